Context: an optimization exercise on an open-source flow, tuned for small area. The choices shown serve that exercise and are no tape-out recipe. Only simulation tests tie the RTL to the original design; equivalence was not proved. Runs are listed by start time; runs that overlapped did not see each other's results, and the first one shown may already differ from the original design. The series may have gaps, and a smaller design here may also do less where the tests do not look. Power and IR drop assume default switching activity.

File: run.sh
#!/bin/bash
# synth_recipe.tcl (not shown) runs the flow's synth.tcl, then flattens the netlist and writes it again
# the make line also repeats each setting of config.mk as NAME=value (left out here)
make -C /OpenROAD-flow-scripts/flow DESIGN_CONFIG=/design/flow/config.mk WORK_HOME=/design/flow/orfs CLKGATE_MAP_FILE= SYNTH_SCRIPT=/design/flow/synth_recipe.tcl finish
File: design.v
module cb_lookup (
    input  wire [7:0]  b,
    output reg  [11:0] g
);
    always @* begin
        case (b)
            8'h00: g = 12'h707;  
            8'h01: g = 12'h1DC;  
            8'h02: g = 12'h555;  
            8'h03: g = 12'h3D1;  
            8'h04: g = 12'h543;  
            8'h05: g = 12'hD13;  
            8'h06: g = 12'h0D7;  
            8'h07: g = 12'h13D;  
            8'h08: g = 12'h513;  
            8'h09: g = 12'h4F4;  
            8'h0A: g = 12'hDD7;  
            8'h0B: g = 12'h101;  
            8'h0C: g = 12'h171;  
            8'h0D: g = 12'h751;  
            8'h0E: g = 12'hD55;  
            8'h0F: g = 12'h310;  
            8'h10: g = 12'h157;  
            8'h11: g = 12'h1C5;  
            8'h12: g = 12'h44D;  
            8'h13: g = 12'h311;  
            8'h14: g = 12'h455;  
            8'h15: g = 12'h177;  
            8'h16: g = 12'h5D0;  
            8'h17: g = 12'h77D;  
            8'h18: g = 12'h445;  
            8'h19: g = 12'h154;  
            8'h1A: g = 12'h054;  
            8'h1B: g = 12'h007;  
            8'h1C: g = 12'h034;  
            8'h1D: g = 12'h173;  
            8'h1E: g = 12'hD44;  
            8'h1F: g = 12'h717;  
            8'h20: g = 12'hD07;  
            8'h21: g = 12'h777;  
            8'h22: g = 12'hD4D;  
            8'h23: g = 12'hD75;  
            8'h24: g = 12'h5D5;  
            8'h25: g = 12'h457;  
            8'h26: g = 12'hD00;  
            8'h27: g = 12'hC10;  
            8'h28: g = 12'h5FD;  
            8'h29: g = 12'hC4D;  
            8'h2A: g = 12'h710;  
            8'h2B: g = 12'hF50;  
            8'h2C: g = 12'h553;  
            8'h2D: g = 12'h5DF;  
            8'h2E: g = 12'h473;  
            8'h2F: g = 12'h017;  
            8'h30: g = 12'hD77;  
            8'h31: g = 12'h315;  
            8'h32: g = 12'hC17;  
            8'h33: g = 12'h51F;  
            8'h34: g = 12'h103;  
            8'h35: g = 12'h534;  
            8'h36: g = 12'hC53;  
            8'h37: g = 12'h371;  
            8'h38: g = 12'h17D;  
            8'h39: g = 12'h504;  
            8'h3A: g = 12'h55D;  
            8'h3B: g = 12'h1D7;  
            8'h3C: g = 12'h505;  
            8'h3D: g = 12'h013;  
            8'h3E: g = 12'h10C;  
            8'h3F: g = 12'hD14;  
            8'h40: g = 12'h055;  
            8'h41: g = 12'h545;  
            8'h42: g = 12'h747;  
            8'h43: g = 12'h351;  
            8'h44: g = 12'h7C5;  
            8'h45: g = 12'h41C;  
            8'h46: g = 12'h500;  
            8'h47: g = 12'h3C5;  
            8'h48: g = 12'h530;  
            8'h49: g = 12'h015;  
            8'h4A: g = 12'h047;  
            8'h4B: g = 12'hD05;  
            8'h4C: g = 12'h4DD;  
            8'h4D: g = 12'h05C;  
            8'h4E: g = 12'h301;  
            8'h4F: g = 12'hC54;  
            8'h50: g = 12'h507;  
            8'h51: g = 12'hDD0;  
            8'h52: g = 12'hF15;  
            8'h53: g = 12'h743;  
            8'h54: g = 12'h5F4;  
            8'h55: g = 12'hD11;  
            8'h56: g = 12'h014;  
            8'h57: g = 12'h540;  
            8'h58: g = 12'h155;  
            8'h59: g = 12'h4C4;  
            8'h5A: g = 12'h44C;  
            8'h5B: g = 12'h575;  
            8'h5C: g = 12'h5C1;  
            8'h5D: g = 12'h411;  
            8'h5E: g = 12'h711;  
            8'h5F: g = 12'h0D5;  
            8'h60: g = 12'h55F;  
            8'h61: g = 12'h5F0;  
            8'h62: g = 12'hC05;  
            8'h63: g = 12'h14F;  
            8'h64: g = 12'hC47;  
            8'h65: g = 12'h71C;  
            8'h66: g = 12'h0D4;  
            8'h67: g = 12'h430;  
            8'h68: g = 12'h335;  
            8'h69: g = 12'h117;  
            8'h6A: g = 12'hF41;  
            8'h6B: g = 12'h040;  
            8'h6C: g = 12'h170;  
            8'h6D: g = 12'h1F5;  
            8'h6E: g = 12'hD45;  
            8'h6F: g = 12'h470;  
            8'h70: g = 12'hC57;  
            8'h71: g = 12'h137;  
            8'h72: g = 12'h344;  
            8'h73: g = 12'h574;  
            8'h74: g = 12'h5D3;  
            8'h75: g = 12'h143;  
            8'h76: g = 12'h541;  
            8'h77: g = 12'h15D;  
            8'h78: g = 12'h554;  
            8'h79: g = 12'h141;  
            8'h7A: g = 12'h34D;  
            8'h7B: g = 12'h1C0;  
            8'h7C: g = 12'hD1D;  
            8'h7D: g = 12'h31D;  
            8'h7E: g = 12'h413;  
            8'h7F: g = 12'h54D;  
            8'h80: g = 12'h775;  
            8'h81: g = 12'h043;  
            8'h82: g = 12'h35D;  
            8'h83: g = 12'h57C;  
            8'h84: g = 12'h415;  
            8'h85: g = 12'h041;  
            8'h86: g = 12'h031;  
            8'h87: g = 12'hF51;  
            8'h88: g = 12'h5C3;  
            8'h89: g = 12'h05F;  
            8'h8A: g = 12'h35C;  
            8'h8B: g = 12'h405;  
            8'h8C: g = 12'h705;  
            8'h8D: g = 12'h447;  
            8'h8E: g = 12'h531;  
            8'h8F: g = 12'h053;  
            8'h90: g = 12'h4C0;  
            8'h91: g = 12'h53C;  
            8'h92: g = 12'h7C4;  
            8'h93: g = 12'h105;  
            8'h94: g = 12'h4C5;  
            8'h95: g = 12'h11F;  
            8'h96: g = 12'h44F;  
            8'h97: g = 12'h417;  
            8'h98: g = 12'h010;  
            8'h99: g = 12'h05D;  
            8'h9A: g = 12'hD15;  
            8'h9B: g = 12'h353;  
            8'h9C: g = 12'h304;  
            8'h9D: g = 12'h175;  
            8'h9E: g = 12'h0D0;  
            8'h9F: g = 12'h50D;  
            8'hA0: g = 12'hF57;  
            8'hA1: g = 12'h453;  
            8'hA2: g = 12'hDD4;  
            8'hA3: g = 12'h45D;  
            8'hA4: g = 12'h410;  
            8'hA5: g = 12'h714;  
            8'hA6: g = 12'hD04;  
            8'hA7: g = 12'hDF5;  
            8'hA8: g = 12'h4F5;  
            8'hA9: g = 12'h140;  
            8'hAA: g = 12'h0C5;  
            8'hAB: g = 12'hD7D;  
            8'hAC: g = 12'h0C4;  
            8'hAD: g = 12'h07D;  
            8'hAE: g = 12'h1CD;  
            8'hAF: g = 12'h51D;  
            8'hB0: g = 12'h75C;  
            8'hB1: g = 12'h4D4;  
            8'hB2: g = 12'h740;  
            8'hB3: g = 12'h01D;  
            8'hB4: g = 12'h111;  
            8'hB5: g = 12'h1D5;  
            8'hB6: g = 12'h14C;  
            8'hB7: g = 12'h130;  
            8'hB8: g = 12'hF75;  
            8'hB9: g = 12'hC44;  
            8'hBA: g = 12'h357;  
            8'hBB: g = 12'h75D;  
            8'hBC: g = 12'h074;  
            8'hBD: g = 12'hD54;  
            8'hBE: g = 12'h741;  
            8'hBF: g = 12'h151;  
            8'hC0: g = 12'h444;  
            8'hC1: g = 12'h00D;  
            8'hC2: g = 12'hC11;  
            8'hC3: g = 12'h4C1;  
            8'hC4: g = 12'hD31;  
            8'hC5: g = 12'h314;  
            8'hC6: g = 12'hD70;  
            8'hC7: g = 12'h544;  
            8'hC8: g = 12'h3D4;  
            8'hC9: g = 12'hDC4;  
            8'hCA: g = 12'h755;  
            8'hCB: g = 12'hC71;  
            8'hCC: g = 12'h345;  
            8'hCD: g = 12'hF44;  
            8'hCE: g = 12'h474;  
            8'hCF: g = 12'hD5F;  
            8'hD0: g = 12'h0D1;  
            8'hD1: g = 12'h47D;  
            8'hD2: g = 12'h1D1;  
            8'hD3: g = 12'h071;  
            8'hD4: g = 12'h0DD;  
            8'hD5: g = 12'h514;  
            8'hD6: g = 12'h131;  
            8'hD7: g = 12'h404;  
            8'hD8: g = 12'h451;  
            8'hD9: g = 12'h350;  
            8'hDA: g = 12'h051;  
            8'hDB: g = 12'hD5C;  
            8'hDC: g = 12'hF54;  
            8'hDD: g = 12'h47C;  
            8'hDE: g = 12'h71D;  
            8'hDF: g = 12'hDDD;  
            8'hE0: g = 12'h74C;  
            8'hE1: g = 12'h41F;  
            8'hE2: g = 12'h55C;  
            8'hE3: g = 12'h4F1;  
            8'hE4: g = 12'h354;  
            8'hE5: g = 12'h40D;  
            8'hE6: g = 12'hCD1;  
            8'hE7: g = 12'hF5D;  
            8'hE8: g = 12'h153;  
            8'hE9: g = 12'hF14;  
            8'hEA: g = 12'h5D4;  
            8'hEB: g = 12'hCD4;  
            8'hEC: g = 12'h57D;  
            8'hED: g = 12'h517;  
            8'hEE: g = 12'h1D0;  
            8'hEF: g = 12'h510;  
            8'hF0: g = 12'h001;  
            8'hF1: g = 12'h74D;  
            8'hF2: g = 12'h144;  
            8'hF3: g = 12'h7DD;  
            8'hF4: g = 12'h441;  
            8'hF5: g = 12'h057;  
            8'hF6: g = 12'h401;  
            8'hF7: g = 12'h54C;  
            8'hF8: g = 12'h400;  
            8'hF9: g = 12'h475;  
            8'hFA: g = 12'h114;  
            8'hFB: g = 12'hFD5;  
            8'hFC: g = 12'h135;  
            8'hFD: g = 12'h414;  
            8'hFE: g = 12'h734;  
            8'hFF: g = 12'h4D0;  
            default: g = 12'h000;
        endcase
    end
endmodule
module cb_rlookup (
    input  wire [11:0] g,
    output reg         hit,
    output reg  [7:0]  b
);
    wire [11:0] table_g [0:255];
    genvar gi;
    generate
        for (gi = 0; gi < 256; gi = gi + 1) begin : g_tab
            cb_lookup u_cb (.b(gi[7:0]), .g(table_g[gi]));
        end
    endgenerate
    integer i;
    always @* begin
        hit = 1'b0;
        b   = 8'h00;
        for (i = 0; i < 256; i = i + 1) begin
            if (table_g[i] == g) begin
                hit = 1'b1;
                b   = i[7:0];
            end
        end
    end
endmodule
module balance_step (
    input  wire        dc,
    input  wire [11:0] g,
    output reg  [1:0]  weight,    
    output wire [11:0] g_inv,
    output reg  [11:0] g_out,
    output reg         dc_out
);
    integer k;
    reg signed [3:0] sum;
    always @* begin
        sum = 4'sd0;
        for (k = 0; k < 6; k = k + 1) begin
            case (g[2*k +: 2])
                2'b01:   sum = sum + 4'sd1;
                2'b11:   sum = sum - 4'sd1;
                default: sum = sum;
            endcase
        end
        if (sum > 0)
            weight = 2'b01;
        else if (sum < 0)
            weight = 2'b11;
        else
            weight = 2'b00;
    end
    genvar gk;
    generate
        for (gk = 0; gk < 6; gk = gk + 1) begin : g_inv_sym
            assign g_inv[2*gk +: 2] = (g[2*gk +: 2] == 2'b01) ? 2'b11 :
                                      (g[2*gk +: 2] == 2'b11) ? 2'b01 : 2'b00;
        end
    endgenerate
    always @* begin
        case (weight)
            2'b01: begin
                if (dc) begin
                    g_out  = g_inv;
                    dc_out = 1'b0;
                end else begin
                    g_out  = g;
                    dc_out = 1'b1;
                end
            end
            2'b11: begin
                g_out  = g_inv;
                dc_out = 1'b0;
            end
            default: begin
                g_out  = g;
                dc_out = dc;
            end
        endcase
    end
endmodule
module codec8b6t (
    input  wire        clk,
    input  wire        rst,         
    input  wire        in_valid,
    input  wire [2:0]  in_op,
    input  wire        in_first,    
    input  wire [7:0]  in_byte,
    input  wire [11:0] in_group,
    input  wire        in_dc,
    input  wire [1:0]  in_stream,
    output reg         out_valid,
    output reg  [11:0] out_group,
    output reg  [7:0]  out_byte,
    output reg         out_hit,
    output reg  [1:0]  out_weight,
    output reg         out_dc,
    output reg  [1:0]  out_stream,
    output wire [2:0]  out_bal
);
    localparam [2:0] OP_ENCODE  = 3'b000,
                     OP_DECODE  = 3'b001,
                     OP_LOOKUP  = 3'b010,
                     OP_RLOOKUP = 3'b011,
                     OP_ISVALID = 3'b100,
                     OP_WEIGHT  = 3'b101,
                     OP_INVERT  = 3'b110,
                     OP_BALANCE = 3'b111;
    reg [2:0] dc;
    reg [1:0] enc_cnt;
    assign out_bal = dc;
    wire [2:0] dc_cur  = in_first ? 3'b000 : dc;
    wire [1:0] enc_s   = in_first ? 2'd0   : enc_cnt;
    wire [1:0] frame_s = (in_op == OP_ENCODE) ? enc_s : in_stream;
    wire       dc_s    = dc_cur[frame_s];
    wire [11:0] cw;
    cb_lookup u_lookup (.b(in_byte), .g(cw));
    wire [11:0] frame_g = (in_op == OP_ENCODE) ? cw : in_group;
    wire [1:0]  fr_weight;
    wire [11:0] fr_inv;
    wire [11:0] fr_gout;
    wire        fr_dcout;
    balance_step u_frame_bal (
        .dc(dc_s), .g(frame_g),
        .weight(fr_weight), .g_inv(fr_inv), .g_out(fr_gout), .dc_out(fr_dcout)
    );
    wire       dec_hit;
    wire [7:0] dec_byte;
    cb_rlookup u_dec_rlookup (.g(fr_gout), .hit(dec_hit), .b(dec_byte));
    wire       rl_hit;
    wire [7:0] rl_byte;
    cb_rlookup u_rlookup (.g(in_group), .hit(rl_hit), .b(rl_byte));
    wire [1:0]  u_weight;
    wire [11:0] u_inv;
    wire [11:0] u_gout;
    wire        u_dcout;
    balance_step u_unit_bal (
        .dc(in_dc), .g(in_group),
        .weight(u_weight), .g_inv(u_inv), .g_out(u_gout), .dc_out(u_dcout)
    );
    reg [11:0] r_group;
    reg [7:0]  r_byte;
    reg        r_hit;
    reg [1:0]  r_weight;
    reg        r_dc;
    reg [1:0]  r_stream;
    always @* begin
        r_group  = 12'h000;
        r_byte   = 8'h00;
        r_hit    = 1'b0;
        r_weight = 2'b00;
        r_dc     = 1'b0;
        r_stream = 2'd0;
        case (in_op)
            OP_ENCODE: begin
                r_group  = fr_gout;
                r_stream = enc_s;
            end
            OP_DECODE: begin
                r_hit  = dec_hit;
                r_byte = dec_byte;
            end
            OP_LOOKUP: begin
                r_group = cw;
            end
            OP_RLOOKUP: begin
                r_hit  = rl_hit;
                r_byte = rl_byte;
            end
            OP_ISVALID: begin
                r_hit = rl_hit;
            end
            OP_WEIGHT: begin
                r_weight = u_weight;
            end
            OP_INVERT: begin
                r_group = u_inv;
            end
            OP_BALANCE: begin
                r_group = u_gout;
                r_dc    = u_dcout;
            end
            default: ;
        endcase
    end
    reg [2:0] dc_next;
    reg [1:0] cnt_next;
    always @* begin
        dc_next  = dc;
        cnt_next = enc_cnt;
        if (in_valid && (in_op == OP_ENCODE || in_op == OP_DECODE)) begin
            dc_next          = dc_cur;
            dc_next[frame_s] = fr_dcout;
            if (in_op == OP_ENCODE)
                cnt_next = (enc_s == 2'd2) ? 2'd0 : enc_s + 2'd1;
            else if (in_first)
                cnt_next = 2'd0;
        end
    end
    always @(posedge clk) begin
        if (rst) begin
            dc         <= 3'b000;
            enc_cnt    <= 2'd0;
            out_valid  <= 1'b0;
            out_group  <= 12'h000;
            out_byte   <= 8'h00;
            out_hit    <= 1'b0;
            out_weight <= 2'b00;
            out_dc     <= 1'b0;
            out_stream <= 2'd0;
        end else begin
            dc         <= dc_next;
            enc_cnt    <= cnt_next;
            out_valid  <= in_valid;
            out_group  <= r_group;
            out_byte   <= r_byte;
            out_hit    <= r_hit;
            out_weight <= r_weight;
            out_dc     <= r_dc;
            out_stream <= r_stream;
        end
    end
endmodule
File: config.mk
export PLATFORM = sky130hd
export DESIGN_NAME = codec8b6t
export DESIGN_NICKNAME = codec8b6t
export VERILOG_FILES = /design/flow/design.v
export SDC_FILE = /design/flow/constraint.sdc
export NUM_CORES = 4
export LEC_CHECK = 0
export CAP_MARGIN = 20
export CORE_MARGIN = 2
export CORE_UTILIZATION = 25
export PLACE_DENSITY = 0.45
export SLEW_MARGIN = 20
File: constraint.sdc
create_clock -name core_clock -period 15.0 [get_ports {clk}]
set_input_delay 3.0000 -clock core_clock [delete_from_list [all_inputs] [get_ports {clk}]]
set_output_delay 3.0000 -clock core_clock [all_outputs]
set_load 0.01 [all_outputs]
==> flow_summary_export.csv, run 1 <==
group,metric,value,unit
clock_tree,cts_buffer_depth,2,
layout,multiInputGateArea,0.0148,mm^2
sta,hold_viol,0,
worst_setup_path,worstSetupPathType,"input pin to register",
detailed_routing,drt_pass1_iterations,9,
layout,layout_common_cells,"351 x nor2_1, 307 x nand2_1, 223 x a21oi_1",
sta,finalSetupViolations,0,
layout,fin_nets,2772,
worst_setup_path,cp-start-kind,"input pin",
worst_setup_path,slowest_delay,630,ps
power_and_ir_drop,p_leak,6.53,nW
floorplan,die_area,0.0688,mm^2
global_routing,grt_usage,0.329,
clock_tree,cts.repair_timing.setup_buffer_count,0,
layout,drive_above_1_share,0.110,
floorplan,start_util,0.253,
worst_setup_path,rrSetupSlack,9000,ps
layout,area_delta_synth_final,13.2,%
placed_design,place.gp.congestion,1.13,
power_and_ir_drop,irDropWorstVdd,0.197,mV
worst_setup_path,cp.required,15200,ps
synth,yosysSeqAreaShare,0.0384,
sta,whs,514,ps
global_routing,grt_pass1_wl,172,mm
global_routing,grt_max_degree,99,
global_routing,grtUsageMet2,0.473,
sta,fmax,70.2,MHz
min_path,hold_path_class,"register to register",
clock_tree,path_clk_slew,60,ps
detailed_routing,vias,25100,
layout,seq_area,641,um^2
sta,min_period_over_period,0.950,
synth,synthFlopType,"dfxtp_1",
clock_tree,clk_latency,310,ps
worst_setup_path,cp-end-kind,"register",
global_routing,use_met1,0.439,
clock_tree,cts_hold_buf,0,
placed_design,io_buffers,59,
clock_tree,htreeDepth,2,
floorplan,rows,94,
global_routing,grt_overflow,0,
detailed_routing,route.detailed.drc,0,
sta,tightest_slew,1260,ps
power_and_ir_drop,power_density,86.7,mW/mm^2
layout,num-fill-cells,7583,
synth,synth_edf_count,0,
sta,finalCriticalPeriod,14250,ps
clock_tree,root_buffer,"clkbuf_16",
worst_setup_path,critPathMaxFanout,39,
sta,rsz0062_at_grt,"false",
clock_tree,clkSinkCount,32,
detailed_routing,drt_iter0_drc,4958,
floorplan,die_x,262,um
synth,syn_area_per_cell,6.16,um^2
detailed_routing,wl_per_cell,33.6,um
synth,synth_nets,2778,
synth,yosys_warnings,4,
clock_tree,cts_tree,"done",
sta,relSlewSlack,0.153,
synth,synthCells,2707,
sta,finClkSkew,7.26,ps
layout,final_common_cell,"nor2_1",
floorplan,pin_count,60,
worst_setup_path,arrival,14460,ps
synth,async_reset_ff_frac,0,
synth,synth_area,0.0167,mm^2
global_routing,grt_pass1_vias,23300,
sta,final_max_slew_viol_count,0,
placed_design,hpwl,88.3,mm
clock_tree,numCtsBuffers,5,
sta,finalSetupTns,0,ps
floorplan,core,0.0659,mm^2
detailed_routing,viasPerCell,7.03,
run,max_cap_violations,0,
detailed_routing,postRouteAntennaNets,0,
run_status,run_status,"timing/DRC/antenna clean",
worst_setup_path,slowest_stage,"or4_1",
detailed_routing,drt_wl_total,120,mm
floorplan,die_y,262,um
synth,yosysUniqueCellTypes,101,
worst_setup_path,cp_common_cell,"ha_1",
global_routing,antenna_found_initial,5,
global_routing,met3_usage,0.103,
global_routing,grt-busiest-layer,"met2",
synth,ys_ff_latch,32,
[final timing paths]
kind | from | to | depth (start not counted)
setup / recovery | in_byte[0] | out_byte[5] | 43
hold / removal | enc_cnt[0] | enc_cnt[0] | 2
setup reg to reg | enc_cnt[1] | out_byte[2] | 17
hold reg to reg | enc_cnt[0] | enc_cnt[0] | 2
[sequential cells by signal (all words and copies together), names as in the netlist]
name	count
enc_cnt	2
out_weight	2
dc	3
out_dc	1
out_stream	2
out_valid	1
out_hit	1
out_byte	8
out_group	12
[cell usage after synthesis, types with 30 or more instances]
library cell  count  area [um^2]
nor2_1          352         1320
nor4_1           49          307
nand2_1         307         1150
inv_1            37          139
o21ai_0         156          781
buf_2            52          260
a22oi_1          37          278
nand3_1          91          455
o22ai_1          97          607
nand2b_1         47          294
mux2i_1          99          991
clkbuf_1        166          623
a211oi_1         41          308
a31oi_1          59          369
nor2b_1          36          225
a21oi_1         223         1120
dfxtp_1          32          641
nor3_1          114          571
ha_1             30          375
[final cells by class]
cell class | instances | share of cell area
antenna | 1 | 0.000133
clock buffer | 7 | 0.00808
clock inverter | 1 | 0.00159
inverter | 43 | 0.00855
multi-input combinational | 2370 | 0.783
sequential | 32 | 0.0339
tap | 864 | 0.0572
timing repair buffer | 249 | 0.107
[kinds of logic after synthesis]
logic type,Yosys count,share of synthesized area
and+or+nand+nor,1222,0.361
adders and majority gates,41,0.0357
buffers and inverters,305,0.0829
AOI/OAI and AO/OA,945,0.380
xor gates and xnor gates,35,0.0201
DFF,32,0.0384
muxes,127,0.0828
[stage by stage]
stage               instance area, um^2  power (mW)  cells  setup WS, ps  utilization
finish                            18900        1.64   3567           748        0.287
global route                      18900        1.68   3566          92.9        0.287
CTS                               18900        1.56   3566           721        0.287
detailed placement                18700        1.42   3558           412        0.284
global placement                  18700        1.46   3558           427        0.284
floorplan                         16700       0.992   2707          2360            -
[critical path: cells and delay by family]
| family | cells | cell delay (ps) |
|---|---|---|
| buf+inv | 5 | 1500 |
| compound gates | 9 | 2100 |
| fa+ha+maj | 7 | 2420 |
| mux | 3 | 1200 |
| xor+xnor | 3 | 480 |
| simple gates | 16 | 3710 |
[per-layer routing]
layer  wire length (um)  up-vias  share of wire
met2              47900     2372           0.40
met5                 38        -        0.00032
met3              17100      603           0.14
met1              46400    11800           0.39
met4               8450        6          0.071
li1                   -    10300              -
[power breakdown]
group / internal, mW / leakage [nW] / switching [mW]
registers: 0.0912 / 0.261 / 0.00303
clock network: 0.0877 / 0.0901 / 0.0486
logic: 0.463 / 6.18 / 0.944
[repair_timing]
item,in CTS,in global routing
hold endpoints to repair,0,0
gates resized for setup,0,2
setup endpoints to repair,0,5
==> run 2, diff against run 1 <==
==> design.v (replaced) <==
module cb_lookup (
    input  wire [7:0]  b,
    output wire [11:0] g
);
    wire n0 = b[1] ? n13 : n12;
    wire n1 = b[1] ? n15 : n14;
    wire n2 = b[1] ? n17 : n16;
    wire n3 = b[1] ? n19 : n18;
    wire n4 = b[1] ? n21 : n20;
    wire n5 = b[1] ? n23 : n22;
    wire n6 = b[1] ? n25 : n24;
    wire n7 = b[1] ? n27 : n26;
    wire n8 = b[1] ? n29 : n28;
    wire n9 = b[1] ? n31 : n30;
    wire n10 = b[1] ? n33 : n32;
    wire n11 = b[1] ? n35 : n34;
    wire n12 = b[5] ? n37 : n36;
    wire n13 = b[5] ? n39 : n38;
    wire n14 = b[5] ? n41 : n40;
    wire n15 = b[5] ? n43 : n42;
    wire n16 = b[5] ? n45 : n44;
    wire n17 = b[5] ? n47 : n46;
    wire n18 = b[5] ? n49 : n48;
    wire n19 = b[5] ? n51 : n50;
    wire n20 = b[5] ? n53 : n52;
    wire n21 = b[5] ? n55 : n54;
    wire n22 = b[5] ? n57 : n56;
    wire n23 = b[5] ? n59 : n58;
    wire n24 = b[5] ? n61 : n60;
    wire n25 = b[5] ? n63 : n62;
    wire n26 = b[5] ? n65 : n64;
    wire n27 = b[5] ? n67 : n66;
    wire n28 = b[5] ? n69 : n68;
    wire n29 = b[5] ? n71 : n70;
    wire n30 = b[5] ? n73 : n72;
    wire n31 = b[5] ? n75 : n74;
    wire n32 = b[5] ? n77 : n76;
    wire n33 = b[5] ? n79 : n78;
    wire n34 = b[5] ? n81 : n80;
    wire n35 = b[5] ? n83 : n82;
    wire n36 = b[7] ? n85 : n84;
    wire n37 = b[7] ? n87 : n86;
    wire n38 = b[7] ? n89 : n88;
    wire n39 = b[7] ? n91 : n90;
    wire n40 = b[7] ? n93 : n92;
    wire n41 = b[7] ? n95 : n94;
    wire n42 = b[7] ? n97 : n96;
    wire n43 = b[7] ? n99 : n98;
    wire n44 = b[7] ? n101 : n100;
    wire n45 = b[7] ? n103 : n102;
    wire n46 = b[7] ? n105 : n104;
    wire n47 = b[7] ? n107 : n106;
    wire n48 = b[7] ? n109 : n108;
    wire n49 = b[7] ? n111 : n110;
    wire n50 = b[7] ? n113 : n112;
    wire n51 = b[7] ? n115 : n114;
    wire n52 = b[7] ? n117 : n116;
    wire n53 = b[7] ? n119 : n118;
    wire n54 = b[7] ? n121 : n120;
    wire n55 = b[7] ? n123 : n122;
    wire n56 = b[7] ? n125 : n124;
    wire n57 = b[7] ? n127 : n126;
    wire n58 = b[7] ? n129 : n128;
    wire n59 = b[7] ? n131 : n130;
    wire n60 = b[7] ? n133 : n132;
    wire n61 = b[7] ? n135 : n134;
    wire n62 = b[7] ? n137 : n136;
    wire n63 = b[7] ? n139 : n138;
    wire n64 = b[7] ? n141 : n140;
    wire n65 = b[7] ? n143 : n142;
    wire n66 = b[7] ? n145 : n144;
    wire n67 = b[7] ? n147 : n146;
    wire n68 = b[7] ? n149 : n148;
    wire n69 = b[7] ? n151 : n150;
    wire n70 = b[7] ? n153 : n152;
    wire n71 = b[7] ? n155 : n154;
    wire n72 = b[7] ? n157 : n156;
    wire n73 = b[7] ? n159 : n158;
    wire n74 = b[7] ? n161 : n160;
    wire n75 = b[7] ? n163 : n162;
    wire n76 = b[7] ? n165 : n164;
    wire n77 = b[7] ? n167 : n166;
    wire n78 = b[7] ? n169 : n168;
    wire n79 = b[7] ? n171 : n170;
    wire n80 = b[7] ? n173 : n172;
    wire n81 = b[7] ? n175 : n174;
    wire n82 = b[7] ? n177 : n176;
    wire n83 = b[7] ? n179 : n178;
    wire n84 = b[4] ? n181 : n180;
    wire n85 = b[4] ? n183 : n182;
    wire n86 = b[4] ? n185 : n184;
    wire n87 = b[4] ? n187 : n186;
    wire n88 = b[4] ? n189 : n188;
    wire n89 = b[4] ? n191 : n190;
    wire n90 = b[4] ? n193 : n192;
    wire n91 = b[4] ? n195 : n194;
    wire n92 = b[4] ? n197 : n196;
    wire n93 = b[4] ? n199 : n198;
    wire n94 = b[4] ? n201 : n200;
    wire n95 = b[4] ? n203 : n202;
    wire n96 = b[4] ? n205 : n204;
    wire n97 = b[4] ? n207 : n206;
    wire n98 = b[4] ? n209 : n208;
    wire n99 = b[4] ? n210 : 1'b0;
    wire n100 = b[4] ? n212 : n211;
    wire n101 = b[4] ? n214 : n213;
    wire n102 = b[4] ? n216 : n215;
    wire n103 = b[4] ? n218 : n217;
    wire n104 = b[4] ? n220 : n219;
    wire n105 = b[4] ? n222 : n221;
    wire n106 = b[4] ? n224 : n223;
    wire n107 = b[4] ? n226 : n225;
    wire n108 = b[4] ? 1'b0 : n227;
    wire n109 = b[4] ? n229 : n228;
    wire n110 = b[4] ? n231 : n230;
    wire n111 = b[4] ? n233 : n232;
    wire n112 = b[4] ? n234 : n199;
    wire n113 = b[4] ? n236 : n235;
    wire n114 = b[4] ? n237 : n233;
    wire n115 = b[4] ? n239 : n238;
    wire n116 = b[4] ? n241 : n240;
    wire n117 = b[4] ? n243 : n242;
    wire n118 = b[4] ? n245 : n244;
    wire n119 = b[4] ? n247 : n246;
    wire n120 = b[4] ? n249 : n248;
    wire n121 = b[4] ? n251 : n250;
    wire n122 = b[4] ? n253 : n252;
    wire n123 = b[4] ? n255 : n254;
    wire n124 = b[4] ? n257 : n256;
    wire n125 = b[4] ? n259 : n258;
    wire n126 = b[4] ? n261 : n260;
    wire n127 = b[4] ? n263 : n262;
    wire n128 = b[4] ? n264 : n199;
    wire n129 = b[4] ? n266 : n265;
    wire n130 = b[4] ? n268 : n267;
    wire n131 = b[4] ? n270 : n269;
    wire n132 = b[4] ? n272 : n271;
    wire n133 = b[4] ? n274 : n273;
    wire n134 = b[4] ? n276 : n275;
    wire n135 = b[4] ? n278 : n277;
    wire n136 = b[4] ? n280 : n279;
    wire n137 = b[4] ? n282 : n281;
    wire n138 = b[4] ? n284 : n283;
    wire n139 = b[4] ? n286 : n285;
    wire n140 = b[4] ? n288 : n287;
    wire n141 = b[4] ? n384 : n289;
    wire n142 = b[4] ? n291 : n290;
    wire n143 = b[4] ? ~n365 : n399;
    wire n144 = b[4] ? n293 : n292;
    wire n145 = b[4] ? n295 : n294;
    wire n146 = b[4] ? n296 : n291;
    wire n147 = b[4] ? n298 : n297;
    wire n148 = b[4] ? n300 : n299;
    wire n149 = b[4] ? n302 : n301;
    wire n150 = b[4] ? n304 : n303;
    wire n151 = b[4] ? n306 : n305;
    wire n152 = b[4] ? n308 : n307;
    wire n153 = b[4] ? n310 : n309;
    wire n154 = b[4] ? n312 : n311;
    wire n155 = b[4] ? n314 : n313;
    wire n156 = b[4] ? 1'b0 : n315;
    wire n157 = b[4] ? n317 : n316;
    wire n158 = b[4] ? n319 : n318;
    wire n159 = b[4] ? n321 : n320;
    wire n160 = b[4] ? n323 : n322;
    wire n161 = b[4] ? n325 : n324;
    wire n162 = b[4] ? n327 : n326;
    wire n163 = b[4] ? n328 : n203;
    wire n164 = b[4] ? n330 : n329;
    wire n165 = b[4] ? n332 : n331;
    wire n166 = b[4] ? n333 : ~n409;
    wire n167 = b[4] ? n335 : n334;
    wire n168 = b[4] ? n337 : n336;
    wire n169 = b[4] ? n339 : n338;
    wire n170 = b[4] ? n341 : n340;
    wire n171 = b[4] ? n343 : n342;
    wire n172 = b[4] ? ~n362 : n199;
    wire n173 = b[4] ? n345 : n344;
    wire n174 = b[4] ? n346 : ~n244;
    wire n175 = b[4] ? n348 : n347;
    wire n176 = b[4] ? n349 : n430;
    wire n177 = b[4] ? n351 : n350;
    wire n178 = b[4] ? n353 : n352;
    wire n179 = b[4] ? n355 : n354;
    wire n180 = b[2] ? n456 : n356;
    wire n181 = b[2] ? n358 : n357;
    wire n182 = b[2] ? n456 : n359;
    wire n183 = b[2] ? n361 : n360;
    wire n184 = b[2] ? n363 : n362;
    wire n185 = b[2] ? n365 : n364;
    wire n186 = b[2] ? n367 : n366;
    wire n187 = b[2] ? n369 : n368;
    wire n188 = b[2] ? n366 : 1'b1;
    wire n189 = b[2] ? n371 : n370;
    wire n190 = b[2] ? n373 : n372;
    wire n191 = b[2] ? n375 : n374;
    wire n192 = b[2] ? n376 : n369;
    wire n193 = b[2] ? n378 : n377;
    wire n194 = b[2] ? n380 : n379;
    wire n195 = b[2] ? n382 : n381;
    wire n196 = b[2] ? n383 : ~n458;
    wire n197 = b[2] ? ~n454 : n384;
    wire n198 = b[2] ? n386 : n385;
    wire n199 = b[2] ? ~n365 : 1'b0;
    wire n200 = b[2] ? n388 : n387;
    wire n201 = b[2] ? n390 : n389;
    wire n202 = b[2] ? n392 : n391;
    wire n203 = b[2] ? ~n362 : 1'b0;
    wire n204 = b[2] ? n394 : n393;
    wire n205 = b[2] ? n386 : n395;
    wire n206 = b[2] ? n396 : 1'b0;
    wire n207 = b[2] ? n383 : n386;
    wire n208 = b[2] ? ~n378 : ~n362;
    wire n209 = b[2] ? n398 : n397;
    wire n210 = b[2] ? 1'b0 : n399;
    wire n211 = b[2] ? ~n459 : n370;
    wire n212 = b[2] ? ~n367 : n362;
    wire n213 = b[2] ? n400 : n372;
    wire n214 = b[2] ? 1'b1 : n401;
    wire n215 = b[2] ? n370 : n362;
    wire n216 = b[2] ? ~n390 : ~n392;
    wire n217 = b[2] ? ~n394 : n356;
    wire n218 = b[2] ? ~n384 : n457;
    wire n219 = b[2] ? n402 : ~n401;
    wire n220 = b[2] ? n404 : n403;
    wire n221 = b[2] ? n405 : n377;
    wire n222 = b[2] ? n358 : ~n360;
    wire n223 = b[2] ? ~n402 : n406;
    wire n224 = b[2] ? n407 : ~n392;
    wire n225 = b[2] ? n359 : n362;
    wire n226 = b[2] ? ~n404 : ~n394;
    wire n227 = b[2] ? n405 : ~n365;
    wire n228 = b[2] ? 1'b0 : n395;
    wire n229 = b[2] ? n408 : n401;
    wire n230 = b[2] ? n395 : n382;
    wire n231 = b[2] ? n409 : n399;
    wire n232 = b[2] ? n411 : n410;
    wire n233 = b[2] ? 1'b0 : n412;
    wire n234 = b[2] ? ~n365 : n398;
    wire n235 = b[2] ? n392 : n413;
    wire n236 = b[2] ? n414 : n392;
    wire n237 = b[2] ? n416 : n415;
    wire n238 = b[2] ? n418 : n417;
    wire n239 = b[2] ? n412 : n401;
    wire n240 = b[2] ? ~n384 : ~n412;
    wire n241 = b[2] ? n420 : n419;
    wire n242 = b[2] ? n389 : n421;
    wire n243 = b[2] ? n458 : ~n394;
    wire n244 = b[2] ? n423 : n422;
    wire n245 = b[2] ? n424 : ~n396;
    wire n246 = b[2] ? n375 : n425;
    wire n247 = b[2] ? n423 : ~n360;
    wire n248 = b[2] ? n373 : n426;
    wire n249 = b[2] ? n375 : ~n419;
    wire n250 = b[2] ? n362 : ~n395;
    wire n251 = b[2] ? n427 : ~n383;
    wire n252 = b[2] ? ~n398 : n385;
    wire n253 = b[2] ? n428 : n359;
    wire n254 = b[2] ? n458 : ~n399;
    wire n255 = b[2] ? n371 : ~n384;
    wire n256 = b[2] ? n399 : ~n364;
    wire n257 = b[2] ? n388 : 1'b0;
    wire n258 = b[2] ? ~n423 : n394;
    wire n259 = b[2] ? n396 : ~n403;
    wire n260 = b[2] ? n409 : n429;
    wire n261 = b[2] ? ~n365 : ~n424;
    wire n262 = b[2] ? ~n364 : n399;
    wire n263 = b[2] ? ~n370 : n430;
    wire n264 = b[2] ? ~n365 : n392;
    wire n265 = b[2] ? n460 : n431;
    wire n266 = b[2] ? ~n423 : ~n362;
    wire n267 = b[2] ? n416 : ~n365;
    wire n268 = b[2] ? ~n365 : ~n362;
    wire n269 = b[2] ? ~n365 : n395;
    wire n270 = b[2] ? n432 : 1'b0;
    wire n271 = b[2] ? n403 : n433;
    wire n272 = b[2] ? ~n416 : n423;
    wire n273 = b[2] ? n371 : n362;
    wire n274 = b[2] ? n434 : n372;
    wire n275 = b[2] ? n362 : n380;
    wire n276 = b[2] ? n410 : ~n401;
    wire n277 = b[2] ? n435 : n456;
    wire n278 = b[2] ? n380 : n457;
    wire n279 = b[2] ? n455 : ~n396;
    wire n280 = b[2] ? n402 : ~n417;
    wire n281 = b[2] ? n458 : n425;
    wire n282 = b[2] ? n436 : n372;
    wire n283 = b[2] ? n437 : n358;
    wire n284 = b[2] ? ~n376 : ~n383;
    wire n285 = b[2] ? n438 : 1'b1;
    wire n286 = b[2] ? n439 : ~n432;
    wire n287 = b[2] ? ~n457 : ~n454;
    wire n288 = b[2] ? ~n457 : n440;
    wire n289 = b[2] ? 1'b0 : n441;
    wire n290 = b[2] ? ~n438 : ~n375;
    wire n291 = b[2] ? ~n423 : 1'b0;
    wire n292 = b[2] ? n412 : ~n372;
    wire n293 = b[2] ? ~n374 : 1'b0;
    wire n294 = b[2] ? 1'b0 : ~n362;
    wire n295 = b[2] ? n430 : n384;
    wire n296 = b[2] ? 1'b0 : n396;
    wire n297 = b[2] ? n442 : ~n417;
    wire n298 = b[2] ? n392 : ~n456;
    wire n299 = b[2] ? ~n405 : n366;
    wire n300 = b[2] ? ~n436 : ~n430;
    wire n301 = b[2] ? ~n397 : ~n433;
    wire n302 = b[2] ? n443 : n431;
    wire n303 = b[2] ? n400 : ~n386;
    wire n304 = b[2] ? ~n386 : n423;
    wire n305 = b[2] ? n444 : n434;
    wire n306 = b[2] ? ~n368 : ~n424;
    wire n307 = b[2] ? n374 : n420;
    wire n308 = b[2] ? n446 : n445;
    wire n309 = b[2] ? ~n421 : n447;
    wire n310 = b[2] ? ~n426 : n363;
    wire n311 = b[2] ? n398 : n446;
    wire n312 = b[2] ? ~n398 : ~n394;
    wire n313 = b[2] ? n423 : n448;
    wire n314 = b[2] ? n446 : n365;
    wire n315 = b[2] ? ~n425 : n394;
    wire n316 = b[2] ? ~n361 : n398;
    wire n317 = b[2] ? ~n370 : n392;
    wire n318 = b[2] ? ~n362 : n432;
    wire n319 = b[2] ? n392 : ~n365;
    wire n320 = b[2] ? ~n400 : ~n443;
    wire n321 = b[2] ? 1'b0 : ~n424;
    wire n322 = b[2] ? n411 : n449;
    wire n323 = b[2] ? ~n356 : n449;
    wire n324 = b[2] ? ~n365 : n450;
    wire n325 = b[2] ? ~n420 : ~n422;
    wire n326 = b[2] ? 1'b0 : n376;
    wire n327 = b[2] ? ~n365 : ~n457;
    wire n328 = b[2] ? ~n370 : n439;
    wire n329 = b[2] ? ~n430 : ~n408;
    wire n330 = b[2] ? ~n385 : n368;
    wire n331 = b[2] ? n452 : n451;
    wire n332 = b[2] ? ~n388 : n391;
    wire n333 = b[2] ? n442 : n448;
    wire n334 = b[2] ? ~n382 : n364;
    wire n335 = b[2] ? ~n366 : n423;
    wire n336 = b[2] ? ~n428 : n451;
    wire n337 = b[2] ? n446 : ~n385;
    wire n338 = b[2] ? n422 : n458;
    wire n339 = b[2] ? n358 : n436;
    wire n340 = b[2] ? n425 : n456;
    wire n341 = b[2] ? n434 : n426;
    wire n342 = b[2] ? n370 : ~n399;
    wire n343 = b[2] ? ~n397 : ~n442;
    wire n344 = b[2] ? ~n446 : n392;
    wire n345 = b[2] ? ~n420 : 1'b0;
    wire n346 = b[2] ? ~n420 : n384;
    wire n347 = b[2] ? 1'b0 : ~n374;
    wire n348 = b[2] ? n386 : ~n378;
    wire n349 = b[2] ? n399 : ~n423;
    wire n350 = b[2] ? n408 : ~n446;
    wire n351 = b[2] ? n392 : n430;
    wire n352 = b[2] ? n453 : ~n416;
    wire n353 = b[2] ? ~n422 : n394;
    wire n354 = b[2] ? n406 : ~n438;
    wire n355 = b[2] ? 1'b0 : n392;
    wire n356 = b[3] ? n455 : n454;
    wire n357 = b[3] ? n460 : n456;
    wire n358 = b[3] ? n458 : n457;
    wire n359 = b[3] ? n459 : n457;
    wire n360 = b[3] ? ~n455 : ~n459;
    wire n361 = b[3] ? ~n454 : n456;
    wire n362 = b[3] ? 1'b1 : n456;
    wire n363 = b[3] ? n457 : n456;
    wire n364 = b[3] ? n455 : 1'b1;
    wire n365 = b[3] ? 1'b1 : n454;
    wire n366 = b[3] ? n460 : n457;
    wire n367 = b[3] ? n458 : ~n456;
    wire n368 = b[3] ? n455 : ~n459;
    wire n369 = b[3] ? ~n457 : 1'b1;
    wire n370 = b[3] ? ~n460 : 1'b1;
    wire n371 = b[3] ? n458 : ~n454;
    wire n372 = b[3] ? n458 : n454;
    wire n373 = b[3] ? n457 : n459;
    wire n374 = b[3] ? n456 : n458;
    wire n375 = b[3] ? n458 : n456;
    wire n376 = b[3] ? n456 : 1'b0;
    wire n377 = b[3] ? n456 : n459;
    wire n378 = b[3] ? ~n459 : 1'b1;
    wire n379 = b[3] ? n459 : ~n460;
    wire n380 = b[3] ? n459 : n458;
    wire n381 = b[3] ? n457 : ~n460;
    wire n382 = b[3] ? n459 : ~n457;
    wire n383 = b[3] ? 1'b0 : n459;
    wire n384 = b[3] ? 1'b0 : n460;
    wire n385 = b[3] ? n459 : ~n454;
    wire n386 = b[3] ? ~n454 : 1'b0;
    wire n387 = b[3] ? ~n456 : n456;
    wire n388 = b[3] ? n459 : ~n455;
    wire n389 = b[3] ? 1'b0 : n454;
    wire n390 = b[3] ? ~n454 : n454;
    wire n391 = b[3] ? ~n457 : n457;
    wire n392 = b[3] ? ~n456 : 1'b0;
    wire n393 = b[3] ? n460 : ~n457;
    wire n394 = b[3] ? 1'b0 : ~n458;
    wire n395 = b[3] ? ~n454 : ~n456;
    wire n396 = b[3] ? ~n460 : 1'b0;
    wire n397 = b[3] ? ~n454 : n459;
    wire n398 = b[3] ? ~n457 : ~n458;
    wire n399 = b[3] ? ~n458 : 1'b0;
    wire n400 = b[3] ? 1'b1 : n455;
    wire n401 = b[3] ? ~n454 : ~n460;
    wire n402 = b[3] ? n455 : n457;
    wire n403 = b[3] ? 1'b1 : n460;
    wire n404 = b[3] ? n457 : ~n455;
    wire n405 = b[3] ? ~n459 : ~n456;
    wire n406 = b[3] ? 1'b0 : 1'b1;
    wire n407 = b[3] ? n457 : ~n456;
    wire n408 = b[3] ? ~n456 : ~n455;
    wire n409 = b[3] ? ~n459 : 1'b0;
    wire n410 = b[3] ? 1'b0 : ~n459;
    wire n411 = b[3] ? ~n455 : ~n456;
    wire n412 = b[3] ? 1'b0 : n455;
    wire n413 = b[3] ? ~n458 : n459;
    wire n414 = b[3] ? n458 : ~n458;
    wire n415 = b[3] ? n460 : ~n454;
    wire n416 = b[3] ? n455 : ~n456;
    wire n417 = b[3] ? ~n454 : ~n455;
    wire n418 = b[3] ? n459 : ~n456;
    wire n419 = b[3] ? ~n455 : n455;
    wire n420 = b[3] ? n457 : 1'b1;
    wire n421 = b[3] ? ~n455 : ~n458;
    wire n422 = b[3] ? n454 : n458;
    wire n423 = b[3] ? 1'b1 : n457;
    wire n424 = b[3] ? n458 : ~n455;
    wire n425 = b[3] ? n454 : n457;
    wire n426 = b[3] ? ~n458 : n457;
    wire n427 = b[3] ? n454 : ~n455;
    wire n428 = b[3] ? ~n455 : n457;
    wire n429 = b[3] ? n460 : ~n460;
    wire n430 = b[3] ? n455 : 1'b0;
    wire n431 = b[3] ? ~n456 : ~n454;
    wire n432 = b[3] ? ~n457 : ~n454;
    wire n433 = b[3] ? ~n454 : n458;
    wire n434 = b[3] ? n458 : n460;
    wire n435 = b[3] ? n456 : ~n457;
    wire n436 = b[3] ? n455 : ~n458;
    wire n437 = b[3] ? n454 : ~n457;
    wire n438 = b[3] ? n460 : n458;
    wire n439 = b[3] ? n457 : n455;
    wire n440 = b[3] ? ~n456 : ~n460;
    wire n441 = b[3] ? n454 : 1'b0;
    wire n442 = b[3] ? n460 : ~n455;
    wire n443 = b[3] ? n456 : ~n460;
    wire n444 = b[3] ? ~n459 : ~n455;
    wire n445 = b[3] ? ~n456 : n458;
    wire n446 = b[3] ? n456 : n457;
    wire n447 = b[3] ? n460 : n459;
    wire n448 = b[3] ? ~n455 : n460;
    wire n449 = b[3] ? 1'b0 : n458;
    wire n450 = b[3] ? n460 : ~n458;
    wire n451 = b[3] ? n455 : n460;
    wire n452 = b[3] ? n457 : n460;
    wire n453 = b[3] ? ~n457 : n459;
    wire n454 = b[6] ? 1'b1 : n460;
    wire n455 = b[6] ? ~n460 : n460;
    wire n456 = b[6] ? n460 : 1'b1;
    wire n457 = b[6] ? ~n460 : 1'b1;
    wire n458 = b[6] ? 1'b1 : ~n460;
    wire n459 = b[6] ? 1'b0 : 1'b1;
    wire n460 = b[0] ? 1'b0 : 1'b1;
    assign g[0] = n0;
    assign g[1] = n1;
    assign g[2] = n2;
    assign g[3] = n3;
    assign g[4] = n4;
    assign g[5] = n5;
    assign g[6] = n6;
    assign g[7] = n7;
    assign g[8] = n8;
    assign g[9] = n9;
    assign g[10] = n10;
    assign g[11] = n11;
endmodule
module cb_rlookup (
    input  wire [11:0] g,
    output wire        hit,
    output wire [7:0]  b
);
    wire n0 = g[2] ? n9 : n19;
    wire n1 = g[2] ? n10 : n29;
    wire n2 = g[2] ? n11 : n30;
    wire n3 = g[2] ? n12 : n31;
    wire n4 = g[2] ? n13 : n32;
    wire n5 = g[2] ? n14 : n33;
    wire n6 = g[2] ? n15 : n34;
    wire n7 = g[2] ? n16 : n35;
    wire n8 = g[2] ? n17 : n36;
    wire n9 = g[3] ? n28 : n18;
    wire n10 = g[3] ? n62 : n20;
    wire n11 = g[3] ? n37 : n21;
    wire n12 = g[3] ? n38 : n22;
    wire n13 = g[3] ? n39 : n23;
    wire n14 = g[3] ? n40 : n24;
    wire n15 = g[3] ? n63 : n25;
    wire n16 = g[3] ? n41 : n26;
    wire n17 = g[3] ? n42 : n27;
    wire n18 = g[1] ? n64 : n43;
    wire n19 = g[1] ? n71 : n44;
    wire n20 = g[1] ? n72 : n45;
    wire n21 = g[1] ? n73 : n46;
    wire n22 = g[1] ? n74 : n47;
    wire n23 = g[1] ? n75 : n48;
    wire n24 = g[1] ? n76 : n49;
    wire n25 = g[1] ? n77 : n50;
    wire n26 = g[1] ? n78 : n51;
    wire n27 = g[1] ? n79 : n52;
    wire n28 = g[1] ? n88 : n53;
    wire n29 = g[1] ? n80 : n54;
    wire n30 = g[1] ? n81 : n55;
    wire n31 = g[1] ? n82 : n56;
    wire n32 = g[1] ? n83 : n57;
    wire n33 = g[1] ? n84 : n58;
    wire n34 = g[1] ? n85 : n59;
    wire n35 = g[1] ? n86 : n60;
    wire n36 = g[1] ? n87 : n61;
    wire n37 = g[1] ? n48 : n65;
    wire n38 = g[1] ? ~n57 : n66;
    wire n39 = g[1] ? n55 : n67;
    wire n40 = g[1] ? n49 : n68;
    wire n41 = g[1] ? n54 : n69;
    wire n42 = g[1] ? n81 : n70;
    wire n43 = g[8] ? n89 : n100;
    wire n44 = g[8] ? n90 : n108;
    wire n45 = g[8] ? n93 : n118;
    wire n46 = g[8] ? n94 : n119;
    wire n47 = g[8] ? n95 : n120;
    wire n48 = g[8] ? n91 : n121;
    wire n49 = g[8] ? n92 : n122;
    wire n50 = g[8] ? n96 : n123;
    wire n51 = g[8] ? n97 : n124;
    wire n52 = g[8] ? n98 : n125;
    wire n53 = g[8] ? n99 : n126;
    wire n54 = g[8] ? n101 : n127;
    wire n55 = g[8] ? n102 : n128;
    wire n56 = g[8] ? n103 : n178;
    wire n57 = g[8] ? n153 : n129;
    wire n58 = g[8] ? n104 : n179;
    wire n59 = g[8] ? n105 : n180;
    wire n60 = g[8] ? n106 : n130;
    wire n61 = g[8] ? n107 : n131;
    wire n62 = g[8] ? n109 : n191;
    wire n63 = g[8] ? n110 : ~n102;
    wire n64 = g[8] ? n117 : n132;
    wire n65 = g[8] ? n111 : ~n136;
    wire n66 = g[8] ? n112 : n137;
    wire n67 = g[8] ? n113 : ~n161;
    wire n68 = g[8] ? n114 : n104;
    wire n69 = g[8] ? n115 : n116;
    wire n70 = g[8] ? n116 : n195;
    wire n71 = g[8] ? ~n118 : ~n180;
    wire n72 = g[8] ? n133 : ~n119;
    wire n73 = g[8] ? n122 : n98;
    wire n74 = g[8] ? n134 : n111;
    wire n75 = g[8] ? n135 : n199;
    wire n76 = g[8] ? n136 : ~n194;
    wire n77 = g[8] ? ~n185 : ~n93;
    wire n78 = g[8] ? n192 : ~n113;
    wire n79 = g[8] ? ~n126 : n200;
    wire n80 = g[8] ? n119 : n105;
    wire n81 = g[8] ? n196 : n112;
    wire n82 = g[8] ? n138 : n103;
    wire n83 = g[8] ? ~n121 : n92;
    wire n84 = g[8] ? n123 : n95;
    wire n85 = g[8] ? n139 : n94;
    wire n86 = g[8] ? n124 : n96;
    wire n87 = g[8] ? n140 : n114;
    wire n88 = g[8] ? n133 : n97;
    wire n89 = g[5] ? n214 : n141;
    wire n90 = g[5] ? n248 : n142;
    wire n91 = g[5] ? ~n174 : n143;
    wire n92 = g[5] ? ~n170 : n144;
    wire n93 = g[5] ? ~n184 : n145;
    wire n94 = g[5] ? n193 : n146;
    wire n95 = g[5] ? ~n236 : n147;
    wire n96 = g[5] ? n172 : n148;
    wire n97 = g[5] ? n194 : n150;
    wire n98 = g[5] ? n337 : n149;
    wire n99 = g[5] ? n188 : n151;
    wire n100 = g[5] ? n267 : n155;
    wire n101 = g[5] ? ~n191 : n156;
    wire n102 = g[5] ? n197 : n152;
    wire n103 = g[5] ? ~n180 : n157;
    wire n104 = g[5] ? n276 : n154;
    wire n105 = g[5] ? ~n190 : n158;
    wire n106 = g[5] ? ~n200 : n163;
    wire n107 = g[5] ? ~n152 : n164;
    wire n108 = g[5] ? n164 : n165;
    wire n109 = g[5] ? n162 : n166;
    wire n110 = g[5] ? ~n178 : n167;
    wire n111 = g[5] ? n196 : n160;
    wire n112 = g[5] ? ~n152 : n168;
    wire n113 = g[5] ? ~n178 : n161;
    wire n114 = g[5] ? ~n189 : n169;
    wire n115 = g[5] ? ~n157 : n176;
    wire n116 = g[5] ? n163 : n159;
    wire n117 = g[5] ? ~n181 : n177;
    wire n118 = g[5] ? n161 : n162;
    wire n119 = g[5] ? ~n173 : n170;
    wire n120 = g[5] ? n144 : n181;
    wire n121 = g[5] ? ~n168 : n172;
    wire n122 = g[5] ? ~n157 : n173;
    wire n123 = g[5] ? n158 : n174;
    wire n124 = g[5] ? n163 : n175;
    wire n125 = g[5] ? ~n149 : n182;
    wire n126 = g[5] ? ~n145 : n171;
    wire n127 = g[5] ? n141 : n184;
    wire n128 = g[5] ? 1'b1 : n185;
    wire n129 = g[5] ? ~n158 : n186;
    wire n130 = g[5] ? n141 : n187;
    wire n131 = g[5] ? n166 : n188;
    wire n132 = g[5] ? 1'b0 : n190;
    wire n133 = g[5] ? n142 : n189;
    wire n134 = g[5] ? ~n146 : ~n188;
    wire n135 = g[5] ? 1'b0 : n197;
    wire n136 = g[5] ? ~n182 : n183;
    wire n137 = g[5] ? n143 : n281;
    wire n138 = g[5] ? 1'b1 : n193;
    wire n139 = g[5] ? 1'b0 : n198;
    wire n140 = g[5] ? 1'b0 : ~n192;
    wire n141 = g[4] ? n201 : n202;
    wire n142 = g[4] ? n203 : n204;
    wire n143 = g[4] ? n205 : n227;
    wire n144 = g[4] ? n206 : n228;
    wire n145 = g[4] ? n207 : n229;
    wire n146 = g[4] ? n208 : n230;
    wire n147 = g[4] ? n209 : n231;
    wire n148 = g[4] ? n210 : n232;
    wire n149 = g[4] ? n211 : n233;
    wire n150 = g[4] ? n215 : n236;
    wire n151 = g[4] ? n212 : n242;
    wire n152 = g[4] ? n213 : n256;
    wire n153 = g[4] ? n216 : n235;
    wire n154 = g[4] ? n234 : n257;
    wire n155 = g[4] ? n243 : n249;
    wire n156 = g[4] ? n223 : n269;
    wire n157 = g[4] ? n217 : ~n259;
    wire n158 = g[4] ? n218 : n270;
    wire n159 = g[4] ? n224 : n277;
    wire n160 = g[4] ? n237 : ~n337;
    wire n161 = g[4] ? n219 : ~n272;
    wire n162 = g[4] ? n240 : n263;
    wire n163 = g[4] ? n220 : n271;
    wire n164 = g[4] ? n221 : n344;
    wire n165 = g[4] ? n250 : n264;
    wire n166 = g[4] ? n235 : n278;
    wire n167 = g[4] ? n238 : n279;
    wire n168 = g[4] ? n222 : ~n286;
    wire n169 = g[4] ? n241 : ~n305;
    wire n170 = g[4] ? n301 : n265;
    wire n171 = g[4] ? n244 : n275;
    wire n172 = g[4] ? n225 : n325;
    wire n173 = g[4] ? n245 : ~n269;
    wire n174 = g[4] ? n226 : n351;
    wire n175 = g[4] ? n258 : n272;
    wire n176 = g[4] ? n251 : n256;
    wire n177 = g[4] ? n259 : n262;
    wire n178 = g[4] ? n254 : n212;
    wire n179 = g[4] ? n260 : n219;
    wire n180 = g[4] ? n246 : n202;
    wire n181 = g[4] ? n261 : ~n275;
    wire n182 = g[4] ? n262 : n277;
    wire n183 = g[4] ? ~n208 : n209;
    wire n184 = g[4] ? n247 : ~n219;
    wire n185 = g[4] ? n252 : ~n229;
    wire n186 = g[4] ? ~n225 : ~n237;
    wire n187 = g[4] ? n352 : ~n251;
    wire n188 = g[4] ? n239 : n278;
    wire n189 = g[4] ? n266 : ~n219;
    wire n190 = g[4] ? n339 : ~n210;
    wire n191 = g[4] ? n268 : n209;
    wire n192 = g[4] ? n273 : n243;
    wire n193 = g[4] ? n253 : ~n224;
    wire n194 = g[4] ? ~n227 : n201;
    wire n195 = g[4] ? ~n232 : ~n201;
    wire n196 = g[4] ? n280 : ~n218;
    wire n197 = g[4] ? n255 : 1'b0;
    wire n198 = g[4] ? n204 : n206;
    wire n199 = g[4] ? ~n270 : n204;
    wire n200 = g[4] ? n274 : ~n217;
    wire n201 = g[6] ? n282 : n329;
    wire n202 = g[6] ? n283 : n339;
    wire n203 = g[6] ? n284 : n340;
    wire n204 = g[6] ? n288 : n353;
    wire n205 = g[6] ? n302 : n341;
    wire n206 = g[6] ? n303 : ~n327;
    wire n207 = g[6] ? n304 : n342;
    wire n208 = g[6] ? n285 : n330;
    wire n209 = g[6] ? n305 : n331;
    wire n210 = g[6] ? n306 : ~n299;
    wire n211 = g[6] ? n307 : n343;
    wire n212 = g[6] ? n289 : ~n303;
    wire n213 = g[6] ? n290 : ~n330;
    wire n214 = g[6] ? n291 : ~n341;
    wire n215 = g[6] ? n308 : n347;
    wire n216 = g[6] ? n295 : n354;
    wire n217 = g[6] ? n296 : ~n304;
    wire n218 = g[6] ? n297 : ~n326;
    wire n219 = g[6] ? n292 : n315;
    wire n220 = g[6] ? n298 : n323;
    wire n221 = g[6] ? n299 : n303;
    wire n222 = g[6] ? n300 : ~n303;
    wire n223 = g[6] ? n315 : ~n324;
    wire n224 = g[6] ? n309 : n358;
    wire n225 = g[6] ? n310 : n356;
    wire n226 = g[6] ? n311 : n306;
    wire n227 = g[6] ? n286 : ~n321;
    wire n228 = g[6] ? n316 : ~n301;
    wire n229 = g[6] ? n293 : n290;
    wire n230 = g[6] ? n317 : ~n335;
    wire n231 = g[6] ? n318 : ~n290;
    wire n232 = g[6] ? n312 : ~n350;
    wire n233 = g[6] ? n319 : n337;
    wire n234 = g[6] ? n320 : n351;
    wire n235 = g[6] ? n313 : ~n317;
    wire n236 = g[6] ? n287 : ~n348;
    wire n237 = g[6] ? n294 : n295;
    wire n238 = g[6] ? n378 : n298;
    wire n239 = g[6] ? n322 : n290;
    wire n240 = g[6] ? n323 : n308;
    wire n241 = g[6] ? n324 : ~n297;
    wire n242 = g[6] ? n332 : ~n296;
    wire n243 = g[6] ? n325 : ~n376;
    wire n244 = g[6] ? ~n318 : n308;
    wire n245 = g[6] ? n326 : n309;
    wire n246 = g[6] ? n333 : n306;
    wire n247 = g[6] ? ~n343 : n357;
    wire n248 = g[6] ? n334 : ~n307;
    wire n249 = g[6] ? n342 : ~n321;
    wire n250 = g[6] ? ~n317 : n283;
    wire n251 = g[6] ? n314 : ~n293;
    wire n252 = g[6] ? ~n332 : n376;
    wire n253 = g[6] ? ~n284 : ~n294;
    wire n254 = g[6] ? ~n330 : n289;
    wire n255 = g[6] ? n298 : n295;
    wire n256 = g[6] ? n335 : n353;
    wire n257 = g[6] ? n348 : 1'b0;
    wire n258 = g[6] ? n349 : ~n285;
    wire n259 = g[6] ? n321 : n295;
    wire n260 = g[6] ? n325 : ~n296;
    wire n261 = g[6] ? ~n328 : n283;
    wire n262 = g[6] ? n327 : ~n321;
    wire n263 = g[6] ? ~n347 : ~n286;
    wire n264 = g[6] ? n355 : n289;
    wire n265 = g[6] ? n350 : n283;
    wire n266 = g[6] ? n402 : n295;
    wire n267 = g[6] ? ~n351 : ~n291;
    wire n268 = g[6] ? ~n364 : n291;
    wire n269 = g[6] ? n336 : n352;
    wire n270 = g[6] ? ~n333 : ~n308;
    wire n271 = g[6] ? ~n316 : n287;
    wire n272 = g[6] ? n328 : ~n295;
    wire n273 = g[6] ? ~n350 : ~n307;
    wire n274 = g[6] ? ~n341 : ~n296;
    wire n275 = g[6] ? n345 : ~n306;
    wire n276 = g[6] ? ~n313 : ~n298;
    wire n277 = g[6] ? n338 : n289;
    wire n278 = g[6] ? n346 : n291;
    wire n279 = g[6] ? 1'b1 : ~n285;
    wire n280 = g[6] ? ~n297 : ~n283;
    wire n281 = g[6] ? ~n315 : n283;
    wire n282 = g[0] ? n359 : n360;
    wire n283 = g[0] ? n361 : n363;
    wire n284 = g[0] ? n362 : n364;
    wire n285 = g[0] ? n365 : ~n396;
    wire n286 = g[0] ? n366 : n380;
    wire n287 = g[0] ? n367 : n403;
    wire n288 = g[0] ? n368 : n410;
    wire n289 = g[0] ? n369 : n387;
    wire n290 = g[0] ? n381 : n425;
    wire n291 = g[0] ? n370 : ~n422;
    wire n292 = g[0] ? n371 : ~n410;
    wire n293 = g[0] ? n383 : n382;
    wire n294 = g[0] ? n372 : n393;
    wire n295 = g[0] ? n384 : n431;
    wire n296 = g[0] ? n385 : n402;
    wire n297 = g[0] ? n386 : ~n393;
    wire n298 = g[0] ? n373 : n387;
    wire n299 = g[0] ? n388 : ~n385;
    wire n300 = g[0] ? ~n424 : 1'b0;
    wire n301 = g[0] ? n389 : ~n424;
    wire n302 = g[0] ? n366 : n399;
    wire n303 = g[0] ? ~n367 : n390;
    wire n304 = g[0] ? n404 : n391;
    wire n305 = g[0] ? ~n369 : n392;
    wire n306 = g[0] ? ~n396 : n393;
    wire n307 = g[0] ? ~n360 : ~n384;
    wire n308 = g[0] ? ~n402 : n405;
    wire n309 = g[0] ? n394 : n396;
    wire n310 = g[0] ? n395 : n363;
    wire n311 = g[0] ? ~n383 : n382;
    wire n312 = g[0] ? n406 : ~n365;
    wire n313 = g[0] ? n385 : n388;
    wire n314 = g[0] ? n407 : ~n362;
    wire n315 = g[0] ? n396 : n408;
    wire n316 = g[0] ? n374 : ~n382;
    wire n317 = g[0] ? n376 : n375;
    wire n318 = g[0] ? n377 : n409;
    wire n319 = g[0] ? ~n402 : n415;
    wire n320 = g[0] ? ~n367 : ~n383;
    wire n321 = g[0] ? n379 : ~n408;
    wire n322 = g[0] ? 1'b1 : ~n366;
    wire n323 = g[0] ? n380 : ~n362;
    wire n324 = g[0] ? n410 : n376;
    wire n325 = g[0] ? ~n406 : n381;
    wire n326 = g[0] ? n397 : n411;
    wire n327 = g[0] ? ~n419 : n398;
    wire n328 = g[0] ? n391 : n415;
    wire n329 = g[0] ? n377 : 1'b1;
    wire n330 = g[0] ? n399 : ~n405;
    wire n331 = g[0] ? n386 : n387;
    wire n332 = g[0] ? n400 : n369;
    wire n333 = g[0] ? n401 : ~n422;
    wire n334 = g[0] ? ~n409 : ~n371;
    wire n335 = g[0] ? n412 : n405;
    wire n336 = g[0] ? ~n367 : ~n376;
    wire n337 = g[0] ? ~n361 : ~n386;
    wire n338 = g[0] ? ~n363 : n370;
    wire n339 = g[0] ? n413 : n361;
    wire n340 = g[0] ? ~n382 : ~n388;
    wire n341 = g[0] ? ~n411 : n388;
    wire n342 = g[0] ? ~n407 : n414;
    wire n343 = g[0] ? ~n439 : n403;
    wire n344 = g[0] ? ~n360 : ~n361;
    wire n345 = g[0] ? n387 : ~n362;
    wire n346 = g[0] ? n368 : ~n362;
    wire n347 = g[0] ? n425 : ~n376;
    wire n348 = g[0] ? ~n377 : n387;
    wire n349 = g[0] ? n388 : ~n368;
    wire n350 = g[0] ? n422 : ~n359;
    wire n351 = g[0] ? n422 : n416;
    wire n352 = g[0] ? n370 : ~n370;
    wire n353 = g[0] ? ~n365 : n361;
    wire n354 = g[0] ? n371 : n367;
    wire n355 = g[0] ? n368 : ~n361;
    wire n356 = g[0] ? n366 : n365;
    wire n357 = g[0] ? n369 : n376;
    wire n358 = g[0] ? n371 : n360;
    wire n359 = g[7] ? n418 : n417;
    wire n360 = g[7] ? n420 : n419;
    wire n361 = g[7] ? n421 : n420;
    wire n362 = g[7] ? ~n443 : n421;
    wire n363 = g[7] ? ~n418 : n419;
    wire n364 = g[7] ? n419 : ~n417;
    wire n365 = g[7] ? n432 : n443;
    wire n366 = g[7] ? ~n442 : n422;
    wire n367 = g[7] ? n424 : n423;
    wire n368 = g[7] ? ~n422 : n425;
    wire n369 = g[7] ? n432 : n426;
    wire n370 = g[7] ? ~n424 : n427;
    wire n371 = g[7] ? ~n424 : n441;
    wire n372 = g[7] ? 1'b1 : n426;
    wire n373 = g[7] ? ~n424 : n420;
    wire n374 = g[7] ? ~n423 : ~n419;
    wire n375 = g[7] ? ~n419 : n428;
    wire n376 = g[7] ? ~n434 : n429;
    wire n377 = g[7] ? ~n437 : n430;
    wire n378 = g[7] ? n424 : n425;
    wire n379 = g[7] ? ~n424 : n431;
    wire n380 = g[7] ? ~n424 : n432;
    wire n381 = g[7] ? 1'b1 : ~n441;
    wire n382 = g[7] ? n419 : n433;
    wire n383 = g[7] ? ~n443 : n418;
    wire n384 = g[7] ? 1'b0 : ~n430;
    wire n385 = g[7] ? n443 : n434;
    wire n386 = g[7] ? ~n421 : n435;
    wire n387 = g[7] ? n422 : n436;
    wire n388 = g[7] ? n417 : ~n424;
    wire n389 = g[7] ? n422 : ~n418;
    wire n390 = g[7] ? 1'b0 : n437;
    wire n391 = g[7] ? 1'b0 : n438;
    wire n392 = g[7] ? 1'b0 : ~n435;
    wire n393 = g[7] ? ~n421 : n420;
    wire n394 = g[7] ? 1'b1 : ~n435;
    wire n395 = g[7] ? 1'b1 : ~n442;
    wire n396 = g[7] ? ~n427 : 1'b1;
    wire n397 = g[7] ? 1'b1 : n436;
    wire n398 = g[7] ? n420 : n439;
    wire n399 = g[7] ? n442 : n437;
    wire n400 = g[7] ? ~n420 : n423;
    wire n401 = g[7] ? n420 : 1'b0;
    wire n402 = g[7] ? n442 : ~n421;
    wire n403 = g[7] ? ~n424 : n426;
    wire n404 = g[7] ? ~n420 : ~n417;
    wire n405 = g[7] ? n442 : n440;
    wire n406 = g[7] ? ~n421 : ~n442;
    wire n407 = g[7] ? ~n418 : ~n424;
    wire n408 = g[7] ? ~n418 : ~n438;
    wire n409 = g[7] ? n418 : n443;
    wire n410 = g[7] ? n422 : ~n430;
    wire n411 = g[7] ? ~n422 : n431;
    wire n412 = g[7] ? 1'b0 : n440;
    wire n413 = g[7] ? ~n420 : n417;
    wire n414 = g[7] ? 1'b1 : n423;
    wire n415 = g[7] ? n443 : n425;
    wire n416 = g[7] ? ~n420 : ~n442;
    wire n417 = g[9] ? n441 : 1'b1;
    wire n418 = g[9] ? ~n442 : n442;
    wire n419 = g[9] ? ~n441 : 1'b1;
    wire n420 = g[9] ? ~n443 : n443;
    wire n421 = g[9] ? 1'b1 : ~n443;
    wire n422 = g[9] ? 1'b1 : ~n441;
    wire n423 = g[9] ? 1'b1 : n443;
    wire n424 = g[9] ? n442 : n441;
    wire n425 = g[9] ? n443 : n442;
    wire n426 = g[9] ? 1'b1 : n442;
    wire n427 = g[9] ? n443 : 1'b1;
    wire n428 = g[9] ? ~n443 : 1'b1;
    wire n429 = g[9] ? n441 : ~n442;
    wire n430 = g[9] ? ~n441 : ~n442;
    wire n431 = g[9] ? ~n441 : ~n443;
    wire n432 = g[9] ? n443 : ~n442;
    wire n433 = g[9] ? ~n442 : n441;
    wire n434 = g[9] ? n443 : ~n441;
    wire n435 = g[9] ? 1'b0 : n442;
    wire n436 = g[9] ? n442 : n443;
    wire n437 = g[9] ? ~n442 : 1'b1;
    wire n438 = g[9] ? n441 : ~n441;
    wire n439 = g[9] ? 1'b1 : 1'b0;
    wire n440 = g[9] ? 1'b1 : n441;
    wire n441 = g[11] ? 1'b0 : n443;
    wire n442 = g[11] ? 1'b0 : 1'b1;
    wire n443 = g[10] ? 1'b1 : 1'b0;
    assign b[0] = n1;
    assign b[1] = n2;
    assign b[2] = n3;
    assign b[3] = n4;
    assign b[4] = n5;
    assign b[5] = n6;
    assign b[6] = n7;
    assign b[7] = n8;
    assign hit = n0;
endmodule
module balance_step (
    input  wire [11:0] g,
    output wire        pos,
    output wire        neg
);
    integer k;
    reg signed [3:0] sum;
    always @* begin
        sum = 4'sd0;
        for (k = 0; k < 6; k = k + 1)
            if (g[2*k])
                sum = g[2*k+1] ? sum - 4'sd1 : sum + 4'sd1;
    end
    assign pos = (sum > 4'sd0);
    assign neg = sum[3];
endmodule
module codec8b6t (
    input  wire        clk,
    input  wire        rst,         
    input  wire        in_valid,
    input  wire [2:0]  in_op,
    input  wire        in_first,    
    input  wire [7:0]  in_byte,
    input  wire [11:0] in_group,
    input  wire        in_dc,
    input  wire [1:0]  in_stream,
    output wire        out_valid,
    output wire [11:0] out_group,
    output wire [7:0]  out_byte,
    output wire        out_hit,
    output wire [1:0]  out_weight,
    output wire        out_dc,
    output wire [1:0]  out_stream,
    output wire [2:0]  out_bal
);
    wire op_enc = (in_op == 3'b000);
    wire op_dec = (in_op == 3'b001);
    wire op_inv = (in_op == 3'b110);
    wire op_bal = (in_op == 3'b111);
    wire frame  = ~in_op[2] & ~in_op[1];         
    reg  [2:0] dc;
    reg  [1:0] last;
    reg        valid_q;
    reg  [11:0] res_g;      
    reg         res_f;      
    wire [2:0] dc_cur = in_first ? 3'b000 : dc;
    wire [1:0] enc_s  = (in_first | last[1]) ? 2'd0 : {last[0], ~last[0]};
    wire [1:0] frame_s = in_op[0] ? in_stream : enc_s;
    wire       dc_s   = frame_s[1] ? dc_cur[2] : frame_s[0] ? dc_cur[1] : dc_cur[0];
    wire [11:0] cw;
    cb_lookup u_lookup (.b(in_byte), .g(cw));
    wire [11:0] g = (~in_op[2] & ~in_op[0]) ? cw : in_group;
    wire pos, neg;
    balance_step u_weight (.g(g), .pos(pos), .neg(neg));
    wire dcb    = op_bal ? in_dc : dc_s;
    wire inv_bal = neg | (pos & dcb);
    wire inv_sel = op_inv | ((frame | op_bal) & inv_bal);
    wire dc_out = ~neg & (pos ? ~dcb : dcb);
    reg [11:0] g_out;
    integer k;
    always @*
        for (k = 0; k < 6; k = k + 1) begin
            g_out[2*k]   = g[2*k];
            g_out[2*k+1] = g[2*k+1] ^ (inv_sel & g[2*k]);
        end
    wire       rl_hit;
    wire [7:0] rl_byte;
    cb_rlookup u_rlookup (.g(g_out), .hit(rl_hit), .b(rl_byte));
    wire miss = in_op[0] & ~in_op[1] & ~in_op[2] ? (pos & dc_s) : neg;
    wire hit  = rl_hit & ~miss;
    wire sel_byte = in_op[0] & ~in_op[2];         
    wire sel_w    = in_op[2] & ~in_op[1];         
    wire [11:0] res_g_n = {g_out[11:10],
                           sel_w ? {neg, pos | neg} : g_out[9:8],
                           sel_byte ? rl_byte : g_out[7:0]};
    wire res_f_n = (in_op[2] & in_op[1]) ? dc_out : hit;
    assign out_valid  = valid_q;
    assign out_group  = res_g;
    assign out_byte   = res_g[7:0];
    assign out_weight = res_g[9:8];
    assign out_hit    = res_f;
    assign out_dc     = res_f;
    assign out_stream = last;
    assign out_bal    = dc;
    always @(posedge clk) begin
        res_g <= res_g_n;
        res_f <= res_f_n;
        if (rst) begin
            valid_q <= 1'b0;
            dc      <= 3'b000;
            last    <= 2'd2;
        end else begin
            valid_q <= in_valid;
            if (in_valid & frame) begin
                dc[0] <= (frame_s == 2'd0) ? dc_out : dc_cur[0];
                dc[1] <= (frame_s == 2'd1) ? dc_out : dc_cur[1];
                dc[2] <= frame_s[1]        ? dc_out : dc_cur[2];
                if (op_enc)
                    last <= enc_s;
                else if (in_first)
                    last <= 2'd2;
            end
        end
    end
endmodule
==> flow/run.sh (new file) <==
#!/bin/bash
# Own layout flow: the standard synthesis with an area-only ABC mapping
# script (flow/synth.tcl, flow/area.abc), then the standard layout steps.
set -euo pipefail
W=$(pwd)
R=$W/orfs/results/$FLOW_PLATFORM/codec8b6t/base
export FLOW_FLOW_DIR=$W/flow
make -C "$FLOW_HOME" DESIGN_CONFIG=$W/config.mk WORK_HOME=$W/orfs CLKGATE_MAP_FILE= \
  SYNTH_SCRIPT=$W/flow/synth.tcl $R/1_2_yosys.v > synth.log 2>&1
bash standard.sh > layout.log 2>&1
==> flow/area.abc (new file) <==
strash; &get -n; &dc2; &dch -f; &nf -R 1000; &put; topo
==> flow/synth.tcl (new file) <==
# The standard synthesis (synth_recipe.tcl), with one change: the final
# technology mapping runs flow/area.abc, an area-only ABC script, in place of
# ORFS's speed script. Registers, their cells and names are unchanged.
proc synth {args} { yosys synth -nofsm -noshare {*}$args }
proc abc {args} {
  set i [lsearch -exact $args -script]
  if {$i >= 0} { lset args [expr {$i + 1}] $::env(FLOW_FLOW_DIR)/area.abc }
  set j [lsearch -exact $args -D]
  if {$j >= 0} { set args [lreplace $args $j [expr {$j + 1}]] }
  yosys abc {*}$args
}
# no full/half-adder extraction: ABC maps that logic with the rest
proc extract_fa {args} {}
source $::env(SCRIPTS_DIR)/synth.tcl
# left out here: clear keep_hierarchy, flatten, clean up, hide names made inside functions, write 1_2_yosys.v
==> standard.sh (new file) <==
#!/bin/bash
# synth_recipe.tcl (not shown) runs the flow's synth.tcl, then flattens the netlist and writes it again
# the make line also repeats each setting of config.mk as NAME=value (left out here)
make -C /OpenROAD-flow-scripts/flow DESIGN_CONFIG=/design/flow/config.mk WORK_HOME=/design/flow/orfs CLKGATE_MAP_FILE= SYNTH_SCRIPT=/design/flow/synth_recipe.tcl "${@:-finish}"
--- a/config.mk
+++ b/config.mk
@@ -7,6 +7,7 @@
 export LEC_CHECK = 0
 export CAP_MARGIN = 20
 export CORE_MARGIN = 2
-export CORE_UTILIZATION = 25
-export PLACE_DENSITY = 0.45
+export CORE_UTILIZATION = 55
+export GPL_TIMING_DRIVEN = 0
+export PLACE_DENSITY = 0.65
 export SLEW_MARGIN = 20
removed: run.sh
==> run 2 against run 1 <==
Compared with the run above:
- clock skew down 5.6 ps
- synthesized area down 57%
- via count fell by 51%
- global-route usage rose by 21 points
- total power shrank 37%
- first-iteration DRC count shrank 32%
- die area is 80% lower
- sequential power shrank about 30%
- combinational power decreased by 36%
- non-clock buffer count fell by 156
- synthesized cell count fell by 53%
- largest power group unchanged
- highest routed layer is now met4
==> flow_summary_export.csv, run 2 <==
group,metric,value,unit
power_and_ir_drop,power,1.03,mW
layout,area_delta_synth_final,20.9,%
worst_setup_path,path_delay_family,"simple AND/OR/NAND/NOR gates",
power_and_ir_drop,power_density,118,mW/mm^2
worst_setup_path,cp-start-kind,"input pin",
synth,synth_comb_area_leader,"compound AO/OA/AOI/OAI gates",
detailed_routing,wl_per_cell,25.4,um
global_routing,grt_pass1_wl,60.8,mm
detailed_routing,vias,12200,
worst_setup_path,cp.required,15100,ps
layout,drive_above_1_share,0.0562,
synth,netlist_top_cells_area,"o21ai_0 13%, a21oi_1 13%, nand2_1 12%, nor2_1 10%, dfxtp_1 5.3%",
synth,synth-xor-area-share,0.0318,
floorplan,die_y,118,um
global_routing,grt_overflow,0,
detailed_routing,drt_pass1_iterations,13,
synth,yosys.area_share.simple,0.342,
placed_design,io_buffers,59,
synth,synth_edf_count,0,
worst_setup_path,slowest_stage,"or4_1",
worst_setup_path,critPathMaxFanout,35,
min_path,hold_path_class,"register to register",
floorplan,die_area,0.0139,mm^2
synth,synthCells,1284,
global_routing,grt_pass1_vias,10800,
clock_tree,root_buffer,"clkbuf_16",
worst_setup_path,worstSetupPathType,"input pin to register",
layout,reg_top3,"res_g (12), dc (3), last (2)",
floorplan,core,0.0127,mm^2
synth,yosysMostFrequentCell,"nand2_1",
sta,relSlewSlack,0.166,
synth,synth_compound_area_frac,0.538,
sta,finalSetupViolations,0,
detailed_routing,postRouteAntennaNets,0,
worst_setup_path,arrival,14600,ps
clock_tree,cts_tree,"done",
power_and_ir_drop,p_leak,3.08,nW
layout,fin_util,0.683,
floorplan,rows,41,
min_path,hold_start,"dc[0]",
global_routing,grt_max_degree,76,
layout,fin_nets,1401,
layout,num-fill-cells,1194,
detailed_routing,drt_wl_total,39.1,mm
clock_tree,numCtsBuffers,3,
worst_setup_path,path_buf_inv,2,
placed_design,place.gp.congestion,1.20,
layout,layout_common_cells,"229 x nand2_1, 197 x nor2_1, 186 x a21oi_1",
sta,rsz0062_at_grt,"false",
floorplan,pin_count,60,
detailed_routing,route.detailed.drc,0,
global_routing,grt_usage,0.544,
detailed_routing,drt_iter0_drc,3357,
worst_setup_path,r2r-start,"last[1]",
synth,yosys_warnings,2,
floorplan,start_util,0.565,
detailed_routing,viasPerCell,7.90,
sta,fmax,69.0,MHz
worst_setup_path,cp_common_cell,"nand2_1",
layout,largest_register,"res_g",
clock_tree,clk_latency,260,ps
clock_tree,path_clk_slew,60,ps
synth,synthFlopType,"dfxtp_1",
placed_design,hpwl,28.0,mm
power_and_ir_drop,irDropWorstVdd,0.0569,mV
synth,ys_ff_latch,19,
sta,final_max_slew_viol_count,0,
worst_setup_path,slowest_delay,540,ps
synth,synth-adder-area-share,0.00140,
sta,min_period_over_period,0.967,
worst_setup_path,cp-end-kind,"register",
clock_tree,htreeDepth,1,
sta,finClkSkew,1.71,ps
synth,synth_top_area_cell,"o21ai_0",
worst_setup_path,crit_path_start,"in_byte[6]",
layout,final_common_cell,"nand2_1",
clock_tree,clkSinkCount,19,
run,max_cap_violations,0,
run_status,run_status,"timing/DRC/antenna clean",
clock_tree,cts_buffer_depth,2,
sta,finalCriticalPeriod,14500,ps
synth,netlist.area_leader.share,0.131,
synth,synth_area,0.00716,mm^2
synth,synth.area.mux_share,0.0171,
synth,async_reset_ff_frac,0,
synth,syn_area_per_cell,5.57,um^2
floorplan,die_x,118,um
synth,synth_nets,1314,
global_routing,antenna_found_initial,0,
synth,yosysUniqueCellTypes,57,
sta,tightest_slew,1250,ps
sta,hold_viol,0,
layout,largest_reg_flops,12,
synth,yosysSeqAreaShare,0.0532,
synth,synth_common_cells,"230 x nand2_1, 200 x nor2_1, 188 x o21ai_0, 187 x a21oi_1, 38 x nand3_1",
[run 2: cell count changes after synthesis, sizes merged, moves of 53 or more]
| cell | before | now |
|---|---|---|
| nand3 | 91 | 38 |
| nand2 | 308 | 230 |
| nor2 | 352 | 200 |
| buf | 95 | 11 |
| mux2i | 102 | 10 |
| nor3 | 116 | 21 |
| o22ai | 98 | 31 |
| clkbuf | 167 | 0 |
[run 2: path summary, 6_finish.rpt]
check,endpoint,slack (ps),depth (start not counted)
hold / removal,dc[0],480,2
setup / recovery,res_g[4],500,52
setup reg to reg,res_g[4],8900,29
hold reg to reg,dc[0],480,2
[run 2: layout make-up]
type / count / area [um^2] / area share
multi-input combinational: 1243 / 6890 / 0.796
timing repair buffer: 82 / 961 / 0.111
sequential: 19 / 380 / 0.0439
tap: 172 / 215 / 0.0249
buffer: 11 / 82.6 / 0.00954
clock buffer: 4 / 78.8 / 0.00911
inverter: 11 / 45.0 / 0.00520
antenna: 1 / 2.50 / 0.000289
[run 2: power by group]
part	internal (mW)	switching, mW	total, mW
Sequential	0.0614	0.00509	0.0664
Clock	0.0363	0.0216	0.0579
Combinational	0.294	0.607	0.901
Total	0.392	0.633	1.03
[run 2: per-layer routing]
| layer | wire (um) | share of wire | vias to the layer above | global-route usage |
|---|---|---|---|---|
| li1 | - | - | 5110 | - |
| met1 | 12400 | 0.32 | 5236 | 0.614 |
| met2 | 15700 | 0.40 | 1386 | 0.787 |
| met3 | 6390 | 0.16 | 451 | 0.223 |
| met4 | 4700 | 0.12 | 0 | 0.464 |
| met5 | 0 | 0 | - | 0 |
[run 2: cells by family after synthesis]
logic type / Yosys count
mux: 12
buf+inv: 22
simple gates: 573
xor+xnor: 26
flops: 19
compound gates: 631
fa+ha+maj: 1
[run 2: metrics by stage]
| stage | setup TNS (ps) | hold slack [ps] | cells | instance area [um^2] | setup WS [ps] |
|---|---|---|---|---|---|
| after floorplan | 0 | 482 | 1284 | 7160 | 568 |
| after global placement | -70370 | 456 | 1515 | 7960 | -6840 |
| after detailed placement | -8170 | 472 | 1533 | 8410 | -1100 |
| after CTS | 0 | 480 | 1537 | 8510 | 77.5 |
| after global routing | 0 | 501 | 1542 | 8650 | 242 |
| final | 0 | 476 | 1543 | 8650 | 500 |
[run 2: repair_timing]
action / CTS / global route
setup endpoints to repair: 9 / 9
pin swaps: 0 / 1
resized for setup: 7 / 23
hold buffers: 0 / 0
setup buffers: 0 / 5
[run 2: worst register-to-register path: cells and delay by family, from the launching register on]
kind	cells	cell delay [ps]
compound gates	14	2740
flops	1	330
mux	1	210
simple gates	13	2160
xor+xnor	1	510
==> run 3, diff against run 2 <==
==> design.v (replaced) <==
module cb_lookup (
    input  wire [7:0]  b,
    output wire [11:0] g
);
    wire d0_0 = ~b[3] & ~b[7] & ~b[0];
    wire d0_1 = ~b[3] & ~b[7] & b[0];
    wire d0_2 = ~b[3] & b[7] & ~b[0];
    wire d0_3 = ~b[3] & b[7] & b[0];
    wire d0_4 = b[3] & ~b[7] & ~b[0];
    wire d0_5 = b[3] & ~b[7] & b[0];
    wire d0_6 = b[3] & b[7] & ~b[0];
    wire d0_7 = b[3] & b[7] & b[0];
    wire d1_0 = ~b[5] & ~b[6] & ~b[2];
    wire d1_1 = ~b[5] & ~b[6] & b[2];
    wire d1_2 = ~b[5] & b[6] & ~b[2];
    wire d1_3 = ~b[5] & b[6] & b[2];
    wire d1_4 = b[5] & ~b[6] & ~b[2];
    wire d1_5 = b[5] & ~b[6] & b[2];
    wire d1_6 = b[5] & b[6] & ~b[2];
    wire d1_7 = b[5] & b[6] & b[2];
    wire t114 = ~b[1];
    wire t113 = b[4];
    wire t112 = (~b[4] & ~t114) | (b[4] & t114);
    wire t111 = ~b[4] | (b[4] & ~t114);
    wire t110 = (~b[4] & t114) | b[4];
    wire t109 = (~b[4] & t114);
    wire t108 = ~b[4] | (b[4] & t114);
    wire t107 = (d1_2 & t111) | (d1_3 & t111) | (d1_4 & t112) | (d1_5 & ~t111) | (d1_6 & t111);
    wire t106 = (d1_0 & ~t108) | (d1_3 & ~t111) | (d1_4 & ~t111);
    wire t105 = (d1_2 & ~t110) | (d1_3 & ~t110) | (d1_4 & ~t113) | (d1_5 & ~t108);
    wire t104 = (d1_0 & ~t110) | (d1_1 & ~t114) | (d1_6 & ~t110) | (d1_7 & t112);
    wire t103 = (d1_1 & ~t110) | (d1_5 & ~t110) | (d1_7 & ~t110);
    wire t102 = (d1_2 & ~t110) | (d1_3 & ~t113) | (d1_4 & ~t113) | (d1_5 & ~t110) | (d1_7 & ~t110);
    wire t101 = (d1_1 & t109) | (d1_2 & ~t111) | (d1_3 & ~t111) | (d1_4 & ~t110) | (d1_5 & ~t110);
    wire t100 = (d1_2 & ~t108) | d1_4 | (d1_5 & ~t114) | (d1_6 & t112) | (d1_7 & t109);
    wire t99 = (d1_0 & ~t110) | (d1_1 & ~t112) | (d1_2 & t111) | d1_3 | (d1_4 & ~t109) | (d1_5 & t112) | d1_6 | d1_7;
    wire t98 = (d1_0 & ~t112) | (d1_1 & ~t113) | (d1_2 & t112) | (d1_3 & ~t109) | (d1_4 & t114) | (d1_5 & ~t108) | (d1_6 & t112) | (d1_7 & ~t112);
    wire t97 = (d1_0 & t109) | (d1_1 & ~t112) | (d1_2 & ~t109) | (d1_3 & t112) | (d1_4 & t108) | (d1_5 & ~t112) | (d1_7 & ~t114);
    wire t96 = (d1_0 & t108) | (d1_1 & ~t114) | (d1_2 & ~t112) | (d1_3 & t110) | (d1_4 & t111) | (d1_5 & t108) | (d1_6 & t112) | (d1_7 & ~t109);
    wire t95 = (d1_0 & t112) | (d1_1 & ~t114) | (d1_2 & t112) | (d1_3 & ~t109) | (d1_4 & t108) | (d1_5 & ~t113) | d1_6 | (d1_7 & t111);
    wire t94 = (d1_0 & t110) | (d1_1 & t110) | (d1_2 & ~t113) | (d1_3 & ~t113) | d1_4 | (d1_5 & ~t113) | (d1_6 & ~t113) | (d1_7 & ~t109);
    wire t93 = (d1_1 & ~t112) | (d1_2 & t110) | (d1_3 & t110) | (d1_4 & t111) | (d1_5 & t108) | (d1_6 & ~t112) | (d1_7 & ~t113);
    wire t92 = (d1_0 & t111) | (d1_1 & t110) | (d1_2 & ~t109) | (d1_3 & t108) | d1_4 | (d1_5 & t111) | (d1_6 & t108) | (d1_7 & t110);
    wire t91 = (d1_0 & ~t108) | (d1_2 & ~t111) | (d1_3 & t109) | (d1_4 & ~t108) | (d1_6 & ~t112);
    wire t90 = (d1_0 & ~t110) | (d1_1 & t114) | (d1_2 & ~t113) | (d1_3 & t110) | (d1_4 & t113) | (d1_5 & ~t108) | (d1_7 & ~t108);
    wire t89 = (d1_1 & t111) | (d1_4 & ~t110) | (d1_7 & ~t111);
    wire t88 = (d1_3 & ~t114) | (d1_4 & ~t110) | (d1_6 & t111);
    wire t87 = (d1_1 & ~t110) | (d1_3 & t109) | (d1_5 & t109) | (d1_6 & t113) | (d1_7 & ~t110);
    wire t86 = (d1_0 & t111) | (d1_4 & t110) | (d1_6 & t109) | (d1_7 & t109);
    wire t85 = (d1_0 & ~t114) | (d1_1 & ~t108) | (d1_2 & ~t114) | (d1_3 & ~t110) | (d1_4 & t114) | (d1_5 & ~t108) | (d1_7 & t109);
    wire t84 = (d1_0 & t109) | (d1_2 & ~t114) | (d1_3 & t109) | (d1_6 & ~t108);
    wire t83 = (d1_0 & ~t108) | (d1_1 & t113) | (d1_2 & t110) | (d1_3 & t111) | (d1_4 & t111) | (d1_5 & ~t109) | (d1_6 & ~t112) | (d1_7 & ~t113);
    wire t82 = (d1_0 & t111) | (d1_1 & t108) | (d1_2 & ~t113) | (d1_3 & t110) | (d1_4 & t113) | (d1_5 & ~t114) | (d1_6 & t111) | d1_7;
    wire t81 = (d1_0 & t112) | d1_1 | (d1_2 & ~t114) | (d1_4 & ~t109) | (d1_5 & ~t112) | (d1_6 & t110) | (d1_7 & t110);
    wire t80 = (d1_0 & ~t113) | (d1_1 & t111) | (d1_2 & t114) | (d1_3 & ~t109) | d1_4 | (d1_5 & t110) | d1_6 | (d1_7 & t108);
    wire t79 = (d1_0 & ~t109) | (d1_1 & t112) | (d1_3 & t108) | d1_5 | (d1_6 & t113) | (d1_7 & ~t114);
    wire t78 = (d1_0 & t111) | (d1_2 & ~t108) | (d1_3 & t111) | d1_4 | (d1_5 & ~t109) | (d1_6 & t111) | (d1_7 & t109);
    wire t77 = d1_0 | d1_1 | d1_2 | (d1_3 & ~t109) | d1_4 | (d1_5 & t113) | d1_6 | (d1_7 & t110);
    wire t76 = (d1_0 & t108) | (d1_1 & ~t112) | (d1_2 & ~t109) | (d1_3 & t108) | (d1_4 & t108) | (d1_5 & t108) | (d1_6 & ~t112) | (d1_7 & t113);
    wire t75 = (d1_2 & t109) | (d1_3 & ~t108) | (d1_6 & ~t114) | (d1_7 & ~t108);
    wire t74 = (d1_0 & t109) | (d1_1 & ~t108) | (d1_2 & t109) | (d1_4 & ~t113) | (d1_5 & ~t113) | (d1_6 & ~t110) | (d1_7 & ~t110);
    wire t73 = (d1_0 & t109) | (d1_2 & ~t111) | (d1_3 & ~t108) | (d1_4 & ~t108) | (d1_5 & t109) | (d1_6 & ~t108) | (d1_7 & t109);
    wire t72 = (d1_0 & ~t110) | (d1_3 & t114) | (d1_4 & t109);
    wire t71 = (d1_2 & ~t110) | (d1_4 & ~t111) | (d1_5 & t112) | (d1_6 & ~t114);
    wire t70 = (d1_0 & t113) | (d1_1 & ~t111) | (d1_2 & t113) | (d1_3 & ~t111) | (d1_4 & ~t110) | (d1_7 & ~t110);
    wire t69 = (d1_0 & t108) | (d1_2 & ~t111) | (d1_3 & ~t110) | (d1_6 & t109);
    wire t68 = (d1_1 & ~t114) | (d1_3 & t114) | (d1_5 & t109) | (d1_7 & t112);
    wire t67 = (d1_0 & t110) | (d1_1 & t108) | d1_2 | d1_3 | d1_4 | (d1_5 & t110) | (d1_6 & ~t109) | (d1_7 & ~t108);
    wire t66 = (d1_0 & ~t113) | (d1_1 & ~t108) | d1_2 | (d1_3 & t108) | d1_4 | d1_5 | (d1_6 & ~t113) | (d1_7 & ~t113);
    wire t65 = (d1_0 & t114) | (d1_1 & t114) | (d1_2 & t113) | (d1_3 & t111) | (d1_4 & t111) | (d1_5 & t109) | (d1_6 & ~t109) | (d1_7 & t111);
    wire t64 = (d1_0 & ~t109) | (d1_1 & t111) | (d1_2 & ~t109) | (d1_3 & t114) | (d1_4 & t110) | (d1_5 & ~t113) | (d1_6 & ~t109) | (d1_7 & ~t113);
    wire t63 = (d1_0 & ~t113) | (d1_1 & ~t113) | (d1_2 & ~t109) | (d1_3 & ~t110) | (d1_4 & t108) | (d1_5 & t112) | (d1_6 & ~t109) | (d1_7 & ~t109);
    wire t62 = d1_0 | (d1_1 & t113) | (d1_2 & t110) | (d1_3 & t112) | d1_4 | (d1_5 & ~t108) | (d1_6 & t111) | (d1_7 & t108);
    wire t61 = (d1_0 & t108) | (d1_1 & t113) | d1_2 | (d1_3 & ~t114) | (d1_4 & ~t113) | (d1_5 & ~t112) | (d1_6 & t111) | (d1_7 & t113);
    wire t60 = (d1_0 & ~t109) | d1_1 | (d1_2 & ~t113) | (d1_3 & t114) | (d1_4 & t112) | (d1_5 & ~t112) | (d1_6 & t110) | d1_7;
    wire t59 = (d1_1 & ~t111) | (d1_2 & ~t110) | (d1_3 & ~t111) | (d1_4 & ~t110) | (d1_5 & t109) | (d1_6 & ~t111);
    wire t58 = (d1_1 & ~t110) | (d1_3 & ~t110) | (d1_4 & t114) | (d1_5 & ~t111) | (d1_7 & t110);
    wire t57 = (d1_0 & t109) | (d1_1 & ~t111) | (d1_2 & ~t108) | (d1_7 & ~t113);
    wire t56 = (d1_1 & t114) | (d1_2 & t109) | (d1_4 & t114) | (d1_5 & ~t110) | (d1_6 & t109) | (d1_7 & t109);
    wire t55 = (d1_0 & t112) | (d1_2 & t113) | (d1_5 & ~t114) | (d1_6 & ~t110);
    wire t54 = (d1_0 & t109) | (d1_1 & ~t110) | (d1_3 & t111);
    wire t53 = (d1_1 & ~t109) | (d1_4 & ~t113) | (d1_5 & t113) | (d1_6 & t110) | (d1_7 & ~t110);
    wire t52 = (d1_3 & ~t111) | (d1_4 & ~t111);
    wire t51 = (d1_0 & t110) | (d1_1 & t112) | (d1_2 & ~t109) | (d1_3 & ~t109) | (d1_4 & ~t114) | d1_5 | d1_6 | d1_7;
    wire t50 = (d1_0 & ~t109) | (d1_1 & ~t114) | d1_2 | (d1_3 & ~t109) | (d1_4 & t110) | (d1_5 & ~t111) | (d1_6 & t111) | d1_7;
    wire t49 = (d1_0 & t114) | d1_1 | (d1_2 & ~t112) | d1_3 | (d1_4 & ~t114) | d1_5 | (d1_6 & t109) | (d1_7 & t108);
    wire t48 = (d1_0 & t111) | (d1_1 & t108) | (d1_2 & t114) | (d1_3 & ~t112) | d1_4 | (d1_5 & ~t113) | (d1_6 & t114) | (d1_7 & t110);
    wire t47 = (d1_0 & t112) | (d1_1 & ~t109) | (d1_2 & t113) | (d1_3 & t114) | d1_4 | d1_5 | (d1_6 & t111) | (d1_7 & t112);
    wire t46 = (d1_0 & ~t113) | (d1_1 & ~t113) | (d1_2 & ~t109) | d1_3 | (d1_4 & t108) | (d1_5 & t114) | (d1_6 & ~t110) | (d1_7 & ~t113);
    wire t45 = (d1_0 & t111) | d1_1 | (d1_2 & t112) | (d1_3 & t114) | d1_4 | d1_5 | (d1_6 & t110) | (d1_7 & t111);
    wire t44 = (d1_0 & t112) | (d1_1 & ~t109) | (d1_2 & ~t112) | (d1_3 & t113) | (d1_4 & t113) | (d1_5 & ~t112) | (d1_6 & t114) | (d1_7 & t112);
    wire t43 = (d1_0 & t114) | (d1_1 & ~t108) | (d1_2 & ~t108) | (d1_3 & ~t109) | (d1_4 & ~t114) | (d1_5 & ~t113);
    wire t42 = (d1_0 & ~t110) | (d1_3 & ~t108) | (d1_5 & ~t110) | (d1_7 & t109);
    wire t41 = (d1_3 & t109) | (d1_4 & t109) | (d1_5 & t109) | (d1_7 & t113);
    wire t40 = (d1_2 & ~t108) | (d1_3 & t109) | (d1_4 & t110) | (d1_5 & ~t108) | (d1_6 & ~t108) | (d1_7 & ~t111);
    wire t39 = (d1_0 & t112) | (d1_1 & ~t111) | (d1_2 & t114) | (d1_4 & ~t114) | (d1_6 & t110) | (d1_7 & t111);
    wire t38 = (d1_0 & ~t110) | (d1_1 & ~t108) | (d1_3 & ~t111) | (d1_4 & ~t111) | (d1_5 & ~t108) | (d1_6 & ~t113);
    wire t37 = (d1_0 & t109) | (d1_1 & ~t114) | (d1_3 & t109) | (d1_4 & ~t108) | (d1_6 & ~t110) | (d1_7 & ~t112);
    wire t36 = (d1_0 & ~t108) | (d1_4 & ~t110) | (d1_6 & t109);
    wire t35 = (d1_0 & t108) | (d1_1 & t110) | (d1_2 & ~t112) | d1_3 | (d1_4 & ~t109) | (d1_5 & t108) | d1_6 | (d1_7 & t114);
    wire t34 = (d1_0 & ~t114) | (d1_1 & t114) | (d1_2 & ~t113) | d1_3 | d1_4 | (d1_5 & t108) | (d1_6 & ~t114) | (d1_7 & t110);
    wire t33 = (d1_0 & t110) | (d1_1 & ~t108) | d1_2 | (d1_3 & t111) | (d1_4 & t110) | (d1_5 & t111) | (d1_6 & t109) | (d1_7 & t110);
    wire t32 = (d1_0 & ~t109) | (d1_1 & ~t109) | (d1_2 & ~t109) | (d1_3 & t109) | (d1_4 & t110) | (d1_5 & t113) | (d1_6 & t110) | (d1_7 & t112);
    wire t31 = (d1_0 & ~t109) | (d1_1 & t113) | (d1_2 & t114) | d1_3 | (d1_4 & ~t109) | (d1_5 & t108) | (d1_6 & t110) | d1_7;
    wire t30 = (d1_0 & t111) | (d1_1 & t110) | (d1_2 & t109) | (d1_3 & ~t111) | (d1_4 & t108) | (d1_5 & ~t114) | (d1_6 & t111) | (d1_7 & t109);
    wire t29 = (d1_0 & t114) | (d1_1 & ~t109) | (d1_2 & t109) | (d1_3 & ~t113) | d1_4 | (d1_5 & t114) | (d1_6 & ~t109) | (d1_7 & ~t112);
    wire t28 = d1_0 | (d1_1 & t112) | d1_2 | (d1_3 & t110) | d1_4 | (d1_5 & t109) | d1_6 | (d1_7 & ~t113);
    wire t27 = (d1_0 & ~t112) | (d1_1 & ~t113) | (d1_3 & ~t110) | (d1_7 & t109);
    wire t26 = (d1_0 & t109) | (d1_4 & ~t108) | (d1_6 & t109);
    wire t25 = (d1_0 & ~t108) | (d1_1 & t113) | (d1_4 & ~t108) | (d1_5 & t108) | (d1_6 & t109);
    wire t24 = (d1_0 & ~t113) | (d1_2 & ~t110) | (d1_5 & ~t113) | (d1_7 & ~t108);
    wire t23 = (d1_0 & t109) | (d1_1 & t113) | (d1_4 & t109) | (d1_6 & t109) | (d1_7 & ~t111);
    wire t22 = (d1_1 & ~t108) | (d1_4 & t109);
    wire t21 = (d1_1 & t114) | (d1_2 & ~t108) | (d1_4 & ~t112) | (d1_5 & t109) | (d1_6 & t112) | (d1_7 & ~t111);
    wire t20 = (d1_0 & t114) | (d1_1 & ~t113) | (d1_2 & t112) | (d1_4 & t110) | (d1_5 & t113) | (d1_6 & t114) | (d1_7 & t114);
    wire t19 = d1_0 | d1_1 | (d1_2 & ~t110) | (d1_3 & ~t114) | (d1_4 & ~t114) | (d1_5 & t111) | (d1_6 & t113) | (d1_7 & t109);
    wire t18 = (d1_0 & ~t112) | (d1_1 & ~t113) | (d1_2 & ~t109) | (d1_3 & ~t112) | d1_4 | (d1_5 & ~t114) | (d1_6 & t109) | (d1_7 & t114);
    wire t17 = (d1_0 & ~t114) | (d1_1 & t110) | (d1_2 & t111) | (d1_3 & t113) | (d1_4 & ~t112) | (d1_5 & t108) | (d1_6 & t114) | (d1_7 & t110);
    wire t16 = (d1_0 & t108) | (d1_1 & ~t113) | (d1_2 & t112) | d1_3 | (d1_4 & t110) | (d1_5 & t108) | (d1_6 & t111) | (d1_7 & ~t109);
    wire t15 = (d1_0 & ~t112) | d1_1 | d1_2 | (d1_4 & t111) | (d1_5 & t112) | d1_6 | (d1_7 & t108);
    wire t14 = (d1_0 & ~t113) | d1_1 | (d1_2 & ~t109) | (d1_3 & t110) | (d1_4 & t109) | (d1_5 & ~t111) | (d1_6 & ~t111) | (d1_7 & ~t109);
    wire t13 = (d1_0 & ~t109) | d1_1 | (d1_2 & t111) | (d1_3 & t112) | d1_4 | (d1_5 & ~t112) | (d1_6 & t112) | (d1_7 & t113);
    wire t12 = d1_0 | (d1_1 & t108) | d1_2 | (d1_3 & t109) | d1_4 | (d1_5 & t110) | (d1_6 & t108) | (d1_7 & t110);
    wire t11 = (d0_0 & t100) | (d0_1 & t101) | (d0_2 & t102) | (d0_3 & t103) | (d0_4 & t104) | (d0_5 & t105) | (d0_6 & t106) | (d0_7 & t107);
    wire t10 = (d0_0 & t92) | (d0_1 & t93) | (d0_2 & t94) | (d0_3 & t95) | (d0_4 & t96) | (d0_5 & t97) | (d0_6 & t98) | (d0_7 & t99);
    wire t9 = (d0_0 & t84) | (d0_1 & t85) | (d0_2 & t86) | (d0_3 & t87) | (d0_4 & t88) | (d0_5 & t89) | (d0_6 & t90) | (d0_7 & t91);
    wire t8 = (d0_0 & t76) | (d0_1 & t77) | (d0_2 & t78) | (d0_3 & t79) | (d0_4 & t80) | (d0_5 & t81) | (d0_6 & t82) | (d0_7 & t83);
    wire t7 = (d0_0 & t68) | (d0_1 & t69) | (d0_2 & t70) | (d0_3 & t71) | (d0_4 & t72) | (d0_5 & t73) | (d0_6 & t74) | (d0_7 & t75);
    wire t6 = (d0_0 & t60) | (d0_1 & t61) | (d0_2 & t62) | (d0_3 & t63) | (d0_4 & t64) | (d0_5 & t65) | (d0_6 & t66) | (d0_7 & t67);
    wire t5 = (d0_0 & t52) | (d0_1 & t53) | (d0_2 & t54) | (d0_3 & t55) | (d0_4 & t56) | (d0_5 & t57) | (d0_6 & t58) | (d0_7 & t59);
    wire t4 = (d0_0 & t44) | (d0_1 & t45) | (d0_2 & t46) | (d0_3 & t47) | (d0_4 & t48) | (d0_5 & t49) | (d0_6 & t50) | (d0_7 & t51);
    wire t3 = (d0_0 & t36) | (d0_1 & t37) | (d0_2 & t38) | (d0_3 & t39) | (d0_4 & t40) | (d0_5 & t41) | (d0_6 & t42) | (d0_7 & t43);
    wire t2 = (d0_0 & t28) | (d0_1 & t29) | (d0_2 & t30) | (d0_3 & t31) | (d0_4 & t32) | (d0_5 & t33) | (d0_6 & t34) | (d0_7 & t35);
    wire t1 = (d0_0 & t20) | (d0_1 & t21) | (d0_2 & t22) | (d0_3 & t23) | (d0_4 & t24) | (d0_5 & t25) | (d0_6 & t26) | (d0_7 & t27);
    wire t0 = (d0_0 & t12) | (d0_1 & t13) | (d0_2 & t14) | (d0_3 & t15) | (d0_4 & t16) | (d0_5 & t17) | (d0_6 & t18) | (d0_7 & t19);
    assign g[0] = t0;
    assign g[1] = t1;
    assign g[2] = t2;
    assign g[3] = t3;
    assign g[4] = t4;
    assign g[5] = t5;
    assign g[6] = t6;
    assign g[7] = t7;
    assign g[8] = t8;
    assign g[9] = t9;
    assign g[10] = t10;
    assign g[11] = t11;
endmodule
module cb_rlookup (
    input  wire [11:0] g,
    output wire        hit,
    output wire [7:0]  b
);
    wire z0 = ~g[0];
    wire p0 = g[0] & ~g[1];
    wire m0 = g[1];
    wire z1 = ~g[2];
    wire p1 = g[2] & ~g[3];
    wire m1 = g[3];
    wire z2 = ~g[4];
    wire p2 = g[4] & ~g[5];
    wire m2 = g[5];
    wire z3 = ~g[6];
    wire p3 = g[6] & ~g[7];
    wire m3 = g[7];
    wire z4 = ~g[8];
    wire p4 = g[8] & ~g[9];
    wire m4 = g[9];
    wire z5 = ~g[10];
    wire p5 = g[10] & ~g[11];
    wire m5 = g[11];
    wire e0_0 = z1 & z4;
    wire e0_1 = z1 & p4;
    wire e0_2 = z1 & m4;
    wire e0_3 = p1 & z4;
    wire e0_4 = p1 & p4;
    wire e0_5 = p1 & m4;
    wire e0_6 = m1 & z4;
    wire e0_7 = m1 & p4;
    wire e0_8 = m1 & m4;
    wire t239 = z2 | p2;
    wire t238 = p2;
    wire t237 = p2 | m2;
    wire t236 = (p3 & ~t238);
    wire t235 = z3 | (p3 & ~t237) | (m3 & ~t238);
    wire t234 = z3 | (p3 & ~t238) | m3;
    wire t233 = (z3 & t238) | (p3 & t238) | (m3 & ~t237);
    wire t232 = (z3 & t237) | (p3 & t239) | m3;
    wire t231 = (z3 & ~t238) | (m3 & ~t237);
    wire t230 = (z3 & ~t238) | (p3 & t238) | m3;
    wire t229 = (z3 & t239) | (p3 & ~t239) | (m3 & ~t237);
    wire t228 = (p3 & ~t237) | (m3 & ~t237);
    wire t227 = (z3 & t239) | (p3 & ~t238) | (m3 & t239);
    wire t226 = (z3 & t238) | m3;
    wire t225 = (p3 & ~t239) | (m3 & ~t237);
    wire t224 = (z3 & ~t238) | (p3 & t237) | (m3 & t239);
    wire t223 = z3 | (p3 & t237) | (m3 & ~t238);
    wire t222 = (z3 & ~t237) | (p3 & t238) | (m3 & t239);
    wire t221 = (p3 & ~t238) | (m3 & t238);
    wire t220 = z3 | (p3 & ~t238) | (m3 & ~t237);
    wire t219 = (z3 & ~t239) | (p3 & t237) | (m3 & t237);
    wire t218 = (z3 & ~t239) | (p3 & ~t237) | (m3 & t237);
    wire t217 = (z3 & t238) | (p3 & t239) | (m3 & ~t238);
    wire t216 = (z3 & ~t238) | p3 | m3;
    wire t215 = (z3 & t237) | (p3 & t237);
    wire t214 = (z3 & ~t237) | (p3 & t239);
    wire t213 = z3 | (m3 & t239);
    wire t212 = (z3 & ~t239) | (p3 & t237) | (m3 & ~t238);
    wire t211 = (z3 & ~t238) | (p3 & ~t237) | (m3 & t238);
    wire t210 = (z3 & t237) | (p3 & ~t237) | (m3 & ~t237);
    wire t209 = (z3 & ~t238) | p3 | (m3 & t237);
    wire t208 = (z3 & t237);
    wire t207 = (z3 & t237) | (p3 & ~t238) | (m3 & t237);
    wire t206 = (z3 & ~t239) | (p3 & ~t238) | (m3 & t237);
    wire t205 = (z3 & ~t239) | p3;
    wire t204 = z3 | (p3 & ~t239) | m3;
    wire t203 = (z3 & t237) | (p3 & t237) | (m3 & t239);
    wire t202 = (z3 & ~t239) | (p3 & ~t238) | (m3 & t239);
    wire t201 = (z3 & t238) | (p3 & t239) | m3;
    wire t200 = (z3 & t238) | p3 | (m3 & ~t239);
    wire t199 = (z3 & t238) | (p3 & ~t237) | (m3 & t238);
    wire t198 = (z3 & t238) | (m3 & t238);
    wire t197 = (z3 & t237) | p3 | (m3 & ~t239);
    wire t196 = (z3 & ~t239) | (p3 & t239) | m3;
    wire t195 = (z3 & t237) | (p3 & ~t237) | (m3 & ~t239);
    wire t194 = (z3 & ~t239) | (p3 & ~t239) | (m3 & t237);
    wire t193 = (z3 & ~t237);
    wire t192 = (z3 & t237) | (p3 & t237) | (m3 & ~t237);
    wire t191 = (z3 & ~t237) | (p3 & ~t239) | m3;
    wire t190 = (z3 & t237) | (m3 & t238);
    wire t189 = p3 | (m3 & t239);
    wire t188 = (z3 & t238) | (p3 & ~t239) | (m3 & ~t238);
    wire t187 = (z3 & t237) | (p3 & t238) | (m3 & t239);
    wire t186 = (z3 & ~t238);
    wire t185 = z3 | (p3 & ~t237) | (m3 & t238);
    wire t184 = (z3 & ~t237) | (p3 & t237) | (m3 & ~t237);
    wire t183 = (z3 & t239) | (p3 & t239) | (m3 & ~t238);
    wire t182 = (z3 & t238) | (p3 & t238) | (m3 & t239);
    wire t181 = z3 | p3 | (m3 & t238);
    wire t180 = (z3 & t239) | p3 | (m3 & ~t239);
    wire t179 = (z3 & t239) | p3 | (m3 & ~t238);
    wire t178 = (z3 & t239) | (p3 & ~t238) | m3;
    wire t177 = (z3 & ~t239) | (p3 & ~t237) | (m3 & ~t237);
    wire t176 = z3 | (p3 & ~t237) | (m3 & t237);
    wire t175 = (z3 & ~t238) | (p3 & t237) | m3;
    wire t174 = (z3 & t238) | (p3 & t239);
    wire t173 = (z3 & t239);
    wire t172 = (z3 & ~t237) | p3 | (m3 & t238);
    wire t171 = z3 | p3 | (m3 & t237);
    wire t170 = (z0 & ~t178) | (p0 & ~t207) | (m0 & ~t172);
    wire t169 = (z0 & t175) | (p0 & t207) | m0;
    wire t168 = z0 | (p0 & ~t214) | (m0 & ~t177);
    wire t167 = (z0 & ~t172) | (p0 & ~t214) | m0;
    wire t166 = (z0 & ~t186) | (p0 & ~t173);
    wire t165 = (z0 & t176) | (p0 & ~t184) | (m0 & ~t183);
    wire t164 = (z0 & t216) | (p0 & ~t229) | (m0 & t174);
    wire t163 = (z0 & t177) | (p0 & ~t177);
    wire t162 = (z0 & ~t177) | (p0 & ~t177) | (m0 & ~t172);
    wire t161 = z0 | (p0 & t233) | (m0 & ~t177);
    wire t160 = (z0 & ~t198) | (p0 & t229);
    wire t159 = (z0 & t183) | (p0 & t202) | (m0 & ~t190);
    wire t158 = (z0 & t214) | (p0 & t200) | (m0 & ~t177);
    wire t157 = p0 | (m0 & ~t174);
    wire t156 = (z0 & ~t172) | (p0 & t171);
    wire t155 = (z0 & ~t177) | (p0 & ~t203) | m0;
    wire t154 = (z0 & t177) | (p0 & t173) | (m0 & ~t172);
    wire t153 = (z0 & ~t179) | (p0 & t195) | (m0 & ~t177);
    wire t152 = (z0 & t235) | (p0 & t228) | (m0 & ~t179);
    wire t151 = (z0 & ~t223) | (p0 & t227) | (m0 & ~t179);
    wire t150 = (z0 & t239) | (p0 & ~t190) | (m0 & ~t178);
    wire t149 = (z0 & t209) | p0 | (m0 & ~t172);
    wire t148 = (z0 & ~t197) | (p0 & t181) | (m0 & ~t172);
    wire t147 = (z0 & t172) | (p0 & t215) | (m0 & t178);
    wire t146 = (z0 & t206) | (p0 & t226) | (m0 & ~t178);
    wire t145 = (z0 & t198) | (p0 & t171) | (m0 & ~t204);
    wire t144 = (z0 & t191) | (p0 & t231) | (m0 & t192);
    wire t143 = (z0 & t197) | (p0 & t206) | (m0 & t184);
    wire t142 = (z0 & ~t198) | (p0 & t178) | (m0 & ~t219);
    wire t141 = (z0 & t234) | (p0 & ~t217) | (m0 & t182);
    wire t140 = (z0 & t238) | (p0 & t202) | (m0 & t176);
    wire t139 = (z0 & t199) | (m0 & t188);
    wire t138 = (z0 & ~t175) | (p0 & ~t217);
    wire t137 = (z0 & t225) | (p0 & ~t237) | (m0 & ~t178);
    wire t136 = (z0 & ~t186) | (p0 & ~t222) | m0;
    wire t135 = (z0 & ~t175) | (p0 & ~t227) | (m0 & ~t172);
    wire t134 = (z0 & ~t177) | (p0 & t206) | (m0 & t179);
    wire t133 = (z0 & t224) | (p0 & ~t197) | (m0 & ~t172);
    wire t132 = (z0 & t200) | (p0 & t198) | (m0 & ~t239);
    wire t131 = (z0 & t223) | (p0 & t229) | (m0 & ~t174);
    wire t130 = z0 | (p0 & t224) | (m0 & ~t173);
    wire t129 = (z0 & t222) | (p0 & ~t196) | (m0 & ~t172);
    wire t128 = (z0 & ~t177) | (p0 & t197) | (m0 & t198);
    wire t127 = (z0 & t180) | (p0 & t196) | (m0 & t233);
    wire t126 = (z0 & t195) | (p0 & ~t197) | (m0 & ~t172);
    wire t125 = (z0 & ~t217) | (p0 & t194) | (m0 & ~t187);
    wire t124 = (z0 & ~t212) | p0 | (m0 & ~t229);
    wire t123 = (z0 & t221) | (p0 & t215) | (m0 & ~t176);
    wire t122 = (z0 & ~t175) | (p0 & t193) | (m0 & ~t192);
    wire t121 = (z0 & t192) | (p0 & ~t174) | (m0 & t233);
    wire t120 = (z0 & t220) | (p0 & ~t222) | (m0 & ~t172);
    wire t119 = (z0 & t219) | (p0 & t191) | (m0 & t204);
    wire t118 = (z0 & ~t226) | (p0 & t196) | (m0 & t177);
    wire t117 = (z0 & t191) | (p0 & t218) | (m0 & t174);
    wire t116 = (z0 & t216) | (p0 & t217) | (m0 & ~t225);
    wire t115 = (z0 & t231) | (p0 & t232) | (m0 & t178);
    wire t114 = (z0 & t178) | (p0 & ~t190) | (m0 & t192);
    wire t113 = (z0 & ~t217) | (p0 & t215) | (m0 & ~t182);
    wire t112 = (z0 & t177) | (p0 & t214) | (m0 & ~t222);
    wire t111 = (z0 & ~t203) | (p0 & ~t184) | (m0 & ~t202);
    wire t110 = (z0 & ~t222) | (p0 & t172) | (m0 & t178);
    wire t109 = (z0 & ~t175) | (p0 & t174) | (m0 & t177);
    wire t108 = (z0 & t213) | (p0 & t230);
    wire t107 = (z0 & t181) | (p0 & t204) | (m0 & ~t175);
    wire t106 = (z0 & t220) | (p0 & ~t183);
    wire t105 = (z0 & t190) | (p0 & t194) | (m0 & t175);
    wire t104 = (z0 & t213) | (p0 & t189) | (m0 & ~t172);
    wire t103 = (z0 & t188) | (p0 & ~t187) | (m0 & ~t182);
    wire t102 = (z0 & ~t196) | (p0 & t187) | m0;
    wire t101 = (z0 & ~t201) | (p0 & t186) | (m0 & ~t172);
    wire t100 = (z0 & t211) | (p0 & t212) | (m0 & t210);
    wire t99 = (z0 & t239) | (p0 & t210) | (m0 & t175);
    wire t98 = (z0 & ~t184) | (p0 & t209) | m0;
    wire t97 = (z0 & t196) | (p0 & t193) | m0;
    wire t96 = (z0 & ~t174) | (p0 & t208) | (m0 & ~t172);
    wire t95 = (z0 & t171) | (p0 & ~t203) | m0;
    wire t94 = (z0 & t207) | (p0 & t185) | (m0 & t204);
    wire t93 = (z0 & t239) | (p0 & t206);
    wire t92 = (z0 & ~t205) | (p0 & ~t201) | m0;
    wire t91 = (z0 & t205) | (p0 & t180) | (m0 & t182);
    wire t90 = (z0 & ~t172) | (p0 & t184) | (m0 & t220);
    wire t89 = (z0 & t204) | (p0 & t183) | (m0 & t192);
    wire t88 = (z0 & t203) | (p0 & t182) | (m0 & t239);
    wire t87 = (z0 & t202) | (p0 & t181) | (m0 & ~t190);
    wire t86 = (z0 & t239) | (p0 & t180) | (m0 & ~t174);
    wire t85 = (z0 & t178) | (p0 & t179) | (m0 & t174);
    wire t84 = (z0 & t176) | (p0 & t177) | (m0 & t201);
    wire t83 = (z0 & t174) | (p0 & t175) | (m0 & t237);
    wire t82 = (z0 & t171) | (p0 & t172) | (m0 & t173);
    wire t81 = (z5 & ~t83) | (p5 & ~t122);
    wire t80 = (z5 & ~t82) | (p5 & t104) | m5;
    wire t79 = (z5 & ~t156) | (p5 & ~t88) | (m5 & t90);
    wire t78 = (z5 & t170) | (p5 & ~t127) | (m5 & ~t83);
    wire t77 = (z5 & t236) | (p5 & t93) | (m5 & ~t90);
    wire t76 = (z5 & ~t108) | (p5 & ~t108);
    wire t75 = (z5 & t103) | (p5 & ~t122) | (m5 & t90);
    wire t74 = (z5 & t124) | (p5 & ~t184) | m5;
    wire t73 = (z5 & ~t101) | (p5 & ~t94) | (m5 & t83);
    wire t72 = (z5 & t87) | (p5 & ~t165);
    wire t71 = (z5 & ~t123) | (p5 & t141);
    wire t70 = (z5 & t120) | (p5 & t170) | m5;
    wire t69 = (z5 & t115) | (p5 & t236);
    wire t68 = (z5 & ~t94) | (p5 & t146) | m5;
    wire t67 = (z5 & ~t89) | (p5 & ~t158);
    wire t66 = (z5 & ~t83) | (p5 & ~t121);
    wire t65 = (z5 & t91) | (p5 & ~t218) | m5;
    wire t64 = (z5 & ~t113) | (p5 & t160) | (m5 & t83);
    wire t63 = (z5 & t155) | (p5 & t156) | (m5 & t143);
    wire t62 = (z5 & ~t168) | (p5 & t159) | (m5 & t88);
    wire t61 = (z5 & t166) | (p5 & t118) | (m5 & t132);
    wire t60 = (z5 & ~t153) | (p5 & t158) | (m5 & t120);
    wire t59 = (z5 & ~t104) | (p5 & t165) | (m5 & t105);
    wire t58 = (z5 & t158) | (p5 & t112) | (m5 & ~t114);
    wire t57 = (z5 & ~t140) | (p5 & t96) | (m5 & ~t84);
    wire t56 = (z5 & t131) | (p5 & t157) | (m5 & ~t112);
    wire t55 = (z5 & t117) | (p5 & ~t159) | (m5 & t82);
    wire t54 = (z5 & t127) | (p5 & t151) | (m5 & t102);
    wire t53 = (z5 & ~t123) | (p5 & t126) | (m5 & ~t145);
    wire t52 = (z5 & t118) | (p5 & ~t105) | (m5 & ~t96);
    wire t51 = (z5 & ~t128) | (p5 & t164) | (m5 & t115);
    wire t50 = (z5 & ~t160) | (p5 & t94) | (m5 & t83);
    wire t49 = (z5 & ~t164) | (p5 & t139) | (m5 & t126);
    wire t48 = (z5 & ~t152) | (p5 & t110) | (m5 & t84);
    wire t47 = (z5 & ~t177) | (p5 & t109) | (m5 & t82);
    wire t46 = (z5 & t145) | (p5 & t150) | (m5 & ~t84);
    wire t45 = (z5 & t163) | (p5 & t149) | (m5 & ~t84);
    wire t44 = (z5 & t154) | (p5 & t95) | (m5 & ~t113);
    wire t43 = (z5 & t162) | (p5 & t148) | (m5 & t97);
    wire t42 = (z5 & t161) | (p5 & t147) | (m5 & ~t88);
    wire t41 = (z5 & t153) | (p5 & t94) | (m5 & t127);
    wire t40 = (z5 & t123) | (p5 & t119) | m5;
    wire t39 = (z5 & ~t108) | (p5 & t146) | (m5 & t90);
    wire t38 = (z5 & ~t103) | (p5 & ~t116) | (m5 & ~t129);
    wire t37 = (z5 & t117) | (p5 & t152) | (m5 & t87);
    wire t36 = (z5 & t116) | (p5 & ~t100) | (m5 & ~t94);
    wire t35 = (z5 & t115) | (p5 & t151) | (m5 & ~t101);
    wire t34 = (z5 & t114) | (p5 & t121);
    wire t33 = (z5 & t113) | (p5 & t124) | (m5 & t102);
    wire t32 = (z5 & t108) | (p5 & t93) | (m5 & t184);
    wire t31 = (z5 & t112) | (p5 & t132) | (m5 & ~t106);
    wire t30 = (z5 & t137) | (p5 & t107) | (m5 & t165);
    wire t29 = (z5 & t145) | (p5 & t106) | (m5 & ~t120);
    wire t28 = (z5 & t144) | (p5 & t105) | (m5 & t85);
    wire t27 = (z5 & t143) | (p5 & t104) | (m5 & t111);
    wire t26 = (z5 & t142) | (p5 & t103) | (m5 & t93);
    wire t25 = (z5 & t141) | (p5 & t102) | (m5 & ~t114);
    wire t24 = (z5 & t140) | (p5 & t101) | (m5 & t119);
    wire t23 = (z5 & t111) | (p5 & t92) | (m5 & t93);
    wire t22 = (z5 & t138) | (p5 & t139) | (m5 & ~t110);
    wire t21 = (z5 & t135) | (p5 & t136) | (m5 & t137);
    wire t20 = (z5 & ~t184) | (p5 & t133) | (m5 & t134);
    wire t19 = (z5 & t130) | (p5 & t131) | (m5 & t132);
    wire t18 = (z5 & t128) | (p5 & t129) | (m5 & ~t125);
    wire t17 = (z5 & t125) | (p5 & t126) | (m5 & t127);
    wire t16 = (z5 & t122) | (p5 & t123) | (m5 & t124);
    wire t15 = (z5 & t119) | (p5 & t120) | (m5 & t121);
    wire t14 = (z5 & t100) | (p5 & t91) | (m5 & t169);
    wire t13 = (z5 & t99) | (p5 & t90) | (m5 & t168);
    wire t12 = (z5 & t98) | (p5 & t89) | (m5 & t167);
    wire t11 = (z5 & t88) | (p5 & t85) | (m5 & t97);
    wire t10 = (z5 & t87) | (p5 & t84) | (m5 & t96);
    wire t9 = (z5 & t83) | (p5 & t82) | (m5 & t86);
    wire t8 = (e0_0 & t46) | (e0_1 & t38) | (e0_2 & t79) | (e0_3 & t30) | (e0_4 & t22) | (e0_5 & t63) | (e0_6 & t72) | (e0_7 & t64) | (e0_8 & ~t23);
    wire t7 = (e0_0 & t45) | (e0_1 & t37) | (e0_2 & t78) | (e0_3 & t29) | (e0_4 & t21) | (e0_5 & t61) | (e0_6 & t71) | (e0_7 & t62) | (e0_8 & t41);
    wire t6 = (e0_0 & t44) | (e0_1 & t36) | (e0_2 & t77) | (e0_3 & t28) | (e0_4 & t20) | (e0_5 & t59) | (e0_6 & t70) | (e0_7 & t60) | (e0_8 & ~t78);
    wire t5 = (e0_0 & t43) | (e0_1 & t35) | (e0_2 & t76) | (e0_3 & t27) | (e0_4 & t19) | (e0_5 & t57) | (e0_6 & t69) | (e0_7 & t58) | (e0_8 & t81);
    wire t4 = (e0_0 & t42) | (e0_1 & t34) | (e0_2 & t63) | (e0_3 & t26) | (e0_4 & t18) | (e0_5 & t55) | (e0_6 & t68) | (e0_7 & t56) | (e0_8 & ~t32);
    wire t3 = (e0_0 & t41) | (e0_1 & t33) | (e0_2 & t75) | (e0_3 & t25) | (e0_4 & t17) | (e0_5 & t53) | (e0_6 & t67) | (e0_7 & t54) | (e0_8 & ~t61);
    wire t2 = (e0_0 & t40) | (e0_1 & t32) | (e0_2 & t74) | (e0_3 & t24) | (e0_4 & t16) | (e0_5 & t51) | (e0_6 & t66) | (e0_7 & t52) | (e0_8 & ~t44);
    wire t1 = (e0_0 & t39) | (e0_1 & t31) | (e0_2 & t73) | (e0_3 & t23) | (e0_4 & t15) | (e0_5 & t49) | (e0_6 & t65) | (e0_7 & t50) | (e0_8 & t80);
    wire t0 = (e0_0 & t12) | (e0_1 & t10) | (e0_2 & t47) | (e0_3 & t11) | (e0_4 & t9) | (e0_5 & t13) | (e0_6 & t48) | (e0_7 & t14) | (e0_8 & ~t144);
    assign b[0] = t1;
    assign b[1] = t2;
    assign b[2] = t3;
    assign b[3] = t4;
    assign b[4] = t5;
    assign b[5] = t6;
    assign b[6] = t7;
    assign b[7] = t8;
    assign hit = t0;
endmodule
module balance_step (
    input  wire [11:0] g,
    output wire        pos,
    output wire        neg
);
    integer k;
    reg signed [3:0] sum;
    always @* begin
        sum = 4'sd0;
        for (k = 0; k < 6; k = k + 1)
            if (g[2*k])
                sum = g[2*k+1] ? sum - 4'sd1 : sum + 4'sd1;
    end
    assign pos = (sum > 4'sd0);
    assign neg = sum[3];
endmodule
module codec8b6t (
    input  wire        clk,
    input  wire        rst,         
    input  wire        in_valid,
    input  wire [2:0]  in_op,
    input  wire        in_first,    
    input  wire [7:0]  in_byte,
    input  wire [11:0] in_group,
    input  wire        in_dc,
    input  wire [1:0]  in_stream,
    output wire        out_valid,
    output wire [11:0] out_group,
    output wire [7:0]  out_byte,
    output wire        out_hit,
    output wire [1:0]  out_weight,
    output wire        out_dc,
    output wire [1:0]  out_stream,
    output wire [2:0]  out_bal
);
    wire op_enc = (in_op == 3'b000);
    wire op_dec = (in_op == 3'b001);
    wire op_inv = (in_op == 3'b110);
    wire op_bal = (in_op == 3'b111);
    wire frame  = ~in_op[2] & ~in_op[1];         
    reg  [2:0] dc;
    reg  [1:0] last;
    reg        valid_q;
    reg  [11:0] res_g;      
    reg         res_f;      
    wire [2:0] dc_cur = in_first ? 3'b000 : dc;
    wire [1:0] enc_s  = (in_first | last[1]) ? 2'd0 : {last[0], ~last[0]};
    wire [1:0] frame_s = in_op[0] ? in_stream : enc_s;
    wire       dc_s   = frame_s[1] ? dc_cur[2] : frame_s[0] ? dc_cur[1] : dc_cur[0];
    wire [11:0] cw;
    cb_lookup u_lookup (.b(in_byte), .g(cw));
    wire [11:0] g = (~in_op[2] & ~in_op[0]) ? cw : in_group;
    wire pos, neg;
    balance_step u_weight (.g(g), .pos(pos), .neg(neg));
    wire dcb    = op_bal ? in_dc : dc_s;
    wire inv_bal = neg | (pos & dcb);
    wire inv_sel = op_inv | ((frame | op_bal) & inv_bal);
    wire dc_out = ~neg & (pos ? ~dcb : dcb);
    reg [11:0] g_out;
    integer k;
    always @*
        for (k = 0; k < 6; k = k + 1) begin
            g_out[2*k]   = g[2*k];
            g_out[2*k+1] = g[2*k+1] ^ (inv_sel & g[2*k]);
        end
    wire       rl_hit;
    wire [7:0] rl_byte;
    cb_rlookup u_rlookup (.g(g_out), .hit(rl_hit), .b(rl_byte));
    wire miss = in_op[0] & ~in_op[1] & ~in_op[2] ? (pos & dc_s) : neg;
    wire hit  = rl_hit & ~miss;
    wire sel_byte = in_op[0] & ~in_op[2];         
    wire sel_w    = in_op[2] & ~in_op[1];         
    wire [11:0] res_g_n = {g_out[11:10],
                           sel_w ? {neg, pos | neg} : g_out[9:8],
                           sel_byte ? rl_byte : g_out[7:0]};
    wire res_f_n = (in_op[2] & in_op[1]) ? dc_out : hit;
    assign out_valid  = valid_q;
    assign out_group  = res_g;
    assign out_byte   = res_g[7:0];
    assign out_weight = res_g[9:8];
    assign out_hit    = res_f;
    assign out_dc     = res_f;
    assign out_stream = last;
    assign out_bal    = dc;
    always @(posedge clk) begin
        res_g <= res_g_n;
        res_f <= res_f_n;
        if (rst) begin
            valid_q <= 1'b0;
            dc      <= 3'b000;
            last    <= 2'd2;
        end else begin
            valid_q <= in_valid;
            if (in_valid & frame) begin
                dc[0] <= (frame_s == 2'd0) ? dc_out : dc_cur[0];
                dc[1] <= (frame_s == 2'd1) ? dc_out : dc_cur[1];
                dc[2] <= frame_s[1]        ? dc_out : dc_cur[2];
                if (op_enc)
                    last <= enc_s;
                else if (in_first)
                    last <= 2'd2;
            end
        end
    end
endmodule
==> run 3 against run 2 <==
Compared with the run above:
- the flow now stops in global routing (5_1_grt)
- synthesized area shrank 11%
- synthesized cell count decreased by 11%
==> flow_summary_export.csv, run 3 <==
group,metric,value,unit
synth,ys_ff_latch,19,
synth,synth_compound_area_frac,0.446,
global_routing,grt_overflow,10,
placed_design,hpwl,26.1,mm
floorplan,pin_count,60,
synth,synthCells,1146,
placed_design,place.gp.congestion,1.23,
clock_tree,htreeDepth,1,
synth,synth_comb_area_leader,"compound AO/OA/AOI/OAI gates",
clock_tree,cts_hold_buf,0,
clock_tree,clkSinkCount,19,
synth,netlist.area_leader.share,0.128,
run_status,run_status,"did not finish",
clock_tree,numCtsBuffers,3,
synth,yosys.area_share.simple,0.439,
run_status,failing_step,"global routing (5_1_grt)",
synth,synth-xor-area-share,0.0275,
synth,synth_edf_count,0,
floorplan,start_util,0.561,
synth,netlist_top_cells_area,"nor2_1 13%, a21oi_1 12%, nand2_1 11%, o21ai_0 6.4%, a31oi_1 6.0%",
global_routing,grt_pass1_wl,60.6,mm
synth,yosys_warnings,2,
clock_tree,cts_buffer_depth,2,
floorplan,rows,39,
clock_tree,cts.repair_timing.setup_buffer_count,0,
synth,async_reset_ff_frac,0,
placed_design,io_buffers,59,
floorplan,die_y,112,um
synth,synth_area,0.00637,mm^2
floorplan,die_x,112,um
synth,synth_nets,1176,
synth,synth_common_cells,"217 x nor2_1, 193 x nand2_1, 149 x a21oi_1, 82 x o21ai_0, 61 x a31oi_1",
synth,yosysSeqAreaShare,0.0597,
global_routing,grt_max_degree,42,
synth,synthFlopType,"dfxtp_1",
synth,synth-adder-area-share,0.00157,
synth,synth_top_area_cell,"nor2_1",
synth,yosysUniqueCellTypes,57,
clock_tree,root_buffer,"clkbuf_16",
run_status,error_line,"[ERROR GRT-0116] Global routing finished with congestion. Check the congestion regions in the DRC Viewer.",
synth,syn_area_per_cell,5.56,um^2
placed_design,pre_cts_ws,-956,ps
global_routing,grt_usage,0.610,
global_routing,grt_pass1_vias,11000,
synth,synth.area.mux_share,0.00648,
synth,yosysMostFrequentCell,"nor2_1",
-- run 3: cell types whose count changed after synthesis, sizes merged, moves of 14 or more --
cell    previous run  this run
o311ai            16         2
nor2             200       217
nand2            230       193
nor4               4        49
o211ai            28         7
o21ai            188        82
a21oi            187       149
a31oi             37        61
nor3              21        46
-- run 3: power by group through the flow --
stage	combinational [mW]	sequential [mW]	clock [mW]
CTS	0.758	0.0676	0.0571
global placement	0.738	0.0680	0
detailed placement	0.755	0.0686	0
floorplan	0.481	0.0740	0
-- run 3: repair_timing --
| item | in CTS |
|---|---|
| gates resized for setup | 5 |
| cloned | 0 |
| setup endpoints to repair | 9 |
-- run 3: logic make-up after synthesis --
logic type | Yosys count
adder cells (fa/ha/maj) | 1
flip-flops | 19
AO/OA/AOI/OAI | 457
XOR/XNOR | 20
multiplexers | 4
AND/OR/NAND/NOR | 622
buffers and inverters | 23
-- run 3: through the flow --
step	area (um^2)	std cells	hold WS (ps)	util
2_1_floorplan	6370	1146	478	-
3_3_place_gp	7140	1348	457	0.628
3_5_place_dp	7370	1358	462	0.648
4_1_cts	7460	1362	475	0.656
-- run 3: worst max-delay path by stage --
stage                     slack [ps]  cells after the start       end       start
after detailed placement        -960                     45     res_f  in_byte[4]
after global placement         -4840                     45  res_g[0]  in_byte[1]
after CTS                        330                     46     res_f  in_byte[4]
after floorplan                 1490                     44     res_f  in_byte[1]
-- run 3: per-layer routing --
metal | GRT usage | GRT overflow
met4 | 0.564 | 7
met5 | 0.0941 | 0
met2 | 0.780 | 3
met3 | 0.467 | 0
met1 | 0.621 | 0
==> run 4, diff against run 3 <==
--- a/config.mk
+++ b/config.mk
@@ -7,7 +7,7 @@
 export LEC_CHECK = 0
 export CAP_MARGIN = 20
 export CORE_MARGIN = 2
-export CORE_UTILIZATION = 55
+export CORE_UTILIZATION = 35
 export GPL_TIMING_DRIVEN = 0
-export PLACE_DENSITY = 0.65
+export PLACE_DENSITY = 0.5
 export SLEW_MARGIN = 20
==> run 4 against run 3 <==
Compared with the run above:
- synthesized area unchanged
- synthesized cell count unchanged
- the run now finishes clean
==> flow_summary_export.csv, run 4 <==
group,metric,value,unit
run_status,run_status,"timing/DRC/antenna clean",
detailed_routing,vias,11200,
layout,layout_common_cells,"212 x nor2_1, 189 x nand2_1, 149 x a21oi_1",
layout,fin_nets,1252,
placed_design,hpwl,31.1,mm
floorplan,start_util,0.356,
detailed_routing,route.detailed.drc,0,
global_routing,grt_max_degree,34,
placed_design,io_buffers,59,
synth,synth_nets,1176,
synth,synthCells,1146,
synth,synthFlopType,"dfxtp_1",
floorplan,die_area,0.0193,mm^2
layout,largest_register,"res_g",
worst_setup_path,regToRegEndpoint,"res_g[3]",
worst_setup_path,rr_worst_depth,19,
synth,async_reset_ff_frac,0,
sta,relSlewSlack,0.176,
layout,finalInstanceArea,0.00768,mm^2
clock_tree,cts_buffer_depth,2,
sta,whs,465,ps
placed_design,placed_area,0.00754,mm^2
detailed_routing,wl_per_cell,29.3,um
floorplan,die_x,139,um
worst_setup_path,r2r-start,"last[1]",
worst_setup_path,cp.required,15110,ps
clock_tree,path_clk_slew,50,ps
power_and_ir_drop,p_leak,2.69,nW
global_routing,grt_pass1_wl,62.7,mm
layout,area_delta_synth_final,20.4,%
min_path,hold_end,"dc[0]",
sta,finalCriticalPeriod,14590,ps
clock_tree,clkSinkCount,19,
sta,min_period_over_period,0.973,
detailed_routing,viasPerCell,7.75,
power_and_ir_drop,irDropWorstVdd,0.102,mV
min_path,holdPathStages,2,
detailed_routing,drt_iter0_drc,3051,
worst_setup_path,cp-start-kind,"input pin",
min_path,hold_start,"dc[0]",
detailed_routing,drt_wl_total,42.5,mm
sta,fmax,68.5,MHz
detailed_routing,postRouteAntennaNets,0,
worst_setup_path,rrSetupSlack,9140,ps
clock_tree,clk_latency,250,ps
floorplan,pin_count,60,
synth,yosys_warnings,2,
layout,drive_above_1_share,0.0491,
floorplan,rows,49,
clock_tree,cts_tree,"done",
run,max_cap_violations,0,
clock_tree,cts_hold_buf,0,
worst_setup_path,cp-end-kind,"register",
global_routing,grt_overflow,0,
sta,setup_ws,405,ps
worst_setup_path,slowest_delay,1040,ps
layout,fin_util,0.429,
sta,tightest_slew,1220,ps
sta,hold_viol,0,
layout,reg_top3,"res_g (12), dc (3), last (2)",
global_routing,grt_usage,0.413,
sta,finClkSkew,3.20,ps
layout,num_antenna_cells,0,
worst_setup_path,arrival,14700,ps
synth,yosysUniqueCellTypes,57,
synth,synth_common_cells,"217 x nor2_1, 193 x nand2_1, 149 x a21oi_1, 82 x o21ai_0, 61 x a31oi_1",
layout,largest_reg_flops,12,
synth,synth_top_area_cell,"nor2_1",
floorplan,core,0.0179,mm^2
synth,synth_edf_count,0,
clock_tree,numCtsBuffers,3,
placed_design,place.gp.congestion,1.14,
synth,yosysSeqAreaShare,0.0597,
synth,syn_area_per_cell,5.56,um^2
power_and_ir_drop,power_density,130,mW/mm^2
synth,netlist_top_cells_area,"nor2_1 13%, a21oi_1 12%, nand2_1 11%, o21ai_0 6.4%, a31oi_1 6.0%",
clock_tree,root_buffer,"clkbuf_16",
global_routing,antenna_found_initial,0,
synth,synth_area,0.00637,mm^2
min_path,hold_path_class,"register to register",
worst_setup_path,critPathMaxFanout,33,
sta,finalSetupViolations,0,
worst_setup_path,worstSetupPathType,"input pin to register",
floorplan,die_y,139,um
worst_setup_path,slowest_stage,"a211oi_1",
clock_tree,cts.repair_timing.setup_buffer_count,0,
global_routing,grt_pass1_vias,10100,
clock_tree,htreeDepth,1,
synth,ys_ff_latch,19,
power_and_ir_drop,power,0.996,mW
layout,num-fill-cells,2072,
synth,yosysMostFrequentCell,"nor2_1",
placed_design,pre_cts_ws,-880,ps
layout,final_common_cell,"nor2_1",
sta,final_max_slew_viol_count,0,
detailed_routing,drt_pass1_iterations,12,
synth,netlist.area_leader.share,0.128,
-- run 4: cell counts after synthesis --
Identical to the previous run, type by type.
-- run 4: per-layer routing --
metal	GRT usage	share of wire	up-vias	wire length (um)
li1	-	-	4582	-
met1	0.548	0.37	5037	15900
met2	0.541	0.36	1278	15100
met3	0.237	0.20	343	8630
met4	0.169	0.068	0	2870
met5	0	0	-	0
-- run 4: metrics by stage --
step	cells	setup TNS, ps
after CTS	1450	0
after floorplan	1146	0
after global placement	1434	-53950
after detailed placement	1446	-6400
after global routing	1450	-3.21
final	1450	0
-- run 4: cell families after synthesis --
group | Yosys count | share of synthesized area
XOR/XNOR | 20 | 0.0275
flip-flops | 19 | 0.0597
multiplexers | 4 | 0.00648
adder cells (fa/ha/maj) | 1 | 0.00157
AND/OR/NAND/NOR | 622 | 0.439
buffers and inverters | 23 | 0.0200
AO/OA/AOI/OAI | 457 | 0.446
-- run 4: final cells by class --
cell class / count / area [um^2] / share of cell area
plain buffers: 11 / 82.6 / 0.0108
clock buffers: 3 / 75.1 / 0.00978
clock inverters: 1 / 5.00 / 0.000652
inverters: 12 / 47.5 / 0.00619
multi-input cells: 1104 / 6030 / 0.786
flip-flops and latches: 19 / 380 / 0.0495
well taps: 229 / 287 / 0.0373
repair buffers: 71 / 767 / 0.0999
-- run 4: how the worst max path moves through the flow --
stage | startpoint | to
2_1_floorplan | in_byte[1] | res_f
3_5_place_dp | in_byte[4] | res_g[0]
3_3_place_gp | in_byte[1] | res_g[0]
6_report | in_byte[4] | res_g[3]
4_1_cts | in_byte[4] | res_f
5_1_grt | in_byte[4] | res_g[3]
-- run 4: worst max-delay path: cells and delay by family --
| kind | cells | cell delay, ps |
|---|---|---|
| XOR/XNOR | 6 | 1280 |
| AO/OA/AOI/OAI | 20 | 6250 |
| buffers and inverters | 4 | 820 |
| AND/OR/NAND/NOR | 13 | 3320 |
-- run 4: power breakdown --
part	total, mW	switching (mW)	internal [mW]
combinational	0.874	0.605	0.269
clock	0.0547	0.0189	0.0358
sequential	0.0670	0.00476	0.0622
total	0.996	0.629	0.367
-- run 4: what timing repair did --
item,CTS,global route
gates resized for setup,2,23
endpoints found under the setup margin,9,9
hold endpoints to repair,0,0
==> run 5, diff against run 4 <==
--- a/design.v
+++ b/design.v
@@ -169,255 +169,201 @@
     wire z5 = ~g[10];
     wire p5 = g[10] & ~g[11];
     wire m5 = g[11];
-    wire e0_0 = z1 & z4;
-    wire e0_1 = z1 & p4;
-    wire e0_2 = z1 & m4;
-    wire e0_3 = p1 & z4;
-    wire e0_4 = p1 & p4;
-    wire e0_5 = p1 & m4;
-    wire e0_6 = m1 & z4;
-    wire e0_7 = m1 & p4;
-    wire e0_8 = m1 & m4;
-    wire t239 = z2 | p2;
-    wire t238 = p2;
-    wire t237 = p2 | m2;
-    wire t236 = (p3 & ~t238);
-    wire t235 = z3 | (p3 & ~t237) | (m3 & ~t238);
-    wire t234 = z3 | (p3 & ~t238) | m3;
-    wire t233 = (z3 & t238) | (p3 & t238) | (m3 & ~t237);
-    wire t232 = (z3 & t237) | (p3 & t239) | m3;
-    wire t231 = (z3 & ~t238) | (m3 & ~t237);
-    wire t230 = (z3 & ~t238) | (p3 & t238) | m3;
-    wire t229 = (z3 & t239) | (p3 & ~t239) | (m3 & ~t237);
-    wire t228 = (p3 & ~t237) | (m3 & ~t237);
-    wire t227 = (z3 & t239) | (p3 & ~t238) | (m3 & t239);
-    wire t226 = (z3 & t238) | m3;
-    wire t225 = (p3 & ~t239) | (m3 & ~t237);
-    wire t224 = (z3 & ~t238) | (p3 & t237) | (m3 & t239);
-    wire t223 = z3 | (p3 & t237) | (m3 & ~t238);
-    wire t222 = (z3 & ~t237) | (p3 & t238) | (m3 & t239);
-    wire t221 = (p3 & ~t238) | (m3 & t238);
-    wire t220 = z3 | (p3 & ~t238) | (m3 & ~t237);
-    wire t219 = (z3 & ~t239) | (p3 & t237) | (m3 & t237);
-    wire t218 = (z3 & ~t239) | (p3 & ~t237) | (m3 & t237);
-    wire t217 = (z3 & t238) | (p3 & t239) | (m3 & ~t238);
-    wire t216 = (z3 & ~t238) | p3 | m3;
-    wire t215 = (z3 & t237) | (p3 & t237);
-    wire t214 = (z3 & ~t237) | (p3 & t239);
-    wire t213 = z3 | (m3 & t239);
-    wire t212 = (z3 & ~t239) | (p3 & t237) | (m3 & ~t238);
-    wire t211 = (z3 & ~t238) | (p3 & ~t237) | (m3 & t238);
-    wire t210 = (z3 & t237) | (p3 & ~t237) | (m3 & ~t237);
-    wire t209 = (z3 & ~t238) | p3 | (m3 & t237);
-    wire t208 = (z3 & t237);
-    wire t207 = (z3 & t237) | (p3 & ~t238) | (m3 & t237);
-    wire t206 = (z3 & ~t239) | (p3 & ~t238) | (m3 & t237);
-    wire t205 = (z3 & ~t239) | p3;
-    wire t204 = z3 | (p3 & ~t239) | m3;
-    wire t203 = (z3 & t237) | (p3 & t237) | (m3 & t239);
-    wire t202 = (z3 & ~t239) | (p3 & ~t238) | (m3 & t239);
-    wire t201 = (z3 & t238) | (p3 & t239) | m3;
-    wire t200 = (z3 & t238) | p3 | (m3 & ~t239);
-    wire t199 = (z3 & t238) | (p3 & ~t237) | (m3 & t238);
-    wire t198 = (z3 & t238) | (m3 & t238);
-    wire t197 = (z3 & t237) | p3 | (m3 & ~t239);
-    wire t196 = (z3 & ~t239) | (p3 & t239) | m3;
-    wire t195 = (z3 & t237) | (p3 & ~t237) | (m3 & ~t239);
-    wire t194 = (z3 & ~t239) | (p3 & ~t239) | (m3 & t237);
-    wire t193 = (z3 & ~t237);
-    wire t192 = (z3 & t237) | (p3 & t237) | (m3 & ~t237);
-    wire t191 = (z3 & ~t237) | (p3 & ~t239) | m3;
-    wire t190 = (z3 & t237) | (m3 & t238);
-    wire t189 = p3 | (m3 & t239);
-    wire t188 = (z3 & t238) | (p3 & ~t239) | (m3 & ~t238);
-    wire t187 = (z3 & t237) | (p3 & t238) | (m3 & t239);
-    wire t186 = (z3 & ~t238);
-    wire t185 = z3 | (p3 & ~t237) | (m3 & t238);
-    wire t184 = (z3 & ~t237) | (p3 & t237) | (m3 & ~t237);
-    wire t183 = (z3 & t239) | (p3 & t239) | (m3 & ~t238);
-    wire t182 = (z3 & t238) | (p3 & t238) | (m3 & t239);
-    wire t181 = z3 | p3 | (m3 & t238);
-    wire t180 = (z3 & t239) | p3 | (m3 & ~t239);
-    wire t179 = (z3 & t239) | p3 | (m3 & ~t238);
-    wire t178 = (z3 & t239) | (p3 & ~t238) | m3;
-    wire t177 = (z3 & ~t239) | (p3 & ~t237) | (m3 & ~t237);
-    wire t176 = z3 | (p3 & ~t237) | (m3 & t237);
-    wire t175 = (z3 & ~t238) | (p3 & t237) | m3;
-    wire t174 = (z3 & t238) | (p3 & t239);
-    wire t173 = (z3 & t239);
-    wire t172 = (z3 & ~t237) | p3 | (m3 & t238);
-    wire t171 = z3 | p3 | (m3 & t237);
-    wire t170 = (z0 & ~t178) | (p0 & ~t207) | (m0 & ~t172);
-    wire t169 = (z0 & t175) | (p0 & t207) | m0;
-    wire t168 = z0 | (p0 & ~t214) | (m0 & ~t177);
-    wire t167 = (z0 & ~t172) | (p0 & ~t214) | m0;
-    wire t166 = (z0 & ~t186) | (p0 & ~t173);
-    wire t165 = (z0 & t176) | (p0 & ~t184) | (m0 & ~t183);
-    wire t164 = (z0 & t216) | (p0 & ~t229) | (m0 & t174);
-    wire t163 = (z0 & t177) | (p0 & ~t177);
-    wire t162 = (z0 & ~t177) | (p0 & ~t177) | (m0 & ~t172);
-    wire t161 = z0 | (p0 & t233) | (m0 & ~t177);
-    wire t160 = (z0 & ~t198) | (p0 & t229);
-    wire t159 = (z0 & t183) | (p0 & t202) | (m0 & ~t190);
-    wire t158 = (z0 & t214) | (p0 & t200) | (m0 & ~t177);
-    wire t157 = p0 | (m0 & ~t174);
-    wire t156 = (z0 & ~t172) | (p0 & t171);
-    wire t155 = (z0 & ~t177) | (p0 & ~t203) | m0;
-    wire t154 = (z0 & t177) | (p0 & t173) | (m0 & ~t172);
-    wire t153 = (z0 & ~t179) | (p0 & t195) | (m0 & ~t177);
-    wire t152 = (z0 & t235) | (p0 & t228) | (m0 & ~t179);
-    wire t151 = (z0 & ~t223) | (p0 & t227) | (m0 & ~t179);
-    wire t150 = (z0 & t239) | (p0 & ~t190) | (m0 & ~t178);
-    wire t149 = (z0 & t209) | p0 | (m0 & ~t172);
-    wire t148 = (z0 & ~t197) | (p0 & t181) | (m0 & ~t172);
-    wire t147 = (z0 & t172) | (p0 & t215) | (m0 & t178);
-    wire t146 = (z0 & t206) | (p0 & t226) | (m0 & ~t178);
-    wire t145 = (z0 & t198) | (p0 & t171) | (m0 & ~t204);
-    wire t144 = (z0 & t191) | (p0 & t231) | (m0 & t192);
-    wire t143 = (z0 & t197) | (p0 & t206) | (m0 & t184);
-    wire t142 = (z0 & ~t198) | (p0 & t178) | (m0 & ~t219);
-    wire t141 = (z0 & t234) | (p0 & ~t217) | (m0 & t182);
-    wire t140 = (z0 & t238) | (p0 & t202) | (m0 & t176);
-    wire t139 = (z0 & t199) | (m0 & t188);
-    wire t138 = (z0 & ~t175) | (p0 & ~t217);
-    wire t137 = (z0 & t225) | (p0 & ~t237) | (m0 & ~t178);
-    wire t136 = (z0 & ~t186) | (p0 & ~t222) | m0;
-    wire t135 = (z0 & ~t175) | (p0 & ~t227) | (m0 & ~t172);
-    wire t134 = (z0 & ~t177) | (p0 & t206) | (m0 & t179);
-    wire t133 = (z0 & t224) | (p0 & ~t197) | (m0 & ~t172);
-    wire t132 = (z0 & t200) | (p0 & t198) | (m0 & ~t239);
-    wire t131 = (z0 & t223) | (p0 & t229) | (m0 & ~t174);
-    wire t130 = z0 | (p0 & t224) | (m0 & ~t173);
-    wire t129 = (z0 & t222) | (p0 & ~t196) | (m0 & ~t172);
-    wire t128 = (z0 & ~t177) | (p0 & t197) | (m0 & t198);
-    wire t127 = (z0 & t180) | (p0 & t196) | (m0 & t233);
-    wire t126 = (z0 & t195) | (p0 & ~t197) | (m0 & ~t172);
-    wire t125 = (z0 & ~t217) | (p0 & t194) | (m0 & ~t187);
-    wire t124 = (z0 & ~t212) | p0 | (m0 & ~t229);
-    wire t123 = (z0 & t221) | (p0 & t215) | (m0 & ~t176);
-    wire t122 = (z0 & ~t175) | (p0 & t193) | (m0 & ~t192);
-    wire t121 = (z0 & t192) | (p0 & ~t174) | (m0 & t233);
-    wire t120 = (z0 & t220) | (p0 & ~t222) | (m0 & ~t172);
-    wire t119 = (z0 & t219) | (p0 & t191) | (m0 & t204);
-    wire t118 = (z0 & ~t226) | (p0 & t196) | (m0 & t177);
-    wire t117 = (z0 & t191) | (p0 & t218) | (m0 & t174);
-    wire t116 = (z0 & t216) | (p0 & t217) | (m0 & ~t225);
-    wire t115 = (z0 & t231) | (p0 & t232) | (m0 & t178);
-    wire t114 = (z0 & t178) | (p0 & ~t190) | (m0 & t192);
-    wire t113 = (z0 & ~t217) | (p0 & t215) | (m0 & ~t182);
-    wire t112 = (z0 & t177) | (p0 & t214) | (m0 & ~t222);
-    wire t111 = (z0 & ~t203) | (p0 & ~t184) | (m0 & ~t202);
-    wire t110 = (z0 & ~t222) | (p0 & t172) | (m0 & t178);
-    wire t109 = (z0 & ~t175) | (p0 & t174) | (m0 & t177);
-    wire t108 = (z0 & t213) | (p0 & t230);
-    wire t107 = (z0 & t181) | (p0 & t204) | (m0 & ~t175);
-    wire t106 = (z0 & t220) | (p0 & ~t183);
-    wire t105 = (z0 & t190) | (p0 & t194) | (m0 & t175);
-    wire t104 = (z0 & t213) | (p0 & t189) | (m0 & ~t172);
-    wire t103 = (z0 & t188) | (p0 & ~t187) | (m0 & ~t182);
-    wire t102 = (z0 & ~t196) | (p0 & t187) | m0;
-    wire t101 = (z0 & ~t201) | (p0 & t186) | (m0 & ~t172);
-    wire t100 = (z0 & t211) | (p0 & t212) | (m0 & t210);
-    wire t99 = (z0 & t239) | (p0 & t210) | (m0 & t175);
-    wire t98 = (z0 & ~t184) | (p0 & t209) | m0;
-    wire t97 = (z0 & t196) | (p0 & t193) | m0;
-    wire t96 = (z0 & ~t174) | (p0 & t208) | (m0 & ~t172);
-    wire t95 = (z0 & t171) | (p0 & ~t203) | m0;
-    wire t94 = (z0 & t207) | (p0 & t185) | (m0 & t204);
-    wire t93 = (z0 & t239) | (p0 & t206);
-    wire t92 = (z0 & ~t205) | (p0 & ~t201) | m0;
-    wire t91 = (z0 & t205) | (p0 & t180) | (m0 & t182);
-    wire t90 = (z0 & ~t172) | (p0 & t184) | (m0 & t220);
-    wire t89 = (z0 & t204) | (p0 & t183) | (m0 & t192);
-    wire t88 = (z0 & t203) | (p0 & t182) | (m0 & t239);
-    wire t87 = (z0 & t202) | (p0 & t181) | (m0 & ~t190);
-    wire t86 = (z0 & t239) | (p0 & t180) | (m0 & ~t174);
-    wire t85 = (z0 & t178) | (p0 & t179) | (m0 & t174);
-    wire t84 = (z0 & t176) | (p0 & t177) | (m0 & t201);
-    wire t83 = (z0 & t174) | (p0 & t175) | (m0 & t237);
-    wire t82 = (z0 & t171) | (p0 & t172) | (m0 & t173);
-    wire t81 = (z5 & ~t83) | (p5 & ~t122);
-    wire t80 = (z5 & ~t82) | (p5 & t104) | m5;
-    wire t79 = (z5 & ~t156) | (p5 & ~t88) | (m5 & t90);
-    wire t78 = (z5 & t170) | (p5 & ~t127) | (m5 & ~t83);
-    wire t77 = (z5 & t236) | (p5 & t93) | (m5 & ~t90);
-    wire t76 = (z5 & ~t108) | (p5 & ~t108);
-    wire t75 = (z5 & t103) | (p5 & ~t122) | (m5 & t90);
-    wire t74 = (z5 & t124) | (p5 & ~t184) | m5;
-    wire t73 = (z5 & ~t101) | (p5 & ~t94) | (m5 & t83);
-    wire t72 = (z5 & t87) | (p5 & ~t165);
-    wire t71 = (z5 & ~t123) | (p5 & t141);
-    wire t70 = (z5 & t120) | (p5 & t170) | m5;
-    wire t69 = (z5 & t115) | (p5 & t236);
-    wire t68 = (z5 & ~t94) | (p5 & t146) | m5;
-    wire t67 = (z5 & ~t89) | (p5 & ~t158);
-    wire t66 = (z5 & ~t83) | (p5 & ~t121);
-    wire t65 = (z5 & t91) | (p5 & ~t218) | m5;
-    wire t64 = (z5 & ~t113) | (p5 & t160) | (m5 & t83);
-    wire t63 = (z5 & t155) | (p5 & t156) | (m5 & t143);
-    wire t62 = (z5 & ~t168) | (p5 & t159) | (m5 & t88);
-    wire t61 = (z5 & t166) | (p5 & t118) | (m5 & t132);
-    wire t60 = (z5 & ~t153) | (p5 & t158) | (m5 & t120);
-    wire t59 = (z5 & ~t104) | (p5 & t165) | (m5 & t105);
-    wire t58 = (z5 & t158) | (p5 & t112) | (m5 & ~t114);
-    wire t57 = (z5 & ~t140) | (p5 & t96) | (m5 & ~t84);
-    wire t56 = (z5 & t131) | (p5 & t157) | (m5 & ~t112);
-    wire t55 = (z5 & t117) | (p5 & ~t159) | (m5 & t82);
-    wire t54 = (z5 & t127) | (p5 & t151) | (m5 & t102);
-    wire t53 = (z5 & ~t123) | (p5 & t126) | (m5 & ~t145);
-    wire t52 = (z5 & t118) | (p5 & ~t105) | (m5 & ~t96);
-    wire t51 = (z5 & ~t128) | (p5 & t164) | (m5 & t115);
-    wire t50 = (z5 & ~t160) | (p5 & t94) | (m5 & t83);
-    wire t49 = (z5 & ~t164) | (p5 & t139) | (m5 & t126);
-    wire t48 = (z5 & ~t152) | (p5 & t110) | (m5 & t84);
-    wire t47 = (z5 & ~t177) | (p5 & t109) | (m5 & t82);
-    wire t46 = (z5 & t145) | (p5 & t150) | (m5 & ~t84);
-    wire t45 = (z5 & t163) | (p5 & t149) | (m5 & ~t84);
-    wire t44 = (z5 & t154) | (p5 & t95) | (m5 & ~t113);
-    wire t43 = (z5 & t162) | (p5 & t148) | (m5 & t97);
-    wire t42 = (z5 & t161) | (p5 & t147) | (m5 & ~t88);
-    wire t41 = (z5 & t153) | (p5 & t94) | (m5 & t127);
-    wire t40 = (z5 & t123) | (p5 & t119) | m5;
-    wire t39 = (z5 & ~t108) | (p5 & t146) | (m5 & t90);
-    wire t38 = (z5 & ~t103) | (p5 & ~t116) | (m5 & ~t129);
-    wire t37 = (z5 & t117) | (p5 & t152) | (m5 & t87);
-    wire t36 = (z5 & t116) | (p5 & ~t100) | (m5 & ~t94);
-    wire t35 = (z5 & t115) | (p5 & t151) | (m5 & ~t101);
-    wire t34 = (z5 & t114) | (p5 & t121);
-    wire t33 = (z5 & t113) | (p5 & t124) | (m5 & t102);
-    wire t32 = (z5 & t108) | (p5 & t93) | (m5 & t184);
-    wire t31 = (z5 & t112) | (p5 & t132) | (m5 & ~t106);
-    wire t30 = (z5 & t137) | (p5 & t107) | (m5 & t165);
-    wire t29 = (z5 & t145) | (p5 & t106) | (m5 & ~t120);
-    wire t28 = (z5 & t144) | (p5 & t105) | (m5 & t85);
-    wire t27 = (z5 & t143) | (p5 & t104) | (m5 & t111);
-    wire t26 = (z5 & t142) | (p5 & t103) | (m5 & t93);
-    wire t25 = (z5 & t141) | (p5 & t102) | (m5 & ~t114);
-    wire t24 = (z5 & t140) | (p5 & t101) | (m5 & t119);
-    wire t23 = (z5 & t111) | (p5 & t92) | (m5 & t93);
-    wire t22 = (z5 & t138) | (p5 & t139) | (m5 & ~t110);
-    wire t21 = (z5 & t135) | (p5 & t136) | (m5 & t137);
-    wire t20 = (z5 & ~t184) | (p5 & t133) | (m5 & t134);
-    wire t19 = (z5 & t130) | (p5 & t131) | (m5 & t132);
-    wire t18 = (z5 & t128) | (p5 & t129) | (m5 & ~t125);
-    wire t17 = (z5 & t125) | (p5 & t126) | (m5 & t127);
-    wire t16 = (z5 & t122) | (p5 & t123) | (m5 & t124);
-    wire t15 = (z5 & t119) | (p5 & t120) | (m5 & t121);
-    wire t14 = (z5 & t100) | (p5 & t91) | (m5 & t169);
-    wire t13 = (z5 & t99) | (p5 & t90) | (m5 & t168);
-    wire t12 = (z5 & t98) | (p5 & t89) | (m5 & t167);
-    wire t11 = (z5 & t88) | (p5 & t85) | (m5 & t97);
-    wire t10 = (z5 & t87) | (p5 & t84) | (m5 & t96);
-    wire t9 = (z5 & t83) | (p5 & t82) | (m5 & t86);
-    wire t8 = (e0_0 & t46) | (e0_1 & t38) | (e0_2 & t79) | (e0_3 & t30) | (e0_4 & t22) | (e0_5 & t63) | (e0_6 & t72) | (e0_7 & t64) | (e0_8 & ~t23);
-    wire t7 = (e0_0 & t45) | (e0_1 & t37) | (e0_2 & t78) | (e0_3 & t29) | (e0_4 & t21) | (e0_5 & t61) | (e0_6 & t71) | (e0_7 & t62) | (e0_8 & t41);
-    wire t6 = (e0_0 & t44) | (e0_1 & t36) | (e0_2 & t77) | (e0_3 & t28) | (e0_4 & t20) | (e0_5 & t59) | (e0_6 & t70) | (e0_7 & t60) | (e0_8 & ~t78);
-    wire t5 = (e0_0 & t43) | (e0_1 & t35) | (e0_2 & t76) | (e0_3 & t27) | (e0_4 & t19) | (e0_5 & t57) | (e0_6 & t69) | (e0_7 & t58) | (e0_8 & t81);
-    wire t4 = (e0_0 & t42) | (e0_1 & t34) | (e0_2 & t63) | (e0_3 & t26) | (e0_4 & t18) | (e0_5 & t55) | (e0_6 & t68) | (e0_7 & t56) | (e0_8 & ~t32);
-    wire t3 = (e0_0 & t41) | (e0_1 & t33) | (e0_2 & t75) | (e0_3 & t25) | (e0_4 & t17) | (e0_5 & t53) | (e0_6 & t67) | (e0_7 & t54) | (e0_8 & ~t61);
-    wire t2 = (e0_0 & t40) | (e0_1 & t32) | (e0_2 & t74) | (e0_3 & t24) | (e0_4 & t16) | (e0_5 & t51) | (e0_6 & t66) | (e0_7 & t52) | (e0_8 & ~t44);
-    wire t1 = (e0_0 & t39) | (e0_1 & t31) | (e0_2 & t73) | (e0_3 & t23) | (e0_4 & t15) | (e0_5 & t49) | (e0_6 & t65) | (e0_7 & t50) | (e0_8 & t80);
-    wire t0 = (e0_0 & t12) | (e0_1 & t10) | (e0_2 & t47) | (e0_3 & t11) | (e0_4 & t9) | (e0_5 & t13) | (e0_6 & t48) | (e0_7 & t14) | (e0_8 & ~t144);
+    wire e0_0 = z5 & z2;
+    wire e0_1 = z5 & p2;
+    wire e0_2 = z5 & m2;
+    wire e0_3 = p5 & z2;
+    wire e0_4 = p5 & p2;
+    wire e0_5 = p5 & m2;
+    wire e0_6 = m5 & z2;
+    wire e0_7 = m5 & p2;
+    wire e0_8 = m5 & m2;
+    wire e2_0 = z1 & z4;
+    wire e2_1 = z1 & p4;
+    wire e2_2 = z1 & m4;
+    wire e2_3 = p1 & z4;
+    wire e2_4 = p1 & p4;
+    wire e2_5 = p1 & m4;
+    wire e2_6 = m1 & z4;
+    wire e2_7 = m1 & p4;
+    wire e2_8 = m1 & m4;
+    wire t176 = p0;
+    wire t175 = m0;
+    wire t174 = p0 | m0;
+    wire t173 = e2_1 | e2_4 | e2_5;
+    wire t172 = e2_3 | (e2_4 & ~t175) | e2_5;
+    wire t171 = e2_0 | e2_1 | e2_7;
+    wire t170 = (e2_0 & t174) | (e2_1 & ~t176) | (e2_4 & t174) | e2_5 | e2_6 | e2_7;
+    wire t169 = e2_1 | e2_3 | (e2_4 & ~t175) | e2_6 | e2_7;
+    wire t168 = e2_4 | (e2_5 & ~t174) | e2_6 | e2_7;
+    wire t167 = e2_0 | e2_3 | (e2_4 & ~t175) | (e2_5 & t174) | e2_6;
+    wire t166 = e2_0 | e2_1 | (e2_3 & ~t174) | (e2_4 & t174) | e2_5 | e2_7;
+    wire t165 = (e2_0 & ~t174) | (e2_4 & ~t176) | e2_5;
+    wire t164 = e2_1 | e2_3 | (e2_4 & t174) | (e2_5 & ~t174);
+    wire t163 = e2_0 | (e2_1 & t174) | e2_3 | (e2_4 & ~t175) | e2_5;
+    wire t162 = e2_0 | (e2_1 & t174) | (e2_3 & t175) | (e2_4 & ~t176) | (e2_5 & ~t174) | (e2_7 & ~t174);
+    wire t161 = e2_0 | e2_3 | (e2_5 & ~t175) | e2_6 | e2_7;
+    wire t160 = e2_0 | (e2_4 & ~t175) | e2_6;
+    wire t159 = e2_0 | (e2_3 & ~t174) | e2_4 | e2_7;
+    wire t158 = (e2_0 & ~t174) | (e2_3 & t174) | (e2_4 & ~t175) | (e2_5 & ~t175) | e2_7;
+    wire t157 = (e2_0 & t174) | (e2_1 & ~t176) | (e2_3 & ~t175) | e2_7;
+    wire t156 = (e2_3 & ~t175) | (e2_4 & ~t174) | e2_6 | e2_7;
+    wire t155 = (e2_0 & ~t174) | e2_1 | e2_3 | e2_4 | e2_6 | (e2_7 & t174);
+    wire t154 = e2_0 | (e2_1 & t174) | (e2_3 & ~t174) | e2_4 | (e2_7 & ~t176) | e2_8;
+    wire t153 = (e2_0 & t176) | (e2_1 & ~t174) | (e2_3 & t176) | (e2_4 & ~t175) | (e2_5 & ~t174) | e2_6 | e2_8;
+    wire t152 = (e2_0 & ~t174) | e2_1 | (e2_4 & ~t174) | (e2_5 & ~t174) | (e2_7 & ~t176) | e2_8;
+    wire t151 = e2_0 | (e2_1 & t175) | (e2_3 & t175) | (e2_4 & t176) | e2_5 | e2_7;
+    wire t150 = (e2_1 & ~t175) | e2_2 | e2_3 | (e2_4 & ~t176) | e2_5 | e2_7;
+    wire t149 = (e2_0 & t176) | (e2_1 & t175) | (e2_3 & ~t175) | (e2_5 & t176) | e2_6 | (e2_7 & ~t175);
+    wire t148 = (e2_0 & ~t174) | (e2_3 & t174) | e2_4 | (e2_5 & ~t176) | e2_6 | (e2_7 & ~t176) | e2_8;
+    wire t147 = (e2_0 & t175) | (e2_1 & t176) | (e2_2 & ~t174) | e2_3 | (e2_4 & t174) | e2_6;
+    wire t146 = (e2_0 & ~t175) | (e2_1 & ~t176) | (e2_3 & ~t176) | (e2_4 & t175) | (e2_5 & ~t174) | e2_6 | (e2_7 & ~t176) | e2_8;
+    wire t145 = (e2_0 & t174) | e2_1 | (e2_3 & ~t175) | e2_5 | e2_6;
+    wire t144 = (e2_1 & ~t174) | (e2_3 & ~t174) | (e2_4 & t174) | (e2_7 & t174);
+    wire t143 = e2_0 | (e2_1 & t174) | (e2_3 & t176) | e2_4 | e2_6;
+    wire t142 = (e2_0 & ~t174) | e2_1 | e2_2 | e2_3 | (e2_4 & ~t176) | (e2_5 & t174) | (e2_7 & t174);
+    wire t141 = e2_2 | (e2_3 & t176) | e2_4 | e2_7;
+    wire t140 = e2_0 | (e2_1 & ~t174) | e2_2 | (e2_3 & ~t175) | (e2_4 & ~t174) | e2_6 | (e2_7 & t174);
+    wire t139 = e2_0 | (e2_1 & ~t174) | (e2_3 & ~t174) | e2_5 | e2_6 | (e2_7 & ~t174) | e2_8;
+    wire t138 = (e2_0 & ~t175) | (e2_3 & ~t174) | (e2_4 & ~t174) | (e2_5 & t174) | (e2_7 & ~t176);
+    wire t137 = (e2_0 & t175) | e2_1 | (e2_3 & ~t176) | (e2_4 & ~t174) | e2_6 | e2_7 | e2_8;
+    wire t136 = (e2_0 & t176) | (e2_1 & t175) | e2_2 | (e2_4 & ~t174) | (e2_5 & t174) | (e2_7 & t176) | (e2_8 & t174);
+    wire t135 = (e2_4 & t174) | e2_5 | e2_6 | (e2_7 & ~t175) | (e2_8 & t174);
+    wire t134 = (e2_0 & t175) | (e2_2 & t174) | (e2_3 & t175) | (e2_5 & t175) | e2_6 | (e2_8 & t174);
+    wire t133 = (e2_0 & ~t175) | e2_1 | (e2_4 & ~t175) | (e2_5 & ~t174) | e2_6 | (e2_7 & t175);
+    wire t132 = (e2_0 & t176) | (e2_3 & ~t175) | (e2_4 & ~t176) | (e2_5 & ~t174) | (e2_7 & t176) | e2_8;
+    wire t131 = (e2_0 & t175) | (e2_1 & ~t175) | (e2_3 & t175) | e2_4 | (e2_5 & t174) | e2_6 | (e2_7 & ~t175) | e2_8;
+    wire t130 = e2_0 | (e2_1 & t174) | (e2_2 & t174) | (e2_3 & ~t174) | (e2_4 & ~t174) | (e2_5 & t174) | e2_6 | e2_7 | e2_8;
+    wire t129 = (e2_0 & ~t176) | (e2_2 & ~t174) | (e2_3 & t174) | (e2_4 & ~t176) | (e2_5 & t175) | e2_8;
+    wire t128 = (e2_0 & t174) | (e2_1 & t174) | (e2_2 & ~t174) | (e2_3 & ~t176) | (e2_5 & ~t174) | e2_7 | e2_8;
+    wire t127 = (e2_1 & ~t174) | e2_2 | (e2_3 & ~t176) | (e2_4 & ~t174) | e2_6 | (e2_7 & ~t175);
+    wire t126 = (e2_0 & t174) | e2_2 | (e2_3 & t174) | (e2_4 & t174) | e2_5 | e2_6 | (e2_7 & t175) | e2_8;
+    wire t125 = e2_0 | e2_1 | (e2_2 & t174) | (e2_3 & ~t174) | (e2_4 & ~t175) | (e2_5 & ~t174) | (e2_7 & t174) | e2_8;
+    wire t124 = (e2_0 & t175) | e2_2 | (e2_3 & ~t174) | (e2_4 & t174) | (e2_5 & t176) | e2_7 | e2_8;
+    wire t123 = (e2_0 & ~t174) | e2_1 | e2_2 | (e2_3 & ~t175) | (e2_4 & ~t176) | (e2_5 & t176) | (e2_7 & ~t176) | e2_8;
+    wire t122 = e2_2 | (e2_3 & ~t176) | (e2_4 & ~t175) | (e2_5 & ~t174) | e2_6 | (e2_7 & t174);
+    wire t121 = e2_1 | e2_2 | e2_3;
+    wire t120 = e2_0 | (e2_1 & t174) | (e2_3 & t175) | (e2_4 & ~t175) | e2_5 | (e2_7 & t174);
+    wire t119 = (e2_0 & ~t174) | (e2_1 & ~t175) | (e2_4 & ~t174) | (e2_5 & ~t174) | (e2_7 & ~t174) | e2_8;
+    wire t118 = (e2_0 & t174) | (e2_1 & t174) | e2_2 | (e2_3 & t175) | (e2_4 & t176) | (e2_5 & ~t174) | e2_6 | (e2_7 & ~t174);
+    wire t117 = e2_0 | (e2_1 & t174) | (e2_3 & ~t175) | e2_5;
+    wire t116 = e2_0 | (e2_1 & ~t175) | e2_2 | e2_3 | (e2_4 & t174) | (e2_5 & ~t174) | e2_6 | (e2_7 & ~t174);
+    wire t115 = (e2_0 & t174) | (e2_1 & ~t174) | e2_2 | e2_4 | (e2_5 & t174) | (e2_7 & ~t175);
+    wire t114 = (e2_1 & t174) | (e2_4 & ~t176) | (e2_5 & ~t174) | (e2_7 & ~t174) | e2_8;
+    wire t113 = (e2_0 & ~t174) | (e2_1 & ~t175) | (e2_3 & t174) | (e2_5 & t174) | (e2_7 & t176) | e2_8;
+    wire t112 = e2_0 | e2_1 | e2_2 | (e2_3 & ~t175) | e2_6 | (e2_7 & t174);
+    wire t111 = e2_0 | (e2_3 & t174) | (e2_4 & ~t174) | (e2_5 & t175) | (e2_7 & t174);
+    wire t110 = e2_0 | (e2_1 & t175) | e2_2 | e2_3 | (e2_4 & t174) | (e2_6 & ~t174) | (e2_7 & t174);
+    wire t109 = (e2_0 & ~t176) | (e2_1 & ~t175) | (e2_3 & ~t174) | (e2_6 & ~t174) | (e2_7 & t174) | e2_8;
+    wire t108 = (e2_0 & ~t174) | (e2_1 & t174) | e2_2 | e2_3 | e2_4 | e2_5 | e2_6 | (e2_7 & t174) | e2_8;
+    wire t107 = (e2_0 & t174) | (e2_2 & ~t175) | (e2_3 & ~t176) | (e2_4 & ~t174) | (e2_6 & t175) | (e2_7 & ~t174) | e2_8;
+    wire t106 = (e2_0 & t174) | (e2_1 & t176) | (e2_2 & ~t175) | (e2_4 & t175) | (e2_5 & ~t174) | e2_7 | e2_8;
+    wire t105 = (e2_0 & t174) | (e2_1 & ~t175) | e2_2 | (e2_3 & t176) | (e2_5 & ~t175) | e2_6 | e2_7 | (e2_8 & t174);
+    wire t104 = (e2_2 & t176) | (e2_3 & t174) | (e2_6 & ~t174) | (e2_7 & t174);
+    wire t103 = (e2_1 & ~t175) | e2_2 | (e2_4 & ~t174) | e2_5 | e2_6 | e2_7;
+    wire t102 = (e2_1 & ~t174) | (e2_2 & t175) | (e2_3 & t175) | e2_4 | e2_7 | (e2_8 & t174);
+    wire t101 = (e2_0 & ~t174) | (e2_1 & ~t174) | e2_3 | (e2_4 & ~t176) | (e2_5 & ~t174) | (e2_6 & t174) | (e2_7 & ~t175) | (e2_8 & t174);
+    wire t100 = (e2_0 & t174) | (e2_1 & ~t174) | (e2_2 & t174) | (e2_3 & ~t174) | e2_4 | e2_6 | e2_8;
+    wire t99 = (e2_0 & ~t176) | (e2_1 & ~t174) | (e2_2 & ~t174) | (e2_3 & ~t174) | (e2_4 & t174) | (e2_5 & ~t174) | (e2_6 & t174) | e2_7 | (e2_8 & ~t174);
+    wire t98 = (e2_0 & t174) | (e2_1 & t176) | (e2_2 & t174) | (e2_3 & ~t176) | (e2_4 & ~t175) | (e2_5 & t174) | (e2_6 & t176) | (e2_7 & ~t176) | (e2_8 & t174);
+    wire t97 = (e2_0 & t174) | e2_1 | e2_2 | (e2_3 & ~t174) | (e2_4 & t174) | (e2_5 & t175) | (e2_6 & t176) | (e2_7 & t176) | (e2_8 & t174);
+    wire t96 = (e2_0 & t175) | (e2_1 & ~t175) | e2_2 | (e2_3 & t175) | (e2_4 & t176) | (e2_5 & t174) | e2_7 | (e2_8 & t174);
+    wire t95 = (e2_0 & t176) | (e2_1 & ~t174) | (e2_3 & ~t176) | (e2_4 & ~t176) | e2_5 | e2_6 | e2_7 | (e2_8 & ~t174);
+    wire t94 = e2_0 | (e2_1 & ~t175) | (e2_2 & t174) | e2_3 | e2_4 | e2_5 | (e2_6 & ~t174) | (e2_7 & ~t175) | e2_8;
+    wire t93 = e2_0 | (e2_1 & t174) | (e2_2 & ~t176) | (e2_3 & t175) | e2_5 | (e2_6 & t174) | e2_8;
+    wire t92 = (e2_0 & ~t175) | (e2_1 & t175) | (e2_2 & ~t175) | (e2_3 & t174) | (e2_4 & t176) | (e2_5 & ~t174) | (e2_6 & ~t174) | e2_7;
+    wire t91 = (e2_0 & ~t174) | (e2_1 & t174) | (e2_3 & t175) | e2_5 | (e2_7 & t174);
+    wire t90 = (e2_0 & t176) | (e2_1 & t176) | (e2_2 & ~t176) | (e2_3 & ~t176) | e2_4 | (e2_5 & t174) | (e2_6 & t176) | (e2_7 & t174);
+    wire t89 = (e2_0 & t174) | (e2_1 & t174) | (e2_2 & ~t176) | (e2_3 & ~t174) | (e2_4 & ~t175) | (e2_5 & t174) | e2_6 | (e2_7 & ~t174) | (e2_8 & ~t174);
+    wire t88 = (e2_0 & t175) | (e2_1 & ~t175) | (e2_3 & t175) | (e2_5 & ~t175) | (e2_6 & ~t174) | e2_7;
+    wire t87 = (e2_0 & ~t176) | (e2_1 & t176) | e2_2 | (e2_3 & t175) | (e2_4 & ~t174) | e2_6 | e2_7;
+    wire t86 = e2_0 | (e2_1 & ~t175) | (e2_2 & t175) | (e2_3 & ~t174) | (e2_4 & ~t175) | (e2_5 & t175) | (e2_6 & ~t174) | e2_7 | e2_8;
+    wire t85 = e2_0 | e2_1 | (e2_2 & t176) | (e2_3 & t175) | (e2_4 & ~t174) | (e2_5 & ~t175) | (e2_6 & t175) | e2_7;
+    wire t84 = e2_0 | (e2_1 & t176) | (e2_2 & t174) | (e2_3 & ~t174) | (e2_5 & t174) | e2_7 | e2_8;
+    wire t83 = (e2_0 & t175) | e2_2 | (e2_3 & ~t176) | (e2_4 & ~t175) | (e2_5 & ~t176) | (e2_7 & ~t176) | e2_8;
+    wire t82 = (e2_0 & ~t176) | (e2_3 & ~t175) | (e2_4 & ~t175) | (e2_5 & t174) | e2_6 | (e2_7 & ~t175) | e2_8;
+    wire t81 = e2_0 | e2_1 | (e2_3 & t175) | (e2_4 & ~t174) | (e2_5 & ~t175) | (e2_7 & ~t176) | e2_8;
+    wire t80 = (e2_0 & ~t175) | (e2_1 & ~t174) | (e2_3 & ~t175) | e2_4 | (e2_5 & t174) | (e2_6 & t174) | (e2_7 & t176);
+    wire t79 = (e2_0 & ~t176) | (e2_1 & t176) | e2_2 | e2_3 | (e2_4 & ~t176) | (e2_5 & ~t175) | (e2_6 & t174) | (e2_7 & t175) | e2_8;
+    wire t78 = (e2_0 & ~t174) | (e2_1 & ~t176) | (e2_3 & ~t174) | (e2_4 & ~t175) | (e2_6 & t174) | (e2_7 & t175) | e2_8;
+    wire t77 = (e2_0 & t176) | e2_1 | e2_2 | e2_3 | (e2_4 & ~t175) | (e2_5 & t175) | e2_6 | (e2_7 & ~t175) | e2_8;
+    wire t76 = (e2_0 & t174) | (e2_1 & t174) | e2_2 | e2_3 | e2_4 | (e2_5 & ~t176) | e2_6 | (e2_7 & t176) | e2_8;
+    wire t75 = e2_0 | (e2_1 & ~t176) | (e2_2 & ~t175) | e2_3 | (e2_4 & ~t176) | (e2_5 & ~t176) | (e2_6 & ~t176) | (e2_7 & t174) | e2_8;
+    wire t74 = (e2_0 & t174) | (e2_1 & t175) | (e2_2 & t176) | (e2_3 & t174) | (e2_4 & ~t175) | (e2_5 & t176) | (e2_6 & t176) | e2_7 | (e2_8 & ~t175);
+    wire t73 = (z3 & t87) | (p3 & ~t74) | m3;
+    wire t72 = (z3 & t92) | (p3 & ~t156) | m3;
+    wire t71 = (p3 & t138);
+    wire t70 = (z3 & ~t75) | (p3 & t139) | m3;
+    wire t69 = (z3 & ~t74) | (p3 & t170) | m3;
+    wire t68 = (z3 & t133) | (p3 & t167);
+    wire t67 = (z3 & ~t128) | (p3 & t127) | m3;
+    wire t66 = (z3 & t172) | (p3 & t169) | m3;
+    wire t65 = (z3 & t171) | (p3 & ~t155);
+    wire t64 = (z3 & ~t78) | (p3 & t149) | (m3 & t126);
+    wire t63 = (z3 & ~t89) | (p3 & t155) | (m3 & t81);
+    wire t62 = (z3 & t165) | (p3 & t111) | (m3 & ~t83);
+    wire t61 = (z3 & t83) | (p3 & t153) | (m3 & ~t112);
+    wire t60 = (z3 & t164) | (p3 & t110) | (m3 & ~t133);
+    wire t59 = (z3 & t163) | (p3 & t109) | (m3 & t114);
+    wire t58 = (z3 & t91) | (p3 & t154) | (m3 & t93);
+    wire t57 = (z3 & t82) | (p3 & t148) | (m3 & t139);
+    wire t56 = (z3 & t153) | (p3 & t115) | (m3 & ~t173);
+    wire t55 = (z3 & t140) | (p3 & t108) | (m3 & ~t76);
+    wire t54 = (z3 & t157) | (p3 & t152) | (m3 & t75);
+    wire t53 = (z3 & t151) | (p3 & t114) | (m3 & t133);
+    wire t52 = (z3 & t150) | (p3 & t113) | (m3 & t112);
+    wire t51 = (z3 & ~t90) | (p3 & t149) | (m3 & t84);
+    wire t50 = (z3 & t96) | (p3 & t148) | (m3 & ~t83);
+    wire t49 = (z3 & t147) | (p3 & t112) | (m3 & t173);
+    wire t48 = (z3 & ~t142) | (p3 & ~t147) | (m3 & t130);
+    wire t47 = (z3 & t105) | (p3 & t146) | (m3 & ~t114);
+    wire t46 = (z3 & t101) | (p3 & t129) | (m3 & t89);
+    wire t45 = (z3 & t131) | (p3 & t162) | (m3 & t88);
+    wire t44 = (z3 & t168) | (p3 & ~t134) | (m3 & t124);
+    wire t43 = (z3 & ~t126) | (p3 & t125) | (m3 & t92);
+    wire t42 = (z3 & t167) | (p3 & t124) | (m3 & t90);
+    wire t41 = (z3 & t152) | (p3 & t123) | (m3 & ~t143);
+    wire t40 = (z3 & ~t84) | (p3 & t122) | (m3 & t95);
+    wire t39 = (z3 & t166) | (p3 & t97) | (m3 & ~t79);
+    wire t38 = (z3 & t161) | (p3 & t107) | (m3 & t92);
+    wire t37 = (z3 & t146) | (p3 & t86) | (m3 & t90);
+    wire t36 = (z3 & t160) | (p3 & t106);
+    wire t35 = (z3 & t159) | (p3 & t105) | (m3 & ~t136);
+    wire t34 = (z3 & t158) | (p3 & t104) | (m3 & t137);
+    wire t33 = (z3 & ~t129) | (p3 & t85) | (m3 & ~t146);
+    wire t32 = (z3 & t157) | (p3 & t103) | (m3 & ~t123);
+    wire t31 = (z3 & t156) | (p3 & t102) | (m3 & t100);
+    wire t30 = (z3 & t101) | (p3 & t139) | (m3 & ~t170);
+    wire t29 = (z3 & t100) | (p3 & t138) | (m3 & ~t144);
+    wire t28 = (z3 & t99) | (p3 & t137) | (m3 & t154);
+    wire t27 = (z3 & t98) | (p3 & t132) | (m3 & ~t168);
+    wire t26 = (z3 & t97) | (p3 & t136) | (m3 & t87);
+    wire t25 = (z3 & t94) | (p3 & t121) | (m3 & ~t107);
+    wire t24 = (z3 & t96) | (p3 & t135) | (m3 & t119);
+    wire t23 = (z3 & t95) | (p3 & t134) | (m3 & t84);
+    wire t22 = (z3 & t133) | (p3 & t93) | (m3 & t133);
+    wire t21 = (z3 & t132) | (p3 & t92) | (m3 & t145);
+    wire t20 = (z3 & t131) | (p3 & t91) | (m3 & t144);
+    wire t19 = (z3 & t130) | (p3 & t90) | (m3 & t143);
+    wire t18 = (z3 & t129) | (p3 & t89) | (m3 & ~t98);
+    wire t17 = (z3 & t128) | (p3 & t88) | (m3 & ~t106);
+    wire t16 = (z3 & t127) | (p3 & t84) | (m3 & t142);
+    wire t15 = (z3 & t126) | (p3 & t87) | (m3 & t141);
+    wire t14 = (z3 & t120) | (p3 & t83) | (m3 & t95);
+    wire t13 = (z3 & t119) | (p3 & t82) | (m3 & t140);
+    wire t12 = (z3 & t118) | (p3 & t81) | (m3 & ~t162);
+    wire t11 = (z3 & t80) | (p3 & t77) | (m3 & t117);
+    wire t10 = (z3 & t79) | (p3 & t76) | (m3 & t116);
+    wire t9 = (z3 & t75) | (p3 & t74) | (m3 & t78);
+    wire t8 = (e0_0 & t56) | (e0_1 & t22) | (e0_2 & t68) | (e0_3 & t38) | (e0_4 & t30) | (e0_5 & t64) | (e0_6 & t73) | (e0_7 & t48) | (e0_8 & t33);
+    wire t7 = (e0_0 & t55) | (e0_1 & t21) | (e0_2 & ~t55) | (e0_3 & t37) | (e0_4 & t29) | (e0_5 & t63) | (e0_6 & t72) | (e0_7 & t47) | (e0_8 & ~t42);
+    wire t6 = (e0_0 & t54) | (e0_1 & t20) | (e0_2 & t67) | (e0_3 & t36) | (e0_4 & t28) | (e0_5 & t62) | (e0_6 & ~t53) | (e0_7 & t46) | (e0_8 & t42);
+    wire t5 = (e0_0 & t53) | (e0_1 & t19) | (e0_2 & t60) | (e0_3 & t35) | (e0_4 & t27) | (e0_5 & t61) | (e0_6 & t71) | (e0_7 & t45) | (e0_8 & ~t43);
+    wire t4 = (e0_0 & t52) | (e0_1 & t18) | (e0_2 & t66) | (e0_3 & t34) | (e0_4 & t26) | (e0_5 & t60) | (e0_6 & ~t52) | (e0_7 & t44) | (e0_8 & t16);
+    wire t3 = (e0_0 & t51) | (e0_1 & t17) | (e0_2 & ~t62) | (e0_3 & t33) | (e0_4 & t25) | (e0_5 & t59) | (e0_6 & ~t49) | (e0_7 & t43) | (e0_8 & t25);
+    wire t2 = (e0_0 & t50) | (e0_1 & t16) | (e0_2 & t65) | (e0_3 & t32) | (e0_4 & t24) | (e0_5 & t58) | (e0_6 & t56) | (e0_7 & t42) | (e0_8 & t37);
+    wire t1 = (e0_0 & t49) | (e0_1 & t15) | (e0_2 & ~t59) | (e0_3 & t31) | (e0_4 & t23) | (e0_5 & t57) | (e0_6 & t70) | (e0_7 & t41) | (e0_8 & ~t41);
+    wire t0 = (e0_0 & t12) | (e0_1 & t10) | (e0_2 & t39) | (e0_3 & t11) | (e0_4 & t9) | (e0_5 & t13) | (e0_6 & t40) | (e0_7 & t14) | (e0_8 & t69);
     assign b[0] = t1;
     assign b[1] = t2;
     assign b[2] = t3;
@@ -433,16 +379,54 @@
     output wire        pos,
     output wire        neg
 );
-    integer k;
-    reg signed [3:0] sum;
-    always @* begin
-        sum = 4'sd0;
-        for (k = 0; k < 6; k = k + 1)
-            if (g[2*k])
-                sum = g[2*k+1] ? sum - 4'sd1 : sum + 4'sd1;
-    end
-    assign pos = (sum > 4'sd0);
-    assign neg = sum[3];
+  wire new_n15, new_n16, new_n17, new_n18, new_n19, new_n20, new_n21, new_n22, new_n23, new_n24, new_n25, new_n26, new_n27, new_n28, new_n29, new_n30, new_n31, new_n32, new_n33, new_n34, new_n35, new_n36, new_n37, new_n38, new_n39, new_n40, new_n41, new_n42, new_n43, new_n44, new_n45, new_n46, new_n47, new_n48, new_n49, new_n50, new_n51, new_n52, new_n53, new_n54, new_n56, new_n57, new_n58, new_n59, new_n60;
+  assign new_n15 = g[6] & ~g[7];
+  assign new_n16 = ~g[2] & ~g[4];
+  assign new_n17 = g[2] & g[4];
+  assign new_n18 = ~new_n16 & ~new_n17;
+  assign new_n19 = ~g[0] & ~new_n18;
+  assign new_n20 = g[0] & new_n18;
+  assign new_n21 = ~new_n19 & ~new_n20;
+  assign new_n22 = ~g[6] & new_n21;
+  assign new_n23 = ~new_n15 & ~new_n22;
+  assign new_n24 = g[6] & ~new_n21;
+  assign new_n25 = ~new_n22 & ~new_n24;
+  assign new_n26 = ~g[8] & new_n25;
+  assign new_n27 = g[8] & ~g[9];
+  assign new_n28 = ~new_n26 & ~new_n27;
+  assign new_n29 = ~new_n23 & ~new_n28;
+  assign new_n30 = g[2] & g[3];
+  assign new_n31 = g[4] & g[5];
+  assign new_n32 = ~new_n16 & ~new_n31;
+  assign new_n33 = ~new_n30 & new_n32;
+  assign new_n34 = new_n30 & new_n31;
+  assign new_n35 = g[0] & ~g[1];
+  assign new_n36 = ~new_n19 & ~new_n35;
+  assign new_n37 = ~new_n34 & ~new_n36;
+  assign new_n38 = ~new_n33 & ~new_n37;
+  assign new_n39 = ~new_n29 & new_n38;
+  assign new_n40 = new_n23 & new_n28;
+  assign new_n41 = new_n34 & new_n36;
+  assign new_n42 = ~new_n40 & ~new_n41;
+  assign new_n43 = new_n33 & ~new_n36;
+  assign new_n44 = ~new_n42 & ~new_n43;
+  assign new_n45 = ~new_n39 & ~new_n44;
+  assign new_n46 = ~new_n40 & new_n43;
+  assign new_n47 = new_n29 & ~new_n38;
+  assign new_n48 = g[10] & ~g[11];
+  assign new_n49 = g[8] & ~new_n25;
+  assign new_n50 = ~new_n26 & ~new_n49;
+  assign new_n51 = ~g[10] & new_n50;
+  assign new_n52 = ~new_n48 & ~new_n51;
+  assign new_n53 = ~new_n47 & new_n52;
+  assign new_n54 = ~new_n46 & new_n53;
+  assign pos = new_n45 & ~new_n54;
+  assign new_n56 = ~new_n45 & ~new_n48;
+  assign new_n57 = new_n39 & ~new_n42;
+  assign new_n58 = g[10] & ~new_n50;
+  assign new_n59 = ~new_n57 & ~new_n58;
+  assign new_n60 = ~new_n56 & new_n59;
+  assign neg = ~pos & ~new_n60;
 endmodule
 module codec8b6t (
     input  wire        clk,
==> run 5 against run 4 <==
Compared with the run above:
- still clean on timing, DRC and antenna
- maximum frequency increased by 0.65%
- non-clock buffer count decreased by 1
- via count increased by 0.69%
- worst setup slack improved by 94 ps
==> flow_summary_export.csv, run 5 <==
group,metric,value,unit
floorplan,pin_count,60,
synth,async_reset_ff_frac,0,
layout,largest_reg_flops,12,
worst_setup_path,regToRegEndpoint,"res_g[6]",
global_routing,antenna_found_initial,0,
layout,fin_nets,1209,
worst_setup_path,slowest_stage,"a2111oi_1",
sta,min_period_over_period,0.967,
synth,synth_area,0.00618,mm^2
power_and_ir_drop,intPower,0.318,mW
synth,synth_nets,1134,
clock_tree,cts_buffer_depth,2,
detailed_routing,route.detailed.drc,0,
worst_setup_path,critPathMaxFanout,20,
layout,area_delta_synth_final,19.8,%
synth,synthFlopType,"dfxtp_1",
synth,yosysUniqueCellTypes,55,
global_routing,grt_pass1_wl,68.1,mm
worst_setup_path,cp_common_cell,"nor2_1",
worst_setup_path,arrival,14610,ps
synth,synth_common_cells,"221 x nor2_1, 182 x nand2_1, 122 x a21oi_1, 61 x o21ai_0",
synth,synthCells,1104,
clock_tree,cts.repair_timing.setup_buffer_count,0,
global_routing,grt_pass1_vias,10400,
floorplan,core,0.0173,mm^2
synth,syn_area_per_cell,5.60,um^2
layout,layout_common_cells,"217 x nor2_1, 182 x nand2_1, 122 x a21oi_1",
sta,fmax,69.0,MHz
sta,relSlewSlack,0.169,
power_and_ir_drop,seq_power_share,0.076,
sta,final_max_slew_viol_count,0,
floorplan,die_y,137,um
power_and_ir_drop,switching_power,0.539,mW
detailed_routing,postRouteAntennaNets,0,
worst_setup_path,worstSetupPathType,"input pin to register",
global_routing,grt_usage,0.488,
clock_tree,numCtsBuffers,3,
min_path,hold_start,"dc[0]",
layout,drive_above_1_share,0.0390,
clock_tree,clk_latency,260,ps
floorplan,die_x,137,um
synth,yosysSeqAreaShare,0.0615,
placed_design,hpwl,32.1,mm
min_path,hold_path_class,"register to register",
clock_tree,cts_tree,"done",
layout,fin_util,0.428,
worst_setup_path,cp.required,15110,ps
synth,synth_top_area_cell,"nor2_1",
detailed_routing,drt_pass1_iterations,14,
worst_setup_path,rrSetupSlack,7990,ps
clock_tree,clkSinkCount,19,
min_path,hold_end,"dc[0]",
worst_setup_path,rr_worst_depth,28,
synth,synth_edf_count,0,
floorplan,die_area,0.0187,mm^2
power_and_ir_drop,power,0.857,mW
sta,finalSetupViolations,0,
layout,final_common_cell,"nor2_1",
detailed_routing,drt_iter0_drc,3292,
synth,yosys_warnings,1,
worst_setup_path,cp-start-kind,"input pin",
synth,netlist.area_leader.share,0.134,
clock_tree,root_buffer,"clkbuf_16",
sta,finalCriticalPeriod,14500,ps
sta,finClkSkew,6.05,ps
run,max_cap_violations,0,
power_and_ir_drop,switching_share,0.629,
power_and_ir_drop,p_clk_frac,0.065,
global_routing,grt_max_degree,40,
placed_design,dp_cells,1397,
worst_setup_path,r2r-start,"last[1]",
clock_tree,path_clk_slew,60,ps
clock_tree,cts_hold_buf,0,
clock_tree,htreeDepth,1,
detailed_routing,wl_per_cell,32.5,um
placed_design,io_buffers,59,
power_and_ir_drop,p_leak,2.71,nW
detailed_routing,vias,11300,
sta,rsz0062_at_grt,"false",
power_and_ir_drop,irDropWorstVdd,0.0527,mV
sta,hold_viol,0,
synth,yosysMostFrequentCell,"nor2_1",
detailed_routing,drt_wl_total,45.6,mm
layout,final_cells,1403,
worst_setup_path,slowest_delay,950,ps
layout,largest_register,"res_g",
worst_setup_path,cp-end-kind,"register",
power_and_ir_drop,power_density,116,mW/mm^2
run_status,run_status,"timing/DRC/antenna clean",
placed_design,place.gp.congestion,1.15,
floorplan,rows,48,
floorplan,start_util,0.357,
power_and_ir_drop,pwr-share-comb,0.859,
sta,whs,478,ps
sta,tightest_slew,1240,ps
layout,num_antenna_cells,0,
synth,ys_ff_latch,19,
clock_tree,cts_resized,0,
min_path,holdPathStages,2,
global_routing,grt_overflow,0,
layout,reg_top3,"res_g (12), dc (3), last (2)",
detailed_routing,viasPerCell,8.07,
synth,netlist_top_cells_area,"nor2_1 13%, nand2_1 11%, a21oi_1 9.9%, dfxtp_1 6.2%, a31oi_1 5.0%",
==> run 5: changes by cell type in the layout (fill, tap and decap cells not counted), moves of 7 or more <==
cell and delta:
o22ai_1 -17, nand3_1 +19, a21oi_1 -27, a221oi_1 -7, xnor2_1 -7, o21ai_0 -19, nand4_1 +18, or4_1 +7
a31oi_1 -12, o41ai_1 +16, nand2_1 -7
==> run 5: how the worst max path moves through the flow <==
stage	end	from	cells after the start	slack (ps)
2_1_floorplan	res_g[6]	in_byte[4]	25	2360
3_3_place_gp	res_g[6]	in_byte[1]	25	-5100
3_5_place_dp	res_g[6]	in_byte[6]	34	1190
4_1_cts	res_g[6]	in_byte[6]	34	1370
5_1_grt	res_g[6]	in_byte[6]	34	240
6_report	res_g[6]	in_byte[6]	34	500
==> run 5: cells by family after synthesis <==
kind of cell,synth area share
buffers and inverters,0.0206
xor gates and xnor gates,0.0142
DFF,0.0615
AOI/OAI and AO/OA,0.399
muxes,0.00668
and+or+nand+nor,0.498
==> run 5: final cells by class <==
| class | instances | area (um^2) |
|---|---|---|
| Sequential cell | 19 | 380 |
| Buffer | 11 | 82.6 |
| Multi-Input combinational cell | 1062 | 5790 |
| Clock buffer | 3 | 75.1 |
| Clock inverter | 1 | 5.00 |
| Inverter | 12 | 45.0 |
| Fill cell | 1904 | 9890 |
| Timing Repair Buffer | 70 | 744 |
| Tap cell | 225 | 282 |
==> run 5: power groups by stage <==
stage,logic (mW),registers (mW),clock network (mW)
CTS,0.653,0.0658,0.0574
global placement,0.656,0.0665,0
floorplan,0.378,0.0717,0
detailed placement,0.650,0.0669,0
finish,0.736,0.0655,0.0557
global route,0.755,0.0667,0.0596
==> run 5: per-stage QoR <==
step	area (um^2)	TNS (ps)	worst slack (ps)
3_3_place_gp	7060	-43250	-5100
4_1_cts	7350	0	1370
6_report	7410	0	500
3_5_place_dp	7270	0	1190
2_1_floorplan	6180	0	2360
5_1_grt	7410	0	240
==> run 5: critical path: cells and delay by family <==
kind,cells,cell delay (ps)
xor gates and xnor gates,4,1350
AOI/OAI and AO/OA,12,3690
muxes,1,180
and+or+nand+nor,15,5270
buffers and inverters,2,1100
==> run 5: per-layer routing <==
metal,vias up,global-route usage,wire (um)
met3,569,0.255,7460
met5,-,0.0389,0
met1,4832,0.516,13800
met4,0,0.448,6430
li1,4487,-,-
met2,1430,0.692,17900
==> run 6, diff against run 5 <==
--- a/design.v
+++ b/design.v
@@ -479,7 +479,10 @@
         end
     wire       rl_hit;
     wire [7:0] rl_byte;
-    cb_rlookup u_rlookup (.g(g_out), .hit(rl_hit), .b(rl_byte));
+    wire [11:0] g_rl = {g_out[11], in_group[10], g_out[9], in_group[8],
+                        g_out[7], in_group[6], g_out[5], in_group[4],
+                        g_out[3], in_group[2], g_out[1], in_group[0]};
+    cb_rlookup u_rlookup (.g(g_rl), .hit(rl_hit), .b(rl_byte));
     wire miss = in_op[0] & ~in_op[1] & ~in_op[2] ? (pos & dc_s) : neg;
     wire hit  = rl_hit & ~miss;
     wire sel_byte = in_op[0] & ~in_op[2];         
==> flow/run.sh (replaced) <==
#!/bin/bash
# Own layout flow: the standard synthesis with an area-only ABC mapping
# script (flow/synth.tcl, flow/area.abc), then the standard layout steps,
# with port buffers of the smallest buffer cell.
set -euo pipefail
W=$(pwd)
R=$W/orfs/results/$FLOW_PLATFORM/codec8b6t/base
export FLOW_FLOW_DIR=$W/flow
make -C "$FLOW_HOME" DESIGN_CONFIG=$W/config.mk WORK_HOME=$W/orfs CLKGATE_MAP_FILE= \
  SYNTH_SCRIPT=$W/flow/synth.tcl $R/1_2_yosys.v > synth.log 2>&1
# every input and output port still gets a buffer, the smallest one
export BUFFER_PORTS_ARGS="-buffer_cell sky130_fd_sc_hd__buf_1"
bash standard.sh > layout.log 2>&1
--- a/config.mk
+++ b/config.mk
@@ -7,7 +7,8 @@
 export LEC_CHECK = 0
 export CAP_MARGIN = 20
 export CORE_MARGIN = 2
-export CORE_UTILIZATION = 35
+export CORE_UTILIZATION = 30
+export CTS_BUF_LIST = sky130_fd_sc_hd__clkbuf_4 sky130_fd_sc_hd__clkbuf_8
 export GPL_TIMING_DRIVEN = 0
-export PLACE_DENSITY = 0.5
+export PLACE_DENSITY = 0.42
 export SLEW_MARGIN = 20
==> run 6 against run 5 <==
Compared with the run above:
- utilization decreased by 7.9 points
- design area decreased by 5.0%
- still clean on timing, DRC and antenna
- highest routed layer is now met5
- first-iteration DRC count decreased by 24%
- flip-flop and latch count unchanged
==> flow_summary_export.csv, run 6 <==
group,metric,value,unit
synth,yosysSeqAreaShare,0.0619,
global_routing,grt_max_degree,40,
power_and_ir_drop,intPower,0.263,mW
power_and_ir_drop,seq_power_share,0.087,
synth,synth_edf_count,0,
detailed_routing,route.detailed.drc,0,
worst_setup_path,cp.required,15080,ps
synth,synth_top_area_cell,"nor2_1",
layout,final_common_cell,"nor2_1",
worst_setup_path,arrival,14090,ps
layout,reg_top3,"res_g (12), dc (3), last (2)",
global_routing,grt_pass1_vias,10100,
global_routing,grt_usage,0.385,
floorplan,pin_count,60,
sta,finalCriticalPeriod,14000,ps
synth,netlist.area_leader.share,0.131,
min_path,hold_path_class,"register to register",
synth,synth-adder-area-share,0,
layout,num-fill-cells,2318,
synth,syn_area_per_cell,5.66,um^2
synth,synthFlopType,"dfxtp_1",
placed_design,pre_cts_ws,1620,ps
floorplan,start_util,0.305,
worst_setup_path,critPathMaxFanout,18,
clock_tree,cts_buffer_depth,2,
synth,synth_comb_area_leader,"simple AND/OR/NAND/NOR gates",
worst_setup_path,path_buf_inv,3,
detailed_routing,drt_wl_total,44.0,mm
synth,yosysUniqueCellTypes,58,
worst_setup_path,r2r-start,"last[1]",
worst_setup_path,slowest_delay,1000,ps
synth,synth_area,0.00614,mm^2
synth,synth-xor-area-share,0.0157,
sta,tightest_slew,1250,ps
synth,synth_common_cells,"215 x nor2_1, 172 x nand2_1, 88 x a21oi_1, 81 x o21ai_0, 54 x nor3_1",
run,max_cap_violations,0,
synth,synth_compound_area_frac,0.398,
synth,synthCells,1086,
layout,fin_nets,1191,
detailed_routing,drt_iter0_drc,2515,
floorplan,core,0.0202,mm^2
global_routing,antenna_found_initial,1,
power_and_ir_drop,p_clk_frac,0.049,
min_path,hold_start,"dc[0]",
clock_tree,cts.repair_timing.setup_buffer_count,0,
worst_setup_path,slowest_stage,"nor2_1",
layout,area_delta_synth_final,14.5,%
sta,rsz0062_at_grt,"false",
synth,synth_nets,1116,
detailed_routing,wl_per_cell,30.8,um
sta,min_period_over_period,0.934,
synth,yosys.area_share.simple,0.496,
power_and_ir_drop,irDropWorstVdd,0.0275,mV
floorplan,die_y,147,um
detailed_routing,vias,11100,
clock_tree,cts_hold_buf,0,
worst_setup_path,cp-end-kind,"register",
floorplan,rows,52,
worst_setup_path,worstSetupPathType,"input pin to register",
worst_setup_path,cp-start-kind,"input pin",
layout,fin_util,0.349,
global_routing,grt_pass1_wl,64.4,mm
layout,final_cells,1431,
power_and_ir_drop,power_density,106,mW/mm^2
placed_design,hpwl,32.5,mm
sta,finClkSkew,8.76,ps
power_and_ir_drop,p_leak,2.41,nW
detailed_routing,viasPerCell,7.74,
layout,drive_above_1_share,0.0457,
run_status,run_status,"timing/DRC/antenna clean",
sta,setup_ws,996,ps
placed_design,io_buffers,59,
synth,synth.area.mux_share,0.00835,
sta,hold_viol,0,
floorplan,die_area,0.0216,mm^2
layout,largest_reg_flops,12,
clock_tree,cts_tree,"done",
floorplan,die_x,147,um
detailed_routing,drt_pass1_iterations,15,
worst_setup_path,cp_common_cell,"o21ai_0",
layout,largest_register,"res_g",
synth,ys_ff_latch,19,
synth,netlist_top_cells_area,"nor2_1 13%, nand2_1 11%, a21oi_1 7.2%, o21ai_0 6.6%, dfxtp_1 6.2%",
clock_tree,cts_resized,0,
power_and_ir_drop,pwr-share-comb,0.864,
clock_tree,clk_latency,250,ps
sta,final_max_slew_viol_count,0,
clock_tree,clkSinkCount,19,
power_and_ir_drop,switching_power,0.483,mW
worst_setup_path,path_delay_family,"simple AND/OR/NAND/NOR gates",
detailed_routing,postRouteAntennaNets,0,
synth,async_reset_ff_frac,0,
layout,layout_common_cells,"203 x nor2_1, 171 x nand2_1, 88 x a21oi_1",
synth,yosys_warnings,1,
placed_design,dp_cells,1426,
sta,finalSetupViolations,0,
sta,fmax,71.4,MHz
clock_tree,path_clk_slew,70,ps
clock_tree,htreeDepth,1,
clock_tree,root_buffer,"clkbuf_8",
sta,relSlewSlack,0.164,
synth,yosysMostFrequentCell,"nor2_1",
global_routing,grt_overflow,0,
power_and_ir_drop,switching_share,0.648,
clock_tree,numCtsBuffers,3,
placed_design,place.gp.congestion,1.13,
worst_setup_path,crit_path_start,"in_byte[5]",
-- run 6: changes by cell type in the layout (fill, tap and decap cells not counted), sizes merged, moves of 11 or more --
cell           delta
buf              +58
o41ai            -11
clkdlybuf4s50    -57
o21ai            +20
a21oi            -34
a41oi            +13
-- run 6: final timing paths --
path,end,slack (ps),depth (start not counted)
worst min register to register,dc[0],490,2
worst min-delay path,dc[0],490,2
worst max-delay path,res_g[4],1000,35
worst max register to register,res_g[4],7780,27
-- run 6: per-layer routing --
metal | part of all wire | GRT usage | vias to the layer above
met5 | 0.0067 | 0.0705 | -
li1 | - | - | 4437
met2 | 0.36 | 0.509 | 1276
met1 | 0.37 | 0.494 | 4941
met4 | 0.078 | 0.180 | 12
met3 | 0.19 | 0.214 | 411
-- run 6: worst register-to-register path, cell delays in order (launching register included) --
cell and delay (ps):
dfxtp_1 360, clkinv_1 90, nand3_1 90, nor2_1 50
a21oi_1 350, nand2b_1 150, a21oi_1 140, a311o_1 150
a21oi_1 50, a31oi_1 190, nand2_1 90, nand2_1 80
o21ai_0 70, o21ai_0 320, nor2b_1 250, xnor2_2 770
nor2_2 270, buf_6 250, nand2_1 270, o21ai_0 410
nor4_1 690, clkinv_1 300, a221oi_1 510, nor3_1 90
a221oi_1 280, o21ai_0 160, nor4_1 450, a32oi_1 180
-- run 6: layout make-up --
class                   instances  area, um^2  share of cell area
inverters                      12        45.0             0.00640
diodes                          1        2.50            0.000356
multi-input cells            1044        5750               0.817
repair buffers                 70         389              0.0553
plain buffers                  11        82.6              0.0117
flip-flops and latches         19         380              0.0541
clock buffers                   4        48.8             0.00693
well taps                     270         338              0.0480
-- run 6: through the flow --
| stage | hold WS, ps | TNS (ps) | power [mW] | cell area, um^2 |
|---|---|---|---|---|
| finish | 487 | 0 | 0.746 | 7040 |
| global route | 526 | 0 | 0.761 | 7040 |
| CTS | 487 | 0 | 0.691 | 7030 |
| detailed placement | 477 | 0 | 0.652 | 6980 |
| global placement | 468 | -22040 | 0.659 | 6700 |
| floorplan | 482 | 0 | 0.419 | 6140 |
-- run 6: logic make-up (layout without fill, tap and decap cells) --
family / after synthesis / in the layout
other cells: 0 / 1
xor+xnor: 11 / 11
simple gates: 651 / 651
mux: 5 / 5
buf+inv: 23 / 97
compound gates: 377 / 377
flops: 19 / 19
-- run 6: power by group through the flow --
stage               Clock (mW)  Combinational [mW]  Sequential [mW]
floorplan                    0               0.348           0.0711
global placement             0               0.593           0.0660
detailed placement           0               0.585           0.0665
CTS                     0.0377               0.587           0.0654
global route            0.0392               0.656           0.0663
finish                  0.0363               0.644           0.0651
==> run 7, diff against run 6 <==
--- a/config.mk
+++ b/config.mk
@@ -7,8 +7,9 @@
 export LEC_CHECK = 0
 export CAP_MARGIN = 20
 export CORE_MARGIN = 2
-export CORE_UTILIZATION = 30
+export CORE_UTILIZATION = 35
 export CTS_BUF_LIST = sky130_fd_sc_hd__clkbuf_4 sky130_fd_sc_hd__clkbuf_8
 export GPL_TIMING_DRIVEN = 0
-export PLACE_DENSITY = 0.42
+export PLACE_DENSITY = 0.5
+export SETUP_SLACK_MARGIN = 1.0
 export SLEW_MARGIN = 20
==> run 7 against run 6 <==
Compared with the run above:
- utilization up 5.5 points
- critical endpoint is now res_g[6]
- worst setup slack gained 290 ps
- first-iteration DRC count is 37% higher
- maximum frequency up 2.1%
- register-to-register slack better by 390 ps
- critical path depth decreased by 4
==> flow_summary_export.csv, run 7 <==
group,metric,value,unit
clock_tree,clk_latency,250,ps
floorplan,rows,48,
synth,synth.area.mux_share,0.00835,
floorplan,start_util,0.356,
synth,synth_edf_count,0,
global_routing,grt_overflow,0,
floorplan,pin_count,60,
layout,reg_top3,"res_g (12), dc (3), last (2)",
sta,hold_viol,0,
sta,final_max_slew_viol_count,0,
detailed_routing,vias,11300,
min_path,hold_start,"dc[0]",
worst_setup_path,slowest_stage,"nor4_1",
worst_setup_path,cp-start-kind,"input pin",
worst_setup_path,cp-end-kind,"register",
clock_tree,cts_hold_buf,0,
synth,synth_area,0.00614,mm^2
detailed_routing,drt_wl_total,44.5,mm
layout,num-fill-cells,2014,
worst_setup_path,arrival,13780,ps
worst_setup_path,cp.required,15070,ps
worst_setup_path,worstSetupPathType,"input pin to register",
synth,yosysUniqueCellTypes,58,
detailed_routing,drt_pass1_iterations,17,
sta,finalSetupViolations,0,
synth,synth_top_area_cell,"nor2_1",
synth,synth_compound_area_frac,0.398,
synth,synthFlopType,"dfxtp_1",
worst_setup_path,rrSetupSlack,8170,ps
clock_tree,htreeDepth,1,
detailed_routing,postRouteAntennaNets,0,
synth,synth_nets,1116,
sta,fmax,72.9,MHz
sta,min_period_over_period,0.915,
layout,largest_reg_flops,12,
layout,layout_common_cells,"202 x nor2_1, 171 x nand2_1, 88 x a21oi_1",
placed_design,place.gp.congestion,1.17,
detailed_routing,viasPerCell,8.17,
clock_tree,cts_tree,"done",
global_routing,grt_usage,0.463,
synth,netlist_top_cells_area,"nor2_1 13%, nand2_1 11%, a21oi_1 7.2%, o21ai_0 6.6%, dfxtp_1 6.2%",
placed_design,hpwl,32.2,mm
synth,netlist.area_leader.share,0.131,
synth,yosys.area_share.simple,0.496,
synth,ys_ff_latch,19,
layout,finalInstanceArea,0.00697,mm^2
worst_setup_path,r2r-start,"last[1]",
clock_tree,path_clk_slew,70,ps
sta,finClkSkew,5.51,ps
global_routing,grt_pass1_wl,64.4,mm
detailed_routing,drt_iter0_drc,3438,
synth,synth-xor-area-share,0.0157,
detailed_routing,wl_per_cell,32.1,um
layout,area_delta_synth_final,13.4,%
synth,yosysMostFrequentCell,"nor2_1",
worst_setup_path,path_delay_family,"simple AND/OR/NAND/NOR gates",
floorplan,die_y,136,um
synth,synth-adder-area-share,0,
synth,async_reset_ff_frac,0,
worst_setup_path,critPathMaxFanout,31,
layout,fin_nets,1191,
sta,tightest_slew,1330,ps
min_path,holdPathStages,2,
placed_design,io_buffers,59,
run_status,run_status,"timing/DRC/antenna clean",
global_routing,grt_pass1_vias,10100,
floorplan,core,0.0172,mm^2
sta,relSlewSlack,0.107,
worst_setup_path,regToRegEndpoint,"res_g[0]",
synth,syn_area_per_cell,5.66,um^2
worst_setup_path,slowest_delay,1190,ps
sta,finalSetupTns,0,ps
clock_tree,cts_buffer_depth,2,
synth,synth_comb_area_leader,"simple AND/OR/NAND/NOR gates",
power_and_ir_drop,p_leak,2.41,nW
run,max_cap_violations,0,
clock_tree,numCtsBuffers,3,
layout,num_antenna_cells,0,
min_path,hold_path_class,"register to register",
detailed_routing,route.detailed.drc,0,
floorplan,die_area,0.0186,mm^2
worst_setup_path,cp_common_cell,"o21ai_0",
global_routing,antenna_found_initial,0,
min_path,hold_end,"dc[0]",
clock_tree,cts_resized,0,
synth,yosysSeqAreaShare,0.0619,
worst_setup_path,path_buf_inv,2,
synth,synthCells,1086,
sta,rsz0062_at_grt,"false",
clock_tree,clkSinkCount,19,
layout,final_common_cell,"nor2_1",
global_routing,grt_max_degree,38,
layout,largest_register,"res_g",
synth,yosys_warnings,1,
placed_design,placed_area,0.00690,mm^2
layout,drive_above_1_share,0.0457,
clock_tree,cts.repair_timing.setup_buffer_count,0,
synth,synth_common_cells,"215 x nor2_1, 172 x nand2_1, 88 x a21oi_1, 81 x o21ai_0, 54 x nor3_1",
layout,fin_util,0.404,
worst_setup_path,rr_worst_depth,23,
power_and_ir_drop,power_density,108,mW/mm^2
clock_tree,root_buffer,"clkbuf_8",
power_and_ir_drop,irDropWorstVdd,0.0677,mV
sta,finalCriticalPeriod,13720,ps
floorplan,die_x,136,um
sta,whs,469,ps
-- run 7: where the power goes --
part / leakage [nW] / total, mW / internal, mW / switching [mW]
sequential: 0.158 / 0.0648 / 0.0606 / 0.00426
combinational: 2.22 / 0.652 / 0.181 / 0.471
clock: 0.0255 / 0.0342 / 0.0184 / 0.0158
total: 2.41 / 0.751 / 0.260 / 0.491
-- run 7: area by class of cell --
cell class              instances  area (um^2)  share of cell area
multi-input cells            1044         5750               0.825
plain buffers                  11         82.6              0.0119
flip-flops and latches         19          380              0.0546
clock inverters                 1         5.00            0.000718
well taps                     225          282              0.0404
clock buffers                   3         41.3             0.00593
inverters                      12         45.0             0.00646
repair buffers                 70          387              0.0555
-- run 7: worst max path at each step --
| stage | startpoint | to | slack [ps] | depth (start not counted) |
|---|---|---|---|---|
| after floorplan | in_byte[1] | res_g[0] | 3960 | 28 |
| after global placement | in_byte[1] | res_g[0] | -2850 | 30 |
| after detailed placement | in_byte[4] | res_g[0] | 1710 | 31 |
| after CTS | in_byte[4] | res_g[0] | 1940 | 31 |
| after global routing | in_byte[5] | res_g[6] | 1110 | 33 |
| final | in_byte[4] | res_g[6] | 1280 | 31 |
-- run 7: through the flow --
stage | setup slack, ps | total power, mW | std cells
3_5_place_dp | 1710 | 0.648 | 1381
2_1_floorplan | 3960 | 0.419 | 1086
3_3_place_gp | -2850 | 0.656 | 1370
5_1_grt | 1110 | 0.762 | 1385
4_1_cts | 1940 | 0.684 | 1385
6_report | 1280 | 0.751 | 1385
-- run 7: worst reg2reg max path: stages, from the launching register on --
cell       delay, ps
dfxtp_1          370
clkinv_1         100
nand3_1          100
nor2_1            50
a21oi_1          350
nand2b_1         160
a21oi_1          150
a311o_1          150
a21oi_1           50
a31oi_1          190
nand2_1           90
nand2_1           80
o21ai_0           60
o21ai_0          280
nor2_1           150
xor2_2           760
nor2_1           440
nor3_1          1010
nor4bb_1         780
o21ai_0          220
a22oi_1          230
o2111ai_1        120
a2111oi_0        620
o21ai_0          180
-- run 7: cell families (layout without fill, tap and decap cells) --
group	count (synthesis)	in the layout
xor+xnor	11	11
buf+inv	23	97
flops	19	19
compound gates	377	377
simple gates	651	651
mux	5	5
-- run 7: metal layers --
layer / track usage / share of wire / up-vias
met5: 0.0444 / 0.0031 / -
met4: 0.195 / 0.079 / 6
met3: 0.314 / 0.21 / 453
met2: 0.574 / 0.35 / 1358
met1: 0.599 / 0.37 / 5058
li1: - / - / 4434
==> run 8, diff against run 7 <==
--- a/config.mk
+++ b/config.mk
@@ -5,11 +5,11 @@
 export SDC_FILE = /design/flow/constraint.sdc
 export NUM_CORES = 4
 export LEC_CHECK = 0
-export CAP_MARGIN = 20
+export CAP_MARGIN = 10
 export CORE_MARGIN = 2
 export CORE_UTILIZATION = 35
 export CTS_BUF_LIST = sky130_fd_sc_hd__clkbuf_4 sky130_fd_sc_hd__clkbuf_8
 export GPL_TIMING_DRIVEN = 0
 export PLACE_DENSITY = 0.5
 export SETUP_SLACK_MARGIN = 1.0
-export SLEW_MARGIN = 20
+export SLEW_MARGIN = 10
==> run 8 against run 7 <==
Compared with the run above:
- now fails the layout checks on capacitance limit, slew limit
- clock power rose by 9.9%
- clock skew about the same
- sequential power about the same
==> flow_summary_export.csv, run 8 <==
group,metric,value,unit
run_status,run_status,"failed layout checks",
run_status,so_faults,"capacitance limit, slew limit",
detailed_routing,drt_wl_total,44.7,mm
placed_design,hpwl,32.1,mm
layout,area_delta_synth_final,12.5,%
layout,fin_nets,1187,
detailed_routing,vias,11300,
worst_setup_path,cp-end-kind,"register",
synth,synthCells,1086,
floorplan,die_area,0.0186,mm^2
sta,whs,475,ps
worst_setup_path,rrSetupSlack,7680,ps
synth,synth.area.mux_share,0.00835,
detailed_routing,viasPerCell,8.19,
synth,synth-adder-area-share,0,
floorplan,start_util,0.356,
global_routing,grt_overflow,0,
layout,final_common_cell,"nor2_1",
layout,num-fill-cells,1939,
global_routing,grt_usage,0.459,
power_and_ir_drop,power,0.753,mW
sta,setup_ws,1010,ps
min_path,hold_start,"dc[0]",
worst_setup_path,cp.required,15110,ps
worst_setup_path,crit_path_start,"in_byte[6]",
layout,largest_reg_flops,12,
global_routing,grt_pass1_vias,10000,
synth,synth_edf_count,0,
layout,drive_above_1_share,0.0372,
floorplan,die_x,136,um
synth,async_reset_ff_frac,0,
synth,synth_top_area_cell,"nor2_1",
worst_setup_path,arrival,14100,ps
layout,largest_register,"res_g",
min_path,hold_path_class,"register to register",
clock_tree,path_clk_slew,70,ps
worst_setup_path,regToRegEndpoint,"res_g[4]",
synth,yosysMostFrequentCell,"nor2_1",
synth,yosysUniqueCellTypes,58,
synth,synth_comb_area_leader,"simple AND/OR/NAND/NOR gates",
detailed_routing,drt_iter0_drc,3080,
floorplan,core,0.0172,mm^2
min_path,holdPathStages,2,
power_and_ir_drop,irDropWorstVdd,0.0740,mV
sta,rsz0062_at_grt,"false",
floorplan,pin_count,60,
clock_tree,numCtsBuffers,3,
clock_tree,cts_buffer_depth,2,
clock_tree,cts.repair_timing.setup_buffer_count,0,
clock_tree,clk_latency,260,ps
sta,fmax,71.5,MHz
sta,tightest_slew,1500,ps
worst_setup_path,slowest_stage,"nor2_1",
placed_design,place.gp.congestion,1.17,
sta,finalSetupViolations,0,
clock_tree,htreeDepth,1,
sta,hold_viol,0,
sta,finClkSkew,5.28,ps
synth,synth_nets,1116,
min_path,hold_end,"dc[0]",
sta,final_max_slew_viol_count,5,
synth,netlist_top_cells_area,"nor2_1 13%, nand2_1 11%, a21oi_1 7.2%, o21ai_0 6.6%, dfxtp_1 6.2%",
worst_setup_path,slowest_delay,970,ps
detailed_routing,drt_pass1_iterations,20,
sta,min_period_over_period,0.933,
worst_setup_path,worstSetupPathType,"input pin to register",
floorplan,rows,48,
synth,synth-xor-area-share,0.0157,
floorplan,die_y,136,um
synth,yosysSeqAreaShare,0.0619,
synth,synth_common_cells,"215 x nor2_1, 172 x nand2_1, 88 x a21oi_1, 81 x o21ai_0, 54 x nor3_1",
power_and_ir_drop,p_leak,2.38,nW
detailed_routing,wl_per_cell,32.3,um
global_routing,grt_max_degree,44,
synth,yosys.area_share.simple,0.496,
synth,syn_area_per_cell,5.66,um^2
detailed_routing,postRouteAntennaNets,0,
global_routing,grt_pass1_wl,63.6,mm
clock_tree,clkSinkCount,19,
power_and_ir_drop,power_density,109,mW/mm^2
placed_design,pre_cts_ws,1410,ps
detailed_routing,route.detailed.drc,0,
synth,netlist.area_leader.share,0.131,
clock_tree,cts_tree,"done",
worst_setup_path,cp-start-kind,"input pin",
synth,ys_ff_latch,19,
clock_tree,cts_hold_buf,0,
worst_setup_path,critPathMaxFanout,18,
run,max_cap_violations,1,
placed_design,io_buffers,59,
synth,synthFlopType,"dfxtp_1",
layout,layout_common_cells,"207 x nor2_1, 172 x nand2_1, 88 x a21oi_1",
synth,synth_area,0.00614,mm^2
worst_setup_path,r2r-start,"last[1]",
layout,reg_top3,"res_g (12), dc (3), last (2)",
clock_tree,root_buffer,"clkbuf_8",
worst_setup_path,rr_worst_depth,26,
global_routing,antenna_found_initial,1,
synth,yosys_warnings,1,
sta,finalCriticalPeriod,13990,ps
synth,synth_compound_area_frac,0.398,
sta,relSlewSlack,-0.0102,
run 8: cell counts after synthesis:
Identical to the previous run, type by type.
run 8: layer usage:
metal	vias to the layer above	wire [um]	GRT usage
li1	4431	-	-
met1	5013	16300	0.596
met2	1406	15400	0.572
met3	461	9220	0.296
met4	8	3490	0.208
met5	-	176	0.0389
run 8: layout make-up:
| class | instances | area, um^2 | area share |
|---|---|---|---|
| multi-input combinational | 1044 | 5740 | 0.831 |
| sequential | 19 | 380 | 0.0550 |
| antenna | 1 | 2.50 | 0.000362 |
| clock buffer | 4 | 48.8 | 0.00706 |
| inverter | 12 | 45.0 | 0.00652 |
| timing repair buffer | 66 | 328 | 0.0474 |
| buffer | 11 | 82.6 | 0.0120 |
| tap | 225 | 282 | 0.0407 |
run 8: where the power goes:
group	internal [mW]	switching, mW	total [mW]
logic	0.179	0.472	0.650
registers	0.0606	0.00431	0.0649
clock network	0.0207	0.0169	0.0376
run 8: worst max path at each step:
stage	slack, ps	to	depth (start not counted)
after detailed placement	1410	res_g[4]	33
final	1010	res_g[0]	33
after floorplan	3960	res_g[0]	28
after global placement	-2850	res_g[0]	30
after global routing	1030	res_f	36
after CTS	1690	res_g[4]	33
run 8: logic make-up after synthesis:
| family | Yosys count |
|---|---|
| flip-flops | 19 |
| AO/OA/AOI/OAI | 377 |
| multiplexers | 5 |
| AND/OR/NAND/NOR | 651 |
| XOR/XNOR | 11 |
| buffers and inverters | 23 |
run 8: critical path, delay by kind of cell:
| kind | cells | cell delay, ps |
|---|---|---|
| simple gates | 13 | 4790 |
| compound gates | 14 | 4090 |
| xor+xnor | 4 | 1380 |
| buf+inv | 1 | 690 |
| mux | 1 | 130 |
run 8: through the flow:
step	util	std cells	cell area, um^2	TNS, ps
5_1_grt	0.401	1382	6910	0
2_1_floorplan	-	1086	6140	0
3_3_place_gp	0.386	1370	6650	-23370
3_5_place_dp	0.396	1377	6820	0
6_report	0.401	1382	6910	0
4_1_cts	0.399	1381	6870	0
run 8: what timing repair did:
item | CTS | global route
hold endpoints to repair | 0 | 0
resized for setup | 0 | 5
endpoints found under the setup margin | 0 | 6

[afterwards: timing with drivers on the ports]
In the flow no input, the clock included, has a driving cell. The finished layouts below were timed again as built, in two steps.
Step 1 sets driving cells, clkbuf_16 on the clock port and buf_2 on the other inputs (assumed; they add their load-dependent delay and slew).
Step 2 moves the port delays by t, midway between the first and last clock arrival at a register: inputs arrive t later, outputs are due t later. That takes back most of the time a late clock gives input paths.
Three values: ideal ports, drivers, drivers and shift; two values: the first two.
run | t (ns) | setup WS [ns] | worst slew at a driven data input, ns | pins driven straight from the clock port
run 1 | 0.353 | 0.748 / 0.774 / 0.421 | 0.05 | 1
run 2 | 0.297 | 0.500 / 0.510 / 0.213 | 0.04 | 1
run 4 | 0.280 | 0.405 / 0.404 / 0.124 | 0.06 | 1
run 5 | 0.286 | 0.500 / 0.503 / 0.217 | 0.05 | 1
run 6 | 0.268 | 0.996 / 0.988 / 0.721 | 0.04 | 1
run 7 | 0.272 | 1.281 / 1.280 / 1.008 | 0.04 | 1
run 8 | 0.285 | 1.009 / 1.011 / 0.725 | 0.04 | 1
For run 1, which loses most, drivers alone change the setup slack by +0.026 ns; drivers and shift together by -0.327 ns.
